Context: an optimization exercise on an open-source flow, tuned for a short achievable clock period and few clock cycles per item. The choices shown serve that exercise and are no tape-out recipe.
Where RTL was checked, it was by simulation tests only, not by an equivalence proof against the original.
Order is by start time. A run may have started before the one above it ended, and the first run may already hold edits.
Some runs may be left out. An edit can pass the tests and still lose a function that they never use.
No functional check of the RTL was part of run 5.
Power figures rest on the tool's default switching activity, not on a simulated workload.

`flow/config.mk`:
```
export PLATFORM = sky130hd
export DESIGN_NAME = ap2_core
export DESIGN_NICKNAME = ap2_core
export VERILOG_FILES = /design/flow/design.v
export SDC_FILE = /design/flow/constraint.sdc
export NUM_CORES = 4
export LEC_CHECK = 0
export CAP_MARGIN = 20
export CORE_MARGIN = 2
export CORE_UTILIZATION = 40
export SLEW_MARGIN = 20
```
`flow/constraint.sdc`:
```
create_clock -name core_clock -period 10.0 [get_ports {clk}]
set_input_delay 2.0000 -clock core_clock [delete_from_list [all_inputs] [get_ports {clk}]]
set_output_delay 2.0000 -clock core_clock [all_outputs]
set_load 0.01 [all_outputs]
```
`flow/design.v`:
```
module ap2_alu (
    input  wire [3:0]  op,       
    input  wire [15:0] a,        
    input  wire [15:0] b,        
    input  wire [4:0]  k,        
    output reg  [15:0] r,
    output reg         c,
    output reg         ov,
    output reg         wr_c,     
    output reg         wr_ov     
);
    wire [16:0] sum  = {1'b0, a} + {1'b0, b};
    wire [15:0] diff = a - b;
    wire [15:0] prod = a * b;
    wire [31:0] a_ext = {16'b0, a};
    wire [16:0] a_17  = {1'b0, a};
    wire [4:0]  k_m1  = k - 5'd1;
    wire [4:0]  shl_i = 5'd16 - k;
    always @(*) begin
        r     = 16'h0000;
        c     = 1'b0;
        ov    = 1'b0;
        wr_c  = 1'b0;
        wr_ov = 1'b0;
        case (op)
            4'h4: begin  
                r     = sum[15:0];
                c     = sum[16];
                ov    = (a[15] == b[15]) && (r[15] != a[15]);
                wr_c  = 1'b1;
                wr_ov = 1'b1;
            end
            4'h5: begin  
                r     = diff;
                c     = a < b;
                ov    = (a[15] != b[15]) && (r[15] != a[15]);
                wr_c  = 1'b1;
                wr_ov = 1'b1;
            end
            4'h6: begin  
                r     = prod;
                c     = sum[16];
                ov    = (a[15] == b[15]) && (b[15] != r[15]);
                wr_c  = 1'b1;
                wr_ov = 1'b1;
            end
            4'h7: r = a & b;    
            4'h8: r = a | b;    
            4'h9: r = ~a;       
            4'hA: r = a ^ b;    
            4'hB: begin  
                r    = a >> k;
                c    = (k == 5'd0) ? 1'b0 : a_ext[k_m1];
                wr_c = 1'b1;
            end
            4'hC: begin  
                r     = a << k;
                c     = (k > 5'd16) ? 1'b0 : a_17[shl_i];
                ov    = c;
                wr_c  = 1'b1;
                wr_ov = 1'b1;
            end
            4'hD: begin  
                r    = {a[0], a[15:1]};
                c    = a[0];
                wr_c = 1'b1;
            end
            4'hE: begin  
                r    = {a[14:0], a[15]};
                c    = a[15];
                wr_c = 1'b1;
            end
            default: ;
        endcase
    end
endmodule
module ap2_core (
    input  wire        clk,
    input  wire        rst,           
    input  wire        start,         
    input  wire [16:0] image_end,     
    output reg         mem_req,
    output reg         mem_we,
    output reg  [15:0] mem_addr,
    output reg  [15:0] mem_wdata,
    input  wire [15:0] mem_rdata,
    input  wire        mem_ready,
    output wire        done,          
    output wire [1:0]  stop_reason,   
    output wire [15:0] r0,
    output wire [15:0] r1,
    output wire [15:0] r2,
    output wire [15:0] r3,
    output wire [15:0] r4,
    output wire [15:0] r5,
    output wire [15:0] r6,
    output wire [15:0] r7,
    output wire [15:0] pc_out,
    output wire [15:0] sp_out,
    output wire        flag_c,
    output wire        flag_ov,
    output wire        flag_z,
    output wire        flag_s
);
    localparam [15:0] STACK_START = 16'h8200;
    localparam [15:0] STACK_SIZE  = 16'd16;
    localparam [15:0] STACK_FLOOR = STACK_START - STACK_SIZE;
    localparam [2:0] S_IDLE  = 3'd0,
                     S_FETCH = 3'd1,
                     S_EXEC  = 3'd2,
                     S_MEM   = 3'd3,
                     S_DONE  = 3'd4;
    localparam [1:0] STOP_NONE = 2'd0,
                     STOP_HALT = 2'd1,
                     STOP_RSVD = 2'd2,
                     STOP_END  = 2'd3;
    reg [2:0]  state;
    reg [15:0] x [0:7];
    reg [15:0] pc;
    reg [15:0] sp;
    reg [15:0] ir;
    reg        fc, fov, fz, fs;
    reg [1:0]  reason;
    wire [3:0]  cls   = ir[15:12];
    wire [2:0]  fd    = ir[10:8];
    wire [2:0]  fm    = ir[7:5];
    wire [2:0]  fn    = ir[4:2];
    wire [15:0] imm9  = {7'b0, ir[10:2]};
    wire [15:0] imm8m = {8'b0, ir[7:0]};
    wire [15:0] imm8s = {8'b0, ir[10:8], ir[4:0]};
    wire is_nop  = (ir == 16'h0000);
    wire is_c0   = (cls == 4'h0) && !is_nop;
    wire is_jmp  = is_c0 && ir[11];
    wire is_psh  = is_c0 && !ir[11] && (ir[1:0] == 2'b01);
    wire is_pop  = is_c0 && !ir[11] && (ir[1:0] == 2'b10);
    wire is_cmp  = is_c0 && !ir[11] && (ir[1:0] == 2'b11);
    wire is_rsvd = is_c0 && !ir[11] && (ir[1:0] == 2'b00);
    wire is_mov  = (cls == 4'h1);
    wire is_str  = (cls == 4'h2);
    wire is_ldr  = (cls == 4'h3);
    wire is_alu  = (cls >= 4'h4) && (cls <= 4'hE);
    wire is_halt = (cls == 4'hF);
    wire [15:0] xm = x[fm];
    wire [15:0] xn = x[fn];
    wire push_ok = sp > STACK_FLOOR;
    wire pop_ok  = (sp >= STACK_FLOOR) && (sp < STACK_START);
    reg jump_taken;
    always @(*) begin
        case (ir[1:0])
            2'b00: jump_taken = 1'b1;               
            2'b01: jump_taken = fz && !fs;          
            2'b10: jump_taken = !fz && fs;          
            default: jump_taken = !fz && !fs;       
        endcase
    end
    wire [15:0] alu_r;
    wire        alu_c, alu_ov, alu_wr_c, alu_wr_ov;
    ap2_alu u_alu (
        .op    (cls),
        .a     (xm),
        .b     (xn),
        .k     (ir[4:0]),
        .r     (alu_r),
        .c     (alu_c),
        .ov    (alu_ov),
        .wr_c  (alu_wr_c),
        .wr_ov (alu_wr_ov)
    );
    wire at_end = {1'b0, pc} >= image_end;
    always @(*) begin
        mem_req   = 1'b0;
        mem_we    = 1'b0;
        mem_addr  = pc;
        mem_wdata = xn;
        case (state)
            S_FETCH: begin
                mem_req  = !at_end;
                mem_addr = pc;
            end
            S_MEM: begin
                mem_req = 1'b1;
                if (is_ldr) begin
                    mem_addr = xm;
                end else if (is_str) begin
                    mem_we    = 1'b1;
                    mem_addr  = xm;
                    mem_wdata = ir[11] ? imm8s : xn;
                end else if (is_psh) begin
                    mem_we    = 1'b1;
                    mem_addr  = sp;
                    mem_wdata = xn;
                end else begin  
                    mem_addr = sp + 16'd2;
                end
            end
            default: ;
        endcase
    end
    integer i;
    always @(posedge clk) begin
        if (rst) begin
            state  <= S_IDLE;
            reason <= STOP_NONE;
        end else begin
            case (state)
                S_IDLE, S_DONE: begin
                    if (start) begin
                        for (i = 0; i < 8; i = i + 1)
                            x[i] <= 16'h0000;
                        pc     <= 16'h0000;
                        sp     <= STACK_START;
                        fc     <= 1'b0;
                        fov    <= 1'b0;
                        fz     <= 1'b0;
                        fs     <= 1'b0;
                        reason <= STOP_NONE;
                        state  <= S_FETCH;
                    end
                end
                S_FETCH: begin
                    if (at_end) begin
                        reason <= STOP_END;
                        state  <= S_DONE;
                    end else if (mem_ready) begin
                        ir    <= mem_rdata;
                        pc    <= pc + 16'd2;
                        state <= S_EXEC;
                    end
                end
                S_EXEC: begin
                    state <= S_FETCH;
                    if (is_halt) begin
                        reason <= STOP_HALT;
                        state  <= S_DONE;
                    end else if (is_rsvd) begin
                        reason <= STOP_RSVD;
                        state  <= S_DONE;
                    end else if (is_jmp) begin
                        if (jump_taken)
                            pc <= pc + imm9;
                    end else if (is_psh) begin
                        if (push_ok)
                            state <= S_MEM;
                    end else if (is_pop) begin
                        if (pop_ok)
                            state <= S_MEM;
                    end else if (is_cmp) begin
                        fz <= (xm == xn);
                        fs <= (xm < xn);
                    end else if (is_mov) begin
                        x[fd] <= ir[11] ? imm8m : xm;
                    end else if (is_str || is_ldr) begin
                        state <= S_MEM;
                    end else if (is_alu) begin
                        x[fd] <= alu_r;
                        fz    <= (alu_r == 16'h0000);
                        fs    <= alu_r[15];
                        if (alu_wr_c)
                            fc <= alu_c;
                        if (alu_wr_ov)
                            fov <= alu_ov;
                    end
                end
                S_MEM: begin
                    if (mem_ready) begin
                        state <= S_FETCH;
                        if (is_ldr) begin
                            x[fd] <= mem_rdata;
                        end else if (is_psh) begin
                            sp <= sp - 16'd2;
                        end else if (is_pop) begin
                            sp <= sp + 16'd2;
                            x[{1'b0, ir[9:8]}] <= mem_rdata;
                        end
                    end
                end
                default: state <= S_IDLE;
            endcase
        end
    end
    assign done        = (state == S_DONE);
    assign stop_reason = reason;
    assign r0 = x[0];
    assign r1 = x[1];
    assign r2 = x[2];
    assign r3 = x[3];
    assign r4 = x[4];
    assign r5 = x[5];
    assign r6 = x[6];
    assign r7 = x[7];
    assign pc_out  = pc;
    assign sp_out  = sp;
    assign flag_c  = fc;
    assign flag_ov = fov;
    assign flag_z  = fz;
    assign flag_s  = fs;
endmodule
```
`flow/run.sh`:
```
#!/bin/bash
# synth_recipe.tcl (not shown) runs the flow's synth.tcl, then flattens the netlist and writes it again
# the make line also repeats each setting of config.mk as NAME=value (left out here)
make -C /OpenROAD-flow-scripts/flow DESIGN_CONFIG=/design/flow/config.mk WORK_HOME=/design/flow/orfs CLKGATE_MAP_FILE= SYNTH_SCRIPT=/design/flow/synth_recipe.tcl finish
```
==> results of run 1 <==
## worst register-to-register path, cell delays in order, from the launching register on
cell      delay, ns
dfxtp_2        0.47
buf_4          0.49
mux4_2         0.62
mux2i_2        0.80
inv_1          0.49
nand2_1        0.21
fa_1           0.46
fa_1           0.57
fa_1           0.45
fa_1           0.61
fa_1           0.44
fa_1           0.45
xor2_1         0.18
xnor2_1        0.21
xnor2_1        0.16
xnor2_1        0.16
xnor2_1        0.17
xnor3_1        0.31
xnor3_1        0.48
nand2_1        0.11
or4b_4         0.48
a222oi_1       0.37
buf_4          0.25
nor2_1         0.07
## flip-flops by register name, indices dropped and copies added, names as in the netlist, named ones only
register,count
fc,1
fz,1
x,128
fs,1
sp,15
fov,1
state,3
reason,2
ir,16
pc,16
## layout make-up
| class | count | area share |
|---|---|---|
| repair buffers | 306 | 0.118 |
| inverters | 201 | 0.0307 |
| flip-flops and latches | 190 | 0.228 |
| clock buffers | 17 | 0.0173 |
| well taps | 680 | 0.0347 |
| clock inverters | 15 | 0.00790 |
| multi-input cells | 1717 | 0.563 |
| diodes | 3 | 0.000306 |
## path summary, 6_finish.rpt
check / start / end / slack, ns / depth (start not counted)
min reg2reg: reason[0] / reason[0] / 0.58 / 2
min: reason[0] / reason[0] / 0.58 / 2
max: register / x[0][15] / 0.71 / 23
max reg2reg: register / x[0][15] / 0.71 / 23
## cells in the final DEF, fill, tap and decap left out, drive strengths merged, types with 11 or more instances in the layout
cell	instances
clkdlybuf4s50	236
edfxtp	179
o21bai	15
or3	15
clkinv	12
o221ai	14
mux2i	84
o211ai	14
mux4	88
a211oi	21
nand2b	13
ha	132
and3	14
nand4	12
xnor2	71
clkbuf	18
o22ai	34
nor2b	38
a21oi	113
o21ai	94
a22oi	14
fa	82
mux2	35
buf	69
inv	204
a21o	21
nand2	181
nor2	343
nor3	41
nor4	15
a221oi	18
a31oi	15
nand3	38
xor2	18
dfxtp	11
## cells by family (layout without fill, tap and decap cells)
family                   after synthesis  after routing  share of synthesized area
flip-flops                           190            190                      0.270
adder cells (fa/ha/maj)              214            214                      0.159
other                                  1              4                   0.000181
buffers and inverters                330            539                     0.0667
XOR/XNOR                              91             91                     0.0408
AND/OR/NAND/NOR                      739            739                      0.157
multiplexers                         207            207                      0.159
AO/OA/AOI/OAI                        465            465                      0.148
## routing by layer
layer | global-route usage | up-vias
met3 | 0.0587 | 200
met2 | 0.540 | 1183
met5 | 0 | -
met1 | 0.457 | 9845
met4 | 0.124 | 0
li1 | - | 8471
## per-stage QoR
step / instances / util
2_1_floorplan: 2237 / -
3_3_place_gp: 3093 / 0.466
3_5_place_dp: 3093 / 0.466
4_1_cts: 3125 / 0.478
5_1_grt: 3126 / 0.478
6_report: 3129 / 0.478
==> flow_summary.ini, run 1 <==
[critical_path]
critical_path_peak_fanout = 32
startpoint_type = register
crit_path_frequent_cell = fa_1
path_delay_family = adder cells
worstPathCellList = buf_4, mux4_2, mux2i_2, inv_1, nand2_1, fa_1, fa_1, fa_1, fa_1, fa_1, fa_1, xor2_1, xnor2_1, xnor2_1, xnor2_1, xnor2_1, xnor3_1, xnor3_1, nand2_1, or4b_4, a222oi_1, buf_4, nor2_1
slowest_delay_ns = 0.80
slowest_stage = mux2i_2
arrival_ns = 9.50
cp_data_required_time_ns = 10.21
endpoint_kind = register
critPathBufInv = 3
critical_path_class = register to register

[floorplanning]
die_x_um = 232
start_util = 0.404
pin_count = 238
rows = 83
die-area_um2 = 53700
die_y_um = 232
coreArea_um2 = 51300

[sta]
holdWs_ns = 0.579
finalMaxSlewViolations = 0
fin_crit_sh = 0.929
finalClockSkew_ns = 0.0127
max_freq_mhz = 108
report.final.setup_viol = 0
fin_crit_ns = 9.29
fin_setup_tns_ns = 0
hold_violations = 0
grt_setup_unrepaired = no
worst_slack_ns = 0.706
max-slew-margin-rel = 0.100
worst_slew_pin_slew_ns = 1.33

[yosys]
yosysWarnings = 2
synth_enable_flop_cells = 179
synth_most_common_cell = nor2_1
syn_area_um2 = 20700
synth_top_area_cell = edfxtp_1
synth.top_cell.area_share = 0.259
yosysSeqAreaShare = 0.270
netlist_top_cells_count = nor2_1, inv_1, nand2_1
async_flop_share = 0
synthFlopType = edfxtp_1
synth_area_leaders = edfxtp_1, mux4_2, ha_1, fa_1, nor2_1
synth_area_per_cell_um2 = 9.27
synth_cells = 2237
ys_ff_latch = 190
ys_types = 87

[detailed_routing]
dr.max_layer_used = met4
drc = 0
wl_met2_um = 42200
wl_met3_um = 8020
drt-total-wl_um = 91100
antenna_left = 0
avgRoutedWirePerCell_um = 29.1
num_vias = 19700
drtIter0Drc = 2306
dr.pass1.iters = 9
routed_via_density = 6.30
drt-met1-wl_um = 37400

[clocking]
htreeDepth = 4
clkTransAtPathRegs_ns = 0.08
hold_buffers = 0
clk_latency_ns = 0.50
cts_tree = done
cts_buffers = 17
postCtsSetupBuffers = 0
cts-resized-gates = 0
cts_root_buffer = clkbuf_16
clockBufferDepth = 2
cts_num_sinks = 190

[global_routing]
grt_pass1_wl_um = 132000
grt_max_degree = 48
antenna_found_initial = 2
grt_use_total = 0.337
first_global_vias = 19000
grt_remaining_overflow = 0

[final_layout]
drive_above_1_share = 0.105
regArea_um2 = 5600
final_cell_area_um2 = 24500
area_delta_synth_final_pct = 18.3
nNetsFinal = 2684
multi_input_area_um2 = 13800
nFillCells = 4956

[run]
maxCapViolations = 0

[place]
gp_congestion = 1.02
place_area_um2 = 23900
hpwl_um = 69900
port_buffers = 236
pre_cts_ws_ns = 0.861

[hold_path]
hold_path_class = register to register

[run_status]
status = finished clean
Testbench counts, summed over its fixed seeds: cycles 111,184, instrs 48,662.
Power of run 1 is not shown: the default activity estimate is doubtful for this run.
==> run 2: changes to the inputs <==
==> flow/design.v (replaced) <==
module ap2_mulcsa (
    input  wire [15:0] a,
    input  wire [15:0] b,
    output wire [15:0] s,
    output wire [15:0] c
);
    wire [15:0] p0 = {16{b[0]}} & {a[15:0]};
    wire [15:0] p1 = {16{b[1]}} & {a[14:0], 1'b0};
    wire [15:0] p2 = {16{b[2]}} & {a[13:0], 2'b0};
    wire [15:0] p3 = {16{b[3]}} & {a[12:0], 3'b0};
    wire [15:0] p4 = {16{b[4]}} & {a[11:0], 4'b0};
    wire [15:0] p5 = {16{b[5]}} & {a[10:0], 5'b0};
    wire [15:0] p6 = {16{b[6]}} & {a[9:0], 6'b0};
    wire [15:0] p7 = {16{b[7]}} & {a[8:0], 7'b0};
    wire [15:0] p8 = {16{b[8]}} & {a[7:0], 8'b0};
    wire [15:0] p9 = {16{b[9]}} & {a[6:0], 9'b0};
    wire [15:0] p10 = {16{b[10]}} & {a[5:0], 10'b0};
    wire [15:0] p11 = {16{b[11]}} & {a[4:0], 11'b0};
    wire [15:0] p12 = {16{b[12]}} & {a[3:0], 12'b0};
    wire [15:0] p13 = {16{b[13]}} & {a[2:0], 13'b0};
    wire [15:0] p14 = {16{b[14]}} & {a[1:0], 14'b0};
    wire [15:0] p15 = {16{b[15]}} & {a[0:0], 15'b0};
    wire [15:0] s0_0 = p0 ^ p1 ^ p2;
    wire [15:0] c0_0w = (p0 & p1) | (p0 & p2) | (p1 & p2);
    wire [15:0] c0_0 = {c0_0w[14:0], 1'b0};
    wire [15:0] s0_1 = p3 ^ p4 ^ p5;
    wire [15:0] c0_1w = (p3 & p4) | (p3 & p5) | (p4 & p5);
    wire [15:0] c0_1 = {c0_1w[14:0], 1'b0};
    wire [15:0] s0_2 = p6 ^ p7 ^ p8;
    wire [15:0] c0_2w = (p6 & p7) | (p6 & p8) | (p7 & p8);
    wire [15:0] c0_2 = {c0_2w[14:0], 1'b0};
    wire [15:0] s0_3 = p9 ^ p10 ^ p11;
    wire [15:0] c0_3w = (p9 & p10) | (p9 & p11) | (p10 & p11);
    wire [15:0] c0_3 = {c0_3w[14:0], 1'b0};
    wire [15:0] s0_4 = p12 ^ p13 ^ p14;
    wire [15:0] c0_4w = (p12 & p13) | (p12 & p14) | (p13 & p14);
    wire [15:0] c0_4 = {c0_4w[14:0], 1'b0};
    wire [15:0] s1_0 = s0_0 ^ c0_0 ^ s0_1;
    wire [15:0] c1_0w = (s0_0 & c0_0) | (s0_0 & s0_1) | (c0_0 & s0_1);
    wire [15:0] c1_0 = {c1_0w[14:0], 1'b0};
    wire [15:0] s1_1 = c0_1 ^ s0_2 ^ c0_2;
    wire [15:0] c1_1w = (c0_1 & s0_2) | (c0_1 & c0_2) | (s0_2 & c0_2);
    wire [15:0] c1_1 = {c1_1w[14:0], 1'b0};
    wire [15:0] s1_2 = s0_3 ^ c0_3 ^ s0_4;
    wire [15:0] c1_2w = (s0_3 & c0_3) | (s0_3 & s0_4) | (c0_3 & s0_4);
    wire [15:0] c1_2 = {c1_2w[14:0], 1'b0};
    wire [15:0] s2_0 = s1_0 ^ c1_0 ^ s1_1;
    wire [15:0] c2_0w = (s1_0 & c1_0) | (s1_0 & s1_1) | (c1_0 & s1_1);
    wire [15:0] c2_0 = {c2_0w[14:0], 1'b0};
    wire [15:0] s2_1 = c1_1 ^ s1_2 ^ c1_2;
    wire [15:0] c2_1w = (c1_1 & s1_2) | (c1_1 & c1_2) | (s1_2 & c1_2);
    wire [15:0] c2_1 = {c2_1w[14:0], 1'b0};
    wire [15:0] s3_0 = s2_0 ^ c2_0 ^ s2_1;
    wire [15:0] c3_0w = (s2_0 & c2_0) | (s2_0 & s2_1) | (c2_0 & s2_1);
    wire [15:0] c3_0 = {c3_0w[14:0], 1'b0};
    wire [15:0] s3_1 = c2_1 ^ c0_4 ^ p15;
    wire [15:0] c3_1w = (c2_1 & c0_4) | (c2_1 & p15) | (c0_4 & p15);
    wire [15:0] c3_1 = {c3_1w[14:0], 1'b0};
    wire [15:0] s4_0 = s3_0 ^ c3_0 ^ s3_1;
    wire [15:0] c4_0w = (s3_0 & c3_0) | (s3_0 & s3_1) | (c3_0 & s3_1);
    wire [15:0] c4_0 = {c4_0w[14:0], 1'b0};
    wire [15:0] s5_0 = s4_0 ^ c4_0 ^ c3_1;
    wire [15:0] c5_0w = (s4_0 & c4_0) | (s4_0 & c3_1) | (c4_0 & c3_1);
    wire [15:0] c5_0 = {c5_0w[14:0], 1'b0};
    assign s = s5_0;
    assign c = c5_0;
endmodule
module ap2_core (
    input  wire        clk,
    input  wire        rst,           
    input  wire        start,         
    input  wire [16:0] image_end,     
    output wire        mem_req,
    output wire        mem_we,
    output wire [15:0] mem_addr,
    output wire [15:0] mem_wdata,
    input  wire [15:0] mem_rdata,
    input  wire        mem_ready,
    output wire        done,          
    output wire [1:0]  stop_reason,   
    output wire [15:0] r0,
    output wire [15:0] r1,
    output wire [15:0] r2,
    output wire [15:0] r3,
    output wire [15:0] r4,
    output wire [15:0] r5,
    output wire [15:0] r6,
    output wire [15:0] r7,
    output wire [15:0] pc_out,
    output wire [15:0] sp_out,
    output wire        flag_c,
    output wire        flag_ov,
    output wire        flag_z,
    output wire        flag_s
);
    localparam [15:0] STACK_START = 16'h8200;
    localparam [15:0] STACK_FLOOR = 16'h81F0;
    reg        running;       
    reg        done_q;
    reg        start_q;       
    reg [1:0]  reason;
    reg [16:0] ie_q;          
    reg [15:0] x [0:7];
    reg [15:0] sp;
    reg        fc, fov, fz, fs;
    reg [15:0] pcF;
    reg        d_valid;
    reg        d_end;         
    reg [15:0] ir;
    reg [15:0] pcd_cur;       
    reg [15:0] pcd_nxt;       
    reg        e_valid;
    reg        e_memop;       
    reg        e_we;          
    reg        e_mul1;        
    reg        e_ld;          
    reg        e_wreg;        
    reg [2:0]  e_rd;
    reg        e_wzs, e_wc, e_wov;
    reg        e_sub;         
    reg        e_cmp;
    reg        e_jpend;       
    reg [1:0]  e_jcc;
    reg [15:0] e_jt;
    reg        sel_add, sel_and, sel_or, sel_xor, sel_shr, sel_shl,
               sel_ror, sel_rol, sel_mov, sel_mul;
    reg [4:0]  e_k;
    reg [15:0] A, B;
    reg [15:0] ms, mc;        
    wire [16:0] sum17 = {1'b0, A} + {1'b0, B} + {16'b0, e_sub};
    wire [15:0] sum   = sum17[15:0];
    wire        co    = sum17[16];
    wire [16:0] shr17 = {A, 1'b0} >> e_k;
    wire [16:0] shl17 = {1'b0, A} << e_k;
    wire [15:0] mulr  = ms + mc;
    wire [15:0] ms_n, mc_n;
    ap2_mulcsa u_mul (.a(A), .b(B), .s(ms_n), .c(mc_n));
    wire [15:0] r = ({16{sel_add}} & sum)
                  | ({16{sel_and}} & (A & B))
                  | ({16{sel_or }} & (A | B))
                  | ({16{sel_xor}} & (A ^ B))
                  | ({16{sel_shr}} & shr17[16:1])
                  | ({16{sel_shl}} & shl17[15:0])
                  | ({16{sel_ror}} & {A[0], A[15:1]})
                  | ({16{sel_rol}} & {A[14:0], A[15]})
                  | ({16{sel_mov}} & A)
                  | ({16{sel_mul}} & mulr);
    wire res_z = (r == 16'h0000);
    wire res_s = e_cmp ? !co : r[15];
    wire res_c = sel_add ? (co ^ e_sub)
               : sel_mul ? co
               : sel_shr ? shr17[0]
               : sel_shl ? shl17[16]
               : sel_ror ? A[0]
               : A[15];
    wire res_ov = sel_shl ? shl17[16]
                : sel_mul ? ((A[15] == B[15]) && (B[15] != r[15]))
                : ((A[15] == B[15]) && (r[15] != A[15]));
    wire e_busy   = e_memop | e_mul1;                  
    wire e_fwd    = e_valid & e_wreg & !e_mul1 & !e_ld;
    wire e_wzs_now = e_valid & e_wzs & !e_mul1;
    reg jc_e;
    always @(*) begin
        case (e_jcc)
            2'b00:   jc_e = 1'b1;
            2'b01:   jc_e = fz && !fs;
            2'b10:   jc_e = !fz && fs;
            default: jc_e = !fz && !fs;
        endcase
    end
    wire e_jtaken = e_valid & e_jpend & jc_e;
    wire [15:0] pcd_cur1 = pcd_cur + 16'd1;
    wire [15:0] A1       = A + 16'd1;
    wire e_smc = e_we & d_valid & !d_end &
                 ((A == pcd_cur) | (A == pcd_cur1) | (A1 == pcd_cur));
    wire squash_e = e_jtaken | e_smc;
    wire [3:0] cls = ir[15:12];
    wire [2:0] fd  = ir[10:8];
    wire [2:0] fm  = ir[7:5];
    wire [2:0] fn  = ir[4:2];
    wire is_nop  = (ir == 16'h0000);
    wire is_c0   = (cls == 4'h0) && !is_nop;
    wire is_jmp  = is_c0 && ir[11];
    wire is_psh  = is_c0 && !ir[11] && (ir[1:0] == 2'b01);
    wire is_pop  = is_c0 && !ir[11] && (ir[1:0] == 2'b10);
    wire is_cmp  = is_c0 && !ir[11] && (ir[1:0] == 2'b11);
    wire is_rsvd = is_c0 && !ir[11] && (ir[1:0] == 2'b00);
    wire is_mov  = (cls == 4'h1);
    wire is_str  = (cls == 4'h2);
    wire is_ldr  = (cls == 4'h3);
    wire is_add  = (cls == 4'h4);
    wire is_sub  = (cls == 4'h5);
    wire is_mul  = (cls == 4'h6);
    wire is_and  = (cls == 4'h7);
    wire is_or   = (cls == 4'h8);
    wire is_not  = (cls == 4'h9);
    wire is_xor  = (cls == 4'hA);
    wire is_shr  = (cls == 4'hB);
    wire is_shl  = (cls == 4'hC);
    wire is_ror  = (cls == 4'hD);
    wire is_rol  = (cls == 4'hE);
    wire is_halt = (cls == 4'hF);
    wire is_alu  = (cls >= 4'h4) && (cls <= 4'hE);
    wire push_ok = sp > STACK_FLOOR;
    wire pop_ok  = (sp >= STACK_FLOOR) && (sp < STACK_START);
    wire psh_do  = is_psh && push_ok;
    wire pop_do  = is_pop && pop_ok;
    wire d_stopi   = d_end | is_halt | is_rsvd;
    wire [1:0] d_reason = d_end ? 2'd3 : is_halt ? 2'd1 : 2'd2;
    wire [8:0]  imm9  = ir[10:2];
    wire [15:0] jt_d  = pcd_nxt + {7'b0, imm9};
    wire        j_uncond = (ir[1:0] == 2'b00);
    reg jc_d;
    always @(*) begin
        case (ir[1:0])
            2'b00:   jc_d = 1'b1;
            2'b01:   jc_d = fz && !fs;
            2'b10:   jc_d = !fz && fs;
            default: jc_d = !fz && !fs;
        endcase
    end
    wire d_isjmp   = !d_end && is_jmp && (imm9 != 9'd0);
    wire d_jres    = j_uncond || !e_wzs_now;      
    wire d_stop  = d_valid & d_stopi & !e_busy & !squash_e;
    wire d_fire  = d_valid & !d_stopi & !e_busy & !squash_e;
    wire d_jtaken = d_fire & d_isjmp & d_jres & jc_d;
    wire a_reg  = !((is_mov && ir[11]) || is_psh || is_pop);
    wire b_reg  = !((is_str && ir[11]) || is_not);
    wire b_inv  = is_sub || is_cmp;
    wire fwd_a  = e_fwd && (e_rd == fm) && a_reg;
    wire fwd_b  = e_fwd && (e_rd == fn) && b_reg;
    wire [15:0] xm = x[fm];
    wire [15:0] xn = x[fn];
    wire [15:0] a_base = (is_mov && ir[11]) ? {8'b0, ir[7:0]}
                       : is_psh ? sp
                       : is_pop ? sp + 16'd2
                       : xm;
    wire [15:0] b_base = (is_str && ir[11]) ? {8'b0, ir[10:8], ir[4:0]}
                       : is_not ? 16'hFFFF
                       : (xn ^ {16{b_inv}});
    wire [15:0] a_next = fwd_a ? r : a_base;
    wire [15:0] b_next = fwd_b ? (r ^ {16{b_inv}}) : b_base;
    wire at_end    = {1'b0, pcF} >= ie_q;
    wire bus_fetch = running & !e_memop;
    wire slot_free = !d_valid | d_fire | squash_e;
    wire f_load    = bus_fetch & slot_free & !squash_e & !d_jtaken & !d_stop;
    wire f_take    = f_load & mem_ready;
    assign mem_req   = running;
    assign mem_we    = e_we;
    assign mem_addr  = e_memop ? A : pcF;
    assign mem_wdata = B;
    always @(posedge clk)
        ie_q <= image_end;
    always @(posedge clk) begin
        if (rst) begin
            running <= 1'b0;
            done_q  <= 1'b0;
            start_q <= 1'b0;
            d_valid <= 1'b0;
            e_valid <= 1'b0;
            e_memop <= 1'b0;
            e_we    <= 1'b0;
            e_mul1  <= 1'b0;
        end else if (start && !running) begin
            running <= 1'b1;
            done_q  <= 1'b0;
            start_q <= 1'b1;
            d_valid <= 1'b0;
            e_valid <= 1'b0;
            e_memop <= 1'b0;
            e_we    <= 1'b0;
            e_mul1  <= 1'b0;
        end else begin
            start_q <= 1'b0;
            if (d_stop) begin
                running <= 1'b0;
                done_q  <= 1'b1;
            end
            if (d_stop || squash_e || d_jtaken)
                d_valid <= 1'b0;
            else if (slot_free)
                d_valid <= f_take;
            e_valid <= (e_valid & e_memop & !mem_ready) | (e_valid & e_mul1) | d_fire;
            e_memop <= (e_memop & !mem_ready) | (d_fire & (is_ldr | is_str | psh_do | pop_do));
            e_we    <= (e_we & !mem_ready)    | (d_fire & (is_str | psh_do));
            e_mul1  <= d_fire & is_mul;
        end
    end
    always @(posedge clk) begin
        if (start && !running)
            pcF <= 16'h0000;
        else if (d_stop)
            pcF <= pcd_nxt;
        else if (e_jtaken)
            pcF <= e_jt;
        else if (e_smc)
            pcF <= pcd_cur;
        else if (d_jtaken)
            pcF <= jt_d;
        else if (f_take && !at_end)
            pcF <= pcF + 16'd2;
    end
    always @(posedge clk) begin
        if (d_stop)
            reason <= d_reason;
    end
    always @(posedge clk) begin
        if (f_load) begin
            ir      <= mem_rdata;
            d_end   <= at_end;
            pcd_cur <= pcF;
            pcd_nxt <= at_end ? pcF : pcF + 16'd2;
        end
    end
    always @(posedge clk) begin
        if (!e_busy) begin
            A       <= a_next;
            B       <= b_next;
            e_k     <= ir[4:0];
            e_ld    <= is_ldr | pop_do;
            e_wreg  <= is_mov | is_ldr | pop_do | is_alu;
            e_rd    <= is_pop ? {1'b0, ir[9:8]} : fd;
            e_wzs   <= is_alu | is_cmp;
            e_wc    <= is_add | is_sub | is_mul | is_shr | is_shl | is_ror | is_rol;
            e_wov   <= is_add | is_sub | is_mul | is_shl;
            e_sub   <= is_sub | is_cmp;
            e_cmp   <= is_cmp;
            e_jpend <= d_isjmp & !d_jres;
            e_jcc   <= ir[1:0];
            e_jt    <= jt_d;
            sel_add <= is_add | is_sub | is_cmp;
            sel_and <= is_and;
            sel_or  <= is_or;
            sel_xor <= is_xor | is_not;
            sel_shr <= is_shr;
            sel_shl <= is_shl;
            sel_ror <= is_ror;
            sel_rol <= is_rol;
            sel_mov <= is_mov;
            sel_mul <= is_mul;
        end
        ms <= ms_n;
        mc <= mc_n;
    end
    wire [15:0] wdata = e_ld ? mem_rdata : r;
    wire        fwe   = e_valid & !e_mul1 & !e_memop;
    integer i;
    always @(posedge clk) begin
        if (start_q) begin
            for (i = 0; i < 8; i = i + 1)
                x[i] <= 16'h0000;
            sp  <= STACK_START;
            fc  <= 1'b0;
            fov <= 1'b0;
            fz  <= 1'b0;
            fs  <= 1'b0;
        end else begin
            if (e_valid & e_wreg & !e_mul1)
                x[e_rd] <= wdata;
            if (d_fire & psh_do)
                sp <= sp - 16'd2;
            else if (d_fire & pop_do)
                sp <= sp + 16'd2;
            if (fwe & e_wzs) begin
                fz <= res_z;
                fs <= res_s;
            end
            if (fwe & e_wc)
                fc <= res_c;
            if (fwe & e_wov)
                fov <= res_ov;
        end
    end
    assign done        = done_q;
    assign stop_reason = reason;
    assign r0 = x[0];
    assign r1 = x[1];
    assign r2 = x[2];
    assign r3 = x[3];
    assign r4 = x[4];
    assign r5 = x[5];
    assign r6 = x[6];
    assign r7 = x[7];
    assign pc_out  = pcF;
    assign sp_out  = sp;
    assign flag_c  = fc;
    assign flag_ov = fov;
    assign flag_z  = fz;
    assign flag_s  = fs;
endmodule
==> run 2 against run 1 <==
Against the previous run:
- maximum frequency grew 80%
- register-to-register slack gained 4.1 ns
- worst setup slack gained 4.1 ns
- sequential share of layout area grew 8.8 points
- die area grew 21%
- final cell count grew 14%
- cell area grew 21%
- sequential cell count grew 153
- first-iteration DRC count grew 12%
- non-clock buffer count shrank 22
- largest cell class unchanged
==> flow_summary.ini, run 2 <==
[run_status]
status = finished clean

[floorplanning]
rows = 91
die-area_um2 = 64900
die_y_um = 255
pin_count = 238
start_util = 0.406
die_x_um = 255
coreArea_um2 = 61900

[critical_path]
regToRegSetupSlack_ns = 4.83
rr_startpoint = A[10]
critical_path_peak_fanout = 19
rr_endpoint = ms[15]
arrival_ns = 5.64
startpoint_type = register
critical_path_class = register to register
endpoint_kind = register
cp_data_required_time_ns = 10.47
worstRegToRegCells = 14

[sta]
finalClockSkew_ns = 0.0349
fin_setup_tns_ns = 0
fin_crit_sh = 0.517
max_freq_mhz = 193
finalMaxSlewViolations = 0
worst_slew_pin_slew_ns = 1.14
report.final.setup_viol = 0
grt_setup_unrepaired = no
worst_slack_ns = 4.83
fin_crit_ns = 5.17
max-slew-margin-rel = 0.239
hold_violations = 0

[place]
port_buffers = 236
pre_cts_ws_ns = 4.86
gp_congestion = 0.990
hpwl_um = 72500

[clocking]
cts_root_buffer = clkbuf_16
cts_tree = done
cts-resized-gates = 0
postCtsSetupBuffers = 0
htreeDepth = 2
clkTransAtPathRegs_ns = 0.06
hold_buffers = 0
cts_num_sinks = 343
clockBufferDepth = 3
cts_buffers = 44
clk_latency_ns = 0.61

[detailed_routing]
drc = 0
num_vias = 21800
dr.pass1.iters = 6
drt-total-wl_um = 97900
drtIter0Drc = 2589
routed_via_density = 6.09
avgRoutedWirePerCell_um = 27.4
antenna_left = 0

[pwr]
power.share.clock = 0.224
power_uw = 7030
combPwrFrac = 0.504
p_int_uw = 4120
p_leak_uw = 0.0113
netSwitchingFraction = 0.414
ir_drop_uv = 227
seqPwrFrac = 0.271
powerDensity_nw_per_um2 = 237
p_switching_uw = 2910

[final_layout]
final_cell_mix = nor2_1, edfxtp_1, clkdlybuf4s50_1
reg_top3 = x (128), ie_q (17)
nNetsFinal = 2928
finish.utilization = 0.479
drive_above_1_share = 0.0976
final_common_cell = nor2_1
largest_reg_flops = 128
area_delta_synth_final_pct = 18.0
top_register = x

[yosys]
synthFlopType = edfxtp_1
yosysWarnings = 1
async_flop_share = 0
synth_area_per_cell_um2 = 9.91
yosysSeqAreaShare = 0.373
synth_top_area_cell = edfxtp_1
netlist_top_cells_count = nor2_1, edfxtp_1, nand2_1
ys_types = 90
ys_ff_latch = 343
synth_cells = 2540
synth_enable_flop_cells = 252
synth_area_leaders = edfxtp_1, mux4_2, dfxtp_1, fa_1, nor2_1
synth.top_cell.area_share = 0.301
synth_most_common_cell = nor2_1
syn_area_um2 = 25200

[hold_path]
hold_end = done_q
hp-start = done_q
whs_path_depth = 2
hold_path_class = register to register

[global_routing]
grt_remaining_overflow = 0
grt_max_degree = 62
grt_pass1_wl_um = 143000
grt_use_total = 0.299
antenna_found_initial = 10
first_global_vias = 21300

[run]
maxCapViolations = 0
## run 2: cell types whose count changed in the layout (fill, tap and decap cells not counted), moves of 17 or more
cell | previous run | this run
nand3_1 | 37 | 55
inv_1 | 190 | 162
nor2b_1 | 38 | 21
edfxtp_1 | 179 | 252
ha_1 | 132 | 103
dfxtp_1 | 8 | 89
buf_4 | 69 | 48
xnor2_1 | 68 | 87
clkbuf_16 | 17 | 44
xor2_1 | 18 | 66
nand2b_1 | 13 | 33
o21ai_0 | 88 | 105
a31oi_1 | 15 | 37
## run 2: worst max-delay path: stages, from the launching register on
cell      delay [ns]
edfxtp_1        0.88
clkinv_1        0.53
nor2_1          0.26
fa_1            0.45
inv_1           0.08
fa_1            0.44
fa_1            0.52
fa_1            0.53
fa_1            0.44
xor2_1          0.16
xnor2_1         0.19
xnor2_1         0.17
xnor2_1         0.17
xnor2_1         0.15
xnor2_1         0.07
## run 2: worst max path at each step
| stage | cells after the start | slack (ns) | end | start |
|---|---|---|---|---|
| detailed placement | 14 | 4.86 | ms[15] | A[10] |
| floorplan | 8 | 2.75 | register | e_mul1 |
| global route | 14 | 4.66 | ms[15] | A[10] |
| CTS | 14 | 4.85 | ms[15] | A[10] |
| global placement | 14 | 4.95 | ms[15] | A[10] |
| finish | 14 | 4.83 | ms[15] | A[10] |
## run 2: cell type report
cell class | instances | area (um2)
Fill cell | 5788 | 32200
Multi-Input combinational cell | 1857 | 14500
Sequential cell | 343 | 9390
Timing Repair Buffer | 284 | 2720
Clock buffer | 62 | 1210
Tap cell | 837 | 1050
Inverter | 171 | 642
Clock inverter | 19 | 203
Antenna cell | 4 | 10.0
## run 2: logic make-up after synthesis
| group | count (synthesis) | share of synthesized area |
|---|---|---|
| adder cells (fa/ha/maj) | 190 | 0.120 |
| multiplexers | 188 | 0.117 |
| flip-flops | 343 | 0.373 |
| buffers and inverters | 340 | 0.0532 |
| AND/OR/NAND/NOR | 845 | 0.157 |
| AO/OA/AOI/OAI | 479 | 0.125 |
| XOR/XNOR | 154 | 0.0539 |
| other | 1 | 0.000149 |
## run 2: stage by stage
| stage | instance area, um2 | hold slack (ns) | instances |
|---|---|---|---|
| after global placement | 28300 | 0.491 | 3492 |
| final | 29700 | 0.495 | 3577 |
| after global routing | 29700 | 0.555 | 3573 |
| after CTS | 29700 | 0.495 | 3573 |
| after floorplan | 25200 | 0.424 | 2540 |
| after detailed placement | 28300 | 0.466 | 3492 |
## run 2: metal layers
metal	wire length, um	share of wire	GRT usage
met1	39000	0.40	0.399
met2	44000	0.45	0.464
met3	10000	0.10	0.0661
met4	4880	0.050	0.141
met5	65	0.00066	0
## run 2: power by group through the flow
stage               Clock, uW  Sequential, uW  Combinational (uW)
CTS                      1600            1900                3590
floorplan                   0            1880                2430
detailed placement          0            1930                3560
global route             1650            1920                3990
global placement            0            1920                3500
finish                   1580            1910                3550
Testbench counts for the RTL of run 2, summed over its fixed seeds: cycles 64,858, instrs 48,662.
==> run 3: changes to the inputs <==
==> flow/flow/run.sh (new file) <==
#!/bin/bash
set -euo pipefail
bash standard.sh SETUP_SLACK_MARGIN=7.5 finish > orfs_make.log 2>&1
==> flow/standard.sh (new file) <==
#!/bin/bash
# synth_recipe.tcl (not shown) runs the flow's synth.tcl, then flattens the netlist and writes it again
# the make line also repeats each setting of config.mk as NAME=value (left out here)
make -C /OpenROAD-flow-scripts/flow DESIGN_CONFIG=/design/flow/config.mk WORK_HOME=/design/flow/orfs CLKGATE_MAP_FILE= SYNTH_SCRIPT=/design/flow/synth_recipe.tcl "${@:-finish}"
removed: flow/run.sh
==> run 3 against run 2 <==
Against the previous run:
- cell area grew 25%
- largest cell class unchanged
- sequential power about the same
- non-clock buffer count up 486
- clock power is essentially flat
- die area unchanged
- still clean on timing, DRC and antenna
- final cell count increased by 14%
- count of clock-buffer cells in the layout down 13
- via count rose by 14%
- critical endpoint unchanged
- worst setup slack gained 0.95 ns
- first-iteration DRC count rose by 19%
- critical path depth is 3 higher
- sequential share of layout area decreased by 6.0 points
==> flow_summary.ini, run 3 <==
[global_routing]
first_global_vias = 24100
antenna_found_initial = 10
grt_max_degree = 61
grt_pass1_wl_um = 165000
grt_remaining_overflow = 0
grt_use_total = 0.349

[sta]
finalMaxSlewViolations = 0
fin_crit_sh = 0.422
holdWs_ns = 0.487
max_freq_mhz = 237
worst_slack_ns = 5.78
fin_setup_tns_ns = 0
fin_crit_ns = 4.22
worst_slew_pin_slew_ns = 0.911
report.final.setup_viol = 0
hold_violations = 0
max-slew-margin-rel = 0.393
finalClockSkew_ns = 0.0348
grt_setup_unrepaired = yes

[clocking]
cts_num_sinks = 343
cts_root_buffer = clkbuf_16
clk_latency_ns = 0.61
cts_buffers = 41
cts_tree = done
htreeDepth = 2
clockBufferDepth = 3
clkTransAtPathRegs_ns = 0.06

[place]
hpwl_um = 73500
placed_cells = 3485
gp_congestion = 1.00
pre_cts_ws_ns = 4.91
port_buffers = 236

[yosys]
async_flop_share = 0
synth.top_cell.area_share = 0.301
synth_area_leaders = edfxtp_1, mux4_2, dfxtp_1, fa_1, nor2_1
synth_cells = 2540
synthFlopType = edfxtp_1
synth_top_area_cell = edfxtp_1
yosysWarnings = 1
syn_area_um2 = 25200
synth_enable_flop_cells = 252
yosysSeqAreaShare = 0.373
synth_area_per_cell_um2 = 9.91
ys_ff_latch = 343
ys_types = 90
synth_most_common_cell = nor2_1
netlist_top_cells_count = nor2_1, edfxtp_1, nand2_1

[critical_path]
rr_startpoint = A[3]
arrival_ns = 4.69
startpoint_type = register
slowest_stage = fa_1
worstRegToRegCells = 17
critPathBufInv = 5
critical_path_peak_fanout = 9
regToRegSetupSlack_ns = 5.78
crit_path_frequent_cell = xnor2_1
critical_path_class = register to register
endpoint_kind = register
path_delay_family = adder cells
cp_data_required_time_ns = 10.48
worstPathCellList = buf_12, clkinv_8, nor2_1, fa_1, inv_2, fa_1, inv_1, fa_1, inv_1, fa_1, fa_2, xor2_1, xnor2_1, xnor2_1, xnor2_1, xnor2_1, xnor2_1
rr_endpoint = ms[15]
slowest_delay_ns = 0.53

[pwr]
ir_drop_uv = 181
p_int_uw = 5200
netSwitchingFraction = 0.415
seqPwrFrac = 0.212
powerDensity_nw_per_um2 = 239
p_switching_uw = 3690
power.share.clock = 0.176
combPwrFrac = 0.612
p_leak_uw = 0.0148

[final_layout]
nNetsFinal = 3414
multi_input_area_um2 = 17100
final_common_cell = buf_4
area_delta_synth_final_pct = 48.0
regArea_um2 = 9530
drive_above_1_share = 0.436
top_register = x
nFillCells = 5081
reg_top3 = x (128), ie_q (17)
final_cell_mix = buf_4, nor2_1, edfxtp_1
largest_reg_flops = 128
final_cells = 4060

[detailed_routing]
antenna_left = 0
drc = 0
dr.pass1.iters = 8
avgRoutedWirePerCell_um = 28.4
routed_via_density = 6.09
num_vias = 24700
drt-total-wl_um = 115000
drtIter0Drc = 3090

[hold_path]
hp-start = done_q
hold_end = done_q
whs_path_depth = 2
hold_path_class = register to register

[floorplanning]
start_util = 0.406
die_x_um = 255
coreArea_um2 = 61900
pin_count = 238
die_y_um = 255
die-area_um2 = 64900
rows = 91

[run]
maxCapViolations = 0

[run_status]
status = finished clean
[run 3: cell counts after synthesis]
Identical to the previous run, type by type.
[run 3: final cells by class]
type | instances | share of cell area
clock inverter | 27 | 0.00736
clock buffer | 49 | 0.0295
timing repair buffer | 770 | 0.199
antenna | 3 | 0.000202
multi-input combinational | 1860 | 0.458
inverter | 171 | 0.0217
sequential | 343 | 0.256
tap | 837 | 0.0281
[run 3: worst register-to-register path: cells and delay by family (launching register included)]
kind | cells | cell delay (ns)
flops | 1 | 0.43
simple gates | 1 | 0.06
xor+xnor | 6 | 0.89
buf+inv | 5 | 0.40
fa+ha+maj | 5 | 2.32
[run 3: how the worst max path moves through the flow]
stage / start / endpoint / slack [ns] / cells past startpoint
after floorplan: A[0] / ms[15] / 5.69 / 19
after global placement: A[10] / ms[15] / 4.90 / 14
after detailed placement: A[10] / ms[15] / 4.91 / 14
after CTS: A[7] / ms[15] / 5.76 / 14
after global routing: A[3] / ms[15] / 5.60 / 17
final: A[3] / ms[15] / 5.78 / 17
[run 3: metal layers]
| layer | track usage | up-vias | share of wire |
|---|---|---|---|
| li1 | - | 10500 | - |
| met2 | 0.556 | 1595 | 0.45 |
| met3 | 0.0726 | 415 | 0.099 |
| met1 | 0.436 | 12200 | 0.37 |
| met5 | 0 | - | 0.00089 |
| met4 | 0.213 | 14 | 0.078 |
[run 3: repair_timing]
| action | CTS | global route |
|---|---|---|
| setup endpoints to repair | 630 | 514 |
| cloned | 20 | 1 |
| resized for setup | 1468 | 238 |
| setup buffers | 377 | 98 |
| pin swaps | 131 | 102 |
| hold buffers | 0 | 0 |
[run 3: metrics by stage]
stage	total power [uW]	utilization	area, um2
after global placement	5650	0.466	28900
after floorplan	4460	-	26200
after CTS	8490	0.573	35500
after detailed placement	5690	0.466	28900
after global routing	9480	0.601	37200
final	8890	0.601	37300
[run 3: kinds of logic (layout without fill, tap and decap cells)]
| kind of cell | count (synthesis) | after routing | synth area share |
|---|---|---|---|
| simple gates | 845 | 845 | 0.157 |
| compound gates | 479 | 482 | 0.125 |
| flops | 343 | 343 | 0.373 |
| buf+inv | 340 | 1017 | 0.0532 |
| fa+ha+maj | 190 | 190 | 0.120 |
| mux | 188 | 188 | 0.117 |
| xor+xnor | 154 | 154 | 0.0539 |
| other cells | 1 | 4 | 0.000149 |
[run 3: power groups by stage]
stage	Sequential [uW]	Combinational, uW	Clock [uW]
CTS	1880	5040	1570
global route	1890	5960	1630
detailed placement	1960	3730	0
finish	1890	5440	1560
floorplan	1880	2580	0
global placement	1950	3700	0
==> run 4: changes to the inputs <==
==> flow/run.sh (new file) <==
#!/bin/bash
# synth_recipe.tcl (not shown) runs the flow's synth.tcl, then flattens the netlist and writes it again
# the make line also repeats each setting of config.mk as NAME=value (left out here)
make -C /OpenROAD-flow-scripts/flow DESIGN_CONFIG=/design/flow/config.mk WORK_HOME=/design/flow/orfs CLKGATE_MAP_FILE= SYNTH_SCRIPT=/design/flow/synth_recipe.tcl finish
--- a/flow/config.mk
+++ b/flow/config.mk
@@ -9,3 +9,4 @@
 export CORE_MARGIN = 2
 export CORE_UTILIZATION = 40
+export SETUP_SLACK_MARGIN = 5
 export SLEW_MARGIN = 20
removed: flow/flow/run.sh
removed: flow/standard.sh
==> run 4 against run 3 <==
Against the previous run:
- still clean on timing, DRC and antenna
- count of clock-buffer cells in the layout rose by 16
- clock power is essentially flat
- cell area is 20% lower
- via count down 12%
- largest cell class unchanged
==> flow_summary.ini, run 4 <==
[yosys]
synth.top_cell.area_share = 0.301
post_synth_fa_ha_maj_area_fraction = 0.120
synth_area_leaders = edfxtp_1, mux4_2, dfxtp_1, fa_1, nor2_1
ys_ff_latch = 343
synth_cells = 2540
netlist_top_cells_count = nor2_1, edfxtp_1, nand2_1
synth_area_per_cell_um2 = 9.91
yosys.area_share.simple = 0.157
yosysWarnings = 1
synthFlopType = edfxtp_1
yosysSeqAreaShare = 0.373
synth_xor_area_frac = 0.0539
synth_compound_area_frac = 0.125
syn_area_um2 = 25200
ys_types = 90
synthMuxAreaShare = 0.117
synth_enable_flop_cells = 252
synth_comb_area_leader = simple AND/OR/NAND/NOR gates
synth_top_area_cell = edfxtp_1
async_flop_share = 0
synth_most_common_cell = nor2_1

[floorplanning]
die_y_um = 255
coreArea_um2 = 61900
rows = 91
die-area_um2 = 64900
die_x_um = 255
start_util = 0.406
pin_count = 238

[critical_path]
slowest_stage = fa_1
rr_startpoint = A[10]
crit_cells = 15
critical_path_peak_fanout = 19
cp_data_required_time_ns = 10.54
regToRegSetupSlack_ns = 5.24
critical_path_class = register to register
arrival_ns = 5.30
startpoint_type = register
critPathBufInv = 3
path_delay_family = adder cells
slowest_delay_ns = 0.52
worstPathCellList = buf_4, clkinv_1, nor2_1, fa_1, inv_1, fa_1, fa_1, fa_1, fa_1, xor2_1, xnor2_1, xnor2_1, xnor2_1, xnor2_1, xnor2_1
endpoint_kind = register
rr_endpoint = ms[15]
worstRegToRegCells = 15

[sta]
finalMaxSlewViolations = 0
fin_crit_sh = 0.476
fin_crit_ns = 4.76
report.final.setup_viol = 0
hold_violations = 0
fin_setup_tns_ns = 0
max_freq_mhz = 210
worst_slew_pin_slew_ns = 1.17
max-slew-margin-rel = 0.212
finalClockSkew_ns = 0.0523
grt_setup_unrepaired = no
worst_slack_ns = 5.24

[global_routing]
first_global_vias = 21200
grt_max_degree = 80
grt_pass1_wl_um = 144000
grt_remaining_overflow = 0
grt_use_total = 0.303
antenna_found_initial = 3

[clocking]
cts_buffers = 42
clockBufferDepth = 3
htreeDepth = 2
clk_latency_ns = 0.61
cts_tree = done
cts_root_buffer = clkbuf_16
cts_num_sinks = 343
clkTransAtPathRegs_ns = 0.06

[final_layout]
drive_above_1_share = 0.0975
final_cell_mix = nor2_1, edfxtp_1, clkdlybuf4s50_1
reg_top3 = x (128), ie_q (17)
top_register = x
area_delta_synth_final_pct = 18.3
final_common_cell = nor2_1
nFillCells = 5779
num_antenna_cells = 0
largest_reg_flops = 128
final_cell_area_um2 = 29800
nNetsFinal = 2931

[pwr]
p_leak_uw = 0.0113
ir_drop_uv = 224
powerDensity_nw_per_um2 = 240

[place]
pre_cts_ws_ns = 5.08
gp_congestion = 0.999
place_area_um2 = 28300
hpwl_um = 72800
port_buffers = 236

[detailed_routing]
drc = 0
avgRoutedWirePerCell_um = 27.8
num_vias = 21900
drtIter0Drc = 2396
routed_via_density = 6.11
drt-total-wl_um = 99400
dr.pass1.iters = 8
antenna_left = 0

[hold_path]
whs_path_depth = 0
hold_end = pcd_cur[0]
hp-start = pcF[0]
hold_path_class = register to register

[run]
maxCapViolations = 0

[run_status]
status = finished clean
run 4: cell counts after synthesis:
No cell type changed its count.
run 4: report_power, final:
part           total, uW  internal, uW  leakage, uW  switching [uW]
Clock               1590           927     0.000676             667
Sequential          1920          1740      0.00327             184
Combinational       3630          1490      0.00735            2140
Total               7150          4160       0.0113            2990
run 4: repair_timing:
item                                    CTS  global route
hold buffers                              0             0
setup buffers                             0             5
gates resized for setup                   0             1
endpoints found under the setup margin    0             1
run 4: per-layer routing:
layer | up-vias | GRT usage | wire [um]
met1 | 10800 | 0.407 | 39400
met4 | 2 | 0.121 | 4050
met5 | - | 0 | 13
li1 | 9513 | - | -
met2 | 1292 | 0.478 | 45500
met3 | 205 | 0.0656 | 10400
run 4: logic make-up after synthesis:
logic type | after synthesis
simple gates | 845
compound gates | 479
flops | 343
buf+inv | 340
fa+ha+maj | 190
mux | 188
xor+xnor | 154
other cells | 1
run 4: final cells by class:
class                      instances  area [um2]  share of cell area
tap                              837        1050              0.0352
multi-input combinational       1857       14500               0.487
inverter                         171         646              0.0217
timing repair buffer             289        2780              0.0934
sequential                       343        9390               0.316
clock buffer                      65        1180              0.0396
clock inverter                    13         235             0.00790
run 4: stage by stage:
step | total power (uW) | hold slack (ns) | cells | utilization
2_1_floorplan | 4300 | 0.424 | 2540 | -
3_3_place_gp | 5530 | 0.456 | 3490 | 0.456
3_5_place_dp | 5560 | 0.457 | 3492 | 0.457
4_1_cts | 7180 | 0.471 | 3570 | 0.480
5_1_grt | 7630 | 0.490 | 3575 | 0.480
6_report | 7150 | 0.466 | 3575 | 0.480
run 4: how the worst max path moves through the flow:
stage	slack, ns	start	endpoint
after floorplan	5.16	A[1]	ms[15]
after global placement	5.14	A[9]	ms[15]
after detailed placement	5.08	A[9]	ms[15]
after CTS	5.11	A[9]	ms[15]
after global routing	5.02	B[1]	ms[15]
final	5.24	A[10]	ms[15]
==> run 5: changes to the inputs <==
==> flow/design.v (replaced) <==
module ap2_add16 (
    input  wire [15:0] a,
    input  wire [15:0] b,
    input  wire        ci,
    output wire [15:0] s,
    output wire        co
);
    wire [15:0] p = a ^ b;
    wire [15:0] g = a & b;
    wire [15:0] g0, p0;
    assign g0[0] = g[0] | (p[0] & ci);
    assign p0[0] = 1'b0;
    assign g0[15:1] = g[15:1];
    assign p0[15:1] = p[15:1];
    wire [15:0] g1, p1;
    assign g1[0] = g0[0];
    assign p1[0] = p0[0];
    assign g1[1] = g0[1] | (p0[1] & g0[0]);
    assign p1[1] = p0[1] & p0[0];
    assign g1[2] = g0[2] | (p0[2] & g0[1]);
    assign p1[2] = p0[2] & p0[1];
    assign g1[3] = g0[3] | (p0[3] & g0[2]);
    assign p1[3] = p0[3] & p0[2];
    assign g1[4] = g0[4] | (p0[4] & g0[3]);
    assign p1[4] = p0[4] & p0[3];
    assign g1[5] = g0[5] | (p0[5] & g0[4]);
    assign p1[5] = p0[5] & p0[4];
    assign g1[6] = g0[6] | (p0[6] & g0[5]);
    assign p1[6] = p0[6] & p0[5];
    assign g1[7] = g0[7] | (p0[7] & g0[6]);
    assign p1[7] = p0[7] & p0[6];
    assign g1[8] = g0[8] | (p0[8] & g0[7]);
    assign p1[8] = p0[8] & p0[7];
    assign g1[9] = g0[9] | (p0[9] & g0[8]);
    assign p1[9] = p0[9] & p0[8];
    assign g1[10] = g0[10] | (p0[10] & g0[9]);
    assign p1[10] = p0[10] & p0[9];
    assign g1[11] = g0[11] | (p0[11] & g0[10]);
    assign p1[11] = p0[11] & p0[10];
    assign g1[12] = g0[12] | (p0[12] & g0[11]);
    assign p1[12] = p0[12] & p0[11];
    assign g1[13] = g0[13] | (p0[13] & g0[12]);
    assign p1[13] = p0[13] & p0[12];
    assign g1[14] = g0[14] | (p0[14] & g0[13]);
    assign p1[14] = p0[14] & p0[13];
    assign g1[15] = g0[15] | (p0[15] & g0[14]);
    assign p1[15] = p0[15] & p0[14];
    wire [15:0] g2, p2;
    assign g2[0] = g1[0];
    assign p2[0] = p1[0];
    assign g2[1] = g1[1];
    assign p2[1] = p1[1];
    assign g2[2] = g1[2] | (p1[2] & g1[0]);
    assign p2[2] = p1[2] & p1[0];
    assign g2[3] = g1[3] | (p1[3] & g1[1]);
    assign p2[3] = p1[3] & p1[1];
    assign g2[4] = g1[4] | (p1[4] & g1[2]);
    assign p2[4] = p1[4] & p1[2];
    assign g2[5] = g1[5] | (p1[5] & g1[3]);
    assign p2[5] = p1[5] & p1[3];
    assign g2[6] = g1[6] | (p1[6] & g1[4]);
    assign p2[6] = p1[6] & p1[4];
    assign g2[7] = g1[7] | (p1[7] & g1[5]);
    assign p2[7] = p1[7] & p1[5];
    assign g2[8] = g1[8] | (p1[8] & g1[6]);
    assign p2[8] = p1[8] & p1[6];
    assign g2[9] = g1[9] | (p1[9] & g1[7]);
    assign p2[9] = p1[9] & p1[7];
    assign g2[10] = g1[10] | (p1[10] & g1[8]);
    assign p2[10] = p1[10] & p1[8];
    assign g2[11] = g1[11] | (p1[11] & g1[9]);
    assign p2[11] = p1[11] & p1[9];
    assign g2[12] = g1[12] | (p1[12] & g1[10]);
    assign p2[12] = p1[12] & p1[10];
    assign g2[13] = g1[13] | (p1[13] & g1[11]);
    assign p2[13] = p1[13] & p1[11];
    assign g2[14] = g1[14] | (p1[14] & g1[12]);
    assign p2[14] = p1[14] & p1[12];
    assign g2[15] = g1[15] | (p1[15] & g1[13]);
    assign p2[15] = p1[15] & p1[13];
    wire [15:0] g3, p3;
    assign g3[0] = g2[0];
    assign p3[0] = p2[0];
    assign g3[1] = g2[1];
    assign p3[1] = p2[1];
    assign g3[2] = g2[2];
    assign p3[2] = p2[2];
    assign g3[3] = g2[3];
    assign p3[3] = p2[3];
    assign g3[4] = g2[4] | (p2[4] & g2[0]);
    assign p3[4] = p2[4] & p2[0];
    assign g3[5] = g2[5] | (p2[5] & g2[1]);
    assign p3[5] = p2[5] & p2[1];
    assign g3[6] = g2[6] | (p2[6] & g2[2]);
    assign p3[6] = p2[6] & p2[2];
    assign g3[7] = g2[7] | (p2[7] & g2[3]);
    assign p3[7] = p2[7] & p2[3];
    assign g3[8] = g2[8] | (p2[8] & g2[4]);
    assign p3[8] = p2[8] & p2[4];
    assign g3[9] = g2[9] | (p2[9] & g2[5]);
    assign p3[9] = p2[9] & p2[5];
    assign g3[10] = g2[10] | (p2[10] & g2[6]);
    assign p3[10] = p2[10] & p2[6];
    assign g3[11] = g2[11] | (p2[11] & g2[7]);
    assign p3[11] = p2[11] & p2[7];
    assign g3[12] = g2[12] | (p2[12] & g2[8]);
    assign p3[12] = p2[12] & p2[8];
    assign g3[13] = g2[13] | (p2[13] & g2[9]);
    assign p3[13] = p2[13] & p2[9];
    assign g3[14] = g2[14] | (p2[14] & g2[10]);
    assign p3[14] = p2[14] & p2[10];
    assign g3[15] = g2[15] | (p2[15] & g2[11]);
    assign p3[15] = p2[15] & p2[11];
    wire [15:0] g4, p4;
    assign g4[0] = g3[0];
    assign p4[0] = p3[0];
    assign g4[1] = g3[1];
    assign p4[1] = p3[1];
    assign g4[2] = g3[2];
    assign p4[2] = p3[2];
    assign g4[3] = g3[3];
    assign p4[3] = p3[3];
    assign g4[4] = g3[4];
    assign p4[4] = p3[4];
    assign g4[5] = g3[5];
    assign p4[5] = p3[5];
    assign g4[6] = g3[6];
    assign p4[6] = p3[6];
    assign g4[7] = g3[7];
    assign p4[7] = p3[7];
    assign g4[8] = g3[8] | (p3[8] & g3[0]);
    assign p4[8] = p3[8] & p3[0];
    assign g4[9] = g3[9] | (p3[9] & g3[1]);
    assign p4[9] = p3[9] & p3[1];
    assign g4[10] = g3[10] | (p3[10] & g3[2]);
    assign p4[10] = p3[10] & p3[2];
    assign g4[11] = g3[11] | (p3[11] & g3[3]);
    assign p4[11] = p3[11] & p3[3];
    assign g4[12] = g3[12] | (p3[12] & g3[4]);
    assign p4[12] = p3[12] & p3[4];
    assign g4[13] = g3[13] | (p3[13] & g3[5]);
    assign p4[13] = p3[13] & p3[5];
    assign g4[14] = g3[14] | (p3[14] & g3[6]);
    assign p4[14] = p3[14] & p3[6];
    assign g4[15] = g3[15] | (p3[15] & g3[7]);
    assign p4[15] = p3[15] & p3[7];
    assign s  = p ^ {g4[14:0], ci};
    assign co = g4[15];
endmodule
module ap2_mulcsa (
    input  wire [15:0] a,
    input  wire [15:0] b,
    output wire [15:0] s,
    output wire [15:0] c
);
    wire [16:0] bx = {b, 1'b0};
    wire [16:0] ax = {a, 1'b0};    
    wire b0h = bx[2], b0m = bx[1], b0l = bx[0];
    wire m1_0 = b0m ^ b0l;
    wire m2_0 = (b0h & ~b0m & ~b0l) | (~b0h & b0m & b0l);
    wire ng_0 = b0h & ~(b0m & b0l);
    wire [15:0] r0 = {(((m1_0 & ax[16]) | (m2_0 & ax[15])) ^ ng_0), (((m1_0 & ax[15]) | (m2_0 & ax[14])) ^ ng_0), (((m1_0 & ax[14]) | (m2_0 & ax[13])) ^ ng_0), (((m1_0 & ax[13]) | (m2_0 & ax[12])) ^ ng_0), (((m1_0 & ax[12]) | (m2_0 & ax[11])) ^ ng_0), (((m1_0 & ax[11]) | (m2_0 & ax[10])) ^ ng_0), (((m1_0 & ax[10]) | (m2_0 & ax[9])) ^ ng_0), (((m1_0 & ax[9]) | (m2_0 & ax[8])) ^ ng_0), (((m1_0 & ax[8]) | (m2_0 & ax[7])) ^ ng_0), (((m1_0 & ax[7]) | (m2_0 & ax[6])) ^ ng_0), (((m1_0 & ax[6]) | (m2_0 & ax[5])) ^ ng_0), (((m1_0 & ax[5]) | (m2_0 & ax[4])) ^ ng_0), (((m1_0 & ax[4]) | (m2_0 & ax[3])) ^ ng_0), (((m1_0 & ax[3]) | (m2_0 & ax[2])) ^ ng_0), (((m1_0 & ax[2]) | (m2_0 & ax[1])) ^ ng_0), (((m1_0 & ax[1]) | (m2_0 & ax[0])) ^ ng_0)};
    wire b1h = bx[4], b1m = bx[3], b1l = bx[2];
    wire m1_1 = b1m ^ b1l;
    wire m2_1 = (b1h & ~b1m & ~b1l) | (~b1h & b1m & b1l);
    wire ng_1 = b1h & ~(b1m & b1l);
    wire [15:0] r1 = {(((m1_1 & ax[14]) | (m2_1 & ax[13])) ^ ng_1), (((m1_1 & ax[13]) | (m2_1 & ax[12])) ^ ng_1), (((m1_1 & ax[12]) | (m2_1 & ax[11])) ^ ng_1), (((m1_1 & ax[11]) | (m2_1 & ax[10])) ^ ng_1), (((m1_1 & ax[10]) | (m2_1 & ax[9])) ^ ng_1), (((m1_1 & ax[9]) | (m2_1 & ax[8])) ^ ng_1), (((m1_1 & ax[8]) | (m2_1 & ax[7])) ^ ng_1), (((m1_1 & ax[7]) | (m2_1 & ax[6])) ^ ng_1), (((m1_1 & ax[6]) | (m2_1 & ax[5])) ^ ng_1), (((m1_1 & ax[5]) | (m2_1 & ax[4])) ^ ng_1), (((m1_1 & ax[4]) | (m2_1 & ax[3])) ^ ng_1), (((m1_1 & ax[3]) | (m2_1 & ax[2])) ^ ng_1), (((m1_1 & ax[2]) | (m2_1 & ax[1])) ^ ng_1), (((m1_1 & ax[1]) | (m2_1 & ax[0])) ^ ng_1), 1'b0, ng_0};
    wire b2h = bx[6], b2m = bx[5], b2l = bx[4];
    wire m1_2 = b2m ^ b2l;
    wire m2_2 = (b2h & ~b2m & ~b2l) | (~b2h & b2m & b2l);
    wire ng_2 = b2h & ~(b2m & b2l);
    wire [15:0] r2 = {(((m1_2 & ax[12]) | (m2_2 & ax[11])) ^ ng_2), (((m1_2 & ax[11]) | (m2_2 & ax[10])) ^ ng_2), (((m1_2 & ax[10]) | (m2_2 & ax[9])) ^ ng_2), (((m1_2 & ax[9]) | (m2_2 & ax[8])) ^ ng_2), (((m1_2 & ax[8]) | (m2_2 & ax[7])) ^ ng_2), (((m1_2 & ax[7]) | (m2_2 & ax[6])) ^ ng_2), (((m1_2 & ax[6]) | (m2_2 & ax[5])) ^ ng_2), (((m1_2 & ax[5]) | (m2_2 & ax[4])) ^ ng_2), (((m1_2 & ax[4]) | (m2_2 & ax[3])) ^ ng_2), (((m1_2 & ax[3]) | (m2_2 & ax[2])) ^ ng_2), (((m1_2 & ax[2]) | (m2_2 & ax[1])) ^ ng_2), (((m1_2 & ax[1]) | (m2_2 & ax[0])) ^ ng_2), 1'b0, ng_1, 1'b0, 1'b0};
    wire b3h = bx[8], b3m = bx[7], b3l = bx[6];
    wire m1_3 = b3m ^ b3l;
    wire m2_3 = (b3h & ~b3m & ~b3l) | (~b3h & b3m & b3l);
    wire ng_3 = b3h & ~(b3m & b3l);
    wire [15:0] r3 = {(((m1_3 & ax[10]) | (m2_3 & ax[9])) ^ ng_3), (((m1_3 & ax[9]) | (m2_3 & ax[8])) ^ ng_3), (((m1_3 & ax[8]) | (m2_3 & ax[7])) ^ ng_3), (((m1_3 & ax[7]) | (m2_3 & ax[6])) ^ ng_3), (((m1_3 & ax[6]) | (m2_3 & ax[5])) ^ ng_3), (((m1_3 & ax[5]) | (m2_3 & ax[4])) ^ ng_3), (((m1_3 & ax[4]) | (m2_3 & ax[3])) ^ ng_3), (((m1_3 & ax[3]) | (m2_3 & ax[2])) ^ ng_3), (((m1_3 & ax[2]) | (m2_3 & ax[1])) ^ ng_3), (((m1_3 & ax[1]) | (m2_3 & ax[0])) ^ ng_3), 1'b0, ng_2, 1'b0, 1'b0, 1'b0, 1'b0};
    wire b4h = bx[10], b4m = bx[9], b4l = bx[8];
    wire m1_4 = b4m ^ b4l;
    wire m2_4 = (b4h & ~b4m & ~b4l) | (~b4h & b4m & b4l);
    wire ng_4 = b4h & ~(b4m & b4l);
    wire [15:0] r4 = {(((m1_4 & ax[8]) | (m2_4 & ax[7])) ^ ng_4), (((m1_4 & ax[7]) | (m2_4 & ax[6])) ^ ng_4), (((m1_4 & ax[6]) | (m2_4 & ax[5])) ^ ng_4), (((m1_4 & ax[5]) | (m2_4 & ax[4])) ^ ng_4), (((m1_4 & ax[4]) | (m2_4 & ax[3])) ^ ng_4), (((m1_4 & ax[3]) | (m2_4 & ax[2])) ^ ng_4), (((m1_4 & ax[2]) | (m2_4 & ax[1])) ^ ng_4), (((m1_4 & ax[1]) | (m2_4 & ax[0])) ^ ng_4), 1'b0, ng_3, 1'b0, 1'b0, 1'b0, 1'b0, 1'b0, 1'b0};
    wire b5h = bx[12], b5m = bx[11], b5l = bx[10];
    wire m1_5 = b5m ^ b5l;
    wire m2_5 = (b5h & ~b5m & ~b5l) | (~b5h & b5m & b5l);
    wire ng_5 = b5h & ~(b5m & b5l);
    wire [15:0] r5 = {(((m1_5 & ax[6]) | (m2_5 & ax[5])) ^ ng_5), (((m1_5 & ax[5]) | (m2_5 & ax[4])) ^ ng_5), (((m1_5 & ax[4]) | (m2_5 & ax[3])) ^ ng_5), (((m1_5 & ax[3]) | (m2_5 & ax[2])) ^ ng_5), (((m1_5 & ax[2]) | (m2_5 & ax[1])) ^ ng_5), (((m1_5 & ax[1]) | (m2_5 & ax[0])) ^ ng_5), 1'b0, ng_4, 1'b0, 1'b0, 1'b0, 1'b0, 1'b0, 1'b0, 1'b0, 1'b0};
    wire b6h = bx[14], b6m = bx[13], b6l = bx[12];
    wire m1_6 = b6m ^ b6l;
    wire m2_6 = (b6h & ~b6m & ~b6l) | (~b6h & b6m & b6l);
    wire ng_6 = b6h & ~(b6m & b6l);
    wire [15:0] r6 = {(((m1_6 & ax[4]) | (m2_6 & ax[3])) ^ ng_6), (((m1_6 & ax[3]) | (m2_6 & ax[2])) ^ ng_6), (((m1_6 & ax[2]) | (m2_6 & ax[1])) ^ ng_6), (((m1_6 & ax[1]) | (m2_6 & ax[0])) ^ ng_6), 1'b0, ng_5, 1'b0, 1'b0, 1'b0, 1'b0, 1'b0, 1'b0, 1'b0, 1'b0, 1'b0, 1'b0};
    wire b7h = bx[16], b7m = bx[15], b7l = bx[14];
    wire m1_7 = b7m ^ b7l;
    wire m2_7 = (b7h & ~b7m & ~b7l) | (~b7h & b7m & b7l);
    wire ng_7 = b7h & ~(b7m & b7l);
    wire [15:0] r7 = {(((m1_7 & ax[2]) | (m2_7 & ax[1])) ^ ng_7), (((m1_7 & ax[1]) | (m2_7 & ax[0])) ^ ng_7), 1'b0, ng_6, 1'b0, 1'b0, 1'b0, 1'b0, 1'b0, 1'b0, 1'b0, 1'b0, 1'b0, 1'b0, 1'b0, 1'b0};
    wire [15:0] r8 = {1'b0, ng_7, 14'b0};
    wire [15:0] s0_0 = r0 ^ r1 ^ r2;
    wire [15:0] c0_0w = (r0 & r1) | (r0 & r2) | (r1 & r2);
    wire [15:0] c0_0 = {c0_0w[14:0], 1'b0};
    wire [15:0] s0_1 = r3 ^ r4 ^ r5;
    wire [15:0] c0_1w = (r3 & r4) | (r3 & r5) | (r4 & r5);
    wire [15:0] c0_1 = {c0_1w[14:0], 1'b0};
    wire [15:0] s0_2 = r6 ^ r7 ^ r8;
    wire [15:0] c0_2w = (r6 & r7) | (r6 & r8) | (r7 & r8);
    wire [15:0] c0_2 = {c0_2w[14:0], 1'b0};
    wire [15:0] s1_0 = s0_0 ^ c0_0 ^ s0_1;
    wire [15:0] c1_0w = (s0_0 & c0_0) | (s0_0 & s0_1) | (c0_0 & s0_1);
    wire [15:0] c1_0 = {c1_0w[14:0], 1'b0};
    wire [15:0] s1_1 = c0_1 ^ s0_2 ^ c0_2;
    wire [15:0] c1_1w = (c0_1 & s0_2) | (c0_1 & c0_2) | (s0_2 & c0_2);
    wire [15:0] c1_1 = {c1_1w[14:0], 1'b0};
    wire [15:0] s2_0 = s1_0 ^ c1_0 ^ s1_1;
    wire [15:0] c2_0w = (s1_0 & c1_0) | (s1_0 & s1_1) | (c1_0 & s1_1);
    wire [15:0] c2_0 = {c2_0w[14:0], 1'b0};
    wire [15:0] s3_0 = s2_0 ^ c2_0 ^ c1_1;
    wire [15:0] c3_0w = (s2_0 & c2_0) | (s2_0 & c1_1) | (c2_0 & c1_1);
    wire [15:0] c3_0 = {c3_0w[14:0], 1'b0};
    assign s = s3_0;
    assign c = c3_0;
endmodule
module ap2_core (
    input  wire        clk,
    input  wire        rst,           
    input  wire        start,         
    input  wire [16:0] image_end,     
    output wire        mem_req,
    output wire        mem_we,
    output wire [15:0] mem_addr,
    output wire [15:0] mem_wdata,
    input  wire [15:0] mem_rdata,
    input  wire        mem_ready,
    output wire        done,          
    output wire [1:0]  stop_reason,   
    output wire [15:0] r0,
    output wire [15:0] r1,
    output wire [15:0] r2,
    output wire [15:0] r3,
    output wire [15:0] r4,
    output wire [15:0] r5,
    output wire [15:0] r6,
    output wire [15:0] r7,
    output wire [15:0] pc_out,
    output wire [15:0] sp_out,
    output wire        flag_c,
    output wire        flag_ov,
    output wire        flag_z,
    output wire        flag_s
);
    localparam [15:0] STACK_START = 16'h8200;
    localparam [15:0] STACK_FLOOR = 16'h81F0;
    reg        running;       
    reg        done_q;
    reg        start_q;       
    reg [1:0]  reason;
    reg [16:0] ie_q;          
    reg [15:0] x [0:7];
    reg [15:0] sp;
    reg        fc, fov, fz, fs;
    reg [15:0] sc [0:7];      
    reg [7:0]  scv;
    reg [15:0] bus_addr;      
    reg [15:0] bus_wdata;     
    reg [15:0] pcF;
    reg        d_valid;
    reg        d_end;         
    reg [15:0] ir;
    reg [15:0] pcd_cur;       
    reg [15:0] pcd_nxt;       
    reg        e_valid;
    reg        e_memop;       
    reg        e_we;          
    reg        e_psh;         
    reg [2:0]  e_sidx;        
    reg        e_mul;         
    reg        e_ld;          
    reg        e_wreg;        
    reg [2:0]  e_rd;
    reg        e_wzs, e_wc, e_wov;
    reg        e_sub;         
    reg        e_cmp;
    reg        e_jpend;       
    reg [1:0]  e_jcc;
    reg [15:0] e_jt;
    reg        sel_add, sel_and, sel_or, sel_xor, sel_shr, sel_shl,
               sel_ror, sel_rol, sel_mov;
    reg [4:0]  e_k;
    reg [15:0] A, B;
    reg        smc_q;         
    reg        w_valid;
    reg [2:0]  w_rd;
    reg [15:0] ms, mc;        
    reg        w_c, w_a15, w_b15;
    wire [15:0] sum;
    wire        co;
    ap2_add16 u_add (.a(A), .b(B), .ci(e_sub), .s(sum), .co(co));
    wire [16:0] shr17 = {A, 1'b0} >> e_k;
    wire [16:0] shl17 = {1'b0, A} << e_k;
    wire [15:0] ms_n, mc_n;
    ap2_mulcsa u_mul (.a(A), .b(B), .s(ms_n), .c(mc_n));
    wire [15:0] r_log = ({16{sel_and}} & (A & B))
                      | ({16{sel_or }} & (A | B))
                      | ({16{sel_xor}} & (A ^ B))
                      | ({16{sel_shr}} & shr17[16:1])
                      | ({16{sel_shl}} & shl17[15:0])
                      | ({16{sel_ror}} & {A[0], A[15:1]})
                      | ({16{sel_rol}} & {A[14:0], A[15]})
                      | ({16{sel_mov}} & A);
    wire [15:0] r = ({16{sel_add}} & sum) | r_log;
    wire [15:0] axb   = A ^ B;
    wire [15:0] aob   = A | B;
    wire        z_add = (axb == {aob[14:0], e_sub});
    wire        res_z = sel_add ? z_add : (r_log == 16'h0000);
    wire res_s = e_cmp ? !co : r[15];
    wire res_c = sel_add ? (co ^ e_sub)
               : sel_shr ? shr17[0]
               : sel_shl ? shl17[16]
               : sel_ror ? A[0]
               : A[15];
    wire res_ov = sel_shl ? shl17[16]
                : ((A[15] == B[15]) && (r[15] != A[15]));
    wire [15:0] wr;
    wire        wco;
    ap2_add16 u_wadd (.a(ms), .b(mc), .ci(1'b0), .s(wr), .co(wco));
    wire [15:0] mxc   = ms ^ mc;
    wire [15:0] moc   = ms | mc;
    wire        w_z   = (mxc == {moc[14:0], 1'b0});
    wire        w_ov  = (w_a15 == w_b15) && (w_b15 != wr[15]);
    wire e_alu     = e_valid & !e_memop;       
    wire e_fwd     = e_valid & e_wreg & !e_ld;
    wire e_wzs_now = e_alu & e_wzs;
    reg jc_e;
    always @(*) begin
        case (e_jcc)
            2'b00:   jc_e = 1'b1;
            2'b01:   jc_e = fz && !fs;
            2'b10:   jc_e = !fz && fs;
            default: jc_e = !fz && !fs;
        endcase
    end
    wire e_jtaken = e_valid & e_jpend & jc_e;
    wire [15:0] pcd_cur1 = pcd_cur + 16'd1;
    wire [15:0] ba1      = bus_addr + 16'd1;
    wire e_smc = e_we & d_valid & !d_end &
                 ((bus_addr == pcd_cur) | (bus_addr == pcd_cur1) | (ba1 == pcd_cur));
    wire squash_e = e_jtaken | smc_q;
    wire [3:0] cls = ir[15:12];
    wire [2:0] fd  = ir[10:8];
    wire [2:0] fm  = ir[7:5];
    wire [2:0] fn  = ir[4:2];
    wire is_nop  = (ir == 16'h0000);
    wire is_c0   = (cls == 4'h0) && !is_nop;
    wire is_jmp  = is_c0 && ir[11];
    wire is_psh  = is_c0 && !ir[11] && (ir[1:0] == 2'b01);
    wire is_pop  = is_c0 && !ir[11] && (ir[1:0] == 2'b10);
    wire is_cmp  = is_c0 && !ir[11] && (ir[1:0] == 2'b11);
    wire is_rsvd = is_c0 && !ir[11] && (ir[1:0] == 2'b00);
    wire is_mov  = (cls == 4'h1);
    wire is_str  = (cls == 4'h2);
    wire is_ldr  = (cls == 4'h3);
    wire is_add  = (cls == 4'h4);
    wire is_sub  = (cls == 4'h5);
    wire is_mul  = (cls == 4'h6);
    wire is_and  = (cls == 4'h7);
    wire is_or   = (cls == 4'h8);
    wire is_not  = (cls == 4'h9);
    wire is_xor  = (cls == 4'hA);
    wire is_shr  = (cls == 4'hB);
    wire is_shl  = (cls == 4'hC);
    wire is_ror  = (cls == 4'hD);
    wire is_rol  = (cls == 4'hE);
    wire is_halt = (cls == 4'hF);
    wire is_alu1 = is_add | is_sub | is_and | is_or | is_not | is_xor |
                   is_shr | is_shl | is_ror | is_rol;      
    wire push_ok = sp > STACK_FLOOR;
    wire pop_ok  = (sp >= STACK_FLOOR) && (sp < STACK_START);
    wire psh_do  = is_psh && push_ok;
    wire pop_do  = is_pop && pop_ok;
    wire [4:0] sdist    = 5'd0 - sp[4:0];
    wire [2:0] sidx_psh = sdist[3:1];
    wire [3:0] sidx_p4  = sdist[4:1] - 4'd1;
    wire [2:0] sidx_pop = sidx_p4[2:0];
    wire       pop_hit  = pop_do && scv[sidx_pop];
    wire       pop_mem  = pop_do && !scv[sidx_pop];
    wire d_memop   = is_ldr | is_str | psh_do | pop_mem;
    wire d_store   = is_str | psh_do;
    wire d_stopi   = d_end | is_halt | is_rsvd;
    wire [1:0] d_reason = d_end ? 2'd3 : is_halt ? 2'd1 : 2'd2;
    wire [8:0]  imm9  = ir[10:2];
    wire [15:0] jt_d  = pcd_nxt + {7'b0, imm9};
    wire        j_uncond = (ir[1:0] == 2'b00);
    reg jc_d;
    always @(*) begin
        case (ir[1:0])
            2'b00:   jc_d = 1'b1;
            2'b01:   jc_d = fz && !fs;
            2'b10:   jc_d = !fz && fs;
            default: jc_d = !fz && !fs;
        endcase
    end
    wire d_isjmp  = !d_end && is_jmp && (imm9 != 9'd0);
    wire d_jres   = j_uncond || !(e_wzs_now || w_valid);    
    wire uses_m = is_mov && !ir[11] || is_str || is_ldr || is_alu1 || is_mul || is_cmp;
    wire uses_n = is_str && !ir[11] || is_psh || is_add || is_sub || is_mul ||
                  is_and || is_or || is_xor || is_cmp;
    wire e_mulv = e_valid & e_mul;
    wire d_dep  = e_mulv &
                  ((uses_m && (fm == e_rd)) || (uses_n && (fn == e_rd)) ||
                   (d_isjmp && !j_uncond));
    wire d_stop   = d_valid & d_stopi & !e_memop & !e_mulv & !squash_e;
    wire d_fire   = d_valid & !d_stopi & !e_memop & !d_dep & !squash_e;
    wire d_jtaken = d_fire & d_isjmp & d_jres & jc_d;
    wire a_imm  = is_mov && ir[11];
    wire a_reg  = !(a_imm || is_psh || is_pop);
    wire b_reg  = !((is_str && ir[11]) || is_not);
    wire b_inv  = is_sub || is_cmp;
    wire fwd_a  = e_fwd && (e_rd == fm) && a_reg;
    wire fwd_b  = e_fwd && (e_rd == fn) && b_reg;
    wire fww_a  = w_valid && (w_rd == fm) && a_reg;
    wire fww_b  = w_valid && (w_rd == fn) && b_reg;
    wire [15:0] xm = x[fm];
    wire [15:0] xn = x[fn];
    wire [15:0] a_base = a_imm  ? {8'b0, ir[7:0]}
                       : is_psh ? sp
                       : is_pop ? (pop_hit ? sc[sidx_pop] : sp + 16'd2)
                       : fww_a  ? wr
                       : xm;
    wire [15:0] b_raw  = (is_str && ir[11]) ? {8'b0, ir[10:8], ir[4:0]}
                       : is_not ? 16'hFFFF
                       : fww_b  ? wr
                       : xn;
    wire [15:0] a_next = fwd_a ? r : a_base;
    wire [15:0] b_val  = fwd_b ? r : b_raw;              
    wire [15:0] b_next = b_val ^ {16{b_inv}};
    wire at_end    = {1'b0, pcF} >= ie_q;
    wire bus_fetch = running & !e_memop;
    wire slot_free = !d_valid | d_fire | squash_e;
    wire f_load    = bus_fetch & slot_free & !squash_e & !d_jtaken & !d_stop;
    wire f_take    = f_load & mem_ready;
    reg [15:0] pcF_next;
    always @(*) begin
        if (start && !running)
            pcF_next = 16'h0000;
        else if (d_stop)
            pcF_next = pcd_nxt;
        else if (e_jtaken)
            pcF_next = e_jt;
        else if (smc_q)
            pcF_next = pcd_cur;
        else if (d_jtaken)
            pcF_next = jt_d;
        else if (f_take && !at_end)
            pcF_next = pcF + 16'd2;
        else
            pcF_next = pcF;
    end
    wire e_hold    = e_memop & !mem_ready;        
    wire d_mem_go  = d_fire & d_memop;            
    assign mem_req   = running;
    assign mem_we    = e_we;
    assign mem_addr  = bus_addr;
    assign mem_wdata = bus_wdata;
    always @(posedge clk)
        ie_q <= image_end;
    always @(posedge clk) begin
        if (rst) begin
            running <= 1'b0;
            done_q  <= 1'b0;
            start_q <= 1'b0;
            d_valid <= 1'b0;
            e_valid <= 1'b0;
            e_memop <= 1'b0;
            e_we    <= 1'b0;
            w_valid <= 1'b0;
            smc_q   <= 1'b0;
        end else if (start && !running) begin
            running <= 1'b1;
            done_q  <= 1'b0;
            start_q <= 1'b1;
            d_valid <= 1'b0;
            e_valid <= 1'b0;
            e_memop <= 1'b0;
            e_we    <= 1'b0;
            w_valid <= 1'b0;
            smc_q   <= 1'b0;
        end else begin
            start_q <= 1'b0;
            if (d_stop) begin
                running <= 1'b0;
                done_q  <= 1'b1;
            end
            if (d_stop || squash_e || d_jtaken)
                d_valid <= 1'b0;
            else if (slot_free)
                d_valid <= f_take;
            e_valid <= e_hold | d_fire;
            e_memop <= e_hold | d_mem_go;
            e_we    <= (e_we & !mem_ready) | (d_fire & d_store);
            smc_q   <= e_smc;
            w_valid <= e_alu & e_mul;
        end
    end
    always @(posedge clk)
        pcF <= pcF_next;
    always @(posedge clk) begin
        if (e_hold)
            bus_addr <= bus_addr;
        else if (d_mem_go)
            bus_addr <= a_next;
        else
            bus_addr <= pcF_next;
        if (d_fire & d_store)
            bus_wdata <= b_val;
    end
    always @(posedge clk) begin
        if (d_stop)
            reason <= d_reason;
    end
    always @(posedge clk) begin
        if (f_load) begin
            ir      <= mem_rdata;
            d_end   <= at_end;
            pcd_cur <= pcF;
            pcd_nxt <= at_end ? pcF : pcF + 16'd2;
        end
    end
    always @(posedge clk) begin
        A       <= a_next;
        B       <= b_next;
        e_k     <= ir[4:0];
        e_wzs   <= is_alu1 | is_cmp;
        e_wc    <= is_add | is_sub | is_shr | is_shl | is_ror | is_rol;
        e_wov   <= is_add | is_sub | is_shl;
        e_sub   <= is_sub | is_cmp;
        e_cmp   <= is_cmp;
        e_jcc   <= ir[1:0];
        e_jt    <= jt_d;
        sel_add <= is_add | is_sub | is_cmp;
        sel_and <= is_and;
        sel_or  <= is_or;
        sel_xor <= is_xor | is_not;
        sel_shr <= is_shr;
        sel_shl <= is_shl;
        sel_ror <= is_ror;
        sel_rol <= is_rol;
        sel_mov <= is_mov | pop_hit;
        if (!e_memop) begin
            e_psh   <= is_psh;
            e_sidx  <= sidx_psh;
            e_mul   <= is_mul;
            e_ld    <= is_ldr | pop_mem;
            e_wreg  <= is_mov | is_ldr | pop_do | is_alu1;
            e_rd    <= is_pop ? {1'b0, ir[9:8]} : fd;
            e_jpend <= d_isjmp & !d_jres;
        end
        ms    <= ms_n;
        mc    <= mc_n;
        w_rd  <= e_rd;
        w_c   <= co;
        w_a15 <= A[15];
        w_b15 <= B[15];
    end
    wire [15:0] wdata = e_ld ? mem_rdata : r;
    wire        e_wr  = e_valid & e_wreg;
    integer i;
    always @(posedge clk) begin
        if (start_q) begin
            for (i = 0; i < 8; i = i + 1)
                x[i] <= 16'h0000;
            sp  <= STACK_START;
            fc  <= 1'b0;
            fov <= 1'b0;
            fz  <= 1'b0;
            fs  <= 1'b0;
            scv <= 8'h00;
        end else begin
            for (i = 0; i < 8; i = i + 1) begin
                if (e_wr && (e_rd == i))
                    x[i] <= wdata;
                else if (w_valid && (w_rd == i))
                    x[i] <= wr;
            end
            if (d_fire & psh_do)
                sp <= sp - 16'd2;
            else if (d_fire & pop_do)
                sp <= sp + 16'd2;
            if (e_alu & e_wzs) begin
                fz <= res_z;
                fs <= res_s;
            end else if (w_valid) begin
                fz <= w_z;
                fs <= wr[15];
            end
            if (e_alu & e_wc)
                fc <= res_c;
            else if (w_valid)
                fc <= w_c;
            if (e_alu & e_wov)
                fov <= res_ov;
            else if (w_valid)
                fov <= w_ov;
            for (i = 0; i < 8; i = i + 1) begin
                if (e_we && e_psh && (e_sidx == i))
                    scv[i] <= 1'b1;
                else if (e_we && !e_psh &&
                         ((bus_addr == STACK_START - 2 * i) || (ba1 == STACK_START - 2 * i) ||
                          (bus_addr == STACK_START - 2 * i + 1)))
                    scv[i] <= 1'b0;
            end
        end
        for (i = 0; i < 8; i = i + 1)
            if (e_we && e_psh && (e_sidx == i))
                sc[i] <= bus_wdata;
    end
    assign done        = done_q;
    assign stop_reason = reason;
    assign r0 = x[0];
    assign r1 = x[1];
    assign r2 = x[2];
    assign r3 = x[3];
    assign r4 = x[4];
    assign r5 = x[5];
    assign r6 = x[6];
    assign r7 = x[7];
    assign pc_out  = pcF;
    assign sp_out  = sp;
    assign flag_c  = fc;
    assign flag_ov = fov;
    assign flag_z  = fz;
    assign flag_s  = fs;
endmodule
==> flow/flow/run.sh (new file) <==
#!/bin/bash
set -euo pipefail
bash standard.sh SETUP_SLACK_MARGIN=7.5 finish > orfs_make.log 2>&1
==> flow/standard.sh (new file) <==
#!/bin/bash
# synth_recipe.tcl (not shown) runs the flow's synth.tcl, then flattens the netlist and writes it again
# the make line also repeats each setting of config.mk as NAME=value (left out here)
make -C /OpenROAD-flow-scripts/flow DESIGN_CONFIG=/design/flow/config.mk WORK_HOME=/design/flow/orfs CLKGATE_MAP_FILE= SYNTH_SCRIPT=/design/flow/synth_recipe.tcl "${@:-finish}"
--- a/flow/config.mk
+++ b/flow/config.mk
@@ -9,4 +9,3 @@
 export CORE_MARGIN = 2
 export CORE_UTILIZATION = 40
-export SETUP_SLACK_MARGIN = 5
 export SLEW_MARGIN = 20
removed: flow/run.sh
==> run 5 against run 4 <==
Against the previous run:
- still clean
- power rose by 17%
- clock skew fell by 0.0062 ns
- die area rose by 32%
- global-route usage rose by 5.3 points
- sequential share of layout area fell by 4.9 points
- critical path depth fell by 3
- via count rose by 65%
- sequential power rose by 31%
- synthesized area rose by 32%
==> flow_summary.ini, run 5 <==
[detailed_routing]
antenna_left = 0
drtIter0Drc = 5334
drt-total-wl_um = 162000
num_vias = 36000
avgRoutedWirePerCell_um = 29.4
dr.pass1.iters = 8
drc = 0
routed_via_density = 6.54

[yosys]
synth_top_area_cell = edfxtp_1
ys_ff_latch = 518
synth_area_per_cell_um2 = 9.07
synthMuxAreaShare = 0.0620
synth_cells = 3671
synth_comb_area_leader = compound AO/OA/AOI/OAI gates
post_synth_fa_ha_maj_area_fraction = 0.0695
synth_most_common_cell = nand2_1
synth.top_cell.area_share = 0.199
synth_compound_area_frac = 0.216
synth_area_leaders = edfxtp_1, dfxtp_1, ha_1, xnor2_1, nand2_1
synth_xor_area_frac = 0.0655
synthFlopType = dfxtp_1
netlist_top_cells_count = nand2_1, dfxtp_1, nor2_1
synth_enable_flop_cells = 221
async_flop_share = 0
yosysSeqAreaShare = 0.378
ys_types = 90
yosys.area_share.simple = 0.158
syn_area_um2 = 33300
yosysWarnings = 3

[critical_path]
critical_path_class = register to register
regToRegSetupSlack_ns = 6.46
rr_endpoint = ms[11]
endpoint_kind = register
cp-startpoint = B[7]
rr_startpoint = B[7]
worstRegToRegCells = 12
cp_data_required_time_ns = 10.59
critical_path_peak_fanout = 6
arrival_ns = 4.13
worstSetupEndpoint = ms[11]
startpoint_type = register

[sta]
fin_crit_sh = 0.354
max_freq_mhz = 282
finalClockSkew_ns = 0.0462
fin_setup_tns_ns = 0
report.final.setup_viol = 0
fin_crit_ns = 3.54
worst_slew_pin_slew_ns = 1.32
worst_slack_ns = 6.46
hold_violations = 0
grt_setup_unrepaired = yes
max-slew-margin-rel = 0.120
finalMaxSlewViolations = 0

[pwr]
power.share.clock = 0.270
powerDensity_nw_per_um2 = 168
p_int_uw = 5180
netSwitchingFraction = 0.380
p_leak_uw = 0.0189
ir_drop_uv = 169
seqPwrFrac = 0.301
combPwrFrac = 0.429
p_switching_uw = 3170

[place]
pre_cts_ws_ns = 5.42
port_buffers = 236
placed_cells = 4762
gp_congestion = 0.996
hpwl_um = 98600

[final_layout]
finish.utilization = 0.603
final_cells = 5505
reg_top3 = sc (128), x (128), ie_q (17)
final_cell_mix = buf_4, nand2_1, buf_6
area_delta_synth_final_pct = 49.0
nNetsFinal = 4582
final_common_cell = buf_4
drive_above_1_share = 0.437

[clocking]
clk_latency_ns = 0.65
cts_buffers = 60
cts_num_sinks = 518
cts_tree = done
cts_root_buffer = clkbuf_16
clkTransAtPathRegs_ns = 0.06
clockBufferDepth = 3
htreeDepth = 2
hold_buffers = 0

[run]
maxCapViolations = 0

[floorplanning]
die_x_um = 293
coreArea_um2 = 82200
rows = 105
pin_count = 238
die_y_um = 293
start_util = 0.405
die-area_um2 = 85600

[global_routing]
grt_remaining_overflow = 0
grt_use_total = 0.356
grt_pass1_wl_um = 228000
first_global_vias = 33300
antenna_found_initial = 2
grt_max_degree = 85

[hold_path]
hold_path_class = register to register

[run_status]
status = finished clean
[run 5: cell types whose count changed in the layout (fill, tap and decap cells not counted), sizes merged, moves of 109 or more]
cell           delta
nand2           +152
clkdlybuf4s50   -203
a211oi          +131
buf             +819
o21ai           +109
dfxtp           +206
[run 5: worst max-delay path, stage by stage (launching register included)]
cell and delay (ns):
dfxtp_4 0.39, buf_6 0.13, ha_4 0.27, buf_6 0.12
a22oi_2 0.07, xor2_1 0.19, fa_1 0.56, inv_2 0.05
fa_1 0.56, inv_2 0.05, fa_1 0.53, inv_2 0.04
fa_2 0.52
[run 5: area by class of cell]
class                           instances  area (um2)
Antenna cell                            1        2.50
Clock buffer                           71        1620
Clock inverter                         41         384
Fill cell                            6765       32600
Inverter                              158         643
Multi-Input combinational cell       2725       23500
Sequential cell                       518       13200
Tap cell                             1070        1340
Timing Repair Buffer                  921        8950
[run 5: cells by family after synthesis]
family | Yosys count
AND/OR/NAND/NOR | 1095
AO/OA/AOI/OAI | 1061
flip-flops | 518
buffers and inverters | 439
XOR/XNOR | 249
adder cells (fa/ha/maj) | 161
multiplexers | 147
other | 1
[run 5: layer usage]
metal / vias up / track usage / part of all wire
met3: 732 / 0.0944 / 0.13
li1: 15000 / - / -
met1: 17300 / 0.470 / 0.38
met2: 2936 / 0.534 / 0.42
met4: 0 / 0.186 / 0.070
met5: - / 0 / 0
[run 5: worst min-delay path by stage]
stage               start  slack [ns]  endpoint  depth (start not counted)
floorplan           ir[1]        0.35    e_k[1]                          0
global placement    B[15]        0.39     w_b15                          0
detailed placement  B[15]        0.40     w_b15                          0
CTS                 B[15]        0.40     w_b15                          0
global route        B[15]        0.42     w_b15                          0
finish              B[15]        0.41     w_b15                          0
[run 5: power groups by stage]
stage                     Clock, uW  Sequential, uW  Combinational, uW
after CTS                      2260            2500               3280
after global placement            0            2600               2540
after floorplan                   0            2470               1800
after detailed placement          0            2600               2560
final                          2260            2520               3580
after global routing           2350            2520               3820
[run 5: what timing repair did]
item                                     CTS  global route
cloned                                    20             9
hold endpoints to repair                   0             0
pin swaps                                233           187
setup buffers                            487           114
gates resized for setup                 1953           298
endpoints found under the setup margin   576           540
[run 5: stage by stage]
| step | hold slack [ns] | power, uW | cell area [um2] |
|---|---|---|---|
| final | 0.409 | 8360 | 49600 |
| after global placement | 0.394 | 5140 | 37300 |
| after detailed placement | 0.398 | 5160 | 37300 |
| after global routing | 0.417 | 8690 | 49600 |
| after floorplan | 0.346 | 4270 | 34600 |
| after CTS | 0.403 | 8050 | 47100 |
==> run 6: changes to the inputs <==
--- a/flow/design.v
+++ b/flow/design.v
@@ -152,5 +152,6 @@
     input  wire [15:0] b,
     output wire [15:0] s,
-    output wire [15:0] c
+    output wire [15:0] c,
+    output wire [15:0] t
 );
     wire [16:0] bx = {b, 1'b0};
@@ -215,9 +216,7 @@
     wire [15:0] c2_0w = (s1_0 & c1_0) | (s1_0 & s1_1) | (c1_0 & s1_1);
     wire [15:0] c2_0 = {c2_0w[14:0], 1'b0};
-    wire [15:0] s3_0 = s2_0 ^ c2_0 ^ c1_1;
-    wire [15:0] c3_0w = (s2_0 & c2_0) | (s2_0 & c1_1) | (c2_0 & c1_1);
-    wire [15:0] c3_0 = {c3_0w[14:0], 1'b0};
-    assign s = s3_0;
-    assign c = c3_0;
+    assign s = s2_0;
+    assign c = c2_0;
+    assign t = c1_1;
 endmodule
 module ap2_core (
@@ -263,4 +262,6 @@
     reg [15:0] bus_addr;      
     reg [15:0] bus_wdata;     
+    reg [15:0] daddr;         
+    reg [15:0] dwdata;        
     reg [15:0] pcF;
     reg        d_valid;
@@ -269,4 +270,8 @@
     reg [15:0] pcd_cur;       
     reg [15:0] pcd_nxt;       
+    reg        pd_stopi;      
+    reg        pd_mul;        
+    reg        pd_um, pd_un;  
+    reg        pd_cj;         
     reg        e_valid;
     reg        e_memop;       
@@ -291,5 +296,5 @@
     reg        w_valid;
     reg [2:0]  w_rd;
-    reg [15:0] ms, mc;        
+    reg [15:0] ms, mc, mt;    
     reg        w_c, w_a15, w_b15;
     wire [15:0] sum;
@@ -298,6 +303,6 @@
     wire [16:0] shr17 = {A, 1'b0} >> e_k;
     wire [16:0] shl17 = {1'b0, A} << e_k;
-    wire [15:0] ms_n, mc_n;
-    ap2_mulcsa u_mul (.a(A), .b(B), .s(ms_n), .c(mc_n));
+    wire [15:0] ms_n, mc_n, mt_n;
+    ap2_mulcsa u_mul (.a(A), .b(B), .s(ms_n), .c(mc_n), .t(mt_n));
     wire [15:0] r_log = ({16{sel_and}} & (A & B))
                       | ({16{sel_or }} & (A | B))
@@ -321,9 +326,12 @@
     wire res_ov = sel_shl ? shl17[16]
                 : ((A[15] == B[15]) && (r[15] != A[15]));
+    wire [15:0] ws    = ms ^ mc ^ mt;
+    wire [15:0] wcw   = (ms & mc) | (ms & mt) | (mc & mt);
+    wire [15:0] wc    = {wcw[14:0], 1'b0};
     wire [15:0] wr;
     wire        wco;
-    ap2_add16 u_wadd (.a(ms), .b(mc), .ci(1'b0), .s(wr), .co(wco));
-    wire [15:0] mxc   = ms ^ mc;
-    wire [15:0] moc   = ms | mc;
+    ap2_add16 u_wadd (.a(ws), .b(wc), .ci(1'b0), .s(wr), .co(wco));
+    wire [15:0] mxc   = ws ^ wc;
+    wire [15:0] moc   = ws | wc;
     wire        w_z   = (mxc == {moc[14:0], 1'b0});
     wire        w_ov  = (w_a15 == w_b15) && (w_b15 != wr[15]);
@@ -342,7 +350,7 @@
     wire e_jtaken = e_valid & e_jpend & jc_e;
     wire [15:0] pcd_cur1 = pcd_cur + 16'd1;
-    wire [15:0] ba1      = bus_addr + 16'd1;
+    wire [15:0] ba1      = daddr + 16'd1;
     wire e_smc = e_we & d_valid & !d_end &
-                 ((bus_addr == pcd_cur) | (bus_addr == pcd_cur1) | (ba1 == pcd_cur));
+                 ((daddr == pcd_cur) | (daddr == pcd_cur1) | (ba1 == pcd_cur));
     wire squash_e = e_jtaken | smc_q;
     wire [3:0] cls = ir[15:12];
@@ -386,5 +394,4 @@
     wire d_memop   = is_ldr | is_str | psh_do | pop_mem;
     wire d_store   = is_str | psh_do;
-    wire d_stopi   = d_end | is_halt | is_rsvd;
     wire [1:0] d_reason = d_end ? 2'd3 : is_halt ? 2'd1 : 2'd2;
     wire [8:0]  imm9  = ir[10:2];
@@ -402,13 +409,9 @@
     wire d_isjmp  = !d_end && is_jmp && (imm9 != 9'd0);
     wire d_jres   = j_uncond || !(e_wzs_now || w_valid);    
-    wire uses_m = is_mov && !ir[11] || is_str || is_ldr || is_alu1 || is_mul || is_cmp;
-    wire uses_n = is_str && !ir[11] || is_psh || is_add || is_sub || is_mul ||
-                  is_and || is_or || is_xor || is_cmp;
     wire e_mulv = e_valid & e_mul;
     wire d_dep  = e_mulv &
-                  ((uses_m && (fm == e_rd)) || (uses_n && (fn == e_rd)) ||
-                   (d_isjmp && !j_uncond));
-    wire d_stop   = d_valid & d_stopi & !e_memop & !e_mulv & !squash_e;
-    wire d_fire   = d_valid & !d_stopi & !e_memop & !d_dep & !squash_e;
+                  ((pd_um && (fm == e_rd)) || (pd_un && (fn == e_rd)) || pd_cj);
+    wire d_stop   = d_valid & pd_stopi & !e_memop & !e_mulv & !squash_e;
+    wire d_fire   = d_valid & !pd_stopi & !e_memop & !d_dep & !squash_e;
     wire d_jtaken = d_fire & d_isjmp & d_jres & jc_d;
     wire a_imm  = is_mov && ir[11];
@@ -439,21 +442,22 @@
     wire f_load    = bus_fetch & slot_free & !squash_e & !d_jtaken & !d_stop;
     wire f_take    = f_load & mem_ready;
-    reg [15:0] pcF_next;
+    reg [15:0] pcF_base;
     always @(*) begin
         if (start && !running)
-            pcF_next = 16'h0000;
+            pcF_base = 16'h0000;
         else if (d_stop)
-            pcF_next = pcd_nxt;
+            pcF_base = pcd_nxt;
         else if (e_jtaken)
-            pcF_next = e_jt;
+            pcF_base = e_jt;
         else if (smc_q)
-            pcF_next = pcd_cur;
+            pcF_base = pcd_cur;
         else if (d_jtaken)
-            pcF_next = jt_d;
-        else if (f_take && !at_end)
-            pcF_next = pcF + 16'd2;
+            pcF_base = jt_d;
         else
-            pcF_next = pcF;
+            pcF_base = pcF;
     end
+    wire        inc_ok   = f_load & !at_end & !(start && !running);
+    wire [15:0] pcF_inc  = pcF + 16'd2;
+    wire [15:0] pcF_next = (inc_ok & mem_ready) ? pcF_inc : pcF_base;
     wire e_hold    = e_memop & !mem_ready;        
     wire d_mem_go  = d_fire & d_memop;            
@@ -505,12 +509,15 @@
         pcF <= pcF_next;
     always @(posedge clk) begin
-        if (e_hold)
-            bus_addr <= bus_addr;
+        if (e_memop)
+            bus_addr <= mem_ready ? pcF_base : daddr;
         else if (d_mem_go)
             bus_addr <= a_next;
         else
             bus_addr <= pcF_next;
+        bus_wdata <= e_memop ? dwdata : b_val;
+        if (d_mem_go)
+            daddr <= a_next;
         if (d_fire & d_store)
-            bus_wdata <= b_val;
+            dwdata <= b_val;
     end
     always @(posedge clk) begin
@@ -518,10 +525,24 @@
             reason <= d_reason;
     end
+    wire [15:0] fw    = mem_rdata;
+    wire [3:0]  f_cls = fw[15:12];
+    wire        f_c0  = (f_cls == 4'h0) && (fw[11:0] != 12'h000);
+    wire        f_alu1 = (f_cls >= 4'h4) && (f_cls <= 4'hE) && (f_cls != 4'h6);
+    wire        f_ab  = (f_cls == 4'h4) || (f_cls == 4'h5) || (f_cls == 4'h7) ||
+                        (f_cls == 4'h8) || (f_cls == 4'hA);
     always @(posedge clk) begin
-        if (f_load) begin
-            ir      <= mem_rdata;
-            d_end   <= at_end;
-            pcd_cur <= pcF;
-            pcd_nxt <= at_end ? pcF : pcF + 16'd2;
+        if (slot_free && !smc_q) begin
+            ir       <= fw;
+            d_end    <= at_end;
+            pcd_cur  <= pcF;
+            pcd_nxt  <= at_end ? pcF : pcF + 16'd2;
+            pd_stopi <= at_end || (f_cls == 4'hF) ||
+                        (f_c0 && !fw[11] && (fw[1:0] == 2'b00));
+            pd_mul   <= (f_cls == 4'h6);
+            pd_um    <= ((f_cls == 4'h1) && !fw[11]) || (f_cls == 4'h2) || (f_cls == 4'h3) ||
+                        f_alu1 || (f_cls == 4'h6) || (f_c0 && !fw[11] && (fw[1:0] == 2'b11));
+            pd_un    <= ((f_cls == 4'h2) && !fw[11]) || f_ab || (f_cls == 4'h6) ||
+                        (f_c0 && !fw[11] && fw[0]);
+            pd_cj    <= !at_end && f_c0 && fw[11] && (fw[10:2] != 9'd0) && (fw[1:0] != 2'b00);
         end
     end
@@ -557,4 +578,5 @@
         ms    <= ms_n;
         mc    <= mc_n;
+        mt    <= mt_n;
         w_rd  <= e_rd;
         w_c   <= co;
@@ -605,6 +627,6 @@
                     scv[i] <= 1'b1;
                 else if (e_we && !e_psh &&
-                         ((bus_addr == STACK_START - 2 * i) || (ba1 == STACK_START - 2 * i) ||
-                          (bus_addr == STACK_START - 2 * i + 1)))
+                         ((daddr == STACK_START - 2 * i) || (ba1 == STACK_START - 2 * i) ||
+                          (daddr == STACK_START - 2 * i + 1)))
                     scv[i] <= 1'b0;
             end
@@ -612,5 +634,5 @@
         for (i = 0; i < 8; i = i + 1)
             if (e_we && e_psh && (e_sidx == i))
-                sc[i] <= bus_wdata;
+                sc[i] <= dwdata;
     end
     assign done        = done_q;
==> run 6 against run 5 <==
Against the previous run:
- still clean
- final cell count is 3.4% higher
- core utilization is 0.34 points lower
- power is 4.5% higher
- global-route usage is 0.34 points lower
- critical path type unchanged
==> flow_summary.ini, run 6 <==
[hold_path]
hp-start = B[15]
hold_end = w_b15
hold_path_class = register to register
whs_path_depth = 0

[run]
maxCapViolations = 0

[clocking]
clkTransAtPathRegs_ns = 0.06
clockBufferDepth = 3
clk_latency_ns = 0.65
htreeDepth = 3
cts_root_buffer = clkbuf_16
cts_buffers = 68
hold_buffers = 0
cts_num_sinks = 559
cts_tree = done

[sta]
fin_setup_tns_ns = 0
report.final.setup_viol = 0
max-slew-margin-rel = 0.229
fin_crit_ns = 3.32
worst_slack_ns = 6.68
grt_setup_unrepaired = yes
worst_slew_pin_slew_ns = 1.15
finalMaxSlewViolations = 0
fin_crit_sh = 0.332
hold_violations = 0
max_freq_mhz = 301
finalClockSkew_ns = 0.0434

[critical_path]
slowest_stage = dfxtp_4
rr_startpoint = A[0]
path_delay_family = compound AO/OA/AOI/OAI gates
crit_cells = 13
startpoint_type = register
worstRegToRegCells = 13
arrival_ns = 3.82
worstPathCellList = buf_12, fa_2, inv_2, fa_2, nor2b_4, o31a_1, o31a_1, o2111a_1, or3_4, a31oi_4, o211ai_1, buf_4, mux2_4
rr_endpoint = bus_wdata[14]
critical_path_class = register to register
critPathBufInv = 3
endpoint_kind = register
cp_data_required_time_ns = 10.50
slowest_delay_ns = 0.36
regToRegSetupSlack_ns = 6.68
critical_path_peak_fanout = 3

[pwr]
p_leak_uw = 0.0200
powerDensity_nw_per_um2 = 167
ir_drop_uv = 130

[detailed_routing]
avgRoutedWirePerCell_um = 29.8
routed_via_density = 6.52
drc = 0
antenna_left = 0
drtIter0Drc = 5138
num_vias = 37100
drt-total-wl_um = 170000
dr.pass1.iters = 9

[floorplanning]
pin_count = 238
die-area_um2 = 90200
rows = 108
die_x_um = 300
start_util = 0.404
coreArea_um2 = 86900
die_y_um = 300

[yosys]
synth_top_area_cell = edfxtp_1
synth_enable_flop_cells = 225
yosysSeqAreaShare = 0.383
synth_most_common_cell = dfxtp_1
synth.top_cell.area_share = 0.192
ys_ff_latch = 559
ys_types = 104
yosysWarnings = 3
syn_area_um2 = 35100
synth_area_per_cell_um2 = 9.27
synth_area_leaders = edfxtp_1, dfxtp_1, ha_1, xnor2_1, mux4_2
synth_cells = 3786
synthFlopType = dfxtp_1
netlist_top_cells_count = dfxtp_1, nand2_1, nor2_1
async_flop_share = 0

[run_status]
status = finished clean

[final_layout]
reg_top3 = sc (128), x (128), ie_q (17)
nNetsFinal = 4682
final_common_cell = buf_4
finish.utilization = 0.600
final_cell_area_um2 = 52100
nFillCells = 6967
area_delta_synth_final_pct = 48.5
drive_above_1_share = 0.441
final_cell_mix = buf_4, buf_6, nand2_1

[place]
port_buffers = 236
pre_cts_ws_ns = 5.40
hpwl_um = 105000
place_area_um2 = 39500
gp_congestion = 0.977

[global_routing]
first_global_vias = 34100
grt_max_degree = 71
grt_pass1_wl_um = 237000
grt_use_total = 0.353
antenna_found_initial = 8
grt_remaining_overflow = 0
## run 6: cell types whose count changed after synthesis, sizes merged, moves of 14 or more
cell    change
a211oi     -38
dfxtp      +37
inv        +35
mux2       +19
nor4       +14
o21ai      -56
## run 6: layout make-up
type | instances | area (um2) | area share
Sequential cell | 559 | 14200 | 0.272
Clock inverter | 29 | 282 | 0.00540
Inverter | 193 | 827 | 0.0159
Timing Repair inverter | 2 | 15.0 | 0.000288
Multi-Input combinational cell | 2752 | 24200 | 0.464
Clock buffer | 95 | 1960 | 0.0375
Tap cell | 1155 | 1450 | 0.0277
Timing Repair Buffer | 907 | 9230 | 0.177
Antenna cell | 1 | 2.50 | 0.0000480
## run 6: through the flow
step | instances | hold WS, ns | power [uW]
2_1_floorplan | 3786 | 0.343 | 4370
3_3_place_gp | 4951 | 0.479 | 5210
3_5_place_dp | 4951 | 0.478 | 5200
4_1_cts | 5557 | 0.491 | 8390
5_1_grt | 5692 | 0.462 | 8990
6_report | 5693 | 0.452 | 8730
## run 6: metal layers
layer,global-route usage,up-vias,part of all wire
met4,0.175,12,0.066
met1,0.467,18000,0.38
met3,0.105,741,0.13
met2,0.523,2927,0.42
met5,0,-,0.00045
li1,-,15500,-
## run 6: report_power, final
group	internal [uW]	switching, uW	total (uW)
logic	1510	2030	3540
registers	2480	169	2650
clock network	1480	1070	2540
## run 6: logic make-up (layout without fill, tap and decap cells)
family / count (synthesis) / after routing / share of synthesized area
simple gates: 1137 / 1146 / 0.159
compound gates: 1021 / 1021 / 0.205
flops: 559 / 559 / 0.383
buf+inv: 484 / 1226 / 0.0532
xor+xnor: 246 / 246 / 0.0614
mux: 176 / 176 / 0.0724
fa+ha+maj: 162 / 162 / 0.0663
other cells: 1 / 2 / 0.000107
## run 6: worst max-delay path by stage
stage	startpoint	to
after floorplan	mem_ready	bus_addr[6]
after global placement	mem_ready	bus_addr[2]
after detailed placement	mem_ready	bus_addr[2]
after CTS	A[0]	bus_wdata[14]
after global routing	A[0]	bus_wdata[14]
final	A[0]	bus_wdata[14]
## run 6: repair_timing
item                       4_1_cts  5_1_grt
setup endpoints to repair      609      598
cloned                          26        6
pin swaps                      178      171
gates resized for setup       1919      366
setup buffers                  456      128
Testbench counts for the RTL of run 6, summed over its fixed seeds: cycles 62,666, instrs 48,662.
==> run 7: changes to the inputs <==
==> flow/flow/run.sh (replaced) <==
#!/bin/bash
set -euo pipefail
bash standard.sh SETUP_SLACK_MARGIN=7.0 finish > orfs_make.log 2>&1
==> run 7 against run 6 <==
Against the previous run:
- sequential cell count unchanged
- clock skew increased by 0.0027 ns
- critical path depth unchanged
- global-route usage is 1.2 points lower
- die area unchanged
- wire length is 3.7% lower
- maximum frequency fell by 2.7%
- combinational power fell by 5.6%
- synthesized cell count unchanged
- critical path type unchanged
- first-iteration DRC count grew 0.19%
- hold slack better by 0.032 ns
- sequential power about the same
- still clean
==> flow_summary.ini, run 7 <==
[clocking]
clockBufferDepth = 3
clkTransAtPathRegs_ns = 0.06
cts_buffers = 67
htreeDepth = 3
cts_tree = done
clk_latency_ns = 0.64
cts_num_sinks = 559
cts_root_buffer = clkbuf_16

[pwr]
seqPwrFrac = 0.311
power.share.clock = 0.298
netSwitchingFraction = 0.370
powerDensity_nw_per_um2 = 174
p_int_uw = 5380
p_leak_uw = 0.0189
p_switching_uw = 3160
combPwrFrac = 0.391
ir_drop_uv = 228
power_uw = 8540

[final_layout]
final_cells = 5603
finish.utilization = 0.565
nNetsFinal = 4589
drive_above_1_share = 0.372
area_delta_synth_final_pct = 39.8
final_cell_mix = buf_4, nand2_1, nor2_1
reg_top3 = sc (128), x (128), ie_q (17)
final_common_cell = buf_4

[yosys]
synth_top_area_cell = edfxtp_1
synthFlopType = dfxtp_1
synth_cells = 3786
synth_area_per_cell_um2 = 9.27
ys_types = 104
ys_ff_latch = 559
synth_most_common_cell = dfxtp_1
synth_area_leaders = edfxtp_1, dfxtp_1, ha_1, xnor2_1, mux4_2
syn_area_um2 = 35100
async_flop_share = 0
yosysSeqAreaShare = 0.383
synth.top_cell.area_share = 0.192
yosysWarnings = 3
synth_enable_flop_cells = 225
netlist_top_cells_count = dfxtp_1, nand2_1, nor2_1

[detailed_routing]
drc = 0
drtIter0Drc = 5148
dr.pass1.iters = 8
drt-total-wl_um = 164000
routed_via_density = 6.44
num_vias = 36100
avgRoutedWirePerCell_um = 29.2
antenna_left = 0

[global_routing]
grt_remaining_overflow = 0
first_global_vias = 32800
grt_use_total = 0.340
antenna_found_initial = 4
grt_max_degree = 88
grt_pass1_wl_um = 228000

[sta]
report.final.setup_viol = 0
hold_violations = 0
finalMaxSlewViolations = 0
worst_slew_pin_slew_ns = 1.19
finalClockSkew_ns = 0.0461
fin_setup_tns_ns = 0
fin_crit_ns = 3.41
holdWs_ns = 0.484
max_freq_mhz = 293
grt_setup_unrepaired = yes
fin_crit_sh = 0.341
max-slew-margin-rel = 0.203

[floorplanning]
start_util = 0.404
die_x_um = 300
die-area_um2 = 90200
pin_count = 238
coreArea_um2 = 86900
die_y_um = 300
rows = 108

[hold_path]
hold_path_class = register to register
hold_end = fov
whs_path_depth = 2
hp-start = e_wov

[place]
port_buffers = 236
placed_cells = 4968
gp_congestion = 1.00
hpwl_um = 105000

[critical_path]
worstRegToRegCells = 13
critical_path_peak_fanout = 3
path_delay_family = compound AO/OA/AOI/OAI gates
worstPathCellList = buf_12, fa_2, inv_2, fa_2, nor2b_4, o31a_1, o31a_1, o2111a_1, or3_4, a31oi_4, o211ai_1, buf_4, mux2_4
cp-startpoint = A[0]
cp_data_required_time_ns = 10.52
regToRegSetupSlack_ns = 6.59
critPathBufInv = 3
critical_path_class = register to register
arrival_ns = 3.93
startpoint_type = register
endpoint_kind = register
slowest_stage = fa_2
rr_startpoint = A[0]
rr_endpoint = bus_wdata[14]
slowest_delay_ns = 0.37

[run]
maxCapViolations = 0

[run_status]
status = finished clean
-- run 7: cell counts after synthesis --
Identical to the previous run, type by type.
-- run 7: kinds of logic (layout without fill, tap and decap cells) --
| kind of cell | count (synthesis) | after routing | synth area share |
|---|---|---|---|
| AOI/OAI and AO/OA | 1021 | 1021 | 0.205 |
| xor gates and xnor gates | 246 | 246 | 0.0614 |
| adders and majority gates | 162 | 162 | 0.0663 |
| buffers and inverters | 484 | 1137 | 0.0532 |
| DFF | 559 | 559 | 0.383 |
| muxes | 176 | 176 | 0.0724 |
| other | 1 | 5 | 0.000107 |
| and+or+nand+nor | 1137 | 1142 | 0.159 |
-- run 7: worst min-delay path, cell delays in order, from the launching register on --
cell	delay, ns
dfxtp_1	0.30
nand2_1	0.09
a221oi_2	0.06
-- run 7: power by group through the flow --
stage	Sequential (uW)	Combinational [uW]	Clock (uW)
detailed placement	2740	2350	0
global route	2660	3510	2650
global placement	2740	2350	0
floorplan	2630	1520	0
CTS	2640	2970	2550
finish	2650	3340	2550
-- run 7: cell type report --
class	instances	area, um2
clock buffers	87	1860
repair inverters	2	12.5
clock inverters	36	385
diodes	4	10.0
multi-input cells	2748	22600
inverters	193	773
repair buffers	819	7820
well taps	1155	1450
flip-flops and latches	559	14100
fillers	7335	37800
-- run 7: worst max path at each step --
stage	to	slack [ns]	cells past startpoint
3_3_place_gp	bus_addr[2]	5.50	6
6_report	bus_wdata[14]	6.59	13
3_5_place_dp	bus_addr[2]	5.43	6
4_1_cts	bus_wdata[14]	6.67	13
2_1_floorplan	bus_addr[6]	6.60	5
5_1_grt	bus_wdata[14]	6.53	13
-- run 7: per-layer routing --
metal  vias up  share of wire  track usage
li1      15300              -            -
met1     17500           0.38        0.459
met2      2738           0.42        0.507
met3       622           0.14       0.0941
met4         2          0.063        0.153
met5         -       0.000079            0
-- run 7: per-stage QoR --
step                area (um2)  setup slack (ns)
floorplan                35500              6.60
global placement         38600              5.50
detailed placement       38600              5.43
CTS                      46200              6.67
global route             49100              6.53
finish                   49100              6.59
-- run 7: timing repair --
item / 4_1_cts / 5_1_grt
cloned: 12 / 12
setup buffers: 327 / 156
hold buffers: 0 / 0
pin swaps: 88 / 141
gates resized for setup: 1730 / 297
endpoints found under the setup margin: 587 / 498
==> run 8: changes to the inputs <==
--- a/flow/design.v
+++ b/flow/design.v
@@ -291,5 +291,8 @@
     reg        sel_add, sel_and, sel_or, sel_xor, sel_shr, sel_shl,
                sel_ror, sel_rol, sel_mov;
-    reg [4:0]  e_k;
+    reg [3:0]  e_r1, e_r2;    
+    reg [3:0]  e_l1, e_l2;    
+    reg        e_k16;         
+    reg        e_kz;          
     reg [15:0] A, B;
     reg        smc_q;         
@@ -301,6 +304,16 @@
     wire        co;
     ap2_add16 u_add (.a(A), .b(B), .ci(e_sub), .s(sum), .co(co));
-    wire [16:0] shr17 = {A, 1'b0} >> e_k;
-    wire [16:0] shl17 = {1'b0, A} << e_k;
+    wire [16:0] hx = {A, 1'b0};
+    wire [16:0] lx = {1'b0, A};
+    wire [16:0] hr1 = ({17{e_r1[0]}} & hx) | ({17{e_r1[1]}} & {1'b0, hx[16:1]})
+                    | ({17{e_r1[2]}} & {2'b0, hx[16:2]}) | ({17{e_r1[3]}} & {3'b0, hx[16:3]});
+    wire [16:0] hr2 = ({17{e_r2[0]}} & hr1) | ({17{e_r2[1]}} & {4'b0, hr1[16:4]})
+                    | ({17{e_r2[2]}} & {8'b0, hr1[16:8]}) | ({17{e_r2[3]}} & {12'b0, hr1[16:12]});
+    wire [16:0] shr17 = e_kz ? 17'd0 : e_k16 ? {16'b0, hr2[16]} : hr2;
+    wire [16:0] hl1 = ({17{e_l1[0]}} & lx) | ({17{e_l1[1]}} & {lx[15:0], 1'b0})
+                    | ({17{e_l1[2]}} & {lx[14:0], 2'b0}) | ({17{e_l1[3]}} & {lx[13:0], 3'b0});
+    wire [16:0] hl2 = ({17{e_l2[0]}} & hl1) | ({17{e_l2[1]}} & {hl1[12:0], 4'b0})
+                    | ({17{e_l2[2]}} & {hl1[8:0], 8'b0}) | ({17{e_l2[3]}} & {hl1[4:0], 12'b0});
+    wire [16:0] shl17 = e_kz ? 17'd0 : e_k16 ? {hl2[0], 16'b0} : hl2;
     wire [15:0] ms_n, mc_n, mt_n;
     ap2_mulcsa u_mul (.a(A), .b(B), .s(ms_n), .c(mc_n), .t(mt_n));
@@ -308,6 +321,6 @@
                       | ({16{sel_or }} & (A | B))
                       | ({16{sel_xor}} & (A ^ B))
-                      | ({16{sel_shr}} & shr17[16:1])
-                      | ({16{sel_shl}} & shl17[15:0])
+                      | shr17[16:1]
+                      | shl17[15:0]
                       | ({16{sel_ror}} & {A[0], A[15:1]})
                       | ({16{sel_rol}} & {A[14:0], A[15]})
@@ -397,5 +410,4 @@
     wire [8:0]  imm9  = ir[10:2];
     wire [15:0] jt_d  = pcd_nxt + {7'b0, imm9};
-    wire        j_uncond = (ir[1:0] == 2'b00);
     reg jc_d;
     always @(*) begin
@@ -407,6 +419,5 @@
         endcase
     end
-    wire d_isjmp  = !d_end && is_jmp && (imm9 != 9'd0);
-    wire d_jres   = j_uncond || !(e_wzs_now || w_valid);    
+    wire d_jres   = !(e_wzs_now || w_valid);    
     wire e_mulv = e_valid & e_mul;
     wire d_dep  = e_mulv &
@@ -414,5 +425,5 @@
     wire d_stop   = d_valid & pd_stopi & !e_memop & !e_mulv & !squash_e;
     wire d_fire   = d_valid & !pd_stopi & !e_memop & !d_dep & !squash_e;
-    wire d_jtaken = d_fire & d_isjmp & d_jres & jc_d;
+    wire d_jtaken = d_fire & pd_cj & d_jres & jc_d;
     wire a_imm  = is_mov && ir[11];
     wire a_reg  = !(a_imm || is_psh || is_pop);
@@ -435,6 +446,5 @@
                        : xn;
     wire [15:0] a_next = fwd_a ? r : a_base;
-    wire [15:0] b_val  = fwd_b ? r : b_raw;              
-    wire [15:0] b_next = b_val ^ {16{b_inv}};
+    wire [15:0] b_next = fwd_b ? (r ^ {16{b_inv}}) : (b_raw ^ {16{b_inv}});
     wire at_end    = {1'b0, pcF} >= ie_q;
     wire bus_fetch = running & !e_memop;
@@ -457,7 +467,10 @@
             pcF_base = pcF;
     end
+    wire [15:0] fw       = mem_rdata;      
     wire        inc_ok   = f_load & !at_end & !(start && !running);
     wire [15:0] pcF_inc  = pcF + 16'd2;
-    wire [15:0] pcF_next = (inc_ok & mem_ready) ? pcF_inc : pcF_base;
+    wire        f_jmp    = (fw[15:11] == 5'b00001) && (fw[1:0] == 2'b00) && (fw[10:2] != 9'd0);
+    wire [15:0] pcF_jt   = pcF_inc + {7'b0, fw[10:2]};
+    wire [15:0] pcF_next = (inc_ok & mem_ready) ? (f_jmp ? pcF_jt : pcF_inc) : pcF_base;
     wire e_hold    = e_memop & !mem_ready;        
     wire d_mem_go  = d_fire & d_memop;            
@@ -508,16 +521,17 @@
     always @(posedge clk)
         pcF <= pcF_next;
+    wire        ba_r    = d_mem_go & fwd_a;
+    wire [15:0] ba_oth  = e_memop  ? (mem_ready ? pcF_base : daddr)
+                        : d_mem_go ? a_base
+                        : pcF_next;
+    wire        bw_r    = !e_memop & fwd_b;
+    wire [15:0] bw_oth  = e_memop ? dwdata : b_raw;
     always @(posedge clk) begin
-        if (e_memop)
-            bus_addr <= mem_ready ? pcF_base : daddr;
-        else if (d_mem_go)
-            bus_addr <= a_next;
-        else
-            bus_addr <= pcF_next;
-        bus_wdata <= e_memop ? dwdata : b_val;
+        bus_addr  <= ba_r ? r : ba_oth;
+        bus_wdata <= bw_r ? r : bw_oth;
         if (d_mem_go)
-            daddr <= a_next;
+            daddr <= fwd_a ? r : a_base;
         if (d_fire & d_store)
-            dwdata <= b_val;
+            dwdata <= fwd_b ? r : b_raw;
     end
     always @(posedge clk) begin
@@ -525,5 +539,4 @@
             reason <= d_reason;
     end
-    wire [15:0] fw    = mem_rdata;
     wire [3:0]  f_cls = fw[15:12];
     wire        f_c0  = (f_cls == 4'h0) && (fw[11:0] != 12'h000);
@@ -550,5 +563,10 @@
         A       <= a_next;
         B       <= b_next;
-        e_k     <= ir[4:0];
+        e_r1    <= {4{is_shr}} & (4'b0001 << ir[1:0]);
+        e_r2    <= {4{is_shr}} & (4'b0001 << ir[3:2]);
+        e_l1    <= {4{is_shl}} & (4'b0001 << ir[1:0]);
+        e_l2    <= {4{is_shl}} & (4'b0001 << ir[3:2]);
+        e_k16   <= ir[4] && (ir[3:0] == 4'd0);
+        e_kz    <= ir[4] && (ir[3:0] != 4'd0);
         e_wzs   <= is_alu1 | is_cmp;
         e_wc    <= is_add | is_sub | is_shr | is_shl | is_ror | is_rol;
@@ -574,5 +592,5 @@
             e_wreg  <= is_mov | is_ldr | pop_do | is_alu1;
             e_rd    <= is_pop ? {1'b0, ir[9:8]} : fd;
-            e_jpend <= d_isjmp & !d_jres;
+            e_jpend <= pd_cj & !d_jres;
         end
         ms    <= ms_n;
@@ -584,5 +602,4 @@
         w_b15 <= B[15];
     end
-    wire [15:0] wdata = e_ld ? mem_rdata : r;
     wire        e_wr  = e_valid & e_wreg;
     integer i;
@@ -599,6 +616,8 @@
         end else begin
             for (i = 0; i < 8; i = i + 1) begin
-                if (e_wr && (e_rd == i))
-                    x[i] <= wdata;
+                if (e_wr && !e_ld && (e_rd == i))
+                    x[i] <= r;
+                else if (e_wr && (e_rd == i))
+                    x[i] <= mem_rdata;
                 else if (w_valid && (w_rd == i))
                     x[i] <= wr;
==> flow/flow/run.sh (replaced) <==
#!/bin/bash
set -euo pipefail
bash standard.sh SETUP_SLACK_MARGIN=8.0 finish > orfs_make.log 2>&1
==> run 8 against run 7 <==
Against the previous run:
- sequential power increased by 6%
- clock skew down 0.017 ns
- hold slack worse by 0.048 ns
- die area grew 1.7%
- cell area increased by 11%
- worst setup slack worse by 0.31 ns
- core utilization increased by 5.0 points
- sequential cell count is 15 higher
- power is 27% higher
- count of clock-buffer cells in the layout is 7 higher
- register-to-register slack got worse by 0.19 ns
- via count grew 7.2%
- largest power group unchanged
- highest routed layer is now met4
==> flow_summary.ini, run 8 <==
[detailed_routing]
wl_met2_um = 74500
dr.max_layer_used = met4
avgRoutedWirePerCell_um = 29.6
drc = 0
drt-met1-wl_um = 66300
dr.pass1.iters = 22
drtIter0Drc = 5680
routed_via_density = 6.48
num_vias = 38700
antenna_left = 0
wl_met3_um = 21700
drt-total-wl_um = 177000

[hold_path]
hold_end = e_jcc[0]
whs_path_depth = 0
hold_path_class = register to register
hp-start = ir[0]

[sta]
fin_crit_sh = 0.372
hold_violations = 0
fin_setup_tns_ns = 0
grt_setup_unrepaired = yes
fin_crit_ns = 3.72
finalMaxSlewViolations = 0
worst_slew_pin_slew_ns = 1.16
max-slew-margin-rel = 0.225
report.final.setup_viol = 0
max_freq_mhz = 269
finalClockSkew_ns = 0.0294

[floorplanning]
coreArea_um2 = 88500
die_y_um = 303
die_x_um = 303
die-area_um2 = 91700
start_util = 0.404
pin_count = 238
rows = 109

[pwr]
power_uw = 10900
p_int_uw = 6580
p_switching_uw = 4280
combPwrFrac = 0.514
ir_drop_uv = 234
power.share.clock = 0.228
p_leak_uw = 0.0211
seqPwrFrac = 0.258
netSwitchingFraction = 0.394
powerDensity_nw_per_um2 = 199

[run]
maxCapViolations = 0

[clocking]
clkTransAtPathRegs_ns = 0.05
cts_buffers = 69
clockBufferDepth = 3
hold_buffers = 0
cts_num_sinks = 574
htreeDepth = 3
clk_latency_ns = 0.65
cts_root_buffer = clkbuf_16
cts_tree = done

[critical_path]
startpoint_type = input pin
cp-startpoint = mem_rdata[3]
regToRegSetupSlack_ns = 6.40
rr_endpoint = bus_addr[13]
endpoint_kind = register
rr_startpoint = pcF[1]
critical_path_peak_fanout = 5
arrival_ns = 4.22
critical_path_class = input pin to register
worstRegToRegCells = 12
cp_data_required_time_ns = 10.50

[yosys]
yosysWarnings = 3
ys_types = 87
synth_area_leaders = dfxtp_1, edfxtp_1, ha_1, xnor2_1, nand2_1
synth_top_area_cell = dfxtp_1
async_flop_share = 0
synth.top_cell.area_share = 0.196
synth_cells = 4014
synthFlopType = dfxtp_1
netlist_top_cells_count = nand2_1, nor2_1, dfxtp_1
synth_most_common_cell = nand2_1
syn_area_um2 = 35700
yosysSeqAreaShare = 0.385
synth_enable_flop_cells = 225
ys_ff_latch = 574
synth_area_per_cell_um2 = 8.90

[final_layout]
reg_top3 = sc (128), x (128), ie_q (17)
final_common_cell = buf_4
nNetsFinal = 4957
finish.utilization = 0.615
area_delta_synth_final_pct = 52.4
final_cell_mix = buf_4, buf_6, nand2_1
drive_above_1_share = 0.445

[place]
port_buffers = 236
hpwl_um = 110000
gp_congestion = 0.996

[global_routing]
grt_pass1_wl_um = 249000
first_global_vias = 36100
grt_max_degree = 76
grt_remaining_overflow = 0
antenna_found_initial = 1
grt_use_total = 0.367

[run_status]
status = finished clean
-- run 8: cell count changes after synthesis, moves of 22 or more --
cell      delta
mux4_2      -39
clkbuf_1    +35
a311oi_1    +22
and3_1      -37
nor3_1      +30
nand2_1     +50
a22oi_1     +50
nor2_1      +71
-- run 8: critical path, stage by stage --
cell	delay, ns
buf_4	0.15
ha_1	0.29
a21oi_1	0.09
o21bai_2	0.19
nor4b_2	0.08
o31a_1	0.34
or3_4	0.43
xnor2_4	0.15
a221oi_2	0.36
o211ai_1	0.13
-- run 8: power groups by stage --
stage / Combinational [uW] / Sequential (uW) / Clock [uW]
final: 5580 / 2800 / 2470
after global routing: 5880 / 2810 / 2570
after global placement: 3330 / 2890 / 0
after CTS: 4890 / 2780 / 2480
after floorplan: 2390 / 2750 / 0
after detailed placement: 3340 / 2890 / 0
-- run 8: layout make-up --
class	count	area (um2)
clock buffers	94	1900
diodes	1	2.50
clock inverters	33	251
inverters	203	910
fillers	7084	34100
flip-flops and latches	574	14500
multi-input cells	2929	25300
repair buffers	969	10100
repair inverters	2	32.5
well taps	1165	1460
-- run 8: per-layer routing --
layer | vias up | GRT usage
met5 | - | 0
met4 | 0 | 0.233
met3 | 785 | 0.105
met2 | 2877 | 0.540
met1 | 18700 | 0.473
li1 | 16400 | -
-- run 8: what timing repair did --
item	in CTS	in global routing
setup buffers	534	109
gates cloned	19	5
endpoints found under the setup margin	647	661
endpoints found under the hold margin	0	0
gates resized for setup	2001	334
pin swaps	287	177
-- run 8: cells by family after synthesis --
family          Yosys count  share of synthesized area
other cells               1                   0.000105
fa+ha+maj               172                     0.0689
buf+inv                 511                     0.0542
mux                     125                     0.0428
compound gates         1155                      0.228
xor+xnor                254                     0.0623
flops                   574                      0.385
simple gates           1222                      0.159
-- run 8: worst max path at each step --
stage	slack, ns	depth (start not counted)	to
final	6.28	10	bus_addr[13]
after global routing	6.21	12	bus_addr[12]
after CTS	6.09	11	bus_addr[10]
after detailed placement	4.86	11	bus_addr[10]
after global placement	4.88	11	bus_addr[10]
after floorplan	5.98	10	bus_addr[14]
-- run 8: metrics by stage --
stage / hold slack, ns / worst slack [ns] / cell area (um2) / instances
after floorplan: 0.354 / 5.98 / 38300 / 4014
after global placement: 0.456 / 4.88 / 40900 / 5175
after detailed placement: 0.454 / 4.86 / 40900 / 5175
after CTS: 0.420 / 6.09 / 51900 / 5855
after global routing: 0.454 / 6.21 / 54500 / 5970
final: 0.436 / 6.28 / 54500 / 5970
Testbench counts for the RTL of run 8, summed over its fixed seeds: cycles 62,376, instrs 48,662.
==> run 9: changes to the inputs <==
--- a/flow/design.v
+++ b/flow/design.v
@@ -273,4 +273,5 @@
     reg        pd_mul;        
     reg        pd_um, pd_un;  
+    reg        pd_jmp;        
     reg        pd_cj;         
     reg        e_valid;
@@ -419,5 +420,5 @@
         endcase
     end
-    wire d_jres   = !(e_wzs_now || w_valid);    
+    wire d_jres   = !pd_cj || !(e_wzs_now || w_valid);    
     wire e_mulv = e_valid & e_mul;
     wire d_dep  = e_mulv &
@@ -425,5 +426,5 @@
     wire d_stop   = d_valid & pd_stopi & !e_memop & !e_mulv & !squash_e;
     wire d_fire   = d_valid & !pd_stopi & !e_memop & !d_dep & !squash_e;
-    wire d_jtaken = d_fire & pd_cj & d_jres & jc_d;
+    wire d_jtaken = d_fire & pd_jmp & d_jres & jc_d;
     wire a_imm  = is_mov && ir[11];
     wire a_reg  = !(a_imm || is_psh || is_pop);
@@ -467,10 +468,7 @@
             pcF_base = pcF;
     end
-    wire [15:0] fw       = mem_rdata;      
     wire        inc_ok   = f_load & !at_end & !(start && !running);
     wire [15:0] pcF_inc  = pcF + 16'd2;
-    wire        f_jmp    = (fw[15:11] == 5'b00001) && (fw[1:0] == 2'b00) && (fw[10:2] != 9'd0);
-    wire [15:0] pcF_jt   = pcF_inc + {7'b0, fw[10:2]};
-    wire [15:0] pcF_next = (inc_ok & mem_ready) ? (f_jmp ? pcF_jt : pcF_inc) : pcF_base;
+    wire [15:0] pcF_next = (inc_ok & mem_ready) ? pcF_inc : pcF_base;
     wire e_hold    = e_memop & !mem_ready;        
     wire d_mem_go  = d_fire & d_memop;            
@@ -539,4 +537,5 @@
             reason <= d_reason;
     end
+    wire [15:0] fw    = mem_rdata;      
     wire [3:0]  f_cls = fw[15:12];
     wire        f_c0  = (f_cls == 4'h0) && (fw[11:0] != 12'h000);
@@ -557,4 +556,5 @@
             pd_un    <= ((f_cls == 4'h2) && !fw[11]) || f_ab || (f_cls == 4'h6) ||
                         (f_c0 && !fw[11] && fw[0]);
+            pd_jmp   <= !at_end && f_c0 && fw[11] && (fw[10:2] != 9'd0);
             pd_cj    <= !at_end && f_c0 && fw[11] && (fw[10:2] != 9'd0) && (fw[1:0] != 2'b00);
         end
@@ -592,5 +592,5 @@
             e_wreg  <= is_mov | is_ldr | pop_do | is_alu1;
             e_rd    <= is_pop ? {1'b0, ir[9:8]} : fd;
-            e_jpend <= pd_cj & !d_jres;
+            e_jpend <= pd_jmp & !d_jres;
         end
         ms    <= ms_n;
==> flow/flow/run.sh (replaced) <==
#!/bin/bash
set -euo pipefail
bash standard.sh SETUP_SLACK_MARGIN=7.5 finish > orfs_make.log 2>&1
==> run 9 against run 8 <==
Against the previous run:
- sequential cell count rose by 1
- power fell by 15%
- final cell count fell by 4.2%
- critical path depth rose by 5
- cell area fell by 5.6%
- register-to-register slack improved by 0.26 ns
- critical endpoint is now bus_addr[2]
- largest power group unchanged
==> flow_summary.ini, run 9 <==
[floorplanning]
die_y_um = 298
rows = 107
die-area_um2 = 88700
coreArea_um2 = 85300
die_x_um = 298
start_util = 0.405
pin_count = 238

[final_layout]
nFillCells = 7041
final_cells = 5719
reg_top3 = sc (128), x (128), ie_q (17)
area_delta_synth_final_pct = 48.9
final_common_cell = buf_4
final_cell_mix = buf_4, nand2_1, buf_6
drive_above_1_share = 0.431
nNetsFinal = 4715
finish.utilization = 0.603

[clocking]
hold_buffers = 0
cts_tree = done
clockBufferDepth = 3
htreeDepth = 3
clkTransAtPathRegs_ns = 0.06
clk_latency_ns = 0.63
cts_buffers = 67
cts_num_sinks = 575
cts_root_buffer = clkbuf_16

[global_routing]
antenna_found_initial = 3
grt_max_degree = 68
grt_pass1_wl_um = 230000
grt_remaining_overflow = 0
grt_use_total = 0.346
first_global_vias = 34100

[critical_path]
rr_endpoint = bus_addr[2]
slowest_delay_ns = 0.54
critical_path_class = register to register
crit_path_frequent_cell = buf_6
rr_startpoint = sp[1]
cp_data_required_time_ns = 10.55
arrival_ns = 3.89
startpoint_type = register
worstPathCellList = clkinvlp_4, ha_4, mux4_2, mux2i_4, nand3b_1, buf_6, buf_4, buf_6, buf_6, buf_6, a2111oi_4, o21ai_2, nand4_1, a31o_2, o21ai_1
critical_path_peak_fanout = 7
regToRegSetupSlack_ns = 6.66
endpoint_kind = register
worstRegToRegCells = 15
slowest_stage = mux4_2

[yosys]
synth_area_per_cell_um2 = 9.07
syn_area_um2 = 34500
synth_enable_flop_cells = 226
ys_ff_latch = 575
synth_cells = 3806
ys_types = 92
synth_most_common_cell = nand2_1
synth_area_leaders = dfxtp_1, edfxtp_1, ha_1, xnor2_1, nand2_1
yosysSeqAreaShare = 0.399
async_flop_share = 0
synthFlopType = dfxtp_1
yosysWarnings = 3
netlist_top_cells_count = nand2_1, nor2_1, dfxtp_1
synth_top_area_cell = dfxtp_1
synth.top_cell.area_share = 0.202

[run_status]
status = finished clean

[sta]
hold_violations = 0
fin_setup_tns_ns = 0
grt_setup_unrepaired = yes
report.final.setup_viol = 0
fin_crit_ns = 3.34
finalClockSkew_ns = 0.0241
max-slew-margin-rel = 0.165
fin_crit_sh = 0.334
max_freq_mhz = 299
worst_slew_pin_slew_ns = 1.25
finalMaxSlewViolations = 0

[detailed_routing]
drc = 0
dr.max_layer_used = met4
drt-total-wl_um = 162000
drt-met1-wl_um = 60000
drtIter0Drc = 4820
dr.pass1.iters = 10
wl_met3_um = 20200
wl_met2_um = 70000
num_vias = 36400
antenna_left = 0
routed_via_density = 6.37
avgRoutedWirePerCell_um = 28.4

[place]
port_buffers = 236
hpwl_um = 102000
placed_cells = 4958
gp_congestion = 0.985

[hold_path]
hp-start = B[15]
whs_path_depth = 0
hold_path_class = register to register
hold_end = w_b15

[pwr]
powerDensity_nw_per_um2 = 179
p_leak_uw = 0.0200
ir_drop_uv = 414

[run]
maxCapViolations = 0
==> run 9: cell types whose count changed in the layout (fill, tap and decap cells not counted), moves of 17 or more <==
cell | previous run | this run
buf_6 | 346 | 313
a21oi_1 | 152 | 120
nor3_1 | 65 | 37
mux2i_1 | 48 | 74
a211oi_1 | 52 | 73
buf_12 | 70 | 52
nand2_1 | 341 | 323
xnor2_1 | 129 | 147
o22ai_1 | 23 | 40
==> run 9: how the worst max path moves through the flow <==
stage	from	depth (start not counted)	to	slack (ns)
after global routing	sp[1]	12	bus_addr[10]	6.64
after detailed placement	mem_ready	9	bus_addr[10]	5.25
after floorplan	mem_ready	7	bus_addr[10]	6.79
after CTS	sp[3]	2	sp_out[3]	6.77
after global placement	mem_ready	9	bus_addr[10]	5.35
final	sp[1]	15	bus_addr[2]	6.66
==> run 9: cells by family after synthesis <==
group                    Yosys count  share of synthesized area
multiplexers                     141                     0.0488
buffers and inverters            468                     0.0517
AO/OA/AOI/OAI                   1095                      0.222
AND/OR/NAND/NOR                 1116                      0.148
XOR/XNOR                         248                     0.0629
adder cells (fa/ha/maj)          162                     0.0674
flip-flops                       575                      0.399
other                              1                   0.000109
==> run 9: critical path: cells and delay by family, from the launching register on <==
family	cells	cell delay, ns
simple gates	2	0.46
compound gates	4	0.67
buf+inv	6	0.69
fa+ha+maj	1	0.32
mux	2	0.72
flops	1	0.39
==> run 9: power breakdown <==
part,switching [uW],internal [uW]
registers,184,2560
logic,2250,1750
clock network,1050,1420
total,3490,5730
==> run 9: timing repair <==
| action | 4_1_cts | 5_1_grt |
|---|---|---|
| hold endpoints to repair | 0 | 0 |
| setup buffers | 515 | 103 |
| setup endpoints to repair | 613 | 587 |
| pin swaps | 226 | 176 |
| gates resized for setup | 2060 | 348 |
| gates cloned | 12 | 3 |
==> run 9: stage by stage <==
| stage | hold slack (ns) | setup WS [ns] | total power (uW) | instance area [um2] |
|---|---|---|---|---|
| 6_report | 0.446 | 6.66 | 9220 | 51400 |
| 5_1_grt | 0.464 | 6.64 | 9500 | 51400 |
| 4_1_cts | 0.438 | 6.77 | 8700 | 49000 |
| 3_5_place_dp | 0.435 | 5.25 | 5380 | 38700 |
| 3_3_place_gp | 0.445 | 5.35 | 5380 | 38700 |
| 2_1_floorplan | 0.373 | 6.79 | 4360 | 35900 |
==> run 9: area by class of cell <==
class | count | area (um2) | share of cell area
diodes | 4 | 10.0 | 0.000195
inverters | 181 | 793 | 0.0154
flip-flops and latches | 575 | 14500 | 0.281
clock buffers | 90 | 1850 | 0.0361
multi-input cells | 2765 | 23300 | 0.453
well taps | 1144 | 1430 | 0.0279
clock inverters | 34 | 317 | 0.00616
repair buffers | 925 | 9250 | 0.180
repair inverters | 1 | 7.51 | 0.000146
==> run 9: metal layers <==
| layer | vias to the layer above | global-route usage |
|---|---|---|
| met5 | - | 0 |
| met4 | 0 | 0.202 |
| met3 | 707 | 0.0992 |
| met2 | 2708 | 0.522 |
| met1 | 17600 | 0.442 |
| li1 | 15500 | - |
Testbench counts for the RTL of run 9, summed over its fixed seeds: cycles 62,666, instrs 48,662.
==> run 10: changes to the inputs <==
--- a/flow/config.mk
+++ b/flow/config.mk
@@ -6,5 +6,5 @@
 export NUM_CORES = 4
 export LEC_CHECK = 0
-export CAP_MARGIN = 20
+export CAP_MARGIN = 30
 export CORE_MARGIN = 2
 export CORE_UTILIZATION = 40
==> run 10 against run 9 <==
Against the previous run:
- critical path depth fell by 5
- first-iteration DRC count rose by 1.6%
- worst setup slack improved by 0.056 ns
- synthesized area is the same
- still clean on timing, DRC and antenna
- sequential power about the same
- maximum frequency grew 1.7%
- synthesized cell count is the same
- core utilization increased by 1.0 points
- register-to-register slack better by 0.06 ns
- wire length grew 1.3%
- power rose by 1.8%
- cell area rose by 1.7%
==> flow_summary.ini, run 10 <==
[critical_path]
arrival_ns = 3.79
rr_startpoint = A[4]
cp-startpoint = A[4]
worstPathCellList = buf_12, a22oi_1, nand2_1, a222oi_1, a21o_1, nand2_1, or4_1, or4_4, or3_4, a211oi_4
endpoint_kind = register
slowest_delay_ns = 0.49
startpoint_type = register
slowest_stage = or4_1
cp_data_required_time_ns = 10.51
crit_path_frequent_cell = nand2_1
critical_path_class = register to register
critical_path_peak_fanout = 5

[sta]
report.final.setup_viol = 0
finalClockSkew_ns = 0.0441
fin_crit_ns = 3.28
worst_slew_pin_slew_ns = 1.37
max_freq_mhz = 305
finalMaxSlewViolations = 0
hold_violations = 0
fin_crit_sh = 0.328
grt_setup_unrepaired = yes
max-slew-margin-rel = 0.0850
fin_setup_tns_ns = 0

[final_layout]
nNetsFinal = 4734
reg_top3 = sc (128), x (128), ie_q (17)
final_common_cell = buf_4
final_cell_mix = buf_4, nand2_1, buf_6
multi_input_area_um2 = 23600
drive_above_1_share = 0.446
nFillCells = 6829
finish.utilization = 0.613
regArea_um2 = 14500
area_delta_synth_final_pct = 51.4

[yosys]
synth_area_leaders = dfxtp_1, edfxtp_1, ha_1, xnor2_1, nand2_1
synthFlopType = dfxtp_1
yosysSeqAreaShare = 0.399
synth_enable_flop_cells = 226
synth_most_common_cell = nand2_1
async_flop_share = 0
synth_cells = 3806
yosysWarnings = 3
netlist_top_cells_count = nand2_1, nor2_1, dfxtp_1
ys_ff_latch = 575
synth_top_area_cell = dfxtp_1
ys_types = 92
synth.top_cell.area_share = 0.202
synth_area_per_cell_um2 = 9.07
syn_area_um2 = 34500

[run_status]
status = finished clean

[detailed_routing]
drc = 0
dr.pass1.iters = 10
routed_via_density = 6.36
drt-total-wl_um = 164000
drtIter0Drc = 4897
antenna_left = 0
num_vias = 36500
avgRoutedWirePerCell_um = 28.7

[global_routing]
antenna_found_initial = 3
grt_max_degree = 68
first_global_vias = 33700
use_met1 = 0.446
grt_remaining_overflow = 0
grt_use_total = 0.347
grt_pass1_wl_um = 230000
met2_usage = 0.527
top_usage_layer = met2
grt_util_met3 = 0.0906

[clocking]
cts_root_buffer = clkbuf_16
clkTransAtPathRegs_ns = 0.07
cts_tree = done
clk_latency_ns = 0.65
cts_num_sinks = 575
cts_buffers = 67
clockBufferDepth = 3
hold_buffers = 0
htreeDepth = 3

[floorplanning]
start_util = 0.405
rows = 107
pin_count = 238
die_y_um = 298
die-area_um2 = 88700
coreArea_um2 = 85300
die_x_um = 298

[place]
hpwl_um = 102000
gp_congestion = 0.985
port_buffers = 236

[pwr]
p_leak_uw = 0.0203
ir_drop_uv = 748
powerDensity_nw_per_um2 = 179

[run]
maxCapViolations = 0

[hold_path]
hp-start = B[15]
hold_path_class = register to register
run 10: cell types whose count changed in the layout (fill, tap and decap cells not counted), sizes merged, moves of 2 or more:
cell | before | now
buf | 888 | 902
bufbuf | 6 | 9
bufinv | 4 | 9
clkdlybuf4s15 | 4 | 8
clkinvlp | 18 | 16
diode | 4 | 2
dlygate4sd2 | 5 | 3
run 10: area by class of cell:
type                            instances  area share
Tap cell                             1144      0.0274
Inverter                              181      0.0153
Multi-Input combinational cell       2764       0.452
Timing Repair Buffer                  946       0.183
Clock buffer                           88      0.0356
Clock inverter                         36      0.0100
Antenna cell                            2   0.0000957
Sequential cell                       575       0.277
run 10: logic make-up (layout without fill, tap and decap cells):
group / Yosys count / count (layout) / synth area share
AND/OR/NAND/NOR: 1116 / 1117 / 0.148
buffers and inverters: 468 / 1251 / 0.0517
adder cells (fa/ha/maj): 162 / 162 / 0.0674
XOR/XNOR: 248 / 248 / 0.0629
multiplexers: 141 / 141 / 0.0488
AO/OA/AOI/OAI: 1095 / 1095 / 0.222
other: 1 / 3 / 0.000109
flip-flops: 575 / 575 / 0.399
run 10: worst max-delay path, delay by kind of cell (launching register included):
| family | cells | cell delay, ns |
|---|---|---|
| buffers and inverters | 1 | 0.16 |
| AO/OA/AOI/OAI | 4 | 1.13 |
| AND/OR/NAND/NOR | 5 | 1.47 |
| flip-flops | 1 | 0.40 |
run 10: report_power, final:
group	total, uW	internal (uW)	switching [uW]
sequential	2740	2560	180
combinational	3980	1740	2240
clock	2670	1570	1090
total	9380	5870	3510
run 10: through the flow:
stage	hold WS (ns)	area (um2)	total power, uW	setup slack [ns]	instances
finish	0.432	52300	9380	6.72	5736
global route	0.461	52300	9660	6.64	5734
CTS	0.437	49300	8910	6.76	5596
detailed placement	0.435	38800	5380	5.26	4963
global placement	0.445	38700	5380	5.35	4958
floorplan	0.373	35900	4360	6.79	3806
run 10: final timing paths:
path	end	slack (ns)	cells after the start
worst max-delay path	fz	6.72	10
worst max register to register	fz	6.72	10
worst min register to register	w_b15	0.43	0
worst min-delay path	w_b15	0.43	0
run 10: repair_timing:
item	CTS	global route
setup buffers	498	126
gates resized for setup	2090	404
gates cloned	11	7
setup endpoints to repair	611	540
pin swaps	243	211
run 10: layer usage:
layer,part of all wire,vias to the layer above,wire (um)
met4,0.073,2,12000
li1,-,15500,-
met3,0.13,701,20600
met1,0.37,17500,60400
met2,0.43,2705,71400
met5,0.000079,-,13
==> run 11: changes to the inputs <==
--- a/flow/design.v
+++ b/flow/design.v
@@ -260,8 +260,10 @@
     reg [15:0] sc [0:7];      
     reg [7:0]  scv;
+    reg [8:0]  sdep;          
     reg [15:0] bus_addr;      
     reg [15:0] bus_wdata;     
     reg [15:0] daddr;         
     reg [15:0] dwdata;        
+    reg        e_first;       
     reg [15:0] pcF;
     reg        d_valid;
@@ -331,5 +333,13 @@
     wire [15:0] aob   = A | B;
     wire        z_add = (axb == {aob[14:0], e_sub});
-    wire        res_z = sel_add ? z_add : (r_log == 16'h0000);
+    wire        z_and = ((A & B) == 16'h0000);
+    wire        z_or  = ((A | B) == 16'h0000);
+    wire        z_xor = (axb == 16'h0000);
+    wire        z_a   = (A == 16'h0000);
+    wire        z_shr = (shr17[16:1] == 16'h0000);
+    wire        z_shl = (shl17[15:0] == 16'h0000);
+    wire        res_z = (sel_add & z_add) | (sel_and & z_and) | (sel_or & z_or) |
+                        (sel_xor & z_xor) | ((sel_mov | sel_ror | sel_rol) & z_a) |
+                        (sel_shr & z_shr) | (sel_shl & z_shl);
     wire res_s = e_cmp ? !co : r[15];
     wire res_c = sel_add ? (co ^ e_sub)
@@ -364,7 +374,7 @@
     wire e_jtaken = e_valid & e_jpend & jc_e;
     wire [15:0] pcd_cur1 = pcd_cur + 16'd1;
-    wire [15:0] ba1      = daddr + 16'd1;
-    wire e_smc = e_we & d_valid & !d_end &
-                 ((daddr == pcd_cur) | (daddr == pcd_cur1) | (ba1 == pcd_cur));
+    wire [15:0] A1       = A + 16'd1;
+    wire e_smc = e_first & e_we & d_valid & !d_end &
+                 ((A == pcd_cur) | (A == pcd_cur1) | (A1 == pcd_cur));
     wire squash_e = e_jtaken | smc_q;
     wire [3:0] cls = ir[15:12];
@@ -396,6 +406,6 @@
     wire is_alu1 = is_add | is_sub | is_and | is_or | is_not | is_xor |
                    is_shr | is_shl | is_ror | is_rol;      
-    wire push_ok = sp > STACK_FLOOR;
-    wire pop_ok  = (sp >= STACK_FLOOR) && (sp < STACK_START);
+    wire push_ok = !sdep[8];           
+    wire pop_ok  = !sdep[0];           
     wire psh_do  = is_psh && push_ok;
     wire pop_do  = is_pop && pop_ok;
@@ -404,6 +414,7 @@
     wire [3:0] sidx_p4  = sdist[4:1] - 4'd1;
     wire [2:0] sidx_pop = sidx_p4[2:0];
-    wire       pop_hit  = pop_do && scv[sidx_pop];
-    wire       pop_mem  = pop_do && !scv[sidx_pop];
+    wire       top_v    = |(scv & sdep[8:1]);    
+    wire       pop_hit  = pop_do && top_v;
+    wire       pop_mem  = pop_do && !top_v;
     wire d_memop   = is_ldr | is_str | psh_do | pop_mem;
     wire d_store   = is_str | psh_do;
@@ -490,4 +501,5 @@
             w_valid <= 1'b0;
             smc_q   <= 1'b0;
+            e_first <= 1'b0;
         end else if (start && !running) begin
             running <= 1'b1;
@@ -500,4 +512,5 @@
             w_valid <= 1'b0;
             smc_q   <= 1'b0;
+            e_first <= 1'b0;
         end else begin
             start_q <= 1'b0;
@@ -514,4 +527,5 @@
             e_we    <= (e_we & !mem_ready) | (d_fire & d_store);
             smc_q   <= e_smc;
+            e_first <= d_mem_go;
             w_valid <= e_alu & e_mul;
         end
@@ -519,17 +533,19 @@
     always @(posedge clk)
         pcF <= pcF_next;
+    wire [15:0] e_addr  = e_first ? A : daddr;
+    wire [15:0] e_wdat  = e_first ? B : dwdata;
     wire        ba_r    = d_mem_go & fwd_a;
-    wire [15:0] ba_oth  = e_memop  ? (mem_ready ? pcF_base : daddr)
+    wire [15:0] ba_oth  = e_memop  ? (mem_ready ? pcF_base : e_addr)
                         : d_mem_go ? a_base
                         : pcF_next;
     wire        bw_r    = !e_memop & fwd_b;
-    wire [15:0] bw_oth  = e_memop ? dwdata : b_raw;
+    wire [15:0] bw_oth  = e_memop ? e_wdat : b_raw;
     always @(posedge clk) begin
         bus_addr  <= ba_r ? r : ba_oth;
         bus_wdata <= bw_r ? r : bw_oth;
-        if (d_mem_go)
-            daddr <= fwd_a ? r : a_base;
-        if (d_fire & d_store)
-            dwdata <= fwd_b ? r : b_raw;
+        if (e_first) begin
+            daddr  <= A;
+            dwdata <= B;
+        end
     end
     always @(posedge clk) begin
@@ -609,4 +625,5 @@
                 x[i] <= 16'h0000;
             sp  <= STACK_START;
+            sdep <= 9'b000000001;
             fc  <= 1'b0;
             fov <= 1'b0;
@@ -623,8 +640,11 @@
                     x[i] <= wr;
             end
-            if (d_fire & psh_do)
-                sp <= sp - 16'd2;
-            else if (d_fire & pop_do)
-                sp <= sp + 16'd2;
+            if (d_fire & psh_do) begin
+                sp   <= sp - 16'd2;
+                sdep <= {sdep[7:0], 1'b0};
+            end else if (d_fire & pop_do) begin
+                sp   <= sp + 16'd2;
+                sdep <= {1'b0, sdep[8:1]};
+            end
             if (e_alu & e_wzs) begin
                 fz <= res_z;
@@ -643,15 +663,15 @@
                 fov <= w_ov;
             for (i = 0; i < 8; i = i + 1) begin
-                if (e_we && e_psh && (e_sidx == i))
+                if (e_first && e_we && e_psh && (e_sidx == i))
                     scv[i] <= 1'b1;
-                else if (e_we && !e_psh &&
-                         ((daddr == STACK_START - 2 * i) || (ba1 == STACK_START - 2 * i) ||
-                          (daddr == STACK_START - 2 * i + 1)))
+                else if (e_first && e_we && !e_psh &&
+                         ((A == STACK_START - 2 * i) || (A1 == STACK_START - 2 * i) ||
+                          (A == STACK_START - 2 * i + 1)))
                     scv[i] <= 1'b0;
             end
         end
         for (i = 0; i < 8; i = i + 1)
-            if (e_we && e_psh && (e_sidx == i))
-                sc[i] <= dwdata;
+            if (e_first && e_we && e_psh && (e_sidx == i))
+                sc[i] <= B;
     end
     assign done        = done_q;
==> run 11 against run 10 <==
Against the previous run:
- clock power grew 1%
- sequential share of layout area shrank 1.4 points
- synthesized area grew 2.1%
- still clean
- power grew 2.9%
- highest routed layer unchanged
- non-clock buffer count grew 49
- synthesized cell count grew 3.4%
- clock skew grew 0.012 ns
- hold slack gained 0.041 ns
- largest cell class unchanged
==> flow_summary.ini, run 11 <==
[sta]
fin_crit_ns = 3.25
report.final.setup_viol = 0
finalMaxSlewViolations = 0
max_freq_mhz = 308
fin_setup_tns_ns = 0
finalClockSkew_ns = 0.0566
grt_setup_unrepaired = yes
worst_slew_pin_slew_ns = 1.25
hold_violations = 0
max-slew-margin-rel = 0.162
fin_crit_sh = 0.325

[detailed_routing]
drtIter0Drc = 5479
drt-total-wl_um = 180000
drc = 0
num_vias = 38700
routed_via_density = 6.54
antenna_left = 0
avgRoutedWirePerCell_um = 30.5
dr.pass1.iters = 10

[yosys]
synth_area_per_cell_um2 = 8.95
async_flop_share = 0
yosysSeqAreaShare = 0.387
ys_ff_latch = 585
syn_area_um2 = 35200
synth_enable_flop_cells = 194
synthFlopType = dfxtp_1
ys_types = 94
synth_cells = 3937
synth_top_area_cell = dfxtp_1
yosysWarnings = 3
synth_area_leaders = dfxtp_1, edfxtp_1, ha_1, a22oi_1, xnor2_1
synth.top_cell.area_share = 0.222
netlist_top_cells_count = dfxtp_1, nor2_1, nand2_1
synth_most_common_cell = dfxtp_1

[critical_path]
critical_path_class = register to register
rr_endpoint = x[5][11]
worstPathCellList = clkinvlp_4, buf_6, ha_4, a21o_1, a221oi_4, o221ai_2, buf_6, mux2i_2, or4_4, mux2i_4, buf_12, nor2_1, a221oi_1, nor2_1
slowest_stage = or4_4
cp_data_required_time_ns = 10.52
arrival_ns = 3.77
crit_cells = 14
critPathBufInv = 4
slowest_delay_ns = 0.54
cp-startpoint = A[1]
regToRegSetupSlack_ns = 6.75
worstSetupEndpoint = x[5][11]
endpoint_kind = register
path_delay_family = compound AO/OA/AOI/OAI gates
rr_startpoint = A[1]
worstRegToRegCells = 14
startpoint_type = register
critical_path_peak_fanout = 4

[global_routing]
first_global_vias = 35900
antenna_found_initial = 3
grt_remaining_overflow = 0
grt_pass1_wl_um = 251000
grt_use_total = 0.376
grt_max_degree = 68

[run]
maxCapViolations = 0

[floorplanning]
die-area_um2 = 90500
coreArea_um2 = 87000
start_util = 0.405
rows = 108
die_y_um = 301
die_x_um = 301
pin_count = 238

[clocking]
htreeDepth = 3
hold_buffers = 0
clockBufferDepth = 3
cts_buffers = 70
cts_num_sinks = 585
clk_latency_ns = 0.68
cts_root_buffer = clkbuf_16
cts_tree = done
clkTransAtPathRegs_ns = 0.06

[final_layout]
multi_input_area_um2 = 24800
drive_above_1_share = 0.458
final_cells = 5915
regArea_um2 = 14300
reg_top3 = sc (128), x (128), ie_q (17)
nFillCells = 6929
final_common_cell = buf_4
area_delta_synth_final_pct = 54.5
final_cell_mix = buf_4, buf_6, nor2_1
finish.utilization = 0.626
nNetsFinal = 4897

[place]
gp_congestion = 0.991
port_buffers = 236
placed_cells = 5110
hpwl_um = 110000

[pwr]
powerDensity_nw_per_um2 = 177
p_leak_uw = 0.0214
ir_drop_uv = 190

[run_status]
status = finished clean

[hold_path]
hold_path_class = register to register
run 11: metal layers:
layer	wire, um	track usage	vias to the layer above
met4	13100	0.220	4
li1	-	-	16100
met5	148	0	-
met1	66500	0.481	18800
met3	23300	0.107	777
met2	77200	0.564	3032
run 11: area by class of cell:
cell class | count | area share
multi-input combinational | 2874 | 0.455
clock inverter | 31 | 0.00657
clock buffer | 99 | 0.0378
timing repair buffer | 995 | 0.196
sequential | 585 | 0.263
inverter | 172 | 0.0144
antenna | 4 | 0.000184
tap | 1155 | 0.0265
run 11: through the flow:
stage / cell area [um2] / total power (uW) / worst slack (ns) / hold WS (ns)
floorplan: 36700 / 4510 / 6.82 / 0.367
global placement: 39500 / 5520 / 5.38 / 0.454
detailed placement: 39600 / 5540 / 5.69 / 0.461
CTS: 51400 / 9270 / 6.76 / 0.474
global route: 54400 / 9930 / 6.71 / 0.487
finish: 54400 / 9650 / 6.75 / 0.473
run 11: worst min-delay path by stage:
stage / start / cells after the start / slack, ns / to
finish: dwdata[15] / 1 / 0.47 / dwdata[15]
global route: dwdata[3] / 1 / 0.49 / dwdata[3]
CTS: dwdata[12] / 1 / 0.47 / dwdata[12]
detailed placement: dwdata[5] / 1 / 0.46 / dwdata[5]
global placement: dwdata[5] / 1 / 0.45 / dwdata[5]
floorplan: A[15] / 0 / 0.37 / w_a15
run 11: what timing repair did:
action                                   CTS  global route
gates resized for setup                 2177           416
pin swaps                                306           232
gates cloned                              28             6
endpoints found under the setup margin   582           555
endpoints found under the hold margin      0             0
setup buffers                            517           118
run 11: kinds of logic after synthesis:
logic type,share of synthesized area
and+or+nand+nor,0.154
AOI/OAI and AO/OA,0.217
DFF,0.387
buffers and inverters,0.0525
xor gates and xnor gates,0.0599
muxes,0.0632
adders and majority gates,0.0660
other,0.000106
run 11: report_power, final:
group	switching, uW	internal (uW)
combinational	2320	1880
clock	1130	1580
sequential	161	2580
run 11: worst register-to-register path: stages, from the launching register on:
cell and delay, ns:
dfxtp_4 0.43, clkinvlp_4 0.12, buf_6 0.13, ha_4 0.21, a21o_1 0.19, a221oi_4 0.31
o221ai_2 0.15, buf_6 0.16, mux2i_2 0.15, or4_4 0.54, mux2i_4 0.19, buf_12 0.16
nor2_1 0.05, a221oi_1 0.25, nor2_1 0.07
Testbench counts for the RTL of run 11, summed over its fixed seeds: cycles 62,666, instrs 48,662.
==> run 12: changes to the inputs <==
--- a/flow/design.v
+++ b/flow/design.v
@@ -457,6 +457,9 @@
                        : fww_b  ? wr
                        : xn;
-    wire [15:0] a_next = fwd_a ? r : a_base;
-    wire [15:0] b_next = fwd_b ? (r ^ {16{b_inv}}) : (b_raw ^ {16{b_inv}});
+    wire        fsa_a  = fwd_a & sel_add;
+    wire        fsa_b  = fwd_b & sel_add;
+    wire [15:0] a_next = fsa_a ? sum : fwd_a ? r_log : a_base;
+    wire [15:0] b_next = fsa_b ? (sum ^ {16{b_inv}})
+                       : fwd_b ? (r_log ^ {16{b_inv}}) : (b_raw ^ {16{b_inv}});
     wire at_end    = {1'b0, pcF} >= ie_q;
     wire bus_fetch = running & !e_memop;
@@ -542,6 +545,6 @@
     wire [15:0] bw_oth  = e_memop ? e_wdat : b_raw;
     always @(posedge clk) begin
-        bus_addr  <= ba_r ? r : ba_oth;
-        bus_wdata <= bw_r ? r : bw_oth;
+        bus_addr  <= (ba_r & sel_add) ? sum : ba_r ? r_log : ba_oth;
+        bus_wdata <= (bw_r & sel_add) ? sum : bw_r ? r_log : bw_oth;
         if (e_first) begin
             daddr  <= A;
@@ -633,6 +636,8 @@
         end else begin
             for (i = 0; i < 8; i = i + 1) begin
-                if (e_wr && !e_ld && (e_rd == i))
-                    x[i] <= r;
+                if (e_wr && !e_ld && sel_add && (e_rd == i))
+                    x[i] <= sum;
+                else if (e_wr && !e_ld && (e_rd == i))
+                    x[i] <= r_log;
                 else if (e_wr && (e_rd == i))
                     x[i] <= mem_rdata;
==> run 12 against run 11 <==
Against the previous run:
- still clean on timing, DRC and antenna
- core utilization shrank 0.61 points
- sequential power grew 5%
- combinational power up 24%
- synthesized area rose by 0.38%
- final cell count up 0.86%
- synthesized cell count rose by 1.2%
- worst setup slack improved by 0.011 ns
- power rose by 9.6%
- largest cell class unchanged
==> flow_summary.ini, run 12 <==
[critical_path]
slowest_delay_ns = 0.43
startpoint_type = register
critPathBufInv = 3
path_delay_family = simple AND/OR/NAND/NOR gates
critical_path_peak_fanout = 3
endpoint_kind = register
slowest_stage = fa_2
cp_data_required_time_ns = 10.51
worstPathCellList = fa_2, inv_2, fa_2, nand2b_4, a21oi_4, or3_4, a311oi_4, buf_4, o21ai_1, or3b_4, buf_4, o22ai_4, mux2_4
arrival_ns = 3.75
critical_path_class = register to register

[floorplanning]
die_y_um = 301
rows = 109
coreArea_um2 = 88000
die_x_um = 301
die-area_um2 = 90800
pin_count = 238
start_util = 0.402

[place]
hpwl_um = 110000
gp_congestion = 0.994
port_buffers = 236
placed_cells = 5160

[global_routing]
antenna_found_initial = 3
grt_use_total = 0.378
grt_pass1_wl_um = 254000
first_global_vias = 36200
grt_max_degree = 93
grt_remaining_overflow = 0

[final_layout]
nNetsFinal = 4945
drive_above_1_share = 0.462
final_cell_mix = buf_4, buf_6, nor2_1
nFillCells = 7066
final_cells = 5966
reg_top3 = sc (128), x (128), ie_q (17)
final_common_cell = buf_4
area_delta_synth_final_pct = 54.0

[sta]
hold_violations = 0
fin_setup_tns_ns = 0
grt_setup_unrepaired = yes
finalMaxSlewViolations = 0
finalClockSkew_ns = 0.0488
worst_slew_pin_slew_ns = 1.04
report.final.setup_viol = 0
max-slew-margin-rel = 0.308
fin_crit_sh = 0.324
holdWs_ns = 0.475
fin_crit_ns = 3.24
max_freq_mhz = 309

[detailed_routing]
routed_via_density = 6.52
avgRoutedWirePerCell_um = 30.4
num_vias = 38900
dr.pass1.iters = 7
antenna_left = 0
drtIter0Drc = 5638
drt-total-wl_um = 181000
drc = 0

[clocking]
clkTransAtPathRegs_ns = 0.05
cts_buffers = 68
cts_num_sinks = 585
cts_tree = done
htreeDepth = 3
clk_latency_ns = 0.66
hold_buffers = 0
cts_root_buffer = clkbuf_16
clockBufferDepth = 3

[yosys]
async_flop_share = 0
synth_area_per_cell_um2 = 8.88
syn_area_um2 = 35400
yosysSeqAreaShare = 0.386
synth_area_leaders = dfxtp_1, edfxtp_1, ha_1, nor2_1, a22oi_1
ys_types = 87
synth_enable_flop_cells = 194
yosysWarnings = 3
synthFlopType = dfxtp_1
synth_most_common_cell = nor2_1
synth.top_cell.area_share = 0.221
synth_top_area_cell = dfxtp_1
ys_ff_latch = 585
synth_cells = 3984
netlist_top_cells_count = nor2_1, dfxtp_1, nand2_1

[pwr]
ir_drop_uv = 377
powerDensity_nw_per_um2 = 194
p_leak_uw = 0.0213

[run_status]
status = finished clean

[run]
maxCapViolations = 0

[hold_path]
hold_path_class = register to register
## run 12: path summary, 6_finish.rpt
kind / from / to / slack (ns) / cells past startpoint
max: A[0] / bus_wdata[14] / 6.76 / 13
min: dwdata[14] / dwdata[14] / 0.48 / 1
max reg2reg: A[0] / bus_wdata[14] / 6.76 / 13
min reg2reg: dwdata[14] / dwdata[14] / 0.48 / 1
## run 12: metal layers
| metal | vias up | routed length, um | GRT usage | share of wire |
|---|---|---|---|---|
| met5 | - | 15 | 0.00106 | 0.000083 |
| met2 | 3079 | 77100 | 0.568 | 0.42 |
| met3 | 861 | 22700 | 0.102 | 0.12 |
| met4 | 2 | 14800 | 0.234 | 0.082 |
| li1 | 16200 | - | - | - |
| met1 | 18800 | 66900 | 0.481 | 0.37 |
## run 12: cells by family (layout without fill, tap and decap cells)
group | count (synthesis) | count (layout) | share of synthesized area
buf+inv | 472 | 1284 | 0.0512
mux | 172 | 172 | 0.0560
xor+xnor | 247 | 247 | 0.0612
compound gates | 1147 | 1147 | 0.224
simple gates | 1198 | 1201 | 0.155
fa+ha+maj | 162 | 162 | 0.0658
other cells | 1 | 3 | 0.000106
flops | 585 | 585 | 0.386
## run 12: metrics by stage
step                       util  total power, uW  setup slack (ns)  cell area, um2
final                     0.619            10600              6.76           54500
after global routing      0.619            10900              6.74           54500
after CTS                 0.584             9910              6.76           51400
after detailed placement  0.452             6400              5.45           39700
after global placement    0.451             6360              5.54           39600
after floorplan               -             5040              6.59           37000
## run 12: power breakdown
group / total (uW) / internal [uW] / switching, uW
sequential: 2870 / 2650 / 212
combinational: 5220 / 2210 / 3010
clock: 2500 / 1420 / 1080
## run 12: cell type report
type | count | area, um2 | share of cell area
diodes | 2 | 5.00 | 0.0000918
clock buffers | 96 | 1940 | 0.0355
clock inverters | 27 | 258 | 0.00473
inverters | 159 | 691 | 0.0127
multi-input cells | 2930 | 25500 | 0.468
flip-flops and latches | 585 | 14300 | 0.263
well taps | 1165 | 1460 | 0.0267
repair buffers | 1001 | 10300 | 0.189
repair inverters | 1 | 5.00 | 0.0000918
## run 12: worst reg2reg max path: stages, from the launching register on
cell      delay [ns]
dfxtp_4         0.39
fa_2            0.43
inv_2           0.07
fa_2            0.20
nand2b_4        0.14
a21oi_4         0.07
or3_4           0.37
a311oi_4        0.28
buf_4           0.18
o21ai_1         0.06
or3b_4          0.36
buf_4           0.16
o22ai_4         0.10
mux2_4          0.29
## run 12: repair_timing
action | 4_1_cts | 5_1_grt
gates cloned | 23 | 5
endpoints found under the hold margin | 0 | 0
setup buffers | 508 | 144
gates resized for setup | 2239 | 431
endpoints found under the setup margin | 565 | 511
pin swaps | 328 | 258
Testbench counts for the RTL of run 12, summed over its fixed seeds: cycles 62,666, instrs 48,662.
==> run 13: changes to the inputs <==
==> flow/flow/run.sh (replaced) <==
#!/bin/bash
set -euo pipefail
bash standard.sh SETUP_SLACK_MARGIN=7.2 finish > orfs_make.log 2>&1
==> run 13 against run 12 <==
Against the previous run:
- die area unchanged
- sequential power about the same
- cell area decreased by 3.5%
- critical path depth decreased by 11
- largest power group unchanged
- sequential share of layout area increased by 0.99 points
- sequential cell count unchanged
- clock power increased by 8.4%
- first-iteration DRC count increased by 3.2%
- synthesized cell count unchanged
- global-route usage decreased by 1.3 points
- synthesized area unchanged
==> flow_summary.ini, run 13 <==
[place]
port_buffers = 236
hpwl_um = 112000
gp_congestion = 1.02

[clocking]
cts_tree = done
cts_num_sinks = 585
clockBufferDepth = 3
cts_root_buffer = clkbuf_16
cts_buffers = 71
clkTransAtPathRegs_ns = 0.05
htreeDepth = 3
hold_buffers = 0
clk_latency_ns = 0.65

[critical_path]
rr_startpoint = ir[13]
startpoint_type = register
arrival_ns = 1.24
endpoint_kind = primary output
critical_path_class = register to primary output
cp_data_required_time_ns = 8.00
cp-startpoint = sp[3]
critical_path_peak_fanout = 2

[yosys]
synthMuxAreaShare = 0.0560
synth_cells = 3984
post_synth_fa_ha_maj_area_fraction = 0.0658
synth_compound_area_frac = 0.224
netlist_top_cells_count = nor2_1, dfxtp_1, nand2_1
ys_types = 87
async_flop_share = 0
synth_top_area_cell = dfxtp_1
synth_xor_area_frac = 0.0612
synth.top_cell.area_share = 0.221
yosysWarnings = 3
yosysSeqAreaShare = 0.386
synthFlopType = dfxtp_1
synth_most_common_cell = nor2_1
synth_area_leaders = dfxtp_1, edfxtp_1, ha_1, nor2_1, a22oi_1
synth_comb_area_leader = compound AO/OA/AOI/OAI gates
syn_area_um2 = 35400
yosys.area_share.simple = 0.155
synth_area_per_cell_um2 = 8.88
synth_enable_flop_cells = 194
ys_ff_latch = 585

[sta]
max_freq_mhz = 308
worst_slew_pin_slew_ns = 1.30
grt_setup_unrepaired = yes
fin_crit_ns = 3.24
finalClockSkew_ns = 0.0487
finalMaxSlewViolations = 0
report.final.setup_viol = 0
fin_crit_sh = 0.324
hold_violations = 0
fin_setup_tns_ns = 0
max-slew-margin-rel = 0.131
holdWs_ns = 0.474

[global_routing]
grt_remaining_overflow = 0
grt_max_degree = 83
grt_pass1_wl_um = 246000
antenna_found_initial = 1
first_global_vias = 35500
grt_use_total = 0.364

[pwr]
ir_drop_uv = 229
powerDensity_nw_per_um2 = 201
p_leak_uw = 0.0206

[floorplanning]
pin_count = 238
die-area_um2 = 90800
coreArea_um2 = 88000
die_x_um = 301
start_util = 0.402
die_y_um = 301
rows = 109

[run_status]
status = finished clean

[detailed_routing]
drtIter0Drc = 5820
drt-total-wl_um = 176000
routed_via_density = 6.52
drc = 0
avgRoutedWirePerCell_um = 30.0
num_vias = 38400
antenna_left = 0
dr.pass1.iters = 9

[final_layout]
finish.utilization = 0.598
area_delta_synth_final_pct = 48.7
nNetsFinal = 4863
reg_top3 = sc (128), x (128), ie_q (17)
final_common_cell = buf_4
drive_above_1_share = 0.425
final_cell_mix = buf_4, nand2_1, nor2_1
num_antenna_cells = 0

[run]
maxCapViolations = 0

[hold_path]
hp-start = daddr[7]
hold_path_class = register to register
run 13: area by class of cell:
cell class              instances  area, um2
well taps                    1165       1460
inverters                     159        678
repair buffers                912       9110
fillers                      7292      35400
clock buffers                  91       1940
repair inverters                1       7.51
flip-flops and latches        585      14400
clock inverters                36        450
multi-input cells            2934      24600
run 13: worst max-delay path, stage by stage (launching register included):
cell and delay, ns:
dfxtp_4 0.36, buf_12 0.13, buf_6 0.11
run 13: cell families (layout without fill, tap and decap cells):
kind of cell / count (synthesis) / in the layout
XOR/XNOR: 247 / 247
adder cells (fa/ha/maj): 162 / 162
AO/OA/AOI/OAI: 1147 / 1147
flip-flops: 585 / 585
AND/OR/NAND/NOR: 1198 / 1205
other: 1 / 1
multiplexers: 172 / 172
buffers and inverters: 472 / 1199
run 13: stage by stage:
step	instances	worst slack (ns)	instance area [um2]	power, uW
finish	5883	6.76	52600	10600
global route	5883	6.72	52600	10900
CTS	5709	6.75	48900	9900
detailed placement	5157	5.46	39200	6160
global placement	5147	5.08	39100	6140
floorplan	3984	6.58	36300	4920
run 13: power by group:
part	switching, uW	internal (uW)
Sequential	214	2650
Clock	1120	1590
Combinational	2840	2140
run 13: repair_timing:
item,CTS,global route
gates cloned,14,9
pin swaps,212,303
gates resized for setup,1950,528
setup buffers,411,160
setup endpoints to repair,540,462
run 13: metal layers:
layer	GRT usage	part of all wire	up-vias
li1	-	-	16100
met1	0.476	0.38	18500
met2	0.539	0.42	2996
met3	0.0989	0.13	790
met4	0.213	0.076	2
met5	0	0.000074	-
run 13: path summary, 6_finish.rpt:
kind | endpoint | slack [ns] | cells after the start
worst max-delay path | sp_out[3] | 6.76 | 2
worst min register to register | daddr[7] | 0.47 | 1
worst max register to register | bus_addr[1] | 6.76 | 12
worst min-delay path | daddr[7] | 0.47 | 1
==> run 14: changes to the inputs <==
--- a/flow/design.v
+++ b/flow/design.v
@@ -276,4 +276,9 @@
     reg        pd_um, pd_un;  
     reg        pd_jmp;        
+    reg        pd_psh, pd_pop, pd_str, pd_ldr;
+    reg        pd_aimm;       
+    reg        pd_areg;       
+    reg        pd_breg;       
+    reg        pd_binv;       
     reg        pd_cj;         
     reg        e_valid;
@@ -294,4 +299,5 @@
     reg        sel_add, sel_and, sel_or, sel_xor, sel_shr, sel_shl,
                sel_ror, sel_rol, sel_mov;
+    reg [3:0]  e_lut;         
     reg [3:0]  e_r1, e_r2;    
     reg [3:0]  e_l1, e_l2;    
@@ -321,12 +327,11 @@
     wire [15:0] ms_n, mc_n, mt_n;
     ap2_mulcsa u_mul (.a(A), .b(B), .s(ms_n), .c(mc_n), .t(mt_n));
-    wire [15:0] r_log = ({16{sel_and}} & (A & B))
-                      | ({16{sel_or }} & (A | B))
-                      | ({16{sel_xor}} & (A ^ B))
+    wire [15:0] r_lut = ({16{e_lut[0]}} & ~A & ~B) | ({16{e_lut[1]}} & ~A & B)
+                      | ({16{e_lut[2]}} &  A & ~B) | ({16{e_lut[3]}} & A & B);
+    wire [15:0] r_log = r_lut
                       | shr17[16:1]
                       | shl17[15:0]
                       | ({16{sel_ror}} & {A[0], A[15:1]})
-                      | ({16{sel_rol}} & {A[14:0], A[15]})
-                      | ({16{sel_mov}} & A);
+                      | ({16{sel_rol}} & {A[14:0], A[15]});
     wire [15:0] r = ({16{sel_add}} & sum) | r_log;
     wire [15:0] axb   = A ^ B;
@@ -385,11 +390,11 @@
     wire is_c0   = (cls == 4'h0) && !is_nop;
     wire is_jmp  = is_c0 && ir[11];
-    wire is_psh  = is_c0 && !ir[11] && (ir[1:0] == 2'b01);
-    wire is_pop  = is_c0 && !ir[11] && (ir[1:0] == 2'b10);
+    wire is_psh  = pd_psh;
+    wire is_pop  = pd_pop;
     wire is_cmp  = is_c0 && !ir[11] && (ir[1:0] == 2'b11);
     wire is_rsvd = is_c0 && !ir[11] && (ir[1:0] == 2'b00);
     wire is_mov  = (cls == 4'h1);
-    wire is_str  = (cls == 4'h2);
-    wire is_ldr  = (cls == 4'h3);
+    wire is_str  = pd_str;
+    wire is_ldr  = pd_ldr;
     wire is_add  = (cls == 4'h4);
     wire is_sub  = (cls == 4'h5);
@@ -438,8 +443,8 @@
     wire d_fire   = d_valid & !pd_stopi & !e_memop & !d_dep & !squash_e;
     wire d_jtaken = d_fire & pd_jmp & d_jres & jc_d;
-    wire a_imm  = is_mov && ir[11];
-    wire a_reg  = !(a_imm || is_psh || is_pop);
-    wire b_reg  = !((is_str && ir[11]) || is_not);
-    wire b_inv  = is_sub || is_cmp;
+    wire a_imm  = pd_aimm;
+    wire a_reg  = pd_areg;
+    wire b_reg  = pd_breg;
+    wire b_inv  = pd_binv;
     wire fwd_a  = e_fwd && (e_rd == fm) && a_reg;
     wire fwd_b  = e_fwd && (e_rd == fn) && b_reg;
@@ -576,4 +581,12 @@
                         (f_c0 && !fw[11] && fw[0]);
             pd_jmp   <= !at_end && f_c0 && fw[11] && (fw[10:2] != 9'd0);
+            pd_psh   <= f_c0 && !fw[11] && (fw[1:0] == 2'b01);
+            pd_pop   <= f_c0 && !fw[11] && (fw[1:0] == 2'b10);
+            pd_str   <= (f_cls == 4'h2);
+            pd_ldr   <= (f_cls == 4'h3);
+            pd_aimm  <= (f_cls == 4'h1) && fw[11];
+            pd_areg  <= !(((f_cls == 4'h1) && fw[11]) || (f_c0 && !fw[11] && (fw[1] != fw[0])));
+            pd_breg  <= !(((f_cls == 4'h2) && fw[11]) || (f_cls == 4'h9));
+            pd_binv  <= (f_cls == 4'h5) || (f_c0 && !fw[11] && (fw[1:0] == 2'b11));
             pd_cj    <= !at_end && f_c0 && fw[11] && (fw[10:2] != 9'd0) && (fw[1:0] != 2'b00);
         end
@@ -604,4 +617,6 @@
         sel_rol <= is_rol;
         sel_mov <= is_mov | pop_hit;
+        e_lut   <= is_and ? 4'b1000 : is_or ? 4'b1110 : (is_xor | is_not) ? 4'b0110
+                 : (is_mov | pop_hit) ? 4'b1100 : 4'b0000;
         if (!e_memop) begin
             e_psh   <= is_psh;
==> flow/flow/run.sh (replaced) <==
#!/bin/bash
set -euo pipefail
bash standard.sh SETUP_SLACK_MARGIN=7.5 finish > orfs_make.log 2>&1
==> run 14 against run 13 <==
Against the previous run:
- core utilization rose by 3.2 points
- clock power fell by 7%
- final cell count increased by 5.4%
- sequential share of layout area down 1.8 points
- synthesized area increased by 4.3%
- wire length rose by 13%
- global-route usage up 3.0 points
- critical endpoint is now bus_addr[13]
- power rose by 16%
- still clean on timing, DRC and antenna
- hold slack worse by 0.016 ns
- maximum frequency down 7.1%
- sequential power increased by 4%
==> flow_summary.ini, run 14 <==
[sta]
fin_crit_ns = 3.49
report.final.setup_viol = 0
fin_crit_sh = 0.349
finalMaxSlewViolations = 0
max-slew-margin-rel = 0.219
finalClockSkew_ns = 0.0419
worst_slew_pin_slew_ns = 1.17
grt_setup_unrepaired = yes
holdWs_ns = 0.458
max_freq_mhz = 286
hold_violations = 0
fin_setup_tns_ns = 0

[global_routing]
grt_pass1_wl_um = 273000
grt_use_total = 0.394
grt_max_degree = 80
antenna_found_initial = 8
first_global_vias = 38700
grt_remaining_overflow = 0

[critical_path]
crit_cells = 14
worstPathCellList = ha_4, inv_2, ha_4, ha_4, a211o_1, a2111o_1, nand4_1, nand2_4, buf_4, buf_4, o31a_1, nor3_2, o32ai_2, o211ai_1
critical_path_class = register to register
cp-startpoint = mc[6]
slowest_delay_ns = 0.49
crit_path_frequent_cell = ha_4
critPathBufInv = 3
arrival_ns = 4.07
slowest_stage = nor3_2
critical_path_peak_fanout = 3
endpoint_kind = register
worstRegToRegCells = 14
worstSetupEndpoint = bus_addr[13]
cp_data_required_time_ns = 10.58
path_delay_family = compound AO/OA/AOI/OAI gates
regToRegSetupSlack_ns = 6.51
rr_startpoint = mc[6]
startpoint_type = register
rr_endpoint = bus_addr[13]

[yosys]
synth_cells = 4104
synth_area_leaders = dfxtp_1, edfxtp_1, ha_1, nor2_1, a22oi_1
netlist_top_cells_count = dfxtp_1, nor2_1, nand2_1
async_flop_share = 0
synth_area_per_cell_um2 = 8.99
synthFlopType = dfxtp_1
synth_most_common_cell = dfxtp_1
synth.top_cell.area_share = 0.214
yosysWarnings = 3
synth_enable_flop_cells = 202
syn_area_um2 = 36900
synth_top_area_cell = dfxtp_1
ys_ff_latch = 596
yosysSeqAreaShare = 0.378
ys_types = 108

[final_layout]
nFillCells = 6909
regArea_um2 = 14700
drive_above_1_share = 0.482
area_delta_synth_final_pct = 56.2
finish.utilization = 0.630
multi_input_area_um2 = 27100
nNetsFinal = 5154
reg_top3 = sc (128), x (128), ie_q (17)
final_cell_mix = buf_4, buf_6, nor2_1
final_common_cell = buf_4

[floorplanning]
die-area_um2 = 94700
pin_count = 238
rows = 111
start_util = 0.403
die_y_um = 308
coreArea_um2 = 91500
die_x_um = 308

[clocking]
htreeDepth = 3
cts_root_buffer = clkbuf_16
cts_tree = done
clk_latency_ns = 0.67
cts_buffers = 69
clkTransAtPathRegs_ns = 0.06
cts_num_sinks = 596
clockBufferDepth = 3

[detailed_routing]
antenna_left = 0
drc = 0
drtIter0Drc = 7158
routed_via_density = 6.76
dr.pass1.iters = 12
drt-total-wl_um = 199000
num_vias = 41900
avgRoutedWirePerCell_um = 32.1

[run_status]
status = finished clean

[place]
port_buffers = 236
hpwl_um = 115000
gp_congestion = 0.966

[hold_path]
whs_path_depth = 1
hold_path_class = register to register
hp-start = e_wov

[pwr]
powerDensity_nw_per_um2 = 212
ir_drop_uv = 296
p_leak_uw = 0.0225
power_uw = 12200

[run]
maxCapViolations = 0
run 14: cell count changes after synthesis, moves of 13 or more:
cell	change
inv_1	+23
o21ai_0	-42
a31oi_1	+13
buf_2	+18
o31ai_1	+19
a22oi_1	-20
nor2b_1	+15
nand2_1	-46
nor2_1	-55
a21boi_0	+21
a21oi_1	+53
run 14: cells by family after synthesis:
kind of cell             Yosys count  synth area share
AO/OA/AOI/OAI                   1249             0.239
other                              1          0.000102
adder cells (fa/ha/maj)          166            0.0644
multiplexers                     182            0.0582
AND/OR/NAND/NOR                 1166             0.151
XOR/XNOR                         234            0.0555
flip-flops                       596             0.378
buffers and inverters            510            0.0541
run 14: final cells by class:
cell class                 instances  area share
timing repair inverter             2    0.000260
clock buffer                      94      0.0333
sequential                       596       0.254
timing repair buffer            1096       0.198
inverter                         184      0.0139
tap                             1186      0.0257
clock inverter                    31     0.00484
multi-input combinational       3002       0.469
antenna                            7    0.000304
run 14: power by group:
group          total [uW]  internal, uW  switching, uW
Combinational        6710          2970           3750
Clock                2530          1410           1110
Sequential           2980          2720            254
Total               12200          7100           5110
run 14: what timing repair did:
item	4_1_cts	5_1_grt
setup buffers	591	145
gates resized for setup	2307	431
pin swaps	359	314
endpoints found under the setup margin	605	570
gates cloned	34	7
hold buffers	0	0
run 14: worst min-delay path by stage:
stage	to	slack, ns
final	fov	0.46
after global routing	fov	0.46
after CTS	fov	0.45
after detailed placement	pcd_cur[0]	0.43
after global placement	pcd_cur[0]	0.43
after floorplan	e_jcc[0]	0.34
run 14: through the flow:
step | cell area, um2 | setup WS, ns | cells
after floorplan | 38700 | 6.67 | 4104
after global placement | 41300 | 5.76 | 5277
after detailed placement | 41300 | 5.77 | 5284
after CTS | 54300 | 6.69 | 6034
after global routing | 57600 | 6.44 | 6192
final | 57700 | 6.51 | 6198
run 14: layer usage:
layer  share of wire  vias up  GRT usage  wire, um
met2            0.41     3679      0.572     81600
li1                -    17000          -         -
met3            0.15     1245      0.151     29000
met4           0.095        8      0.274     18900
met1            0.35    20000      0.480     69400
met5         0.00055        -          0       109
run 14: worst reg2reg max path, stage by stage (launching register included):
cell	delay, ns
dfxtp_2	0.33
ha_4	0.26
inv_2	0.04
ha_4	0.22
ha_4	0.15
a211o_1	0.30
a2111o_1	0.48
nand4_1	0.19
nand2_4	0.06
buf_4	0.13
buf_4	0.18
o31a_1	0.34
nor3_2	0.49
o32ai_2	0.13
o211ai_1	0.12
Testbench counts for the RTL of run 14, summed over its fixed seeds: cycles 62,666, instrs 48,662.
==> run 15: changes to the inputs <==
--- a/flow/design.v
+++ b/flow/design.v
@@ -258,4 +258,6 @@
     reg [15:0] sp;
     reg        fc, fov, fz, fs;
+    reg        we_o, fz_o, fs_o;
+    reg [15:0] sp_o, pc_o;
     reg [15:0] sc [0:7];      
     reg [7:0]  scv;
@@ -493,5 +495,5 @@
     wire d_mem_go  = d_fire & d_memop;            
     assign mem_req   = running;
-    assign mem_we    = e_we;
+    assign mem_we    = we_o;
     assign mem_addr  = bus_addr;
     assign mem_wdata = bus_wdata;
@@ -507,4 +509,5 @@
             e_memop <= 1'b0;
             e_we    <= 1'b0;
+            we_o    <= 1'b0;
             w_valid <= 1'b0;
             smc_q   <= 1'b0;
@@ -518,4 +521,5 @@
             e_memop <= 1'b0;
             e_we    <= 1'b0;
+            we_o    <= 1'b0;
             w_valid <= 1'b0;
             smc_q   <= 1'b0;
@@ -534,4 +538,5 @@
             e_memop <= e_hold | d_mem_go;
             e_we    <= (e_we & !mem_ready) | (d_fire & d_store);
+            we_o    <= (we_o & !mem_ready) | (d_fire & d_store);
             smc_q   <= e_smc;
             e_first <= d_mem_go;
@@ -558,6 +563,8 @@
     end
     always @(posedge clk) begin
-        if (d_stop)
+        if (d_stop) begin
             reason <= d_reason;
+            pc_o   <= pcd_nxt;
+        end
     end
     wire [15:0] fw    = mem_rdata;      
@@ -648,4 +655,7 @@
             fz  <= 1'b0;
             fs  <= 1'b0;
+            fz_o <= 1'b0;
+            fs_o <= 1'b0;
+            sp_o <= STACK_START;
             scv <= 8'h00;
         end else begin
@@ -662,15 +672,21 @@
             if (d_fire & psh_do) begin
                 sp   <= sp - 16'd2;
+                sp_o <= sp_o - 16'd2;
                 sdep <= {sdep[7:0], 1'b0};
             end else if (d_fire & pop_do) begin
                 sp   <= sp + 16'd2;
+                sp_o <= sp_o + 16'd2;
                 sdep <= {1'b0, sdep[8:1]};
             end
             if (e_alu & e_wzs) begin
-                fz <= res_z;
-                fs <= res_s;
+                fz   <= res_z;
+                fs   <= res_s;
+                fz_o <= res_z;
+                fs_o <= res_s;
             end else if (w_valid) begin
-                fz <= w_z;
-                fs <= wr[15];
+                fz   <= w_z;
+                fs   <= wr[15];
+                fz_o <= w_z;
+                fs_o <= wr[15];
             end
             if (e_alu & e_wc)
@@ -705,9 +721,9 @@
     assign r6 = x[6];
     assign r7 = x[7];
-    assign pc_out  = pcF;
-    assign sp_out  = sp;
+    assign pc_out  = pc_o;
+    assign sp_out  = sp_o;
     assign flag_c  = fc;
     assign flag_ov = fov;
-    assign flag_z  = fz;
-    assign flag_s  = fs;
+    assign flag_z  = fz_o;
+    assign flag_s  = fs_o;
 endmodule
==> run 15 against run 14 <==
Against the previous run:
- sequential cell count rose by 32
- critical path type unchanged
- still clean on timing, DRC and antenna
- cell area down 4.1%
- power fell by 15%
- critical endpoint is now sp_o[15]
- highest routed layer is now met4
- core utilization shrank 3.7 points
==> flow_summary.ini, run 15 <==
[pwr]
combPwrFrac = 0.446
p_leak_uw = 0.0215
power.share.clock = 0.268
seqPwrFrac = 0.286
p_switching_uw = 4000
p_int_uw = 6400
ir_drop_uv = 209
powerDensity_nw_per_um2 = 188
netSwitchingFraction = 0.384

[final_layout]
num_antenna_cells = 0
area_delta_synth_final_pct = 46.8
nNetsFinal = 5045
reg_top3 = sc (128), x (128), ie_q (17)
drive_above_1_share = 0.427
final_cell_mix = buf_4, nor2_1, buf_6
final_common_cell = buf_4
final_cells = 6143

[sta]
worst_slew_pin_slew_ns = 1.17
fin_crit_ns = 3.45
fin_setup_tns_ns = 0
max-slew-margin-rel = 0.221
worst_slack_ns = 6.55
hold_violations = 0
report.final.setup_viol = 0
grt_setup_unrepaired = yes
finalMaxSlewViolations = 0
finalClockSkew_ns = 0.0406
holdWs_ns = 0.453
fin_crit_sh = 0.345
max_freq_mhz = 290

[critical_path]
worstRegToRegCells = 16
regToRegSetupSlack_ns = 6.55
critical_path_peak_fanout = 9
slowest_stage = or4_4
critical_path_class = register to register
cp_data_required_time_ns = 10.55
startpoint_type = register
rr_endpoint = sp_o[15]
worstPathCellList = buf_12, xor2_2, or4_4, nand4b_4, nor2_4, buf_12, nand2_8, inv_16, ha_2, or3_1, o211ai_1, nand3_1, a41oi_2, mux2i_1, xnor2_1, nand2b_1
crit_path_frequent_cell = buf_12
rr_startpoint = ir[3]
slowest_delay_ns = 0.56
endpoint_kind = register
arrival_ns = 4.00

[yosys]
netlist_top_cells_count = nor2_1, dfxtp_1, nand2_1
synth_area_leaders = dfxtp_1, edfxtp_1, ha_1, nor2_1, xnor2_1
yosysWarnings = 3
ys_ff_latch = 628
synth_most_common_cell = nor2_1
synthFlopType = dfxtp_1
synth_cells = 4163
ys_types = 97
synth.top_cell.area_share = 0.218
async_flop_share = 0
yosysSeqAreaShare = 0.392
synth_enable_flop_cells = 218
synth_area_per_cell_um2 = 9.05
syn_area_um2 = 37700
synth_top_area_cell = dfxtp_1

[floorplanning]
die-area_um2 = 96600
start_util = 0.404
die_y_um = 311
coreArea_um2 = 93300
die_x_um = 311
rows = 112
pin_count = 238

[place]
port_buffers = 236
hpwl_um = 109000
placed_cells = 5426
pre_cts_ws_ns = 5.29
gp_congestion = 0.968

[clocking]
clk_latency_ns = 0.67
cts_tree = done
htreeDepth = 3
hold_buffers = 0
cts_root_buffer = clkbuf_16
cts_num_sinks = 628
cts_buffers = 73
clkTransAtPathRegs_ns = 0.06
clockBufferDepth = 3

[detailed_routing]
drc = 0
drt-total-wl_um = 178000
routed_via_density = 6.45
avgRoutedWirePerCell_um = 28.9
num_vias = 39600
antenna_left = 0
dr.pass1.iters = 10
drtIter0Drc = 5791

[hold_path]
whs_path_depth = 0
hp-start = pcF[0]
hold_path_class = register to register
hold_end = pcd_cur[0]

[run]
maxCapViolations = 0

[global_routing]
grt_pass1_wl_um = 252000
grt_use_total = 0.346
grt_remaining_overflow = 0
first_global_vias = 36400
antenna_found_initial = 1
grt_max_degree = 83

[run_status]
status = finished clean
[run 15: routing by layer]
layer,vias up,share of wire,track usage
li1,16700,-,-
met1,19200,0.38,0.465
met2,2952,0.42,0.509
met3,748,0.13,0.0916
met4,0,0.071,0.182
met5,-,0,0
[run 15: what timing repair did]
item                                    in CTS  in global routing
gates cloned                                23                  4
setup buffers                              425                128
endpoints found under the setup margin     622                591
pin swaps                                  247                212
resized for setup                         2047                422
[run 15: metrics by stage]
step	total power, uW	area (um2)	utilization
floorplan	4860	39300	-
global placement	5960	42100	0.451
detailed placement	5960	42200	0.452
CTS	9910	52400	0.562
global route	10700	55300	0.593
finish	10400	55300	0.593
[run 15: kinds of logic after synthesis]
family	share of synthesized area
compound gates	0.218
xor+xnor	0.0579
fa+ha+maj	0.0680
buf+inv	0.0489
flops	0.392
mux	0.0612
other cells	0.0000996
simple gates	0.154
[run 15: power by group through the flow]
| stage | Sequential, uW | Clock [uW] | Combinational [uW] |
|---|---|---|---|
| finish | 2980 | 2780 | 4640 |
| floorplan | 2960 | 0 | 1900 |
| global placement | 3070 | 0 | 2880 |
| CTS | 2960 | 2790 | 4150 |
| global route | 2980 | 2900 | 4830 |
| detailed placement | 3080 | 0 | 2890 |
[run 15: critical path: cells and delay by family, from the launching register on]
kind	cells	cell delay, ns
multiplexers	1	0.23
flip-flops	1	0.42
buffers and inverters	3	0.35
adder cells (fa/ha/maj)	1	0.20
AND/OR/NAND/NOR	7	1.45
AO/OA/AOI/OAI	2	0.40
XOR/XNOR	2	0.27
[run 15: how the worst max path moves through the flow]
| stage | start | endpoint | slack (ns) |
|---|---|---|---|
| floorplan | mem_ready | bus_addr[10] | 6.50 |
| global placement | mem_ready | bus_addr[1] | 5.38 |
| detailed placement | mem_ready | bus_addr[1] | 5.29 |
| CTS | ir[3] | sp_o[15] | 6.51 |
| global route | ir[3] | sp_o[15] | 6.40 |
| finish | ir[3] | sp_o[15] | 6.55 |
[run 15: area by class of cell]
type                    count  area (um2)
fillers                  7686       38000
multi-input cells        3063       25800
flip-flops and latches    628       15400
repair buffers            897        9340
clock buffers              88        1950
well taps                1254        1570
inverters                 164         741
clock inverters            48         505
repair inverters            1        8.76
Testbench counts for the RTL of run 15, summed over its fixed seeds: cycles 62,666, instrs 48,662.
==> run 16: changes to the inputs <==
--- a/flow/design.v
+++ b/flow/design.v
@@ -257,4 +257,5 @@
     reg [15:0] x [0:7];
     reg [15:0] sp;
+    reg [15:0] sp_p2;         
     reg        fc, fov, fz, fs;
     reg        we_o, fz_o, fs_o;
@@ -419,7 +420,12 @@
     wire [4:0] sdist    = 5'd0 - sp[4:0];
     wire [2:0] sidx_psh = sdist[3:1];
-    wire [3:0] sidx_p4  = sdist[4:1] - 4'd1;
-    wire [2:0] sidx_pop = sidx_p4[2:0];
     wire       top_v    = |(scv & sdep[8:1]);    
+    reg [15:0] sc_top;                           
+    integer k;
+    always @(*) begin
+        sc_top = 16'h0000;
+        for (k = 0; k < 8; k = k + 1)
+            sc_top = sc_top | ({16{sdep[k + 1]}} & sc[k]);
+    end
     wire       pop_hit  = pop_do && top_v;
     wire       pop_mem  = pop_do && !top_v;
@@ -457,5 +463,5 @@
     wire [15:0] a_base = a_imm  ? {8'b0, ir[7:0]}
                        : is_psh ? sp
-                       : is_pop ? (pop_hit ? sc[sidx_pop] : sp + 16'd2)
+                       : is_pop ? (pop_hit ? sc_top : sp_p2)
                        : fww_a  ? wr
                        : xm;
@@ -650,4 +656,5 @@
                 x[i] <= 16'h0000;
             sp  <= STACK_START;
+            sp_p2 <= STACK_START + 16'd2;
             sdep <= 9'b000000001;
             fc  <= 1'b0;
@@ -672,8 +679,10 @@
             if (d_fire & psh_do) begin
                 sp   <= sp - 16'd2;
+                sp_p2 <= sp;
                 sp_o <= sp_o - 16'd2;
                 sdep <= {sdep[7:0], 1'b0};
             end else if (d_fire & pop_do) begin
                 sp   <= sp + 16'd2;
+                sp_p2 <= sp_p2 + 16'd2;
                 sp_o <= sp_o + 16'd2;
                 sdep <= {1'b0, sdep[8:1]};
==> run 16 against run 15 <==
Against the previous run:
- still clean on timing, DRC and antenna
- count of clock-buffer cells in the layout rose by 9
- hold slack improved by 0.012 ns
- cell area rose by 2.5%
- power rose by 13%
- sequential cell count rose by 15
- final cell count rose by 2.4%
- register-to-register slack got worse by 0.46 ns
- via count rose by 2.7%
- sequential share of layout area fell by 0.21 points
- synthesized cell count rose by 2.2%
- largest cell class unchanged
==> flow_summary.ini, run 16 <==
[critical_path]
worstPathCellList = buf_12, xnor2_2, and4_4, a2111oi_4, and2_4, nand2_8, fa_2, nor2b_4, o21ai_4, a21oi_4, o41ai_4, buf_4, buf_4, buf_4, buf_4, buf_4, buf_4, o21bai_1, xor2_1, nand2_1, nand3_1
cp_data_required_time_ns = 10.59
endpoint_kind = register
critical_path_peak_fanout = 5
path_delay_family = buffers and inverters
startpoint_type = register
slowest_delay_ns = 0.44
arrival_ns = 4.50
critPathBufInv = 7
critical_path_class = register to register
slowest_stage = fa_2
crit_path_frequent_cell = buf_4

[detailed_routing]
dr.pass1.iters = 13
avgRoutedWirePerCell_um = 29.5
routed_via_density = 6.47
drc = 0
antenna_left = 0
drt-total-wl_um = 185000
num_vias = 40700
drtIter0Drc = 5782

[sta]
worst_slew_pin_slew_ns = 1.01
finalClockSkew_ns = 0.0775
report.final.setup_viol = 0
grt_setup_unrepaired = yes
finalMaxSlewViolations = 0
hold_violations = 0
fin_crit_sh = 0.391
max-slew-margin-rel = 0.323
worst_slack_ns = 6.09
max_freq_mhz = 256
fin_crit_ns = 3.91
fin_setup_tns_ns = 0

[floorplanning]
pin_count = 238
rows = 113
die_y_um = 314
die-area_um2 = 98300
start_util = 0.403
coreArea_um2 = 95000
die_x_um = 314

[place]
place_area_um2 = 43300
hpwl_um = 113000
port_buffers = 236
pre_cts_ws_ns = 4.67
gp_congestion = 0.985

[yosys]
syn_area_um2 = 38300
synth.top_cell.area_share = 0.222
async_flop_share = 0
ys_ff_latch = 643
synth_cells = 4256
synth_top_area_cell = dfxtp_1
netlist_top_cells_count = dfxtp_1, nor2_1, nand2_1
synth_area_per_cell_um2 = 9.01
ys_types = 101
yosysSeqAreaShare = 0.393
synthFlopType = dfxtp_1
synth_most_common_cell = dfxtp_1
synth_area_leaders = dfxtp_1, edfxtp_1, ha_1, a21oi_1, a22oi_1
yosysWarnings = 3
synth_enable_flop_cells = 218

[pwr]
p_leak_uw = 0.0221
ir_drop_uv = 219
powerDensity_nw_per_um2 = 208

[clocking]
clkTransAtPathRegs_ns = 0.06
cts_num_sinks = 643
htreeDepth = 3
hold_buffers = 0
clockBufferDepth = 3
clk_latency_ns = 0.68
cts_buffers = 73
cts_root_buffer = clkbuf_16
cts_tree = done

[global_routing]
grt_remaining_overflow = 0
antenna_found_initial = 9
grt_max_degree = 69
grt_use_total = 0.357
first_global_vias = 37900
grt_pass1_wl_um = 261000

[final_layout]
drive_above_1_share = 0.424
regArea_um2 = 15600
reg_top3 = sc (128), x (128), ie_q (17)
nNetsFinal = 5190
finish.utilization = 0.596
final_cell_mix = buf_4, nor2_1, nand2_1
final_common_cell = buf_4
nFillCells = 7765
multi_input_area_um2 = 26600
area_delta_synth_final_pct = 47.8
final_cell_area_um2 = 56700

[hold_path]
hold_path_class = register to register

[run]
maxCapViolations = 0

[run_status]
status = finished clean
-- run 16: changes by cell type after synthesis, sizes merged, moves of 22 or more --
cell / delta
buf: +22
nand2: +33
a21oi: +112
mux2: -28
nor2: -38
clkbuf: -23
a211oi: -102
a22oi: +61
-- run 16: final timing paths --
check                           slack (ns)  start  cells past startpoint      end
worst max register to register        6.09  ir[2]                     21  sp_o[9]
worst max-delay path                  6.09  ir[2]                     21  sp_o[9]
worst min-delay path                  0.46  e_wov                      2      fov
worst min register to register        0.46  e_wov                      2      fov
-- run 16: layer usage --
layer | track usage | vias to the layer above | routed length [um]
met3 | 0.111 | 861 | 23900
met5 | 0 | - | 104
met2 | 0.525 | 3064 | 77000
met4 | 0.221 | 10 | 14600
li1 | - | 17100 | -
met1 | 0.456 | 19600 | 69700
-- run 16: kinds of logic after synthesis --
logic type,synth area share
compound gates,0.229
simple gates,0.151
flops,0.393
buf+inv,0.0500
xor+xnor,0.0576
fa+ha+maj,0.0703
mux,0.0494
other cells,0.0000978
-- run 16: final cells by class --
cell class	count	area share
Timing Repair Buffer	937	0.169
Clock buffer	97	0.0356
Timing Repair inverter	1	0.000353
Antenna cell	2	0.0000883
Sequential cell	643	0.276
Multi-Input combinational cell	3124	0.469
Tap cell	1265	0.0279
Inverter	183	0.0137
Clock inverter	38	0.00852
-- run 16: worst register-to-register path, delay by kind of cell (launching register included) --
| kind | cells | cell delay, ns |
|---|---|---|
| simple gates | 6 | 0.90 |
| flops | 1 | 0.43 |
| compound gates | 5 | 0.87 |
| xor+xnor | 2 | 0.29 |
| fa+ha+maj | 1 | 0.45 |
| buf+inv | 7 | 0.91 |
-- run 16: where the power goes --
| group | switching [uW] | leakage (uW) | internal [uW] |
|---|---|---|---|
| clock network | 1200 | 0.00123 | 1650 |
| registers | 251 | 0.00575 | 2930 |
| logic | 3320 | 0.0151 | 2460 |
| total | 4770 | 0.0221 | 7030 |
-- run 16: metrics by stage --
stage               instances  hold slack, ns  power, uW
floorplan                4256           0.346       5700
global placement         5538           0.453       6930
detailed placement       5543           0.462       6950
CTS                      6168           0.463      11100
global route             6288           0.484      12100
finish                   6290           0.465      11800
-- run 16: repair_timing --
item	CTS	global route
resized for setup	2063	388
setup buffers	461	115
endpoints found under the setup margin	640	548
pin swaps	250	263
gates cloned	29	2
Testbench counts for the RTL of run 16, summed over its fixed seeds: cycles 62,666, instrs 48,662.
==> run 17: changes to the inputs <==
--- a/flow/design.v
+++ b/flow/design.v
@@ -259,6 +259,4 @@
     reg [15:0] sp_p2;         
     reg        fc, fov, fz, fs;
-    reg        we_o, fz_o, fs_o;
-    reg [15:0] sp_o, pc_o;
     reg [15:0] sc [0:7];      
     reg [7:0]  scv;
@@ -279,9 +277,4 @@
     reg        pd_um, pd_un;  
     reg        pd_jmp;        
-    reg        pd_psh, pd_pop, pd_str, pd_ldr;
-    reg        pd_aimm;       
-    reg        pd_areg;       
-    reg        pd_breg;       
-    reg        pd_binv;       
     reg        pd_cj;         
     reg        e_valid;
@@ -302,5 +295,4 @@
     reg        sel_add, sel_and, sel_or, sel_xor, sel_shr, sel_shl,
                sel_ror, sel_rol, sel_mov;
-    reg [3:0]  e_lut;         
     reg [3:0]  e_r1, e_r2;    
     reg [3:0]  e_l1, e_l2;    
@@ -330,11 +322,12 @@
     wire [15:0] ms_n, mc_n, mt_n;
     ap2_mulcsa u_mul (.a(A), .b(B), .s(ms_n), .c(mc_n), .t(mt_n));
-    wire [15:0] r_lut = ({16{e_lut[0]}} & ~A & ~B) | ({16{e_lut[1]}} & ~A & B)
-                      | ({16{e_lut[2]}} &  A & ~B) | ({16{e_lut[3]}} & A & B);
-    wire [15:0] r_log = r_lut
+    wire [15:0] r_log = ({16{sel_and}} & (A & B))
+                      | ({16{sel_or }} & (A | B))
+                      | ({16{sel_xor}} & (A ^ B))
                       | shr17[16:1]
                       | shl17[15:0]
                       | ({16{sel_ror}} & {A[0], A[15:1]})
-                      | ({16{sel_rol}} & {A[14:0], A[15]});
+                      | ({16{sel_rol}} & {A[14:0], A[15]})
+                      | ({16{sel_mov}} & A);
     wire [15:0] r = ({16{sel_add}} & sum) | r_log;
     wire [15:0] axb   = A ^ B;
@@ -393,11 +386,11 @@
     wire is_c0   = (cls == 4'h0) && !is_nop;
     wire is_jmp  = is_c0 && ir[11];
-    wire is_psh  = pd_psh;
-    wire is_pop  = pd_pop;
+    wire is_psh  = is_c0 && !ir[11] && (ir[1:0] == 2'b01);
+    wire is_pop  = is_c0 && !ir[11] && (ir[1:0] == 2'b10);
     wire is_cmp  = is_c0 && !ir[11] && (ir[1:0] == 2'b11);
     wire is_rsvd = is_c0 && !ir[11] && (ir[1:0] == 2'b00);
     wire is_mov  = (cls == 4'h1);
-    wire is_str  = pd_str;
-    wire is_ldr  = pd_ldr;
+    wire is_str  = (cls == 4'h2);
+    wire is_ldr  = (cls == 4'h3);
     wire is_add  = (cls == 4'h4);
     wire is_sub  = (cls == 4'h5);
@@ -451,8 +444,8 @@
     wire d_fire   = d_valid & !pd_stopi & !e_memop & !d_dep & !squash_e;
     wire d_jtaken = d_fire & pd_jmp & d_jres & jc_d;
-    wire a_imm  = pd_aimm;
-    wire a_reg  = pd_areg;
-    wire b_reg  = pd_breg;
-    wire b_inv  = pd_binv;
+    wire a_imm  = is_mov && ir[11];
+    wire a_reg  = !(a_imm || is_psh || is_pop);
+    wire b_reg  = !((is_str && ir[11]) || is_not);
+    wire b_inv  = is_sub || is_cmp;
     wire fwd_a  = e_fwd && (e_rd == fm) && a_reg;
     wire fwd_b  = e_fwd && (e_rd == fn) && b_reg;
@@ -501,5 +494,5 @@
     wire d_mem_go  = d_fire & d_memop;            
     assign mem_req   = running;
-    assign mem_we    = we_o;
+    assign mem_we    = e_we;
     assign mem_addr  = bus_addr;
     assign mem_wdata = bus_wdata;
@@ -515,5 +508,4 @@
             e_memop <= 1'b0;
             e_we    <= 1'b0;
-            we_o    <= 1'b0;
             w_valid <= 1'b0;
             smc_q   <= 1'b0;
@@ -527,5 +519,4 @@
             e_memop <= 1'b0;
             e_we    <= 1'b0;
-            we_o    <= 1'b0;
             w_valid <= 1'b0;
             smc_q   <= 1'b0;
@@ -544,5 +535,4 @@
             e_memop <= e_hold | d_mem_go;
             e_we    <= (e_we & !mem_ready) | (d_fire & d_store);
-            we_o    <= (we_o & !mem_ready) | (d_fire & d_store);
             smc_q   <= e_smc;
             e_first <= d_mem_go;
@@ -569,8 +559,6 @@
     end
     always @(posedge clk) begin
-        if (d_stop) begin
+        if (d_stop)
             reason <= d_reason;
-            pc_o   <= pcd_nxt;
-        end
     end
     wire [15:0] fw    = mem_rdata;      
@@ -594,12 +582,4 @@
                         (f_c0 && !fw[11] && fw[0]);
             pd_jmp   <= !at_end && f_c0 && fw[11] && (fw[10:2] != 9'd0);
-            pd_psh   <= f_c0 && !fw[11] && (fw[1:0] == 2'b01);
-            pd_pop   <= f_c0 && !fw[11] && (fw[1:0] == 2'b10);
-            pd_str   <= (f_cls == 4'h2);
-            pd_ldr   <= (f_cls == 4'h3);
-            pd_aimm  <= (f_cls == 4'h1) && fw[11];
-            pd_areg  <= !(((f_cls == 4'h1) && fw[11]) || (f_c0 && !fw[11] && (fw[1] != fw[0])));
-            pd_breg  <= !(((f_cls == 4'h2) && fw[11]) || (f_cls == 4'h9));
-            pd_binv  <= (f_cls == 4'h5) || (f_c0 && !fw[11] && (fw[1:0] == 2'b11));
             pd_cj    <= !at_end && f_c0 && fw[11] && (fw[10:2] != 9'd0) && (fw[1:0] != 2'b00);
         end
@@ -630,6 +610,4 @@
         sel_rol <= is_rol;
         sel_mov <= is_mov | pop_hit;
-        e_lut   <= is_and ? 4'b1000 : is_or ? 4'b1110 : (is_xor | is_not) ? 4'b0110
-                 : (is_mov | pop_hit) ? 4'b1100 : 4'b0000;
         if (!e_memop) begin
             e_psh   <= is_psh;
@@ -662,7 +640,4 @@
             fz  <= 1'b0;
             fs  <= 1'b0;
-            fz_o <= 1'b0;
-            fs_o <= 1'b0;
-            sp_o <= STACK_START;
             scv <= 8'h00;
         end else begin
@@ -678,24 +653,18 @@
             end
             if (d_fire & psh_do) begin
-                sp   <= sp - 16'd2;
+                sp    <= sp - 16'd2;
                 sp_p2 <= sp;
-                sp_o <= sp_o - 16'd2;
-                sdep <= {sdep[7:0], 1'b0};
+                sdep  <= {sdep[7:0], 1'b0};
             end else if (d_fire & pop_do) begin
-                sp   <= sp + 16'd2;
+                sp    <= sp + 16'd2;
                 sp_p2 <= sp_p2 + 16'd2;
-                sp_o <= sp_o + 16'd2;
-                sdep <= {1'b0, sdep[8:1]};
+                sdep  <= {1'b0, sdep[8:1]};
             end
             if (e_alu & e_wzs) begin
-                fz   <= res_z;
-                fs   <= res_s;
-                fz_o <= res_z;
-                fs_o <= res_s;
+                fz <= res_z;
+                fs <= res_s;
             end else if (w_valid) begin
-                fz   <= w_z;
-                fs   <= wr[15];
-                fz_o <= w_z;
-                fs_o <= wr[15];
+                fz <= w_z;
+                fs <= wr[15];
             end
             if (e_alu & e_wc)
@@ -730,9 +699,9 @@
     assign r6 = x[6];
     assign r7 = x[7];
-    assign pc_out  = pc_o;
-    assign sp_out  = sp_o;
+    assign pc_out  = pcF;
+    assign sp_out  = sp;
     assign flag_c  = fc;
     assign flag_ov = fov;
-    assign flag_z  = fz_o;
-    assign flag_s  = fs_o;
+    assign flag_z  = fz;
+    assign flag_s  = fs;
 endmodule
==> run 17 against run 16 <==
Against the previous run:
- count of clock-buffer cells in the layout down 1
- largest power group unchanged
- via count shrank 3.5%
- clock power fell by 8.5%
- core utilization increased by 0.90 points
==> flow_summary.ini, run 17 <==
[floorplanning]
pin_count = 238
coreArea_um2 = 89600
die_x_um = 304
die-area_um2 = 92500
start_util = 0.402
die_y_um = 304
rows = 110

[clocking]
cts_num_sinks = 600
cts_tree = done
htreeDepth = 3
cts_root_buffer = clkbuf_16
clockBufferDepth = 3
cts_buffers = 69
clkTransAtPathRegs_ns = 0.06
clk_latency_ns = 0.64

[yosys]
yosysWarnings = 3
ys_types = 93
synth_cells = 4068
netlist_top_cells_count = dfxtp_1, nor2_1, nand2_1
synth_top_area_cell = dfxtp_1
synthMuxAreaShare = 0.0426
synth_compound_area_frac = 0.239
synth.top_cell.area_share = 0.226
synth_xor_area_frac = 0.0574
synthFlopType = dfxtp_1
yosys.area_share.simple = 0.154
syn_area_um2 = 36000
synth_enable_flop_cells = 194
post_synth_fa_ha_maj_area_fraction = 0.0683
async_flop_share = 0
yosysSeqAreaShare = 0.387
synth_area_per_cell_um2 = 8.86
synth_comb_area_leader = compound AO/OA/AOI/OAI gates
synth_area_leaders = dfxtp_1, edfxtp_1, a22oi_1, ha_1, xnor2_1
synth_most_common_cell = dfxtp_1
ys_ff_latch = 600

[detailed_routing]
drtIter0Drc = 5528
avgRoutedWirePerCell_um = 30.0
routed_via_density = 6.55
drc = 0
dr.pass1.iters = 8
antenna_left = 0
num_vias = 39200
drt-total-wl_um = 180000

[place]
place_area_um2 = 40600
hpwl_um = 111000
gp_congestion = 1.01
port_buffers = 236
placed_cells = 5256

[global_routing]
first_global_vias = 36400
grt_use_total = 0.363
grt_max_degree = 90
grt_remaining_overflow = 0
antenna_found_initial = 10
grt_pass1_wl_um = 251000

[critical_path]
endpoint_kind = register
cp_data_required_time_ns = 10.50
rr_endpoint = sp[15]
critical_path_class = register to register
arrival_ns = 4.27
startpoint_type = register
rr_startpoint = e_rd[1]
regToRegSetupSlack_ns = 6.23
worstRegToRegCells = 16
cp-startpoint = e_rd[1]
critical_path_peak_fanout = 7

[sta]
holdWs_ns = 0.455
max_freq_mhz = 266
fin_crit_sh = 0.377
finalClockSkew_ns = 0.0383
finalMaxSlewViolations = 0
fin_setup_tns_ns = 0
hold_violations = 0
fin_crit_ns = 3.77
max-slew-margin-rel = 0.354
grt_setup_unrepaired = yes
report.final.setup_viol = 0
worst_slew_pin_slew_ns = 0.968

[final_layout]
finish.utilization = 0.605
final_cells = 5990
drive_above_1_share = 0.436
area_delta_synth_final_pct = 50.5
final_common_cell = buf_4
reg_top3 = sc (128), x (128), ie_q (17)
nNetsFinal = 4965
final_cell_mix = buf_4, buf_6, nor2_1
final_cell_area_um2 = 54200

[run]
maxCapViolations = 0

[pwr]
ir_drop_uv = 228
p_leak_uw = 0.0210
powerDensity_nw_per_um2 = 192

[hold_path]
hold_path_class = register to register
whs_path_depth = 1
hp-start = e_wov
hold_end = fov

[run_status]
status = finished clean
## run 17: cell count changes after synthesis, moves of 17 or more
| cell | before | now |
|---|---|---|
| xor2_1 | 101 | 68 |
| o211ai_1 | 59 | 28 |
| a22o_1 | 39 | 63 |
| clkbuf_1 | 233 | 268 |
| nor2_1 | 404 | 373 |
| inv_1 | 175 | 158 |
| a21oi_1 | 326 | 280 |
| ha_1 | 148 | 131 |
| dfxtp_1 | 425 | 406 |
| buf_1 | 46 | 29 |
| a22oi_1 | 202 | 226 |
| edfxtp_1 | 218 | 194 |
| xnor2_1 | 151 | 168 |
## run 17: area by class of cell
class	count	area, um2
Tap cell	1176	1470
Antenna cell	2	5.00
Inverter	162	689
Sequential cell	600	14600
Fill cell	7272	35400
Clock inverter	31	343
Timing Repair Buffer	932	9510
Timing Repair inverter	2	25.0
Multi-Input combinational cell	2989	25600
Clock buffer	96	1940
## run 17: logic make-up (layout without fill, tap and decap cells)
kind of cell	Yosys count	after routing
buf+inv	482	1223
simple gates	1189	1192
compound gates	1262	1262
fa+ha+maj	172	172
other cells	1	3
mux	126	126
flops	600	600
xor+xnor	236	236
## run 17: critical path: stages, from the launching register on
cell       delay [ns]
edfxtp_1         0.49
xor2_2           0.28
nor4_4           0.10
a211oi_4         0.26
nand2_2          0.13
or3_4            0.40
buf_12           0.16
inv_12           0.08
buf_4            0.15
ha_1             0.29
a21oi_1          0.22
nand2_2          0.13
a2111oi_4        0.38
o31ai_2          0.11
mux2i_1          0.19
xnor2_1          0.14
nand2b_1         0.07
## run 17: per-stage QoR
step / setup slack [ns] / power [uW]
global placement: 5.14 / 6310
floorplan: 6.09 / 5060
global route: 6.07 / 10800
detailed placement: 5.07 / 6370
finish: 6.23 / 10400
CTS: 6.32 / 9930
## run 17: what timing repair did
| item | CTS | global route |
|---|---|---|
| setup buffers | 441 | 134 |
| endpoints found under the setup margin | 580 | 548 |
| resized for setup | 2093 | 434 |
| gates cloned | 18 | 10 |
| hold buffers | 0 | 0 |
| pin swaps | 248 | 261 |
## run 17: where the power goes
| part | switching [uW] | internal (uW) |
|---|---|---|
| Combinational | 2870 | 2020 |
| Sequential | 218 | 2710 |
| Clock | 1090 | 1500 |
## run 17: layer usage
layer,vias up,track usage,wire [um]
met5,-,0,41
met4,6,0.225,14800
li1,16400,-,-
met2,2925,0.541,75800
met1,19100,0.465,66100
met3,809,0.100,22800
## run 17: how the worst max path moves through the flow
stage / cells after the start / to / slack [ns]
after detailed placement: 18 / sp[14] / 5.07
after global placement: 18 / sp[14] / 5.14
after CTS: 15 / sp[15] / 6.32
after global routing: 16 / sp[15] / 6.07
final: 16 / sp[15] / 6.23
after floorplan: 19 / sp[15] / 6.09
Testbench counts for the RTL of run 17, summed over its fixed seeds: cycles 62,666, instrs 48,662.
==> run 18: changes to the inputs <==
--- a/flow/design.v
+++ b/flow/design.v
@@ -259,4 +259,6 @@
     reg [15:0] sp_p2;         
     reg        fc, fov, fz, fs;
+    reg        we_o, fz_o, fs_o;
+    reg [15:0] pc_o;
     reg [15:0] sc [0:7];      
     reg [7:0]  scv;
@@ -277,4 +279,9 @@
     reg        pd_um, pd_un;  
     reg        pd_jmp;        
+    reg        pd_psh, pd_pop, pd_str, pd_ldr;
+    reg        pd_aimm;       
+    reg        pd_areg;       
+    reg        pd_breg;       
+    reg        pd_binv;       
     reg        pd_cj;         
     reg        e_valid;
@@ -295,4 +302,5 @@
     reg        sel_add, sel_and, sel_or, sel_xor, sel_shr, sel_shl,
                sel_ror, sel_rol, sel_mov;
+    reg [3:0]  e_lut;         
     reg [3:0]  e_r1, e_r2;    
     reg [3:0]  e_l1, e_l2;    
@@ -322,12 +330,11 @@
     wire [15:0] ms_n, mc_n, mt_n;
     ap2_mulcsa u_mul (.a(A), .b(B), .s(ms_n), .c(mc_n), .t(mt_n));
-    wire [15:0] r_log = ({16{sel_and}} & (A & B))
-                      | ({16{sel_or }} & (A | B))
-                      | ({16{sel_xor}} & (A ^ B))
+    wire [15:0] r_lut = ({16{e_lut[0]}} & ~A & ~B) | ({16{e_lut[1]}} & ~A & B)
+                      | ({16{e_lut[2]}} &  A & ~B) | ({16{e_lut[3]}} & A & B);
+    wire [15:0] r_log = r_lut
                       | shr17[16:1]
                       | shl17[15:0]
                       | ({16{sel_ror}} & {A[0], A[15:1]})
-                      | ({16{sel_rol}} & {A[14:0], A[15]})
-                      | ({16{sel_mov}} & A);
+                      | ({16{sel_rol}} & {A[14:0], A[15]});
     wire [15:0] r = ({16{sel_add}} & sum) | r_log;
     wire [15:0] axb   = A ^ B;
@@ -386,11 +393,11 @@
     wire is_c0   = (cls == 4'h0) && !is_nop;
     wire is_jmp  = is_c0 && ir[11];
-    wire is_psh  = is_c0 && !ir[11] && (ir[1:0] == 2'b01);
-    wire is_pop  = is_c0 && !ir[11] && (ir[1:0] == 2'b10);
+    wire is_psh  = pd_psh;
+    wire is_pop  = pd_pop;
     wire is_cmp  = is_c0 && !ir[11] && (ir[1:0] == 2'b11);
     wire is_rsvd = is_c0 && !ir[11] && (ir[1:0] == 2'b00);
     wire is_mov  = (cls == 4'h1);
-    wire is_str  = (cls == 4'h2);
-    wire is_ldr  = (cls == 4'h3);
+    wire is_str  = pd_str;
+    wire is_ldr  = pd_ldr;
     wire is_add  = (cls == 4'h4);
     wire is_sub  = (cls == 4'h5);
@@ -444,8 +451,8 @@
     wire d_fire   = d_valid & !pd_stopi & !e_memop & !d_dep & !squash_e;
     wire d_jtaken = d_fire & pd_jmp & d_jres & jc_d;
-    wire a_imm  = is_mov && ir[11];
-    wire a_reg  = !(a_imm || is_psh || is_pop);
-    wire b_reg  = !((is_str && ir[11]) || is_not);
-    wire b_inv  = is_sub || is_cmp;
+    wire a_imm  = pd_aimm;
+    wire a_reg  = pd_areg;
+    wire b_reg  = pd_breg;
+    wire b_inv  = pd_binv;
     wire fwd_a  = e_fwd && (e_rd == fm) && a_reg;
     wire fwd_b  = e_fwd && (e_rd == fn) && b_reg;
@@ -494,5 +501,5 @@
     wire d_mem_go  = d_fire & d_memop;            
     assign mem_req   = running;
-    assign mem_we    = e_we;
+    assign mem_we    = we_o;
     assign mem_addr  = bus_addr;
     assign mem_wdata = bus_wdata;
@@ -508,4 +515,5 @@
             e_memop <= 1'b0;
             e_we    <= 1'b0;
+            we_o    <= 1'b0;
             w_valid <= 1'b0;
             smc_q   <= 1'b0;
@@ -519,4 +527,5 @@
             e_memop <= 1'b0;
             e_we    <= 1'b0;
+            we_o    <= 1'b0;
             w_valid <= 1'b0;
             smc_q   <= 1'b0;
@@ -535,4 +544,5 @@
             e_memop <= e_hold | d_mem_go;
             e_we    <= (e_we & !mem_ready) | (d_fire & d_store);
+            we_o    <= (we_o & !mem_ready) | (d_fire & d_store);
             smc_q   <= e_smc;
             e_first <= d_mem_go;
@@ -559,6 +569,8 @@
     end
     always @(posedge clk) begin
-        if (d_stop)
+        if (d_stop) begin
             reason <= d_reason;
+            pc_o   <= pcd_nxt;
+        end
     end
     wire [15:0] fw    = mem_rdata;      
@@ -582,4 +594,12 @@
                         (f_c0 && !fw[11] && fw[0]);
             pd_jmp   <= !at_end && f_c0 && fw[11] && (fw[10:2] != 9'd0);
+            pd_psh   <= f_c0 && !fw[11] && (fw[1:0] == 2'b01);
+            pd_pop   <= f_c0 && !fw[11] && (fw[1:0] == 2'b10);
+            pd_str   <= (f_cls == 4'h2);
+            pd_ldr   <= (f_cls == 4'h3);
+            pd_aimm  <= (f_cls == 4'h1) && fw[11];
+            pd_areg  <= !(((f_cls == 4'h1) && fw[11]) || (f_c0 && !fw[11] && (fw[1] != fw[0])));
+            pd_breg  <= !(((f_cls == 4'h2) && fw[11]) || (f_cls == 4'h9));
+            pd_binv  <= (f_cls == 4'h5) || (f_c0 && !fw[11] && (fw[1:0] == 2'b11));
             pd_cj    <= !at_end && f_c0 && fw[11] && (fw[10:2] != 9'd0) && (fw[1:0] != 2'b00);
         end
@@ -610,4 +630,6 @@
         sel_rol <= is_rol;
         sel_mov <= is_mov | pop_hit;
+        e_lut   <= is_and ? 4'b1000 : is_or ? 4'b1110 : (is_xor | is_not) ? 4'b0110
+                 : (is_mov | pop_hit) ? 4'b1100 : 4'b0000;
         if (!e_memop) begin
             e_psh   <= is_psh;
@@ -627,4 +649,23 @@
         w_b15 <= B[15];
     end
+    wire [8:0] sdep_n = start_q ? 9'b000000001
+                      : (d_fire & psh_do) ? {sdep[7:0], 1'b0}
+                      : (d_fire & pop_do) ? {1'b0, sdep[8:1]}
+                      : sdep;
+    reg [15:0] sp_n, sp_p2_n;
+    integer d;
+    always @(*) begin
+        sp_n    = 16'h0000;
+        sp_p2_n = 16'h0000;
+        for (d = 0; d < 9; d = d + 1) begin
+            sp_n    = sp_n    | ({16{sdep_n[d]}} & (STACK_START - 2 * d));
+            sp_p2_n = sp_p2_n | ({16{sdep_n[d]}} & (STACK_START + 2 - 2 * d));
+        end
+    end
+    always @(posedge clk) begin
+        sdep  <= sdep_n;
+        sp    <= sp_n;
+        sp_p2 <= sp_p2_n;
+    end
     wire        e_wr  = e_valid & e_wreg;
     integer i;
@@ -633,11 +674,10 @@
             for (i = 0; i < 8; i = i + 1)
                 x[i] <= 16'h0000;
-            sp  <= STACK_START;
-            sp_p2 <= STACK_START + 16'd2;
-            sdep <= 9'b000000001;
             fc  <= 1'b0;
             fov <= 1'b0;
             fz  <= 1'b0;
             fs  <= 1'b0;
+            fz_o <= 1'b0;
+            fs_o <= 1'b0;
             scv <= 8'h00;
         end else begin
@@ -652,19 +692,14 @@
                     x[i] <= wr;
             end
-            if (d_fire & psh_do) begin
-                sp    <= sp - 16'd2;
-                sp_p2 <= sp;
-                sdep  <= {sdep[7:0], 1'b0};
-            end else if (d_fire & pop_do) begin
-                sp    <= sp + 16'd2;
-                sp_p2 <= sp_p2 + 16'd2;
-                sdep  <= {1'b0, sdep[8:1]};
-            end
             if (e_alu & e_wzs) begin
-                fz <= res_z;
-                fs <= res_s;
+                fz   <= res_z;
+                fs   <= res_s;
+                fz_o <= res_z;
+                fs_o <= res_s;
             end else if (w_valid) begin
-                fz <= w_z;
-                fs <= wr[15];
+                fz   <= w_z;
+                fs   <= wr[15];
+                fz_o <= w_z;
+                fs_o <= wr[15];
             end
             if (e_alu & e_wc)
@@ -699,9 +734,9 @@
     assign r6 = x[6];
     assign r7 = x[7];
-    assign pc_out  = pcF;
+    assign pc_out  = pc_o;
     assign sp_out  = sp;
     assign flag_c  = fc;
     assign flag_ov = fov;
-    assign flag_z  = fz;
-    assign flag_s  = fs;
+    assign flag_z  = fz_o;
+    assign flag_s  = fs_o;
 endmodule
==> run 18 against run 17 <==
Against the previous run:
- die area shrank 0.97%
- sequential power grew 6%
- power grew 18%
- maximum frequency grew 15%
- register-to-register slack gained 0.49 ns
- combinational power grew about 30%
- worst setup slack gained 0.49 ns
- first-iteration DRC count grew 17%
- hold slack gained 0.017 ns
- critical path depth shrank 3
- synthesized cell count shrank 2.7%
- sequential cell count grew 8
- critical endpoint is now x[1][14]
- largest cell class unchanged
- highest routed layer unchanged
==> flow_summary.ini, run 18 <==
[sta]
hold_violations = 0
finalMaxSlewViolations = 0
finalClockSkew_ns = 0.0346
report.final.setup_viol = 0
fin_setup_tns_ns = 0
worst_slack_ns = 6.73
max-slew-margin-rel = 0.269
max_freq_mhz = 305
fin_crit_sh = 0.327
worst_slew_pin_slew_ns = 1.10
grt_setup_unrepaired = yes
fin_crit_ns = 3.27
holdWs_ns = 0.472

[clocking]
htreeDepth = 3
clockBufferDepth = 3
cts_num_sinks = 608
clk_latency_ns = 0.66
hold_buffers = 0
clkTransAtPathRegs_ns = 0.07
cts_tree = done
cts_root_buffer = clkbuf_16
cts_buffers = 71

[place]
hpwl_um = 110000
gp_congestion = 1.02
pre_cts_ws_ns = 5.20
port_buffers = 231

[critical_path]
critical_path_class = register to register
arrival_ns = 3.76
critical_path_peak_fanout = 8
endpoint_kind = register
startpoint_type = register
cp_data_required_time_ns = 10.49

[yosys]
synth.top_cell.area_share = 0.219
synth_most_common_cell = dfxtp_1
syn_area_um2 = 35700
synth_enable_flop_cells = 218
synth_cells = 3959
synth_area_per_cell_um2 = 9.01
ys_types = 91
netlist_top_cells_count = dfxtp_1, nor2_1, nand2_1
yosysWarnings = 3
yosysSeqAreaShare = 0.402
async_flop_share = 0
synth_top_area_cell = dfxtp_1
ys_ff_latch = 608
synth_area_leaders = dfxtp_1, edfxtp_1, ha_1, a22oi_1, a21oi_1
synthFlopType = dfxtp_1

[global_routing]
first_global_vias = 35800
grt_remaining_overflow = 0
grt_use_total = 0.373
antenna_found_initial = 11
grt_max_degree = 88
grt_pass1_wl_um = 250000

[hold_path]
hold_path_class = register to register

[detailed_routing]
drt-total-wl_um = 180000
routed_via_density = 6.58
dr.pass1.iters = 13
avgRoutedWirePerCell_um = 30.3
drc = 0
drtIter0Drc = 6491
num_vias = 39200
antenna_left = 0

[floorplanning]
die_y_um = 303
pin_count = 238
start_util = 0.404
coreArea_um2 = 88400
die_x_um = 303
rows = 109
die-area_um2 = 91600

[pwr]
powerDensity_nw_per_um2 = 227
p_leak_uw = 0.0209
ir_drop_uv = 255

[final_layout]
nFillCells = 7113
final_common_cell = buf_4
final_cell_mix = buf_4, buf_6, nor2_1
nNetsFinal = 4922
area_delta_synth_final_pct = 51.4
reg_top3 = sc (128), x (128), ie_q (17)
finish.utilization = 0.611
drive_above_1_share = 0.449

[run_status]
status = finished clean

[run]
maxCapViolations = 0
-- run 18: worst paths after layout --
path | from | to | slack (ns) | cells past startpoint
setup / recovery | B[9] | x[1][14] | 6.73 | 13
hold / removal | ir[0] | e_jcc[0] | 0.47 | 0
setup reg to reg | B[9] | x[1][14] | 6.73 | 13
hold reg to reg | ir[0] | e_jcc[0] | 0.47 | 0
-- run 18: critical path: stages, from the launching register on --
cell and delay (ns):
dfxtp_4 0.49, buf_4 0.25, buf_4 0.23, ha_1 0.24
o21a_1 0.16, o21ai_0 0.10, o221a_4 0.33, buf_6 0.12
o21ai_4 0.20, xor2_2 0.13, a21o_4 0.25, o211ai_1 0.24
buf_4 0.23, o22ai_1 0.10
-- run 18: what timing repair did --
item                                    in CTS  in global routing
pin swaps                                  259                235
endpoints found under the setup margin     571                491
setup buffers                              500                146
gates resized for setup                   2062                448
cloned                                      19                  2
-- run 18: metrics by stage --
stage                     cells  power [uW]  area (um2)
final                      5953       12300       54000
after floorplan            3964        5710       37400
after detailed placement   5148        7180       40200
after CTS                  5797       11500       50800
after global placement     5138        7090       40000
after global routing       5947       12700       54000
-- run 18: cell type report --
| type | count | area, um2 | share of cell area |
|---|---|---|---|
| clock buffers | 91 | 2050 | 0.0379 |
| inverters | 160 | 679 | 0.0126 |
| repair inverters | 2 | 12.5 | 0.000232 |
| multi-input cells | 2883 | 24500 | 0.453 |
| repair buffers | 998 | 9920 | 0.184 |
| well taps | 1165 | 1460 | 0.0270 |
| diodes | 7 | 17.5 | 0.000324 |
| clock inverters | 39 | 424 | 0.00785 |
| flip-flops and latches | 608 | 15000 | 0.277 |
-- run 18: power breakdown --
part	leakage (uW)	internal (uW)	switching, uW	total [uW]
Sequential	0.00547	2810	283	3090
Combinational	0.0142	2830	3530	6360
Clock	0.00122	1660	1140	2800
-- run 18: cells by family (layout without fill, tap and decap cells) --
family / count (synthesis) / count (layout) / synth area share
fa+ha+maj: 161 / 161 / 0.0649
mux: 141 / 141 / 0.0445
compound gates: 1242 / 1242 / 0.235
xor+xnor: 222 / 222 / 0.0545
simple gates: 1110 / 1111 / 0.147
buf+inv: 474 / 1290 / 0.0524
flops: 608 / 608 / 0.402
other cells: 1 / 13 / 0.000105
-- run 18: layer usage --
layer | global-route usage | vias up | share of wire
li1 | - | 16200 | -
met1 | 0.474 | 18800 | 0.37
met2 | 0.527 | 3198 | 0.41
met3 | 0.138 | 988 | 0.14
met4 | 0.247 | 8 | 0.083
met5 | 0.0129 | - | 0.00057
Testbench counts for the RTL of run 18, summed over its fixed seeds: cycles 62,666, instrs 48,662.
==> run 19: changes to the inputs <==
--- a/flow/design.v
+++ b/flow/design.v
@@ -259,6 +259,4 @@
     reg [15:0] sp_p2;         
     reg        fc, fov, fz, fs;
-    reg        we_o, fz_o, fs_o;
-    reg [15:0] pc_o;
     reg [15:0] sc [0:7];      
     reg [7:0]  scv;
@@ -279,9 +277,4 @@
     reg        pd_um, pd_un;  
     reg        pd_jmp;        
-    reg        pd_psh, pd_pop, pd_str, pd_ldr;
-    reg        pd_aimm;       
-    reg        pd_areg;       
-    reg        pd_breg;       
-    reg        pd_binv;       
     reg        pd_cj;         
     reg        e_valid;
@@ -302,5 +295,4 @@
     reg        sel_add, sel_and, sel_or, sel_xor, sel_shr, sel_shl,
                sel_ror, sel_rol, sel_mov;
-    reg [3:0]  e_lut;         
     reg [3:0]  e_r1, e_r2;    
     reg [3:0]  e_l1, e_l2;    
@@ -330,11 +322,12 @@
     wire [15:0] ms_n, mc_n, mt_n;
     ap2_mulcsa u_mul (.a(A), .b(B), .s(ms_n), .c(mc_n), .t(mt_n));
-    wire [15:0] r_lut = ({16{e_lut[0]}} & ~A & ~B) | ({16{e_lut[1]}} & ~A & B)
-                      | ({16{e_lut[2]}} &  A & ~B) | ({16{e_lut[3]}} & A & B);
-    wire [15:0] r_log = r_lut
+    wire [15:0] r_log = ({16{sel_and}} & (A & B))
+                      | ({16{sel_or }} & (A | B))
+                      | ({16{sel_xor}} & (A ^ B))
                       | shr17[16:1]
                       | shl17[15:0]
                       | ({16{sel_ror}} & {A[0], A[15:1]})
-                      | ({16{sel_rol}} & {A[14:0], A[15]});
+                      | ({16{sel_rol}} & {A[14:0], A[15]})
+                      | ({16{sel_mov}} & A);
     wire [15:0] r = ({16{sel_add}} & sum) | r_log;
     wire [15:0] axb   = A ^ B;
@@ -393,11 +386,11 @@
     wire is_c0   = (cls == 4'h0) && !is_nop;
     wire is_jmp  = is_c0 && ir[11];
-    wire is_psh  = pd_psh;
-    wire is_pop  = pd_pop;
+    wire is_psh  = is_c0 && !ir[11] && (ir[1:0] == 2'b01);
+    wire is_pop  = is_c0 && !ir[11] && (ir[1:0] == 2'b10);
     wire is_cmp  = is_c0 && !ir[11] && (ir[1:0] == 2'b11);
     wire is_rsvd = is_c0 && !ir[11] && (ir[1:0] == 2'b00);
     wire is_mov  = (cls == 4'h1);
-    wire is_str  = pd_str;
-    wire is_ldr  = pd_ldr;
+    wire is_str  = (cls == 4'h2);
+    wire is_ldr  = (cls == 4'h3);
     wire is_add  = (cls == 4'h4);
     wire is_sub  = (cls == 4'h5);
@@ -451,8 +444,8 @@
     wire d_fire   = d_valid & !pd_stopi & !e_memop & !d_dep & !squash_e;
     wire d_jtaken = d_fire & pd_jmp & d_jres & jc_d;
-    wire a_imm  = pd_aimm;
-    wire a_reg  = pd_areg;
-    wire b_reg  = pd_breg;
-    wire b_inv  = pd_binv;
+    wire a_imm  = is_mov && ir[11];
+    wire a_reg  = !(a_imm || is_psh || is_pop);
+    wire b_reg  = !((is_str && ir[11]) || is_not);
+    wire b_inv  = is_sub || is_cmp;
     wire fwd_a  = e_fwd && (e_rd == fm) && a_reg;
     wire fwd_b  = e_fwd && (e_rd == fn) && b_reg;
@@ -501,5 +494,5 @@
     wire d_mem_go  = d_fire & d_memop;            
     assign mem_req   = running;
-    assign mem_we    = we_o;
+    assign mem_we    = e_we;
     assign mem_addr  = bus_addr;
     assign mem_wdata = bus_wdata;
@@ -515,5 +508,4 @@
             e_memop <= 1'b0;
             e_we    <= 1'b0;
-            we_o    <= 1'b0;
             w_valid <= 1'b0;
             smc_q   <= 1'b0;
@@ -527,5 +519,4 @@
             e_memop <= 1'b0;
             e_we    <= 1'b0;
-            we_o    <= 1'b0;
             w_valid <= 1'b0;
             smc_q   <= 1'b0;
@@ -544,5 +535,4 @@
             e_memop <= e_hold | d_mem_go;
             e_we    <= (e_we & !mem_ready) | (d_fire & d_store);
-            we_o    <= (we_o & !mem_ready) | (d_fire & d_store);
             smc_q   <= e_smc;
             e_first <= d_mem_go;
@@ -569,8 +559,6 @@
     end
     always @(posedge clk) begin
-        if (d_stop) begin
+        if (d_stop)
             reason <= d_reason;
-            pc_o   <= pcd_nxt;
-        end
     end
     wire [15:0] fw    = mem_rdata;      
@@ -594,12 +582,4 @@
                         (f_c0 && !fw[11] && fw[0]);
             pd_jmp   <= !at_end && f_c0 && fw[11] && (fw[10:2] != 9'd0);
-            pd_psh   <= f_c0 && !fw[11] && (fw[1:0] == 2'b01);
-            pd_pop   <= f_c0 && !fw[11] && (fw[1:0] == 2'b10);
-            pd_str   <= (f_cls == 4'h2);
-            pd_ldr   <= (f_cls == 4'h3);
-            pd_aimm  <= (f_cls == 4'h1) && fw[11];
-            pd_areg  <= !(((f_cls == 4'h1) && fw[11]) || (f_c0 && !fw[11] && (fw[1] != fw[0])));
-            pd_breg  <= !(((f_cls == 4'h2) && fw[11]) || (f_cls == 4'h9));
-            pd_binv  <= (f_cls == 4'h5) || (f_c0 && !fw[11] && (fw[1:0] == 2'b11));
             pd_cj    <= !at_end && f_c0 && fw[11] && (fw[10:2] != 9'd0) && (fw[1:0] != 2'b00);
         end
@@ -630,6 +610,4 @@
         sel_rol <= is_rol;
         sel_mov <= is_mov | pop_hit;
-        e_lut   <= is_and ? 4'b1000 : is_or ? 4'b1110 : (is_xor | is_not) ? 4'b0110
-                 : (is_mov | pop_hit) ? 4'b1100 : 4'b0000;
         if (!e_memop) begin
             e_psh   <= is_psh;
@@ -678,6 +656,4 @@
             fz  <= 1'b0;
             fs  <= 1'b0;
-            fz_o <= 1'b0;
-            fs_o <= 1'b0;
             scv <= 8'h00;
         end else begin
@@ -693,13 +669,9 @@
             end
             if (e_alu & e_wzs) begin
-                fz   <= res_z;
-                fs   <= res_s;
-                fz_o <= res_z;
-                fs_o <= res_s;
+                fz <= res_z;
+                fs <= res_s;
             end else if (w_valid) begin
-                fz   <= w_z;
-                fs   <= wr[15];
-                fz_o <= w_z;
-                fs_o <= wr[15];
+                fz <= w_z;
+                fs <= wr[15];
             end
             if (e_alu & e_wc)
@@ -734,9 +706,9 @@
     assign r6 = x[6];
     assign r7 = x[7];
-    assign pc_out  = pc_o;
+    assign pc_out  = pcF;
     assign sp_out  = sp;
     assign flag_c  = fc;
     assign flag_ov = fov;
-    assign flag_z  = fz_o;
-    assign flag_s  = fs_o;
+    assign flag_z  = fz;
+    assign flag_s  = fs;
 endmodule
==> run 19 against run 18 <==
Against the previous run:
- clock skew grew 0.0049 ns
- critical path type is now register to primary output
- still clean on timing, DRC and antenna
- clock power shrank 6%
- via count shrank 1.0%
- largest power group unchanged
- synthesized cell count shrank 1.0%
==> flow_summary.ini, run 19 <==
[yosys]
netlist_top_cells_count = dfxtp_1, nand2_1, nor2_1
synthFlopType = dfxtp_1
synth_most_common_cell = dfxtp_1
synth_top_area_cell = dfxtp_1
ys_types = 94
syn_area_um2 = 35000
synth_area_leaders = dfxtp_1, edfxtp_1, ha_1, a22oi_1, nand2_1
ys_ff_latch = 580
yosysWarnings = 3
synth_enable_flop_cells = 194
synth.top_cell.area_share = 0.221
yosysSeqAreaShare = 0.387
synth_area_per_cell_um2 = 8.94
synth_cells = 3919
async_flop_share = 0

[critical_path]
worstRegToRegCells = 11
path_delay_family = flip-flops
cp_data_required_time_ns = 8.00
critical_path_class = register to primary output
slowest_delay_ns = 0.51
critPathBufInv = 1
slowest_stage = edfxtp_1
crit_cells = 1
startpoint_type = register
worstPathCellList = buf_6
critical_path_peak_fanout = 1
endpoint_kind = primary output
arrival_ns = 1.32

[run]
maxCapViolations = 0

[global_routing]
grt_pass1_wl_um = 253000
grt_max_degree = 79
grt_remaining_overflow = 0
antenna_found_initial = 8
first_global_vias = 35600
grt_use_total = 0.381

[detailed_routing]
dr.pass1.iters = 13
antenna_left = 0
routed_via_density = 6.57
num_vias = 38800
drt-total-wl_um = 183000
drtIter0Drc = 6292
drc = 0
avgRoutedWirePerCell_um = 31.0

[pwr]
p_int_uw = 5890
netSwitchingFraction = 0.392
ir_drop_uv = 192
power_uw = 9690
powerDensity_nw_per_um2 = 181
power.share.clock = 0.271
p_switching_uw = 3800
p_leak_uw = 0.0209
combPwrFrac = 0.445
seqPwrFrac = 0.285

[sta]
fin_crit_ns = 3.32
worst_slack_ns = 6.68
hold_violations = 0
finalClockSkew_ns = 0.0396
fin_crit_sh = 0.332
finalMaxSlewViolations = 0
grt_setup_unrepaired = yes
report.final.setup_viol = 0
worst_slew_pin_slew_ns = 1.20
max_freq_mhz = 301
max-slew-margin-rel = 0.200
fin_setup_tns_ns = 0

[place]
gp_congestion = 1.03
hpwl_um = 112000
port_buffers = 231
place_area_um2 = 39300
pre_cts_ws_ns = 5.53

[clocking]
cts_buffers = 68
cts_num_sinks = 580
clkTransAtPathRegs_ns = 0.06
clk_latency_ns = 0.66
hold_buffers = 0
htreeDepth = 3
clockBufferDepth = 3
cts_root_buffer = clkbuf_16
cts_tree = done

[floorplanning]
start_util = 0.404
rows = 108
die_x_um = 300
coreArea_um2 = 86800
pin_count = 238
die-area_um2 = 89900
die_y_um = 300

[final_layout]
nNetsFinal = 4882
finish.utilization = 0.616
drive_above_1_share = 0.445
final_common_cell = buf_4
final_cell_mix = buf_4, buf_6, nand2_1
nFillCells = 7028
final_cell_area_um2 = 53500
reg_top3 = sc (128), x (128), ie_q (17)
area_delta_synth_final_pct = 52.6

[run_status]
status = finished clean

[hold_path]
whs_path_depth = 1
hold_path_class = register to register
## run 19: final cells by class
class	count	area, um2	area share
timing repair buffer	1003	10300	0.192
sequential	580	14200	0.266
clock buffer	101	2010	0.0375
clock inverter	24	329	0.00616
tap	1155	1450	0.0270
timing repair inverter	3	22.5	0.000421
multi-input combinational	2862	24400	0.457
inverter	170	718	0.0134
antenna	2	5.00	0.0000936
## run 19: worst register-to-register path, cell delays in order (launching register included)
cell and delay, ns:
edfxtp_1 0.41, or4_4 0.63, buf_6 0.16, buf_12 0.12, nor3_4 0.17, buf_6 0.17
buf_8 0.14, nor3_4 0.09, a21oi_1 0.70, a2bb2oi_2 0.23, nor2_2 0.12, a211o_1 0.28
## run 19: final timing paths
path	from	to	slack, ns
hold / removal	dwdata[3]	dwdata[3]	0.47
setup reg to reg	ir[15]	bus_addr[14]	6.70
hold reg to reg	dwdata[3]	dwdata[3]	0.47
setup / recovery	reason[0]	stop_reason[0]	6.68
## run 19: kinds of logic (layout without fill, tap and decap cells)
kind of cell	count (synthesis)	after routing	share of synthesized area
buf+inv	486	1301	0.0551
flops	580	580	0.387
compound gates	1177	1177	0.232
simple gates	1146	1150	0.157
xor+xnor	222	222	0.0555
mux	150	150	0.0493
fa+ha+maj	157	157	0.0647
other cells	1	8	0.000107
## run 19: power groups by stage
stage / clock network [uW] / registers [uW] / logic [uW]
4_1_cts: 2620 / 2750 / 3900
5_1_grt: 2710 / 2770 / 4480
2_1_floorplan: 0 / 2760 / 1740
6_report: 2620 / 2760 / 4310
3_3_place_gp: 0 / 2870 / 2680
3_5_place_dp: 0 / 2870 / 2700
## run 19: per-layer routing
metal / routed length (um) / global-route usage
met3: 25800 / 0.130
met2: 75000 / 0.548
met4: 15500 / 0.242
met5: 130 / 0
met1: 66700 / 0.488
## run 19: what timing repair did
action | 4_1_cts | 5_1_grt
setup endpoints to repair | 549 | 509
pin swaps | 298 | 203
setup buffers | 506 | 142
resized for setup | 2130 | 298
gates cloned | 21 | 11
## run 19: per-stage QoR
step / instances / hold WS (ns)
6_report: 5900 / 0.473
5_1_grt: 5899 / 0.485
4_1_cts: 5742 / 0.474
3_5_place_dp: 5090 / 0.462
3_3_place_gp: 5081 / 0.456
2_1_floorplan: 3924 / 0.343
Testbench counts for the RTL of run 19, summed over its fixed seeds: cycles 62,666, instrs 48,662.

[re-timing with driven ports]
No port has a modelled driver above. Below, the same layouts with a new extraction and two added sets of constraints. Step 1, drivers: a clkbuf_16 drives clk and a buf_2 each remaining input, both assumed. Step 2 moves the port delays by t, midway between the first and last clock arrival at a register: inputs arrive t later, outputs are due t later. That takes back most of the time a late clock gives input paths. a / b / c = ideal ports / drivers / drivers and shift; a / b = the first two.
| run | t (ns) | slack for setup (ns) | hold slack, ns | worst data-port slew with drivers (ns) | pins driven straight from the clock port |
|---|---|---|---|---|---|
| run 1 | 0.546 | 0.706 / 0.706 / 0.706 | 0.579 / 0.579 / 0.579 | 0.08 | 1 |
| run 2 | 0.650 | 4.828 / 4.828 / 4.828 | 0.495 / 0.495 / 0.495 | 0.09 | 1 |
| run 3 | 0.659 | 5.783 / 5.783 / 5.783 | 0.487 / 0.487 / 0.487 | 0.09 | 1 |
| run 4 | 0.643 | 5.242 / 5.242 / 5.242 | 0.466 / 0.466 / 0.466 | 0.08 | 1 |
| run 5 | 0.697 | 6.460 / 6.460 / 5.816 | 0.409 / 0.409 / 0.409 | 0.06 | 1 |
| run 6 | 0.697 | 6.680 / 6.680 / 6.149 | 0.452 / 0.452 / 0.452 | 0.23 | 1 |
| run 7 | 0.689 | 6.588 / 6.588 / 6.174 | 0.484 / 0.484 / 0.484 | 0.12 | 1 |
| run 8 | 0.709 | 6.278 / 6.319 / 5.610 | 0.436 / 0.436 / 0.436 | 0.09 | 1 |
| run 9 | 0.686 | 6.660 / 6.660 / 6.343 | 0.446 / 0.446 / 0.446 | 0.07 | 1 |
| run 10 | 0.708 | 6.716 / 6.656 / 6.296 | 0.432 / 0.432 / 0.432 | 0.07 | 1 |
| run 11 | 0.720 | 6.750 / 6.710 / 6.331 | 0.473 / 0.473 / 0.473 | 0.06 | 1 |
| run 12 | 0.710 | 6.761 / 6.688 / 6.421 | 0.475 / 0.475 / 0.475 | 0.16 | 1 |
| run 13 | 0.704 | 6.755 / 6.679 / 6.375 | 0.474 / 0.474 / 0.474 | 0.05 | 1 |
| run 14 | 0.732 | 6.508 / 6.508 / 6.376 | 0.458 / 0.458 / 0.458 | 0.06 | 1 |
| run 15 | 0.730 | 6.548 / 6.548 / 6.133 | 0.453 / 0.453 / 0.453 | 0.07 | 1 |
| run 16 | 0.715 | 6.091 / 6.091 / 6.091 | 0.465 / 0.465 / 0.465 | 0.06 | 1 |
| run 17 | 0.692 | 6.235 / 6.235 / 6.211 | 0.455 / 0.455 / 0.455 | 0.07 | 1 |
| run 18 | 0.718 | 6.726 / 6.722 / 6.337 | 0.472 / 0.472 / 0.472 | 0.06 | 1 |
| run 19 | 0.712 | 6.675 / 6.601 / 6.323 | 0.473 / 0.473 / 0.473 | 0.06 | 1 |
After both steps setup and hold are still met in every run listed. The setup slack of run 8, which loses most, moves by +0.041 ns with the drivers and by -0.668 ns with both steps.
